What follows belongs to an exercise in optimizing a design on an open flow for small area, a short achievable clock period and few clock cycles; a production flow would make more cautious choices.
RTL that was checked went through simulation tests only; none was proved equivalent to the original.
Order is by start time. A run may have started before the one above it ended, and the first run may already hold edits.
Not every run is shown, and edits may drop behaviour that the tests do not exercise.
For runs 3 and 4, only the layout was checked, not whether the RTL still works.
No activity file was given, so power comes from the tool's default toggle rates.

## flow/constraint.sdc

```tcl
create_clock -name core_clock -period 10.0 [get_ports {clk}]
set_input_delay 2.0000 -clock core_clock [delete_from_list [all_inputs] [get_ports {clk}]]
set_output_delay 2.0000 -clock core_clock [all_outputs]
set_load 0.01 [all_outputs]
```

## flow/design.v

```verilog
module fpu64 (
  input             clk,
  input             rst,         
  input             in_valid,
  output            in_ready,
  input      [1:0]  in_op,       
  input      [63:0] in_a,
  input      [63:0] in_b,
  output reg        out_valid,
  output reg [63:0] out_result
);
  localparam OP_ADD = 2'd0, OP_SUB = 2'd1, OP_MUL = 2'd2, OP_DIV = 2'd3;
  localparam S_IDLE   = 3'd0,
             S_UNPACK = 3'd1,
             S_ALIGN  = 3'd2,
             S_ADD    = 3'd3,
             S_MUL    = 3'd4,
             S_DIV    = 3'd5,
             S_NORM   = 3'd6,
             S_ROUND  = 3'd7;
  localparam [63:0] QNAN = 64'h7FF8000000000000;
  reg [2:0]  state;
  reg [1:0]  op;
  reg [63:0] a_r, b_r;
  assign in_ready = (state == S_IDLE);
  wire        sa     = a_r[63];
  wire        sb     = b_r[63];
  wire        sb_eff = b_r[63] ^ (op == OP_SUB);
  wire [10:0] ea     = a_r[62:52];
  wire [10:0] eb     = b_r[62:52];
  wire [51:0] fa     = a_r[51:0];
  wire [51:0] fb     = b_r[51:0];
  wire a_zero = (ea == 11'd0)    && (fa == 52'd0);
  wire b_zero = (eb == 11'd0)    && (fb == 52'd0);
  wire a_inf  = (ea == 11'd2047) && (fa == 52'd0);
  wire b_inf  = (eb == 11'd2047) && (fb == 52'd0);
  wire a_nan  = (ea == 11'd2047) && (fa != 52'd0);
  wire b_nan  = (eb == 11'd2047) && (fb != 52'd0);
  wire [52:0] ma0 = {ea != 11'd0, fa};
  wire [52:0] mb0 = {eb != 11'd0, fb};
  reg [5:0] lza, lzb;
  integer i;
  always @* begin
    lza = 6'd0;
    for (i = 0; i <= 52; i = i + 1)
      if (ma0[i]) lza = 6'd52 - i[5:0];
    lzb = 6'd0;
    for (i = 0; i <= 52; i = i + 1)
      if (mb0[i]) lzb = 6'd52 - i[5:0];
  end
  wire [52:0]        ma_n = ma0 << lza;
  wire [52:0]        mb_n = mb0 << lzb;
  wire signed [13:0] Ea_n = ((ea == 11'd0) ? 14'sd1 : $signed({3'b000, ea})) - $signed({8'd0, lza});
  wire signed [13:0] Eb_n = ((eb == 11'd0) ? 14'sd1 : $signed({3'b000, eb})) - $signed({8'd0, lzb});
  reg        spec;
  reg [63:0] spec_val;
  always @* begin
    spec     = 1'b1;
    spec_val = 64'd0;
    case (op)
      OP_ADD, OP_SUB: begin
        if (a_nan || b_nan)          spec_val = QNAN;
        else if (a_inf && b_inf)     spec_val = (sa == sb_eff) ? {sa, 11'h7FF, 52'd0} : QNAN;
        else if (a_inf)              spec_val = {sa, 11'h7FF, 52'd0};
        else if (b_inf)              spec_val = {sb_eff, 11'h7FF, 52'd0};
        else if (a_zero && b_zero)   spec_val = {sa & sb_eff, 63'd0};
        else if (a_zero)             spec_val = {sb_eff, b_r[62:0]};
        else if (b_zero)             spec_val = a_r;
        else                         spec     = 1'b0;
      end
      OP_MUL: begin
        if (a_nan || b_nan)                          spec_val = QNAN;
        else if ((a_inf && b_zero) || (a_zero && b_inf)) spec_val = QNAN;
        else if (a_inf || b_inf)                     spec_val = {sa ^ sb, 11'h7FF, 52'd0};
        else if (a_zero || b_zero)                   spec_val = {sa ^ sb, 63'd0};
        else                                         spec     = 1'b0;
      end
      default: begin  
        if (a_nan || b_nan)                          spec_val = QNAN;
        else if ((a_zero && b_zero) || (a_inf && b_inf)) spec_val = QNAN;
        else if (a_inf || b_zero)                    spec_val = {sa ^ sb, 11'h7FF, 52'd0};
        else if (a_zero || b_inf)                    spec_val = {sa ^ sb, 63'd0};
        else                                         spec     = 1'b0;
      end
    endcase
  end
  reg               sgn;           
  reg               s_a, s_b;      
  reg        [52:0] ma, mb;        
  reg signed [13:0] Ea, Eb;
  reg signed [13:0] X;             
  reg        [63:0] m_big, m_small;
  reg               sub_eff;
  reg        [63:0] m_sum;
  reg       [105:0] prod;          
  reg        [63:0] quo;           
  reg        [54:0] rem;           
  reg         [6:0] cnt;
  wire              a_ge    = (Ea > Eb) || ((Ea == Eb) && (ma >= mb));
  wire signed [13:0] e_diff = a_ge ? (Ea - Eb) : (Eb - Ea);
  wire       [63:0] big64   = {1'b0, (a_ge ? ma : mb), 10'd0};
  wire       [63:0] sml64   = {1'b0, (a_ge ? mb : ma), 10'd0};
  reg        [63:0] sml_sh;
  reg               sml_stk;
  always @* begin
    if (e_diff >= 14'sd64) begin
      sml_sh  = 64'd0;
      sml_stk = 1'b1;
    end else begin
      sml_sh  = sml64 >> e_diff[5:0];
      sml_stk = |(sml64 & ~(64'hFFFFFFFFFFFFFFFF << e_diff[5:0]));
    end
  end
  wire [53:0] mul_sum  = {1'b0, prod[105:53]} + (prod[0] ? {1'b0, ma} : 54'd0);
  wire        div_ge   = (rem >= {2'b00, mb});
  wire [54:0] div_next = div_ge ? (rem - {2'b00, mb}) : rem;
  reg [63:0] m_pre;
  always @* begin
    case (op)
      OP_MUL:  m_pre = {prod[105:43], prod[42] | (|prod[41:0])};
      OP_DIV:  m_pre = {quo[63:1], quo[0] | (rem != 55'd0)};
      default: m_pre = m_sum;
    endcase
  end
  reg [6:0] lzm;
  always @* begin
    lzm = 7'd0;
    for (i = 0; i <= 63; i = i + 1)
      if (m_pre[i]) lzm = 7'd63 - i[6:0];
  end
  wire        [63:0] m_shl  = m_pre << lzm;
  wire signed [13:0] be_pre = X - $signed({7'd0, lzm}) + 14'sd1086;
  wire signed [13:0] dn_sh  = 14'sd1 - be_pre;
  reg         [63:0] m_nrm;
  reg  signed [13:0] be_nrm;
  always @* begin
    if (be_pre >= 14'sd1) begin
      m_nrm  = m_shl;
      be_nrm = be_pre;
    end else begin
      be_nrm = 14'sd1;
      if (dn_sh >= 14'sd64)
        m_nrm = {63'd0, |m_shl};
      else
        m_nrm = (m_shl >> dn_sh[5:0]) |
                {63'd0, |(m_shl & ~(64'hFFFFFFFFFFFFFFFF << dn_sh[5:0]))};
    end
  end
  reg        [63:0] m_r;
  reg signed [13:0] be_r;
  wire [52:0]        rn_n   = m_r[63:11];
  wire               rn_g   = m_r[10];
  wire               rn_s   = |m_r[9:0];
  wire               rn_up  = rn_g & (rn_s | rn_n[0]);
  wire [53:0]        rn_sum = {1'b0, rn_n} + {53'd0, rn_up};
  wire [52:0]        rn_m   = rn_sum[53] ? rn_sum[53:1] : rn_sum[52:0];
  wire signed [13:0] rn_e   = rn_sum[53] ? (be_r + 14'sd1) : be_r;
  reg  [63:0]        rn_val;
  always @* begin
    if (rn_e >= 14'sd2047)
      rn_val = {sgn, 11'h7FF, 52'd0};
    else if (rn_m[52])
      rn_val = {sgn, rn_e[10:0], rn_m[51:0]};
    else
      rn_val = {sgn, 11'd0, rn_m[51:0]};
  end
  always @(posedge clk) begin
    if (rst) begin
      state     <= S_IDLE;
      out_valid <= 1'b0;
    end else begin
      out_valid <= 1'b0;
      case (state)
        S_IDLE: begin
          if (in_valid) begin
            op    <= in_op;
            a_r   <= in_a;
            b_r   <= in_b;
            state <= S_UNPACK;
          end
        end
        S_UNPACK: begin
          ma  <= ma_n;
          mb  <= mb_n;
          Ea  <= Ea_n;
          Eb  <= Eb_n;
          s_a <= sa;
          s_b <= sb_eff;
          cnt <= 7'd0;
          if (spec) begin
            out_result <= spec_val;
            out_valid  <= 1'b1;
            state      <= S_IDLE;
          end else begin
            case (op)
              OP_MUL: begin
                sgn   <= sa ^ sb;
                X     <= Ea_n + Eb_n - 14'sd2108;
                prod  <= {53'd0, mb_n};
                state <= S_MUL;
              end
              OP_DIV: begin
                sgn   <= sa ^ sb;
                X     <= Ea_n - Eb_n - 14'sd63;
                rem   <= {2'b00, ma_n};
                quo   <= 64'd0;
                state <= S_DIV;
              end
              default: state <= S_ALIGN;
            endcase
          end
        end
        S_ALIGN: begin
          sgn     <= a_ge ? s_a : s_b;
          sub_eff <= (s_a != s_b);
          X       <= (a_ge ? Ea : Eb) - 14'sd1085;
          m_big   <= big64;
          m_small <= sml_sh | {63'd0, sml_stk};
          state   <= S_ADD;
        end
        S_ADD: begin
          m_sum <= sub_eff ? (m_big - m_small) : (m_big + m_small);
          state <= S_NORM;
        end
        S_MUL: begin
          prod <= {mul_sum, prod[52:1]};
          cnt  <= cnt + 7'd1;
          if (cnt == 7'd52) state <= S_NORM;
        end
        S_DIV: begin
          quo <= {quo[62:0], div_ge};
          rem <= {div_next[53:0], 1'b0};
          cnt <= cnt + 7'd1;
          if (cnt == 7'd63) state <= S_NORM;
        end
        S_NORM: begin
          if (m_pre == 64'd0) begin
            out_result <= 64'd0;
            out_valid  <= 1'b1;
            state      <= S_IDLE;
          end else begin
            m_r   <= m_nrm;
            be_r  <= be_nrm;
            state <= S_ROUND;
          end
        end
        S_ROUND: begin
          out_result <= rn_val;
          out_valid  <= 1'b1;
          state      <= S_IDLE;
        end
        default: state <= S_IDLE;
      endcase
    end
  end
endmodule
```

## flow/config.mk

```make
export PLATFORM = sky130hd
export DESIGN_NAME = fpu64
export DESIGN_NICKNAME = fpu64
export VERILOG_FILES = /design/flow/design.v
export SDC_FILE = /design/flow/constraint.sdc
export NUM_CORES = 4
export LEC_CHECK = 0
export CAP_MARGIN = 20
export CORE_MARGIN = 2
export CORE_UTILIZATION = 30
export SLEW_MARGIN = 20
```

## flow/run.sh

```bash
#!/bin/bash
# synth_recipe.tcl (not shown) runs the flow's synth.tcl, then flattens the netlist and writes it again
# the make line also repeats each setting of config.mk as NAME=value (left out here)
make -C /OpenROAD-flow-scripts/flow DESIGN_CONFIG=/design/flow/config.mk WORK_HOME=/design/flow/orfs CLKGATE_MAP_FILE= SYNTH_SCRIPT=/design/flow/synth_recipe.tcl finish
```

==> results of run 1 <==
-- worst register-to-register path, delay by kind of cell (launching register included) --
family	cells	cell delay [ps]
AO/OA/AOI/OAI	8	1880
buffers and inverters	4	600
AND/OR/NAND/NOR	12	4110
flip-flops	1	480
XOR/XNOR	2	680
adder cells (fa/ha/maj)	2	750
-- cell usage after synthesis, drive strengths merged (105+ instances only) --
cell / count
inv: 367
nor3: 236
nand3: 204
clkbuf: 371
and2: 132
nor2: 937
a21oi: 655
ha: 377
mux4: 107
nand2: 744
mux2: 140
o22ai: 147
xor2: 105
xnor2: 179
a21o: 160
edfxtp: 832
o211ai: 131
o21ai: 500
and3: 132
a211oi: 136
buf: 143
mux2i: 461
-- sequential cells by signal (all words and copies together) (netlist names), 2 cells and up --
register and count:
cnt 7, rem 55, a_r 64, m_sum 64
out_result 64, m_r 64, Eb 12, Ea 12
prod 106, be_r 14, X 14, b_r 64
m_big 53, op 2, quo 64, m_small 63
mb 53, state 3, ma 53
-- power by group --
group          leakage [nW]  internal [mW]  switching [mW]
Combinational          22.4           4.53            9.60
Sequential             7.67           4.57           0.568
Clock                  1.62           2.10            1.65
Total                  31.7           11.2            11.8
-- per-stage QoR --
step | util, % | hold slack (ps) | setup WS, ps | instance area [µm²] | cells
after detailed placement | 32.6 | 546 | 1190 | 80300 | 11600
after CTS | 34.0 | 550 | 1280 | 83600 | 11800
final | 34.0 | 552 | 1190 | 83700 | 11800
after floorplan | - | 475 | 956 | 74400 | 8438
after global placement | 32.6 | 528 | 1410 | 80300 | 11600
after global routing | 34.0 | 580 | 769 | 83700 | 11800
-- routing by layer --
layer  share of wire [%]  GRT usage (%)
met5               0.020              0
met3                 9.4           5.33
met2                  43           42.1
met4                 5.4           12.8
met1                  42           37.8
-- layout make-up --
cell class / instances / area, µm²
fillers: 25400 / 162000
multi-input cells: 6718 / 46100
flip-flops and latches: 836 / 25100
well taps: 3312 / 4140
repair buffers: 411 / 3680
clock buffers: 125 / 2670
inverters: 370 / 1400
clock inverters: 60 / 657
diodes: 7 / 17.5
-- cells by family (layout without fill, tap and decap cells) --
kind of cell	after synthesis	count (layout)	synth area share (%)
AND/OR/NAND/NOR	2840	2840	17.8
XOR/XNOR	284	284	3.34
multiplexers	708	708	11.7
buffers and inverters	884	966	4.83
adder cells (fa/ha/maj)	386	386	6.57
AO/OA/AOI/OAI	2497	2497	22.0
flip-flops	836	836	33.7
other	2	10	0.0101
-- how the worst max path moves through the flow --
stage | from | end | slack (ps) | cells past startpoint
2_1_floorplan | rst | m_sum[0]$_DFFE_PP_ | 960 | 2
3_3_place_gp | rem[2]$_DFFE_PP_ | m_r[0]$_DFFE_PP_ | 1410 | 28
3_5_place_dp | op[0]$_DFFE_PP_ | m_r[0]$_DFFE_PP_ | 1190 | 28
4_1_cts | op[0]$_DFFE_PP_ | m_r[0]$_DFFE_PP_ | 1280 | 28
5_1_grt | rem[2]$_DFFE_PP_ | m_r[0]$_DFFE_PP_ | 770 | 28
6_report | rem[2]$_DFFE_PP_ | m_r[0]$_DFFE_PP_ | 1190 | 28
==> flow_metrics.env, run 1 <==
export IMPL_status="no timing/DRC/antenna violations"
export IMPL_synth_edf_count=832
export IMPL_tritoncts="built"
export IMPL_grt_max_degree=193
export IMPL_rsz0062_at_grt="no"
export IMPL_area_delta_synth_final_pct=12.5
export IMPL_ctsLongestPathBuffers=3
export IMPL_cp_common_cell="nand4_1"
export IMPL_whs_path_depth=2
export IMPL_vias=72600
export IMPL_hold_viol=0
export IMPL_rows=182
export IMPL_initialDrtViolationCount=10400
export IMPL_drive_above_1_share_pct=9.24
export IMPL_port_buffers=198
export IMPL_layout_commonest_cell="nor2_1"
export IMPL_antenna_found_initial=16
export IMPL_cp_top_family="simple AND/OR/NAND/NOR gates"
export IMPL_max_cap_violations=0
export IMPL_finalMaxSlewViolations=0
export IMPL_synth_ff_type="edfxtp_1"
export IMPL_drc=0
export IMPL_crit_slowest_cell="nor4_1"
export IMPL_worstMarginPinSlew_ps=1240
export IMPL_dieArea_mm2=0.252
export IMPL_synth_top_area_cell="edfxtp_1"
export IMPL_ir_drop_mv=0.213
export IMPL_power_density_mw_per_mm2=275
export IMPL_crit_type="flop to flop"
export IMPL_ff2ff_path_depth=28
export IMPL_cts_hold_buf=0
export IMPL_worstPathRequired_ps=10480
export IMPL_finalCritPeriodShare_pct=88.1
export IMPL_postCtsSetupBuffers=0
export IMPL_holdPathEnd="prod[1]$_DFFE_PP_"
export IMPL_die_y_um=502
export IMPL_final_cell_mix="nor2_1, edfxtp_1, nand2_1"
export IMPL_synth_warnings=1
export IMPL_synth_cell_area_mm2=0.0744
export IMPL_arrival_ps=9290
export IMPL_cts_resized=0
export IMPL_ys_ff_latch=836
export IMPL_ant_nets=0
export IMPL_max_stage_delay_ps=750
export IMPL_timing_slew_headroom_pct=17.2
export IMPL_nets=8954
export IMPL_gp_congestion=1.03
export IMPL_fin_worst_skew_ps=88.1
export IMPL_hp_class="flop to flop"
export IMPL_die_w_um=502
export IMPL_grtUsageTotal_pct=27.7
export IMPL_start_kind="flop"
export IMPL_synth_cells=8437
export IMPL_cts_root_buf="clkbuf_16"
export IMPL_yosysUniqueCellTypes=127
export IMPL_start_util_pct=30.2
export IMPL_r2r_end="m_r[0]$_DFFE_PP_"
export IMPL_crit_path_end_kind="flop"
export IMPL_cts_sinks=836
export IMPL_power_leakage_nw=31.7
export IMPL_fin_tns_setup_ps=0
export IMPL_routed_wl_um=363000
export IMPL_hpwl_um=285000
export IMPL_crit_fanout=53
export IMPL_cts_buffers=99
export IMPL_async_reset_ff_share_pct=0
export IMPL_r2r_slack_ps=1190
export IMPL_wl_per_cell_um=30.7
export IMPL_grt_pass1_vias=67100
export IMPL_setup_violations=0
export IMPL_clk_pin_slew_ps=90
export IMPL_postSynthAreaPerCell_um2=8.82
export IMPL_synth_seq_area_share_pct=33.7
export IMPL_grt_pass1_wl_um=508000
export IMPL_hold_start="prod[2]$_DFFE_PP_"
export IMPL_yosys_top_cells_area="edfxtp_1, ha_1, mux2i_1"
export IMPL_drtPass1Iterations=9
export IMPL_p_total_mw=23.0
export IMPL_synth_top_area_share_pct=33.6
export IMPL_min_period_ps=8810
export IMPL_coreArea_mm2=0.246
export IMPL_regToRegStartpoint="rem[2]$_DFFE_PP_"
export IMPL_cp_num_buf_inv=4
export IMPL_htree_num_levels=3
export IMPL_vias_per_cell=6.13
export IMPL_max_freq_mhz=113
export IMPL_pin_count=199
export IMPL_grt_overflow_total=0
export IMPL_clock_latency_ps=790
Testbench counts, summed over its fixed seeds: cycles 399,269.
==> run 2: changes to the inputs <==
==> flow/design.v (replaced) <==
module fpu64 (
  input             clk,
  input             rst,         
  input             in_valid,
  output            in_ready,
  input      [1:0]  in_op,       
  input      [63:0] in_a,
  input      [63:0] in_b,
  output reg        out_valid,
  output reg [63:0] out_result
);
  reg        v0;
  reg [1:0]  op0;
  reg [63:0] a0, b0;
  reg               v1;
  reg               mul1, div1;    
  reg               sp1;           
  reg         [1:0] spk1;          
  reg               sg1;           
  reg               zs1;           
  reg               sub1;          
  reg        [56:0] X;             
  reg        [55:0] Y;             
  reg signed [12:0] E1;            
  localparam P_START = 3'd0, P_ITER = 3'd1, P_F1 = 3'd2, P_F2 = 3'd3, P_DEN = 3'd4;
  reg  [2:0] ph;
  reg  [4:0] cnt;
  reg [58:0] S, C;
  reg [56:0] Qn;
  reg        cin, stk;
  reg               v3;
  reg               sp3, z3, sg3, zs3;
  reg         [1:0] spk3;
  reg         [5:0] lz3;
  reg signed [12:0] E3;
  wire done2;
  wire take0 = v0 & (~v1 | done2);
  assign in_ready = ~v0 | take0;
  always @(posedge clk) begin
    if (rst) v0 <= 1'b0;
    else if (in_ready) v0 <= in_valid;
    if (in_ready) begin
      op0 <= in_op;
      a0  <= in_a;
      b0  <= in_b;
    end
  end
  wire        sa  = a0[63];
  wire        sb  = b0[63];
  wire [10:0] ea  = a0[62:52];
  wire [10:0] eb  = b0[62:52];
  wire [51:0] fa  = a0[51:0];
  wire [51:0] fb  = b0[51:0];
  wire        ea0 = ~|ea, eb0 = ~|eb;
  wire        eam = &ea,  ebm = &eb;
  wire        fa0 = ~|fa, fb0 = ~|fb;
  wire a_zero = ea0 & fa0, b_zero = eb0 & fb0;
  wire a_inf  = eam & fa0, b_inf  = ebm & fb0;
  wire a_nan  = eam & ~fa0, b_nan = ebm & ~fb0;
  wire [10:0] ea1 = {ea[10:1], ea[0] | ea0};
  wire [10:0] eb1 = {eb[10:1], eb[0] | eb0};
  wire [52:0] ma  = {~ea0, fa};
  wire [52:0] mb  = {~eb0, fb};
  wire is_add = ~op0[1];
  wire is_mul = op0 == 2'd2;
  wire is_div = op0 == 2'd3;
  wire sbe    = sb ^ (op0 == 2'd1);
  wire        a_ge = a0[62:0] >= b0[62:0];
  wire        swap = is_add & ~a_ge;
  wire [52:0] mbig = swap ? mb : ma;
  wire [52:0] msml = swap ? ma : mb;
  wire [10:0] dab  = ea1 - eb1;
  wire [10:0] dba  = eb1 - ea1;
  wire [10:0] dd   = swap ? dba : dab;
  wire  [5:0] sh   = ~is_add ? 6'd0 : (|dd[10:6]) ? 6'd63 : dd[5:0];
  reg [55:0] al;
  reg        ast;
  always @* begin
    al  = {msml, 3'b000};
    ast = 1'b0;
    if (sh[0]) begin ast = ast | al[0];        al = {1'd0,  al[55:1]};  end
    if (sh[1]) begin ast = ast | (|al[1:0]);   al = {2'd0,  al[55:2]};  end
    if (sh[2]) begin ast = ast | (|al[3:0]);   al = {4'd0,  al[55:4]};  end
    if (sh[3]) begin ast = ast | (|al[7:0]);   al = {8'd0,  al[55:8]};  end
    if (sh[4]) begin ast = ast | (|al[15:0]);  al = {16'd0, al[55:16]}; end
    if (sh[5]) begin ast = ast | (|al[31:0]);  al = {32'd0, al[55:32]}; end
  end
  wire signed [12:0] e_add = {2'b00, swap ? eb1 : ea1};
  wire signed [12:0] e_md  = $signed({2'b00, ea1}) + (is_mul ? $signed({2'b00, eb1}) : ~$signed({2'b00, eb1}))
                             + (is_mul ? -13'sd1023 : 13'sd1023);
  reg       sp;
  reg [1:0] spk;
  always @* begin
    sp  = 1'b1;
    spk = 2'd1;
    if (is_add) begin
      if (a_nan | b_nan)          spk = 2'd1;
      else if (a_inf & b_inf)     spk = (sa == sbe) ? 2'd2 : 2'd1;
      else if (a_inf | b_inf)     spk = 2'd2;
      else                        sp  = 1'b0;
    end else if (is_mul) begin
      if (a_nan | b_nan)                          spk = 2'd1;
      else if ((a_inf & b_zero) | (a_zero & b_inf)) spk = 2'd1;
      else if (a_inf | b_inf)                     spk = 2'd2;
      else if (a_zero | b_zero)                   spk = 2'd3;
      else                                        sp  = 1'b0;
    end else begin
      if (a_nan | b_nan)                          spk = 2'd1;
      else if ((a_zero & b_zero) | (a_inf & b_inf)) spk = 2'd1;
      else if (a_inf | b_zero)                    spk = 2'd2;
      else if (a_zero | b_inf)                    spk = 2'd3;
      else                                        sp  = 1'b0;
    end
  end
  wire        first = (ph == P_START);
  wire [58:0] Sg = first ? 59'd0 : S;
  wire [58:0] Cg = first ? 59'd0 : C;
  wire        cg = first ? 1'b0 : cin;
  wire [67:0] M6 = {9'd0, X[55:3], 6'd0};
  wire  [7:0] yb = Y[10:3];
  wire [67:0] pp0 = yb[0] ? M6      : 68'd0;
  wire [67:0] pp1 = yb[1] ? M6 << 1 : 68'd0;
  wire [67:0] pp2 = yb[2] ? M6 << 2 : 68'd0;
  wire [67:0] pp3 = yb[3] ? M6 << 3 : 68'd0;
  wire [67:0] pp4 = yb[4] ? M6 << 4 : 68'd0;
  wire [67:0] pp5 = yb[5] ? M6 << 5 : 68'd0;
  wire [67:0] pp6 = yb[6] ? M6 << 6 : 68'd0;
  wire [67:0] pp7 = yb[7] ? M6 << 7 : 68'd0;
  wire [67:0] Sgx = {9'd0, Sg};
  wire [67:0] Cgx = {9'd0, Cg};
  wire [67:0] t1s = pp0 ^ pp1 ^ pp2;
  wire [67:0] t1c = {((pp0 & pp1) | (pp0 & pp2) | (pp1 & pp2)), cg};
  wire [67:0] t2s = pp3 ^ pp4 ^ pp5;
  wire [67:0] t2c = {((pp3 & pp4) | (pp3 & pp5) | (pp4 & pp5)), 1'b0};
  wire [67:0] t3s = pp6 ^ pp7 ^ Sgx;
  wire [67:0] t3c = {((pp6 & pp7) | (pp6 & Sgx) | (pp7 & Sgx)), 1'b0};
  wire [67:0] t4s = t1s ^ t1c ^ t2s;
  wire [67:0] t4c = {((t1s & t1c) | (t1s & t2s) | (t1c & t2s)), 1'b0};
  wire [67:0] t5s = t2c ^ t3s ^ t3c;
  wire [67:0] t5c = {((t2c & t3s) | (t2c & t3c) | (t3s & t3c)), 1'b0};
  wire [67:0] t6s = t4s ^ t4c ^ t5s;
  wire [67:0] t6c = {((t4s & t4c) | (t4s & t5s) | (t4c & t5s)), 1'b0};
  wire [67:0] t7s = t6s ^ t6c ^ t5c;
  wire [67:0] t7c = {((t6s & t6c) | (t6s & t5c) | (t6c & t5c)), 1'b0};
  wire [67:0] t8s = t7s ^ t7c ^ Cgx;
  wire [67:0] t8c = {((t7s & t7c) | (t7s & Cgx) | (t7c & Cgx)), 1'b0};
  wire  [8:0] mlow = {1'b0, t8s[7:0]} + {1'b0, t8c[7:0]};
  wire [56:0] D2 = {2'b00, Y[55:3], 2'b00} >> 1;    
  wire [56:0] ws0 = first ? {4'd0, X[55:3]} : S[56:0];
  wire [56:0] wc0 = first ? 57'd0 : C[56:0];
  function [115:0] srt_step;    
    input [56:0] s;
    input [56:0] c;
    input [56:0] d2;
    reg   [56:0] ys, yc, m, ns, nc;
    reg    [3:0] est;
    reg          qp, qn;
    begin
      ys  = {s[55:0], 1'b0};
      yc  = {c[55:0], 1'b0};
      est = ys[56:53] + yc[56:53];
      qp  = ~est[3];
      qn  = est[3] & ~(&est);
      m   = qp ? ~d2 : (qn ? d2 : 57'd0);
      ns  = ys ^ yc ^ m;
      nc  = {((ys[55:0] & yc[55:0]) | (ys[55:0] & m[55:0]) | (yc[55:0] & m[55:0])), qp};
      srt_step = {ns, nc, qp, qn};
    end
  endfunction
  wire [115:0] r1 = srt_step(ws0, wc0, D2);
  wire [115:0] r2 = srt_step(r1[115:59], r1[58:2], D2);
  wire [115:0] r3 = srt_step(r2[115:59], r2[58:2], D2);
  wire add_op = ~mul1 & ~div1;
  reg  [56:0] ca, cb;
  reg         c0, cor;
  wire [56:0] Wr   = S[56:0];
  wire        w_z  = ~|Wr;
  wire        w_md = ((Wr ^ D2) == {(Wr[55:0] | D2[55:0]), 1'b0});
  wire        rem_nz = ~(w_z | w_md);
  always @* begin
    ca = X; cb = {1'b0, Y}; c0 = 1'b0; cor = 1'b0;
    if (ph == P_START) begin
      ca = X; cb = sub1 ? ~{1'b0, Y} : {1'b0, Y}; c0 = sub1;
    end else if (ph == P_F1 & mul1) begin
      ca = {S[55:0], cin}; cb = {C[55:0], cin}; cor = stk;
    end else if (ph == P_F1) begin
      ca = S[56:0]; cb = C[56:0];
    end else begin
      ca = X; cb = ~Qn; c0 = ~S[56]; cor = rem_nz;
    end
  end
  wire [56:0] csum0 = ca + cb + {56'd0, c0};
  wire [56:0] csum  = {csum0[56:1], csum0[0] | cor};
  function [6:0] lzc64;    
    input [63:0] x;
    reg [31:0] v1; reg [31:0] c1;
    reg [15:0] v2; reg [31:0] c2;
    reg  [7:0] v3; reg [23:0] c3;
    reg  [3:0] v4; reg [15:0] c4;
    reg  [1:0] v5; reg  [9:0] c5;
    integer i;
    begin
      for (i = 0; i < 32; i = i + 1) begin
        v1[i] = x[2*i+1] | x[2*i];
        c1[i] = ~x[2*i+1];
      end
      for (i = 0; i < 16; i = i + 1) begin
        v2[i] = v1[2*i+1] | v1[2*i];
        c2[2*i +: 2] = v1[2*i+1] ? {1'b0, c1[2*i+1]} : {1'b1, c1[2*i]};
      end
      for (i = 0; i < 8; i = i + 1) begin
        v3[i] = v2[2*i+1] | v2[2*i];
        c3[3*i +: 3] = v2[2*i+1] ? {1'b0, c2[2*(2*i+1) +: 2]} : {1'b1, c2[2*(2*i) +: 2]};
      end
      for (i = 0; i < 4; i = i + 1) begin
        v4[i] = v3[2*i+1] | v3[2*i];
        c4[4*i +: 4] = v3[2*i+1] ? {1'b0, c3[3*(2*i+1) +: 3]} : {1'b1, c3[3*(2*i) +: 3]};
      end
      for (i = 0; i < 2; i = i + 1) begin
        v5[i] = v4[2*i+1] | v4[2*i];
        c5[5*i +: 5] = v4[2*i+1] ? {1'b0, c4[4*(2*i+1) +: 4]} : {1'b1, c4[4*(2*i) +: 4]};
      end
      lzc64 = {~(v5[1] | v5[0]), v5[1] ? {1'b0, c5[9:5]} : {1'b1, c5[4:0]}};
    end
  endfunction
  wire [6:0] lzr = lzc64({csum[55:0], 8'd0});
  wire       czero = ~csum[56] & lzr[6];
  wire prenorm = (mul1 | div1) & ~sp1 & (~X[55] | ~Y[55]);
  wire e_ok    = ~E1[12] & (E1 != 13'sd0);             
  assign done2 = v1 & ((ph == P_START & (sp1 | add_op)) |
                       (ph == P_F1 & mul1 & e_ok) |
                       (ph == P_F2 & e_ok) |
                       (ph == P_DEN & e_ok));
  always @(posedge clk) begin
    if (mul1) begin
      S   <= {t8s[66:8]};
      C   <= {t8c[66:8]};
      cin <= mlow[8];
      stk <= (first ? 1'b0 : stk) | (|mlow[7:0]);
    end else begin
      S   <= {2'b00, r3[115:59]};
      C   <= {2'b00, r3[58:2]};
    end
    if (ph == P_START | ph == P_ITER) Qn <= {Qn[53:0], r1[0], r2[0], r3[0]};
    if (ph == P_F1 | ph == P_F2 | (ph == P_START & (sp1 | add_op)))
      S <= {2'b00, csum};
    if (ph == P_DEN) begin
      if (e_ok)               S <= S;
      else if (E1 < -13'sd60) S <= {58'd0, |S[56:0]};
      else                    S <= {3'b000, S[56:2], S[1] | S[0]};
    end
    lz3 <= lzr[5:0];
    z3  <= czero & add_op;
    E3  <= E1;
    sp3 <= sp1; spk3 <= spk1; sg3 <= sg1; zs3 <= zs1;
    if (take0) begin
      X    <= {1'b0, mbig, 3'b000};
      Y    <= {al[55:1], al[0] | ast};
      E1   <= is_add ? e_add : e_md;
      mul1 <= is_mul;
      div1 <= is_div;
      sp1  <= sp;
      spk1 <= spk;
      sg1  <= is_add ? (swap ? sbe : sa) : (sa ^ sb);
      zs1  <= sa & sbe;
      sub1 <= sa ^ sbe;
      ph   <= P_START;
      cnt  <= 5'd0;
    end else if (v1) begin
      case (ph)
        P_START: begin
          if (prenorm) begin
            if (~X[55]) X <= {X[55:0], 1'b0};
            if (~Y[55]) Y <= {Y[54:0], 1'b0};
            E1 <= E1 - {12'd0, ~X[55]} + ((div1 & ~Y[55]) ? 13'sd1 : (~Y[55] ? -13'sd1 : 13'sd0));
          end else if (~sp1 & ~add_op) begin
            ph  <= P_ITER;
            cnt <= 5'd1;
            if (mul1) Y <= {8'd0, Y[55:8]};
            else      X <= {X[53:0], r1[1], r2[1], r3[1]};
          end
        end
        P_ITER: begin
          cnt <= cnt + 5'd1;
          if (mul1) begin
            Y <= {8'd0, Y[55:8]};
            if (cnt == 5'd6) ph <= P_F1;
          end else begin
            X <= {X[53:0], r1[1], r2[1], r3[1]};
            if (cnt == 5'd18) ph <= P_F1;
          end
        end
        P_F1: begin
          if (div1)       ph <= P_F2;
          else if (~e_ok) ph <= P_DEN;
        end
        P_F2: begin
          if (~e_ok) ph <= P_DEN;
        end
        default: begin  
          if (~e_ok) E1 <= (E1 < -13'sd60) ? 13'sd1 : E1 + 13'sd1;
        end
      endcase
    end
    if (rst) begin
      v1 <= 1'b0;
      v3 <= 1'b0;
    end else begin
      if (take0)      v1 <= 1'b1;
      else if (done2) v1 <= 1'b0;
      v3 <= done2;
    end
  end
  wire        [56:0] V   = S[56:0];
  wire signed [12:0] Em1 = E3 - 13'sd1;
  wire         [5:0] L   = (Em1 < $signed({7'd0, lz3})) ? Em1[5:0] : lz3;
  wire        [55:0] Nl  = V[55:0] << L;
  wire        [55:0] N   = V[56] ? {V[56:2], V[1] | V[0]} : Nl;
  wire signed [12:0] Ef  = V[56] ? E3 + 13'sd1 : E3 - $signed({7'd0, L});
  wire        [52:0] sig = N[55:3];
  wire               rup = N[2] & (N[1] | N[0] | sig[0]);
  wire        [53:0] R   = {1'b0, sig} + {53'd0, rup};
  wire signed [12:0] Eo  = R[53] ? Ef + 13'sd1 : Ef;
  wire               ovf = Eo >= 13'sd2047;
  wire        [10:0] ef  = (R[53] | R[52]) ? Eo[10:0] : 11'd0;
  reg         [63:0] res;
  always @* begin
    if (sp3)
      case (spk3)
        2'd2:    res = {sg3, 11'h7FF, 52'd0};
        2'd3:    res = {sg3, 63'd0};
        default: res = 64'h7FF8000000000000;
      endcase
    else if (z3)  res = {zs3, 63'd0};
    else if (ovf) res = {sg3, 11'h7FF, 52'd0};
    else          res = {sg3, ef, R[51:0]};
  end
  always @(posedge clk) begin
    out_result <= res;
    if (rst) out_valid <= 1'b0;
    else     out_valid <= v3;
  end
endmodule
==> run 2 against run 1 <==
Effect of this change: setup slack lost 340 ps; global-route usage is 3.3 points lower; fmax is 3.8% lower; register-to-register slack got worse by 340 ps; critical path type unchanged; critical endpoint is now S[10]$_DFFE_PN_; largest cell class unchanged.
==> flow_metrics.env, run 2 <==
export IMPL_status="no timing/DRC/antenna violations"
export IMPL_postCtsSetupBuffers=0
export IMPL_ctsLongestPathBuffers=3
export IMPL_reg_largest_list="a0: 64 flops, b0: 64 flops, out_result: 64 flops"
export IMPL_synth_top_area_share_pct=16.6
export IMPL_routed_wl_um=295000
export IMPL_grtUsageTotal_pct=24.5
export IMPL_finalMaxSlewViolations=0
export IMPL_max_freq_mhz=109
export IMPL_htree_num_levels=3
export IMPL_rows=176
export IMPL_drc=0
export IMPL_synth_seq_area_share_pct=21.2
export IMPL_max_cap_violations=0
export IMPL_clk_pin_slew_ps=60
export IMPL_holdPathEnd="zs3$_DFF_P_"
export IMPL_port_buffers=198
export IMPL_whs_path_depth=0
export IMPL_regToRegStartpoint="ph[1]$_SDFFE_PP0P_"
export IMPL_hold_viol=0
export IMPL_cts_buffers=69
export IMPL_cp_common_cell="nand2_1"
export IMPL_vias_per_cell=5.73
export IMPL_pin_count=199
export IMPL_coreArea_mm2=0.229
export IMPL_ff2ff_path_depth=41
export IMPL_setup_violations=0
export IMPL_async_reset_ff_share_pct=0
export IMPL_worstMarginPinSlew_ps=1190
export IMPL_die_y_um=484
export IMPL_dpl_cell_area_mm2=0.0739
export IMPL_layout_commonest_cell="inv_1"
export IMPL_grt_pass1_vias=62700
export IMPL_initialDrtViolationCount=8096
export IMPL_start_kind="flop"
export IMPL_grt_overflow_total=0
export IMPL_die_w_um=484
export IMPL_rsz0062_at_grt="no"
export IMPL_vias=64400
export IMPL_dieArea_mm2=0.234
export IMPL_ys_ff_latch=542
export IMPL_synth_cells=8318
export IMPL_ant_nets=0
export IMPL_cts_root_buf="clkbuf_16"
export IMPL_r2r_end="S[10]$_DFFE_PN_"
export IMPL_postLayoutCellArea_mm2=0.0763
export IMPL_worstPathRequired_ps=10470
export IMPL_drtPass1Iterations=7
export IMPL_area_delta_synth_final_pct=10.6
export IMPL_synth_edf_count=378
export IMPL_synth_warnings=1
export IMPL_crit_type="flop to flop"
export IMPL_synth_ff_type="edfxtp_1"
export IMPL_min_period_ps=9160
export IMPL_hpwl_um=226000
export IMPL_hp_class="flop to flop"
export IMPL_worst_path_stages=41
export IMPL_fill_cells=24100
export IMPL_utilization_pct=33.3
export IMPL_arrival_ps=9620
export IMPL_synth_top_area_cell="fa_1"
export IMPL_cts_hold_buf=0
export IMPL_final_cell_mix="inv_1, nand2_1, fa_1"
export IMPL_grt_pass1_wl_um=432000
export IMPL_hold_start="zs1$_DFFE_PP_"
export IMPL_synth_most_common_cell="inv_1"
export IMPL_crit_slowest_cell="fa_1"
export IMPL_r2r_slack_ps=840
export IMPL_gp_congestion=1.01
export IMPL_cts_sinks=542
export IMPL_yosysUniqueCellTypes=118
export IMPL_synth_cell_area_mm2=0.0690
export IMPL_antenna_found_initial=16
export IMPL_wl_per_cell_um=26.3
export IMPL_finalCritPeriodShare_pct=91.6
export IMPL_cts_resized=0
export IMPL_postSynthAreaPerCell_um2=8.30
export IMPL_cp_num_buf_inv=8
export IMPL_timing_slew_headroom_pct=19.3
export IMPL_fin_worst_skew_ps=72.3
export IMPL_hold_slack_ps=348
export IMPL_grt_max_degree=125
export IMPL_crit_path_end_kind="flop"
export IMPL_crit_fanout=54
export IMPL_yosys_top_cells_area="fa_1, edfxtp_1, inv_1"
export IMPL_cp_top_family="compound AO/OA/AOI/OAI gates"
export IMPL_tritoncts="built"
export IMPL_start_util_pct=30.1
export IMPL_fin_tns_setup_ps=0
export IMPL_nets=9150
export IMPL_clock_latency_ps=740
export IMPL_yosys_top_cells_count="inv_1, nand2_1, fa_1, nor2_1, clkbuf_1"
export IMPL_max_stage_delay_ps=610
export IMPL_drive_above_1_share_pct=6.81
[run 2: final cells by class]
cell class / count / area, µm² / area share, %
Antenna cell: 5 / 12.5 / 0.0164
Clock buffer: 85 / 1840 / 2.41
Timing Repair Buffer: 410 / 3650 / 4.78
Clock inverter: 43 / 571 / 0.748
Inverter: 1098 / 4120 / 5.40
Tap cell: 3026 / 3790 / 4.96
Sequential cell: 542 / 14600 / 19.2
Multi-Input combinational cell: 6016 / 47700 / 62.5
[run 2: metrics by stage]
| stage | setup WS [ps] | std cells |
|---|---|---|
| global route | 157 | 11200 |
| CTS | 938 | 11200 |
| floorplan | 340 | 8318 |
| global placement | 1000 | 11100 |
| finish | 845 | 11200 |
| detailed placement | 991 | 11100 |
[run 2: worst max path at each step]
stage                            start                     end
floorplan           ph[0]$_SDFFE_PP0P_         S[10]$_DFFE_PN_
CTS                 ph[1]$_SDFFE_PP0P_         S[10]$_DFFE_PN_
detailed placement  ph[1]$_SDFFE_PP0P_         S[10]$_DFFE_PN_
global route        ph[0]$_SDFFE_PP0P_         S[10]$_DFFE_PN_
finish              ph[1]$_SDFFE_PP0P_         S[10]$_DFFE_PN_
global placement         E3[0]$_DFF_P_  out_result[62]$_DFF_P_
[run 2: cells by family (layout without fill, tap and decap cells)]
group	after synthesis	after routing	share of synthesized area [%]
and+or+nand+nor	2401	2401	16.2
xor gates and xnor gates	311	311	3.97
buffers and inverters	1760	1636	10.1
AOI/OAI and AO/OA	1950	1950	18.2
DFF	542	542	21.2
muxes	474	474	8.14
other	0	5	0
adders and majority gates	880	880	22.2
[run 2: per-layer routing]
metal | wire (µm) | GRT usage, % | vias to the layer above
met5 | 26 | 0 | -
met2 | 127000 | 36.9 | 3658
met4 | 16000 | 11.3 | 4
met1 | 122000 | 33.1 | 31800
met3 | 30100 | 5.73 | 682
li1 | - | - | 28200
Testbench counts for the RTL of run 2, summed over its fixed seeds: cycles 85,541.
Power of run 2 is not shown: the default activity estimate is doubtful for this run.
==> run 3: changes to the inputs <==
--- a/flow/design.v
+++ b/flow/design.v
@@ -20,5 +20,5 @@
   reg               zs1;           
   reg               sub1;          
-  reg        [56:0] X;             
+  reg        [55:0] X;             
   reg        [55:0] Y;             
   reg signed [12:0] E1;            
@@ -27,5 +27,5 @@
   reg  [4:0] cnt;
   reg [58:0] S, C;
-  reg [56:0] Qn;
+  reg [55:0] Qn;
   reg        cin, stk;
   reg               v3;
@@ -146,29 +146,58 @@
   wire [67:0] t8c = {((t7s & t7c) | (t7s & Cgx) | (t7c & Cgx)), 1'b0};
   wire  [8:0] mlow = {1'b0, t8s[7:0]} + {1'b0, t8c[7:0]};
-  wire [56:0] D2 = {2'b00, Y[55:3], 2'b00} >> 1;    
-  wire [56:0] ws0 = first ? {4'd0, X[55:3]} : S[56:0];
-  wire [56:0] wc0 = first ? 57'd0 : C[56:0];
-  function [115:0] srt_step;    
-    input [56:0] s;
-    input [56:0] c;
-    input [56:0] d2;
-    reg   [56:0] ys, yc, m, ns, nc;
-    reg    [3:0] est;
-    reg          qp, qn;
+  localparam ND = 4;
+  wire [56:0] D2  = {3'b000, Y[55:3], 1'b0};
+  wire [16:0] D2w = D2[56:40];
+  function [1:0] srt_sel;     
+    input [3:0] s;
+    input [3:0] c;
+    reg   [3:0] e;
     begin
-      ys  = {s[55:0], 1'b0};
-      yc  = {c[55:0], 1'b0};
-      est = ys[56:53] + yc[56:53];
-      qp  = ~est[3];
-      qn  = est[3] & ~(&est);
-      m   = qp ? ~d2 : (qn ? d2 : 57'd0);
-      ns  = ys ^ yc ^ m;
-      nc  = {((ys[55:0] & yc[55:0]) | (ys[55:0] & m[55:0]) | (yc[55:0] & m[55:0])), qp};
-      srt_step = {ns, nc, qp, qn};
+      e = s + c;
+      srt_sel = {~e[3], e[3] & ~(&e)};
     end
   endfunction
-  wire [115:0] r1 = srt_step(ws0, wc0, D2);
-  wire [115:0] r2 = srt_step(r1[115:59], r1[58:2], D2);
-  wire [115:0] r3 = srt_step(r2[115:59], r2[58:2], D2);
+  function [33:0] csa_w;      
+    input [16:0] s;
+    input [16:0] c;
+    input [16:0] m;
+    reg   [16:0] ys, yc;
+    begin
+      ys = {s[15:0], 1'b0};
+      yc = {c[15:0], 1'b0};
+      csa_w = {ys ^ yc ^ m, ((ys[15:0] & yc[15:0]) | (ys[15:0] & m[15:0]) | (yc[15:0] & m[15:0])), 1'b0};
+    end
+  endfunction
+  reg [56:0] ws, wc, ys2, yc2, mm;
+  reg [16:0] vs, vc;
+  reg [33:0] cp, cz, cn;
+  reg  [1:0] qc, sp_, sz_, sn_;
+  reg [ND-1:0] dqp, dqn;
+  integer j;
+  always @* begin
+    ws = first ? {4'd0, X[55:3]} : S[56:0];
+    wc = first ? 57'd0 : C[56:0];
+    vs = ws[56:40];
+    vc = wc[56:40];
+    qc = srt_sel(vs[15:12], vc[15:12]);
+    for (j = 0; j < ND; j = j + 1) begin
+      dqp[ND-1-j] = qc[1];
+      dqn[ND-1-j] = qc[0];
+      ys2 = {ws[55:0], 1'b0};
+      yc2 = {wc[55:0], 1'b0};
+      mm  = qc[1] ? ~D2 : (qc[0] ? D2 : 57'd0);
+      ws  = ys2 ^ yc2 ^ mm;
+      wc  = {((ys2[55:0] & yc2[55:0]) | (ys2[55:0] & mm[55:0]) | (yc2[55:0] & mm[55:0])), qc[1]};
+      cp  = csa_w(vs, vc, ~D2w);
+      cz  = csa_w(vs, vc, 17'd0);
+      cn  = csa_w(vs, vc, D2w);
+      sp_ = srt_sel(cp[32:29], cp[15:12]);
+      sz_ = srt_sel(cz[32:29], cz[15:12]);
+      sn_ = srt_sel(cn[32:29], cn[15:12]);
+      vs  = qc[1] ? cp[33:17] : (qc[0] ? cn[33:17] : cz[33:17]);
+      vc  = qc[1] ? cp[16:0]  : (qc[0] ? cn[16:0]  : cz[16:0]);
+      qc  = qc[1] ? sp_ : (qc[0] ? sn_ : sz_);
+    end
+  end
   wire add_op = ~mul1 & ~div1;
   reg  [56:0] ca, cb;
@@ -179,7 +208,7 @@
   wire        rem_nz = ~(w_z | w_md);
   always @* begin
-    ca = X; cb = {1'b0, Y}; c0 = 1'b0; cor = 1'b0;
+    ca = {1'b0, X}; cb = {1'b0, Y}; c0 = 1'b0; cor = 1'b0;
     if (ph == P_START) begin
-      ca = X; cb = sub1 ? ~{1'b0, Y} : {1'b0, Y}; c0 = sub1;
+      ca = {1'b0, X}; cb = sub1 ? ~{1'b0, Y} : {1'b0, Y}; c0 = sub1;
     end else if (ph == P_F1 & mul1) begin
       ca = {S[55:0], cin}; cb = {C[55:0], cin}; cor = stk;
@@ -187,5 +216,5 @@
       ca = S[56:0]; cb = C[56:0];
     end else begin
-      ca = X; cb = ~Qn; c0 = ~S[56]; cor = rem_nz;
+      ca = {X, ~S[56]}; cb = {~Qn, ~S[56]}; cor = rem_nz;
     end
   end
@@ -231,5 +260,5 @@
                        (ph == P_F1 & mul1 & e_ok) |
                        (ph == P_F2 & e_ok) |
-                       (ph == P_DEN & e_ok));
+                       (ph == P_DEN & (E1 == 13'sd0 | E1 < -13'sd60)));
   always @(posedge clk) begin
     if (mul1) begin
@@ -239,21 +268,20 @@
       stk <= (first ? 1'b0 : stk) | (|mlow[7:0]);
     end else begin
-      S   <= {2'b00, r3[115:59]};
-      C   <= {2'b00, r3[58:2]};
+      S   <= {2'b00, ws};
+      C   <= {2'b00, wc};
     end
-    if (ph == P_START | ph == P_ITER) Qn <= {Qn[53:0], r1[0], r2[0], r3[0]};
+    if (ph == P_START | ph == P_ITER) Qn <= {Qn[55-ND:0], dqn};
     if (ph == P_F1 | ph == P_F2 | (ph == P_START & (sp1 | add_op)))
       S <= {2'b00, csum};
     if (ph == P_DEN) begin
-      if (e_ok)               S <= S;
-      else if (E1 < -13'sd60) S <= {58'd0, |S[56:0]};
-      else                    S <= {3'b000, S[56:2], S[1] | S[0]};
+      if (E1 < -13'sd60) S <= {58'd0, |S[56:0]};
+      else               S <= {3'b000, S[56:2], S[1] | S[0]};
     end
     lz3 <= lzr[5:0];
     z3  <= czero & add_op;
-    E3  <= E1;
+    E3  <= (ph == P_DEN) ? 13'sd1 : E1;
     sp3 <= sp1; spk3 <= spk1; sg3 <= sg1; zs3 <= zs1;
     if (take0) begin
-      X    <= {1'b0, mbig, 3'b000};
+      X    <= {mbig, 3'b000};
       Y    <= {al[55:1], al[0] | ast};
       E1   <= is_add ? e_add : e_md;
@@ -271,5 +299,5 @@
         P_START: begin
           if (prenorm) begin
-            if (~X[55]) X <= {X[55:0], 1'b0};
+            if (~X[55]) X <= {X[54:0], 1'b0};
             if (~Y[55]) Y <= {Y[54:0], 1'b0};
             E1 <= E1 - {12'd0, ~X[55]} + ((div1 & ~Y[55]) ? 13'sd1 : (~Y[55] ? -13'sd1 : 13'sd0));
@@ -278,5 +306,5 @@
             cnt <= 5'd1;
             if (mul1) Y <= {8'd0, Y[55:8]};
-            else      X <= {X[53:0], r1[1], r2[1], r3[1]};
+            else      X <= {X[55-ND:0], dqp};
           end
         end
@@ -287,6 +315,6 @@
             if (cnt == 5'd6) ph <= P_F1;
           end else begin
-            X <= {X[53:0], r1[1], r2[1], r3[1]};
-            if (cnt == 5'd18) ph <= P_F1;
+            X <= {X[55-ND:0], dqp};
+            if (cnt == 56 / ND - 1) ph <= P_F1;
           end
         end
@@ -299,5 +327,5 @@
         end
         default: begin  
-          if (~e_ok) E1 <= (E1 < -13'sd60) ? 13'sd1 : E1 + 13'sd1;
+          E1 <= (E1 < -13'sd60) ? 13'sd1 : E1 + 13'sd1;
         end
       endcase
--- a/flow/config.mk
+++ b/flow/config.mk
@@ -9,3 +9,4 @@
 export CORE_MARGIN = 2
 export CORE_UTILIZATION = 30
+export SETUP_SLACK_MARGIN = 4
 export SLEW_MARGIN = 20
==> run 3 against run 2 <==
Effect of this change: still clean; wire length increased by 30%; sequential share of layout area is 4.7 points lower; flip-flop and latch count is 2 lower; first-iteration DRC count increased by 19%; largest cell class unchanged.
==> flow_metrics.env, run 3 <==
export IMPL_synth_top_area_cell="fa_1"
export IMPL_ys_ff_latch=540
export IMPL_ant_nets=0
export IMPL_synth_edf_count=318
export IMPL_synthMuxAreaShare_pct=6.28
export IMPL_synth_ff_type="edfxtp_1"
export IMPL_cts_buffers=68
export IMPL_timing_slew_headroom_pct=24.7
export IMPL_worstPathRequired_ps=10580
export IMPL_coreArea_mm2=0.243
export IMPL_reg_largest_list="a0: 64 flops, b0: 64 flops, out_result: 64 flops"
export IMPL_yosysUniqueCellTypes=121
export IMPL_area_delta_synth_final_pct=32.1
export IMPL_ctsLongestPathBuffers=3
export IMPL_start_kind="flop"
export IMPL_synth_warnings=1
export IMPL_drc=0
export IMPL_nets=10800
export IMPL_rows=181
export IMPL_port_buffers=198
export IMPL_cts_sinks=540
export IMPL_vias_per_cell=5.93
export IMPL_holdPathEnd="sg3$_DFF_P_"
export IMPL_register_area_mm2=0.0140
export IMPL_yosys_top_cells_area="fa_1, edfxtp_1, dfxtp_1"
export IMPL_pin_count=199
export IMPL_crit_slowest_cell="fa_2"
export IMPL_grt_max_degree=110
export IMPL_grt_pass1_vias=75400
export IMPL_rsz0062_at_grt="yes"
export IMPL_htree_num_levels=3
export IMPL_grtUsageTotal_pct=29.3
export IMPL_initialDrtViolationCount=9612
export IMPL_hold_start="sg1$_DFFE_PP_"
export IMPL_hold_slack_ps=342
export IMPL_crit_type="flop to flop"
export IMPL_max_cap_violations=0
export IMPL_arrival_ps=7860
export IMPL_layout_commonest_cell="inv_1"
export IMPL_crit_path_end_kind="flop"
export IMPL_fill_cells=24000
export IMPL_synth_cell_area_mm2=0.0731
export IMPL_r2r_slack_ps=2720
export IMPL_synth_comb_area_leader="adder cells"
export IMPL_cp_common_cell="buf_12"
export IMPL_cts_hold_buf=0
export IMPL_wl_per_cell_um=29.5
export IMPL_dieArea_mm2=0.248
export IMPL_synthAdderAreaFrac_pct=24.1
export IMPL_max_freq_mhz=137
export IMPL_max_stage_delay_ps=550
export IMPL_r2r_end="S[50]$_DFF_P_"
export IMPL_worstMarginPinSlew_ps=1120
export IMPL_synth_most_common_cell="inv_1"
export IMPL_start_util_pct=30.1
export IMPL_routed_wl_um=383000
export IMPL_min_period_ps=7280
export IMPL_fin_worst_skew_ps=43.3
export IMPL_finalMaxSlewViolations=0
export IMPL_hpwl_um=266000
export IMPL_yosys_top_cells_count="inv_1, nand2_1, o21ai_0, fa_1, nor2_1"
export IMPL_die_w_um=498
export IMPL_vias=76900
export IMPL_setup_violations=0
export IMPL_drive_above_1_share_pct=23.5
export IMPL_clock_latency_ps=740
export IMPL_hold_viol=0
export IMPL_ff2ff_path_depth=36
export IMPL_grt_pass1_wl_um=536000
export IMPL_postSynthAreaPerCell_um2=8.02
export IMPL_synth_cells=9112
export IMPL_finalCritPeriodShare_pct=72.8
export IMPL_crit_fanout=7
export IMPL_tritoncts="built"
export IMPL_antenna_found_initial=21
export IMPL_cts_root_buf="clkbuf_16"
export IMPL_synth_xor_area_share_pct=3.88
export IMPL_whs_path_depth=0
export IMPL_synth_compound_area_share_pct=19.9
export IMPL_hp_class="flop to flop"
export IMPL_gp_congestion=1.04
export IMPL_clk_pin_slew_ps=60
export IMPL_synth_top_area_share_pct=18.2
export IMPL_regToRegStartpoint="ph[1]$_SDFFE_PP0P_"
export IMPL_grt_overflow_total=0
export IMPL_final_cell_mix="inv_1, nand2_1, buf_4"
export IMPL_status="no timing/DRC/antenna violations"
export IMPL_multi_input_area_mm2=0.0590
export IMPL_synth_seq_area_share_pct=19.1
export IMPL_fin_tns_setup_ps=0
export IMPL_async_reset_ff_share_pct=0
export IMPL_die_y_um=498
export IMPL_drtPass1Iterations=6
export IMPL_synth_simple_gate_area_share_pct=17.1
-- run 3: worst max-delay path: cells and delay by family (launching register included) --
kind,cells,cell delay (ps)
muxes,1,330
xor gates and xnor gates,2,330
buffers and inverters,10,1210
DFF,1,360
and+or+nand+nor,5,590
adders and majority gates,8,2810
AOI/OAI and AO/OA,10,1460
-- run 3: per-layer routing --
layer	up-vias	track usage, %	share of wire (%)
li1	32500	-	-
met4	30	21.1	9.4
met5	-	0.251	0.072
met3	1516	7.82	11
met1	37700	35.5	37
met2	5188	44.9	43
-- run 3: worst max-delay path by stage --
stage                                  start                        end  slack, ps  cells past startpoint
after floorplan           ph[0]$_SDFFE_PP0P_              S[26]$_DFF_P_       2750                     37
after global placement      E3[0]$_SDFF_PP1_  out_result[19]$_SDFF_PP0_       1150                     24
after detailed placement    E3[0]$_SDFF_PP1_  out_result[19]$_SDFF_PP0_       1110                     24
after CTS                 ph[1]$_SDFFE_PP0P_              S[32]$_DFF_P_       2920                     37
after global routing      ph[1]$_SDFFE_PP0P_              S[34]$_DFF_P_       2580                     38
final                     ph[1]$_SDFFE_PP0P_              S[50]$_DFF_P_       2720                     36
-- run 3: timing repair --
action                                  in CTS  in global routing
hold endpoints to repair                     0                  0
endpoints found under the setup margin     244                231
pin swaps                                  427                296
setup buffers                              442                191
gates resized for setup                   1253                348
gates cloned                                76                 13
-- run 3: layout make-up --
type | instances | share of cell area [%]
timing repair inverter | 1 | 0.00648
sequential | 540 | 14.5
inverter | 1136 | 4.48
antenna | 10 | 0.0259
clock inverter | 41 | 0.570
tap | 3202 | 4.15
multi-input combinational | 6761 | 61.0
timing repair buffer | 1190 | 13.3
clock buffer | 82 | 1.90
-- run 3: through the flow --
step / setup slack (ps) / area, µm² / utilization (%) / std cells
after CTS: 2920 / 93000 / 38.3 / 12700
after floorplan: 2750 / 74300 / - / 9112
final: 2720 / 96600 / 39.8 / 13000
after detailed placement: 1110 / 79700 / 32.8 / 12100
after global routing: 2580 / 96600 / 39.8 / 13000
after global placement: 1150 / 79700 / 32.8 / 12100
-- run 3: logic make-up (layout without fill, tap and decap cells) --
| family | after synthesis | in the layout |
|---|---|---|
| compound gates | 2300 | 2310 |
| xor+xnor | 323 | 324 |
| fa+ha+maj | 1009 | 1009 |
| buf+inv | 1826 | 2450 |
| flops | 540 | 540 |
| mux | 412 | 413 |
| other cells | 0 | 10 |
| simple gates | 2702 | 2705 |
Power of run 3 is not shown: default switching activity piles up to over one toggle a cycle in this logic, so the estimate is an artifact.
==> run 4: changes to the inputs <==
--- a/flow/design.v
+++ b/flow/design.v
@@ -25,8 +25,10 @@
   localparam P_START = 3'd0, P_ITER = 3'd1, P_F1 = 3'd2, P_F2 = 3'd3, P_DEN = 3'd4;
   reg  [2:0] ph;
+  reg        fst;
+  reg  [1:0] qnx;    
   reg  [4:0] cnt;
-  reg [58:0] S, C;
+  reg [61:0] S, C;
   reg [55:0] Qn;
-  reg        cin, stk;
+  reg        cin, stk, negp, ylast;
   reg               v3;
   reg               sp3, z3, sg3, zs3;
@@ -66,11 +68,12 @@
   wire is_div = op0 == 2'd3;
   wire sbe    = sb ^ (op0 == 2'd1);
-  wire        a_ge = a0[62:0] >= b0[62:0];
-  wire        swap = is_add & ~a_ge;
+  wire        e_lt = ea < eb;
+  wire        f_lt = (ea == eb) & (fa < fb);
+  wire        swap = is_add & (e_lt | f_lt);
   wire [52:0] mbig = swap ? mb : ma;
-  wire [52:0] msml = swap ? ma : mb;
+  wire [52:0] msml = (is_add & e_lt) ? ma : mb;
   wire [10:0] dab  = ea1 - eb1;
   wire [10:0] dba  = eb1 - ea1;
-  wire [10:0] dd   = swap ? dba : dab;
+  wire [10:0] dd   = e_lt ? dba : dab;
   wire  [5:0] sh   = ~is_add ? 6'd0 : (|dd[10:6]) ? 6'd63 : dd[5:0];
   reg [55:0] al;
@@ -86,5 +89,5 @@
     if (sh[5]) begin ast = ast | (|al[31:0]);  al = {32'd0, al[55:32]}; end
   end
-  wire signed [12:0] e_add = {2'b00, swap ? eb1 : ea1};
+  wire signed [12:0] e_add = {2'b00, e_lt ? eb1 : ea1};
   wire signed [12:0] e_md  = $signed({2'b00, ea1}) + (is_mul ? $signed({2'b00, eb1}) : ~$signed({2'b00, eb1}))
                              + (is_mul ? -13'sd1023 : 13'sd1023);
@@ -113,36 +116,42 @@
     end
   end
-  wire        first = (ph == P_START);
-  wire [58:0] Sg = first ? 59'd0 : S;
-  wire [58:0] Cg = first ? 59'd0 : C;
+  wire        first = fst;              
+  wire [61:0] Sg = first ? {1'b1, 61'd0} : S;
+  wire [61:0] Cg = first ? 62'd0 : C;
   wire        cg = first ? 1'b0 : cin;
-  wire [67:0] M6 = {9'd0, X[55:3], 6'd0};
-  wire  [7:0] yb = Y[10:3];
-  wire [67:0] pp0 = yb[0] ? M6      : 68'd0;
-  wire [67:0] pp1 = yb[1] ? M6 << 1 : 68'd0;
-  wire [67:0] pp2 = yb[2] ? M6 << 2 : 68'd0;
-  wire [67:0] pp3 = yb[3] ? M6 << 3 : 68'd0;
-  wire [67:0] pp4 = yb[4] ? M6 << 4 : 68'd0;
-  wire [67:0] pp5 = yb[5] ? M6 << 5 : 68'd0;
-  wire [67:0] pp6 = yb[6] ? M6 << 6 : 68'd0;
-  wire [67:0] pp7 = yb[7] ? M6 << 7 : 68'd0;
-  wire [67:0] Sgx = {9'd0, Sg};
-  wire [67:0] Cgx = {9'd0, Cg};
-  wire [67:0] t1s = pp0 ^ pp1 ^ pp2;
-  wire [67:0] t1c = {((pp0 & pp1) | (pp0 & pp2) | (pp1 & pp2)), cg};
-  wire [67:0] t2s = pp3 ^ pp4 ^ pp5;
-  wire [67:0] t2c = {((pp3 & pp4) | (pp3 & pp5) | (pp4 & pp5)), 1'b0};
-  wire [67:0] t3s = pp6 ^ pp7 ^ Sgx;
-  wire [67:0] t3c = {((pp6 & pp7) | (pp6 & Sgx) | (pp7 & Sgx)), 1'b0};
-  wire [67:0] t4s = t1s ^ t1c ^ t2s;
-  wire [67:0] t4c = {((t1s & t1c) | (t1s & t2s) | (t1c & t2s)), 1'b0};
-  wire [67:0] t5s = t2c ^ t3s ^ t3c;
-  wire [67:0] t5c = {((t2c & t3s) | (t2c & t3c) | (t3s & t3c)), 1'b0};
-  wire [67:0] t6s = t4s ^ t4c ^ t5s;
-  wire [67:0] t6c = {((t4s & t4c) | (t4s & t5s) | (t4c & t5s)), 1'b0};
-  wire [67:0] t7s = t6s ^ t6c ^ t5c;
-  wire [67:0] t7c = {((t6s & t6c) | (t6s & t5c) | (t6c & t5c)), 1'b0};
-  wire [67:0] t8s = t7s ^ t7c ^ Cgx;
-  wire [67:0] t8c = {((t7s & t7c) | (t7s & Cgx) | (t7c & Cgx)), 1'b0};
+  wire        ng = first ? 1'b0 : negp;
+  wire  [8:0] yb = {Y[10:3], first ? 1'b0 : ylast};    
+  wire [52:0] MM = X[55:3];
+  function [55:0] booth_row;     
+    input [2:0]  y;              
+    input [52:0] m;
+    reg          neg, one, two;
+    reg   [53:0] mag;
+    begin
+      neg = y[2];
+      one = y[1] ^ y[0];
+      two = y[2] ? (~y[1] & ~y[0]) : (y[1] & y[0]);
+      mag = one ? {1'b0, m} : (two ? {m, 1'b0} : 54'd0);
+      booth_row = {~neg, neg, mag ^ {54{neg}}};
+    end
+  endfunction
+  wire [55:0] br0 = booth_row(yb[2:0], MM);
+  wire [55:0] br1 = booth_row(yb[4:2], MM);
+  wire [55:0] br2 = booth_row(yb[6:4], MM);
+  wire [55:0] br3 = booth_row(yb[8:6], MM);
+  wire [69:0] R0 = {1'b0, 7'b1010101, br0, 1'b0, ng, 3'b000, cg};    
+  wire [69:0] R1 = {6'd0, br1, 1'b0, yb[2], 6'd0};                  
+  wire [69:0] R2 = {4'd0, br2, 1'b0, yb[4], 8'd0};                  
+  wire [69:0] R3 = {2'd0, br3, 1'b0, yb[6], 10'd0};                 
+  wire [69:0] Sgx = {8'd0, Sg};
+  wire [69:0] Cgx = {8'd0, Cg};
+  wire [69:0] t1s = R0 ^ R1 ^ R2;
+  wire [69:0] t1c = {((R0 & R1) | (R0 & R2) | (R1 & R2)), 1'b0};
+  wire [69:0] t2s = R3 ^ Sgx ^ Cgx;
+  wire [69:0] t2c = {((R3 & Sgx) | (R3 & Cgx) | (Sgx & Cgx)), 1'b0};
+  wire [69:0] t3s = t1s ^ t1c ^ t2s;
+  wire [69:0] t3c = {((t1s & t1c) | (t1s & t2s) | (t1c & t2s)), 1'b0};
+  wire [69:0] t8s = t3s ^ t3c ^ t2c;
+  wire [69:0] t8c = {((t3s & t3c) | (t3s & t2c) | (t3c & t2c)), 1'b0};
   wire  [8:0] mlow = {1'b0, t8s[7:0]} + {1'b0, t8c[7:0]};
   localparam ND = 4;
@@ -180,5 +189,5 @@
     vs = ws[56:40];
     vc = wc[56:40];
-    qc = srt_sel(vs[15:12], vc[15:12]);
+    qc = first ? 2'b10 : qnx;              
     for (j = 0; j < ND; j = j + 1) begin
       dqp[ND-1-j] = qc[1];
@@ -200,4 +209,5 @@
     end
   end
+  always @(posedge clk) qnx <= qc;
   wire add_op = ~mul1 & ~div1;
   reg  [56:0] ca, cb;
@@ -253,6 +263,8 @@
     end
   endfunction
-  wire [6:0] lzr = lzc64({csum[55:0], 8'd0});
-  wire       czero = ~csum[56] & lzr[6];
+  wire [63:0] mark  = (~|E1[12:6]) ? (64'h8000000000000000 >> E1[5:0]) : 64'd0;
+  wire  [6:0] lzr   = lzc64({csum, 7'd0} | mark);
+  wire        czero = ~|csum;
+  wire  [5:0] lzl   = lzr[5:0];
   wire prenorm = (mul1 | div1) & ~sp1 & (~X[55] | ~Y[55]);
   wire e_ok    = ~E1[12] & (E1 != 13'sd0);             
@@ -263,20 +275,22 @@
   always @(posedge clk) begin
     if (mul1) begin
-      S   <= {t8s[66:8]};
-      C   <= {t8c[66:8]};
+      S   <= t8s[69:8];
+      C   <= t8c[69:8];
       cin <= mlow[8];
+      negp  <= yb[8];
+      ylast <= yb[8];
       stk <= (first ? 1'b0 : stk) | (|mlow[7:0]);
     end else begin
-      S   <= {2'b00, ws};
-      C   <= {2'b00, wc};
+      S   <= {5'd0, ws};
+      C   <= {5'd0, wc};
     end
     if (ph == P_START | ph == P_ITER) Qn <= {Qn[55-ND:0], dqn};
     if (ph == P_F1 | ph == P_F2 | (ph == P_START & (sp1 | add_op)))
-      S <= {2'b00, csum};
+      S <= {5'd0, csum};
     if (ph == P_DEN) begin
-      if (E1 < -13'sd60) S <= {58'd0, |S[56:0]};
-      else               S <= {3'b000, S[56:2], S[1] | S[0]};
+      if (E1 < -13'sd60) S <= {61'd0, |S[56:0]};
+      else               S <= {6'd0, S[56:2], S[1] | S[0]};
     end
-    lz3 <= lzr[5:0];
+    lz3 <= (ph == P_DEN) ? 6'd1 : lzl;
     z3  <= czero & add_op;
     E3  <= (ph == P_DEN) ? 13'sd1 : E1;
@@ -284,5 +298,5 @@
     if (take0) begin
       X    <= {mbig, 3'b000};
-      Y    <= {al[55:1], al[0] | ast};
+      Y    <= (is_add & f_lt) ? {ma, 3'b000} : {al[55:1], al[0] | ast};
       E1   <= is_add ? e_add : e_md;
       mul1 <= is_mul;
@@ -294,4 +308,5 @@
       sub1 <= sa ^ sbe;
       ph   <= P_START;
+      fst  <= 1'b1;
       cnt  <= 5'd0;
     end else if (v1) begin
@@ -302,5 +317,8 @@
             if (~Y[55]) Y <= {Y[54:0], 1'b0};
             E1 <= E1 - {12'd0, ~X[55]} + ((div1 & ~Y[55]) ? 13'sd1 : (~Y[55] ? -13'sd1 : 13'sd0));
-          end else if (~sp1 & ~add_op) begin
+          end else begin
+            fst <= 1'b0;
+          end
+          if (~prenorm & ~sp1 & ~add_op) begin
             ph  <= P_ITER;
             cnt <= 5'd1;
@@ -340,16 +358,12 @@
     end
   end
-  wire        [56:0] V   = S[56:0];
-  wire signed [12:0] Em1 = E3 - 13'sd1;
-  wire         [5:0] L   = (Em1 < $signed({7'd0, lz3})) ? Em1[5:0] : lz3;
-  wire        [55:0] Nl  = V[55:0] << L;
-  wire        [55:0] N   = V[56] ? {V[56:2], V[1] | V[0]} : Nl;
-  wire signed [12:0] Ef  = V[56] ? E3 + 13'sd1 : E3 - $signed({7'd0, L});
-  wire        [52:0] sig = N[55:3];
-  wire               rup = N[2] & (N[1] | N[0] | sig[0]);
+  wire        [56:0] Vs  = S[56:0] << lz3;
+  wire signed [12:0] Ef  = E3 + 13'sd1 - $signed({7'd0, lz3});
+  wire        [52:0] sig = Vs[56:4];
+  wire               rup = Vs[3] & (Vs[2] | Vs[1] | Vs[0] | sig[0]);
   wire        [53:0] R   = {1'b0, sig} + {53'd0, rup};
-  wire signed [12:0] Eo  = R[53] ? Ef + 13'sd1 : Ef;
-  wire               ovf = Eo >= 13'sd2047;
-  wire        [10:0] ef  = (R[53] | R[52]) ? Eo[10:0] : 11'd0;
+  wire               ovf = (Ef >= 13'sd2047) | (R[53] & (Ef == 13'sd2046));
+  wire        [10:0] ef1 = Ef[10:0] + 11'd1;
+  wire        [10:0] ef  = R[53] ? ef1 : (R[52] ? Ef[10:0] : 11'd0);
   reg         [63:0] res;
   always @* begin
--- a/flow/config.mk
+++ b/flow/config.mk
@@ -9,4 +9,4 @@
 export CORE_MARGIN = 2
 export CORE_UTILIZATION = 30
-export SETUP_SLACK_MARGIN = 4
+export SETUP_SLACK_MARGIN = 5
 export SLEW_MARGIN = 20
==> run 4 against run 3 <==
Effect of this change: still clean on timing, DRC and antenna; setup slack better by 550 ps; wire length is 11% lower; clock-buffer cell count stayed put; global-route usage is 1.7 points lower; sequential share of layout area is 1.5 points higher; via count is 8.4% lower; fmax is 8.2% higher; clock skew is 22 ps higher; cell area is 8.1% lower; synthesized cell count is 5.7% lower; critical endpoint is now S[17]$_DFF_P_; largest cell class unchanged; highest routed layer unchanged.
==> flow_metrics.env, run 4 <==
export IMPL_status="no timing/DRC/antenna violations"
export IMPL_hold_slack_ps=443
export IMPL_hold_viol=0
export IMPL_vias_per_cell=5.86
export IMPL_clk_pin_slew_ps=70
export IMPL_synth_top_area_cell="edfxtp_1"
export IMPL_max_freq_mhz=149
export IMPL_arrival_ps=7290
export IMPL_yosys_top_cells_area="edfxtp_1, fa_1, dfxtp_1"
export IMPL_grt_pass1_vias=67700
export IMPL_wl_per_cell_um=28.4
export IMPL_hp_class="flop to flop"
export IMPL_cts_root_buf="clkbuf_16"
export IMPL_grtUsageTotal_pct=27.6
export IMPL_utilization_pct=38.2
export IMPL_drtPass1Iterations=7
export IMPL_synth_seq_area_share_pct=20.2
export IMPL_cp_common_cell="inv_2"
export IMPL_cts_sinks=546
export IMPL_vias=70500
export IMPL_async_reset_ff_share_pct=0
export IMPL_finalMaxSlewViolations=0
export IMPL_die_y_um=487
export IMPL_crit_slowest_cell="fa_2"
export IMPL_yosysUniqueCellTypes=112
export IMPL_start_kind="flop"
export IMPL_gp_congestion=1.01
export IMPL_grt_pass1_wl_um=482000
export IMPL_final_cell_mix="inv_1, nand2_1, nor2_1"
export IMPL_layout_commonest_cell="inv_1"
export IMPL_cts_buffers=69
export IMPL_tritoncts="built"
export IMPL_port_buffers=198
export IMPL_ctsLongestPathBuffers=3
export IMPL_ys_ff_latch=546
export IMPL_postSynthAreaPerCell_um2=8.15
export IMPL_synth_cell_area_mm2=0.0701
export IMPL_synth_warnings=1
export IMPL_ant_nets=0
export IMPL_worstPathRequired_ps=10560
export IMPL_crit_path_end_kind="flop"
export IMPL_reg_largest_list="a0: 64 flops, b0: 64 flops, out_result: 64 flops"
export IMPL_coreArea_mm2=0.232
export IMPL_nets=9881
export IMPL_drive_above_1_share_pct=21.8
export IMPL_pin_count=199
export IMPL_dieArea_mm2=0.237
export IMPL_max_stage_delay_ps=520
export IMPL_fin_tns_setup_ps=0
export IMPL_yosys_top_cells_count="inv_1, nand2_1, nor2_1, o21ai_0, a21oi_1"
export IMPL_worstMarginPinSlew_ps=1180
export IMPL_synth_ff_type="edfxtp_1"
export IMPL_synth_edf_count=319
export IMPL_synth_cells=8591
export IMPL_fin_cells=12000
export IMPL_htree_num_levels=3
export IMPL_routed_wl_um=341000
export IMPL_fin_worst_skew_ps=64.8
export IMPL_hpwl_um=243000
export IMPL_grt_overflow_total=0
export IMPL_crit_fanout=5
export IMPL_die_w_um=487
export IMPL_synth_most_common_cell="inv_1"
export IMPL_min_period_ps=6730
export IMPL_crit_type="flop to flop"
export IMPL_rows=177
export IMPL_setup_violations=0
export IMPL_clock_latency_ps=730
export IMPL_finalCritPeriodShare_pct=67.3
export IMPL_rsz0062_at_grt="yes"
export IMPL_numPlacedInstances=11400
export IMPL_initialDrtViolationCount=8914
export IMPL_max_cap_violations=0
export IMPL_grt_max_degree=101
export IMPL_area_delta_synth_final_pct=26.7
export IMPL_cts_hold_buf=0
export IMPL_drc=0
export IMPL_antenna_found_initial=17
export IMPL_timing_slew_headroom_pct=20.3
export IMPL_synth_top_area_share_pct=13.7
export IMPL_start_util_pct=30.2
## run 4: changes by cell type after synthesis, moves of 63 or more
cell,previous run,this run
and2_1,247,43
nand2b_1,30,127
xnor2_1,191,444
fa_1,663,476
mux2i_1,303,366
a211oi_1,186,49
nand2_1,1090,896
a31oi_1,116,44
o21ai_0,677,604
inv_1,1130,916
a22oi_1,70,222
## run 4: routing by layer
layer / up-vias / global-route usage [%] / wire (µm)
met2: 4559 / 40.4 / 142000
met5: - / 0 / 8
met3: 1054 / 8.93 / 42800
met1: 34400 / 35.4 / 132000
li1: 30400 / - / -
met4: 2 / 15.9 / 24900
## run 4: worst paths after layout
kind	slack, ps	from	end	cells after the start
setup / recovery	3270	fst$_SDFFE_PP1P_	S[17]$_DFF_P_	36
setup reg to reg	3270	fst$_SDFFE_PP1P_	S[17]$_DFF_P_	36
hold / removal	440	spk1[0]$_DFFE_PP_	spk3[0]$_DFF_P_	0
hold reg to reg	440	spk1[0]$_DFFE_PP_	spk3[0]$_DFF_P_	0
## run 4: repair_timing
action,in CTS,in global routing
resized for setup,946,472
pin swaps,205,241
setup buffers,322,149
setup endpoints to repair,393,501
gates cloned,39,6
## run 4: per-stage QoR
stage / setup slack (ps) / cell area [µm²]
floorplan: 2980 / 70800
global placement: 2130 / 75600
detailed placement: 2100 / 75600
CTS: 3310 / 85500
global route: 3060 / 88700
finish: 3270 / 88700
## run 4: cell families after synthesis
| logic type | synth area share (%) |
|---|---|
| mux | 9.66 |
| simple gates | 15.3 |
| xor+xnor | 6.75 |
| buf+inv | 8.94 |
| compound gates | 19.1 |
| fa+ha+maj | 20.1 |
| flops | 20.2 |
## run 4: final cells by class
| type | instances | area [µm²] |
|---|---|---|
| Fill cell | 23200 | 144000 |
| Multi-Input combinational cell | 6441 | 55400 |
| Antenna cell | 8 | 20.0 |
| Clock buffer | 82 | 1850 |
| Sequential cell | 546 | 14200 |
| Clock inverter | 45 | 429 |
| Tap cell | 3043 | 3810 |
| Timing Repair Buffer | 928 | 9440 |
| Timing Repair inverter | 1 | 8.76 |
| Inverter | 927 | 3580 |
## run 4: critical path: cells and delay by family (launching register included)
| kind | cells | cell delay [ps] |
|---|---|---|
| buf+inv | 11 | 1220 |
| fa+ha+maj | 7 | 2410 |
| xor+xnor | 1 | 150 |
| mux | 1 | 270 |
| flops | 1 | 410 |
| compound gates | 8 | 1240 |
| simple gates | 8 | 830 |
Power of run 4 is left out for the same reason.
==> run 5: changes to the inputs <==
--- a/flow/design.v
+++ b/flow/design.v
@@ -23,11 +23,11 @@
   reg        [55:0] Y;             
   reg signed [12:0] E1;            
-  localparam P_START = 3'd0, P_ITER = 3'd1, P_F1 = 3'd2, P_F2 = 3'd3, P_DEN = 3'd4;
+  localparam P_START = 3'd0, P_ITER = 3'd1, P_F1 = 3'd2, P_DEN = 3'd4;
   reg  [2:0] ph;
   reg        fst;
   reg  [1:0] qnx;    
   reg  [4:0] cnt;
-  reg [61:0] S, C;
-  reg [55:0] Qn;
+  reg [65:0] S, C;
+  reg [55:0] Qn;          
   reg        cin, stk, negp, ylast;
   reg               v3;
@@ -117,9 +117,9 @@
   end
   wire        first = fst;              
-  wire [61:0] Sg = first ? {1'b1, 61'd0} : S;
-  wire [61:0] Cg = first ? 62'd0 : C;
+  wire [65:0] Sg = first ? {1'b1, 65'd0} : S;
+  wire [65:0] Cg = first ? 66'd0 : C;
   wire        cg = first ? 1'b0 : cin;
   wire        ng = first ? 1'b0 : negp;
-  wire  [8:0] yb = {Y[10:3], first ? 1'b0 : ylast};    
+  wire [12:0] yb = {Y[14:3], first ? 1'b0 : ylast};    
   wire [52:0] MM = X[55:3];
   function [55:0] booth_row;     
@@ -140,19 +140,27 @@
   wire [55:0] br2 = booth_row(yb[6:4], MM);
   wire [55:0] br3 = booth_row(yb[8:6], MM);
-  wire [69:0] R0 = {1'b0, 7'b1010101, br0, 1'b0, ng, 3'b000, cg};    
-  wire [69:0] R1 = {6'd0, br1, 1'b0, yb[2], 6'd0};                  
-  wire [69:0] R2 = {4'd0, br2, 1'b0, yb[4], 8'd0};                  
-  wire [69:0] R3 = {2'd0, br3, 1'b0, yb[6], 10'd0};                 
-  wire [69:0] Sgx = {8'd0, Sg};
-  wire [69:0] Cgx = {8'd0, Cg};
-  wire [69:0] t1s = R0 ^ R1 ^ R2;
-  wire [69:0] t1c = {((R0 & R1) | (R0 & R2) | (R1 & R2)), 1'b0};
-  wire [69:0] t2s = R3 ^ Sgx ^ Cgx;
-  wire [69:0] t2c = {((R3 & Sgx) | (R3 & Cgx) | (Sgx & Cgx)), 1'b0};
-  wire [69:0] t3s = t1s ^ t1c ^ t2s;
-  wire [69:0] t3c = {((t1s & t1c) | (t1s & t2s) | (t1c & t2s)), 1'b0};
-  wire [69:0] t8s = t3s ^ t3c ^ t2c;
-  wire [69:0] t8c = {((t3s & t3c) | (t3s & t2c) | (t3c & t2c)), 1'b0};
-  wire  [8:0] mlow = {1'b0, t8s[7:0]} + {1'b0, t8c[7:0]};
+  wire [55:0] br4 = booth_row(yb[10:8], MM);
+  wire [55:0] br5 = booth_row(yb[12:10], MM);
+  wire [77:0] R0 = {1'b0, 11'b10101010101, br0, 1'b0, ng, 7'd0, cg};   
+  wire [77:0] R1 = {10'd0, br1, 1'b0, yb[2], 10'd0};                  
+  wire [77:0] R2 = {8'd0, br2, 1'b0, yb[4], 12'd0};                   
+  wire [77:0] R3 = {6'd0, br3, 1'b0, yb[6], 14'd0};                   
+  wire [77:0] R4 = {4'd0, br4, 1'b0, yb[8], 16'd0};                   
+  wire [77:0] R5 = {2'd0, br5, 1'b0, yb[10], 18'd0};                  
+  wire [77:0] Sgx = {12'd0, Sg};
+  wire [77:0] Cgx = {12'd0, Cg};
+  wire [77:0] t1s = R0 ^ R1 ^ R2;
+  wire [77:0] t1c = {((R0 & R1) | (R0 & R2) | (R1 & R2)), 1'b0};
+  wire [77:0] t2s = R3 ^ R4 ^ R5;
+  wire [77:0] t2c = {((R3 & R4) | (R3 & R5) | (R4 & R5)), 1'b0};
+  wire [77:0] t3s = t1s ^ t1c ^ t2s;
+  wire [77:0] t3c = {((t1s & t1c) | (t1s & t2s) | (t1c & t2s)), 1'b0};
+  wire [77:0] t4s = t2c ^ Sgx ^ Cgx;
+  wire [77:0] t4c = {((t2c & Sgx) | (t2c & Cgx) | (Sgx & Cgx)), 1'b0};
+  wire [77:0] t5s = t3s ^ t3c ^ t4s;
+  wire [77:0] t5c = {((t3s & t3c) | (t3s & t4s) | (t3c & t4s)), 1'b0};
+  wire [77:0] t8s = t5s ^ t5c ^ t4c;
+  wire [77:0] t8c = {((t5s & t5c) | (t5s & t4c) | (t5c & t4c)), 1'b0};
+  wire [12:0] mlow = {1'b0, t8s[11:0]} + {1'b0, t8c[11:0]};
   localparam ND = 4;
   wire [56:0] D2  = {3'b000, Y[55:3], 1'b0};
@@ -161,8 +169,11 @@
     input [3:0] s;
     input [3:0] c;
-    reg   [3:0] e;
+    reg   [3:0] p, g;
+    reg         sgn;
     begin
-      e = s + c;
-      srt_sel = {~e[3], e[3] & ~(&e)};
+      p   = s ^ c;
+      g   = s & c;
+      sgn = p[3] ^ (g[2] | (p[2] & g[1]) | (p[2] & p[1] & g[0]));
+      srt_sel = {~sgn, sgn & ~(&p)};
     end
   endfunction
@@ -210,11 +221,36 @@
   end
   always @(posedge clk) qnx <= qc;
+  wire        [55:0] Qo  = first ? 56'd0 : X;
+  wire        [55:0] QMo = first ? {56{1'b1}} : Qn;
+  reg [ND-1:0] lq, lqm;
+  reg          hq, hqm, t;      
+  integer k;
+  always @* begin
+    lq = {ND{1'b0}}; lqm = {ND{1'b1}}; hq = 1'b0; hqm = 1'b1;
+    for (k = ND - 1; k >= 0; k = k - 1) begin
+      if (dqp[k]) begin           
+        lqm = {lq[ND-2:0], 1'b0};
+        lq  = {lq[ND-2:0], 1'b1};
+        hqm = hq;
+      end else if (dqn[k]) begin  
+        lq  = {lqm[ND-2:0], 1'b1};
+        lqm = {lqm[ND-2:0], 1'b0};
+        hq  = hqm;
+      end else begin              
+        lq  = {lq[ND-2:0], 1'b0};
+        lqm = {lqm[ND-2:0], 1'b1};
+      end
+    end
+  end
+  wire        [55:0] Qnew  = {(hq  ? QMo[55-ND:0] : Qo[55-ND:0]), lq};
+  wire        [55:0] QMnew = {(hqm ? QMo[55-ND:0] : Qo[55-ND:0]), lqm};
   wire add_op = ~mul1 & ~div1;
   reg  [56:0] ca, cb;
   reg         c0, cor;
-  wire [56:0] Wr   = S[56:0];
+  wire [56:0] Wr   = csum0;
   wire        w_z  = ~|Wr;
   wire        w_md = ((Wr ^ D2) == {(Wr[55:0] | D2[55:0]), 1'b0});
   wire        rem_nz = ~(w_z | w_md);
+  wire [56:0] vdiv = {(Wr[56] ? Qn : X), rem_nz};
   always @* begin
     ca = {1'b0, X}; cb = {1'b0, Y}; c0 = 1'b0; cor = 1'b0;
@@ -223,11 +259,10 @@
     end else if (ph == P_F1 & mul1) begin
       ca = {S[55:0], cin}; cb = {C[55:0], cin}; cor = stk;
-    end else if (ph == P_F1) begin
-      ca = S[56:0]; cb = C[56:0];
     end else begin
-      ca = {X, ~S[56]}; cb = {~Qn, ~S[56]}; cor = rem_nz;
+      ca = S[56:0]; cb = C[56:0];
     end
   end
-  wire [56:0] csum0 = ca + cb + {56'd0, c0};
+  wire [57:0] csum1 = {ca, c0} + {cb, c0};     
+  wire [56:0] csum0 = csum1[57:1];
   wire [56:0] csum  = {csum0[56:1], csum0[0] | cor};
   function [6:0] lzc64;    
@@ -270,27 +305,26 @@
   wire e_ok    = ~E1[12] & (E1 != 13'sd0);             
   assign done2 = v1 & ((ph == P_START & (sp1 | add_op)) |
-                       (ph == P_F1 & mul1 & e_ok) |
-                       (ph == P_F2 & e_ok) |
+                       (ph == P_F1 & e_ok) |
                        (ph == P_DEN & (E1 == 13'sd0 | E1 < -13'sd60)));
   always @(posedge clk) begin
     if (mul1) begin
-      S   <= t8s[69:8];
-      C   <= t8c[69:8];
-      cin <= mlow[8];
-      negp  <= yb[8];
-      ylast <= yb[8];
-      stk <= (first ? 1'b0 : stk) | (|mlow[7:0]);
+      S   <= t8s[77:12];
+      C   <= t8c[77:12];
+      cin <= mlow[12];
+      negp  <= yb[12];
+      ylast <= yb[12];
+      stk <= (first ? 1'b0 : stk) | (|mlow[11:0]);
     end else begin
-      S   <= {5'd0, ws};
-      C   <= {5'd0, wc};
+      S   <= {9'd0, ws};
+      C   <= {9'd0, wc};
     end
-    if (ph == P_START | ph == P_ITER) Qn <= {Qn[55-ND:0], dqn};
-    if (ph == P_F1 | ph == P_F2 | (ph == P_START & (sp1 | add_op)))
-      S <= {5'd0, csum};
+    Qn <= QMnew;
+    if (ph == P_F1 | (ph == P_START & (sp1 | add_op)))
+      S <= {9'd0, div1 ? vdiv : csum};
     if (ph == P_DEN) begin
-      if (E1 < -13'sd60) S <= {61'd0, |S[56:0]};
-      else               S <= {6'd0, S[56:2], S[1] | S[0]};
+      if (E1 < -13'sd60) S <= {65'd0, |S[56:0]};
+      else               S <= {10'd0, S[56:2], S[1] | S[0]};
     end
-    lz3 <= (ph == P_DEN) ? 6'd1 : lzl;
+    lz3 <= (ph == P_DEN) ? 6'd1 : (div1 & ph == P_F1) ? {5'd0, ~vdiv[56]} : lzl;
     z3  <= czero & add_op;
     E3  <= (ph == P_DEN) ? 13'sd1 : E1;
@@ -323,6 +357,6 @@
             ph  <= P_ITER;
             cnt <= 5'd1;
-            if (mul1) Y <= {8'd0, Y[55:8]};
-            else      X <= {X[55-ND:0], dqp};
+            if (mul1) Y <= {12'd0, Y[55:12]};
+            else      X <= Qnew;
           end
         end
@@ -330,16 +364,12 @@
           cnt <= cnt + 5'd1;
           if (mul1) begin
-            Y <= {8'd0, Y[55:8]};
-            if (cnt == 5'd6) ph <= P_F1;
+            Y <= {12'd0, Y[55:12]};
+            if (cnt == 5'd4) ph <= P_F1;
           end else begin
-            X <= {X[55-ND:0], dqp};
+            X <= Qnew;
             if (cnt == 56 / ND - 1) ph <= P_F1;
           end
         end
         P_F1: begin
-          if (div1)       ph <= P_F2;
-          else if (~e_ok) ph <= P_DEN;
-        end
-        P_F2: begin
           if (~e_ok) ph <= P_DEN;
         end
--- a/flow/config.mk
+++ b/flow/config.mk
@@ -9,4 +9,5 @@
 export CORE_MARGIN = 2
 export CORE_UTILIZATION = 30
-export SETUP_SLACK_MARGIN = 5
+export SETUP_SLACK_MARGIN = 4
 export SLEW_MARGIN = 20
+export TNS_END_PERCENT = 0
==> run 5 against run 4 <==
Effect of this change: critical path depth shrank 13; still clean; via count grew 9.0%; hold slack lost 100 ps; cell area shrank 2.7%.
==> flow_metrics.env, run 5 <==
export IMPL_clk_pin_slew_ps=60
export IMPL_finalMaxSlewViolations=0
export IMPL_synth_top_area_cell="fa_1"
export IMPL_timing_slew_headroom_pct=16.4
export IMPL_postSynthAreaPerCell_um2=8.16
export IMPL_grt_max_degree=150
export IMPL_gp_congestion=1.04
export IMPL_crit_chain="nor3b_2, and2_4, buf_4, mux2i_1, o21ai_0, fa_1, a21o_1, a21oi_1, o21bai_2, a2111oi_4, buf_4, or4_1, nand2_1, a41oi_1, xor2_2, and2_1, nand4_1, or4_1, or4_1, nor2_1, nand4b_1, nand3_1, a21oi_1"
export IMPL_ctsLongestPathBuffers=3
export IMPL_yosysUniqueCellTypes=125
export IMPL_status="no timing/DRC/antenna violations"
export IMPL_rows=185
export IMPL_cp_common_cell="or4_1"
export IMPL_area_delta_synth_final_pct=13.1
export IMPL_crit_slowest_cell="xor2_2"
export IMPL_synth_cells=9359
export IMPL_max_stage_delay_ps=820
export IMPL_fin_tns_setup_ps=0
export IMPL_routed_wl_um=412000
export IMPL_yosys_top_cells_count="nand2_1, inv_1, o21ai_0, clkbuf_1, fa_1"
export IMPL_drive_above_1_share_pct=10.9
export IMPL_register_area_mm2=0.0138
export IMPL_port_buffers=198
export IMPL_synth_top_area_share_pct=15.2
export IMPL_yosys_top_cells_area="fa_1, edfxtp_1, dfxtp_1"
export IMPL_pin_count=199
export IMPL_worstPathRequired_ps=10620
export IMPL_max_freq_mhz=141
export IMPL_start_util_pct=30.1
export IMPL_synth_cell_area_mm2=0.0764
export IMPL_ant_nets=0
export IMPL_cts_buffers=73
export IMPL_hp_class="flop to flop"
export IMPL_grt_pass1_wl_um=575000
export IMPL_final_cell_mix="nand2_1, inv_1, o21ai_0"
export IMPL_drtPass1Iterations=9
export IMPL_htree_num_levels=3
export IMPL_tritoncts="built"
export IMPL_dieArea_mm2=0.259
export IMPL_start_kind="flop"
export IMPL_coreArea_mm2=0.254
export IMPL_grt_overflow_total=0
export IMPL_crit_fanout=12
export IMPL_hold_viol=0
export IMPL_wl_per_cell_um=32.6
export IMPL_synth_warnings=1
export IMPL_cts_hold_buf=0
export IMPL_cts_root_buf="clkbuf_16"
export IMPL_crit_path_end_kind="flop"
export IMPL_fin_worst_skew_ps=41.6
export IMPL_synth_most_common_cell="nand2_1"
export IMPL_hpwl_um=307000
export IMPL_async_reset_ff_share_pct=0
export IMPL_synth_seq_area_share_pct=18.0
export IMPL_postLayoutCellArea_mm2=0.0864
export IMPL_ys_ff_latch=556
export IMPL_finalCritPeriodShare_pct=71.1
export IMPL_nets=10300
export IMPL_die_y_um=509
export IMPL_drc=0
export IMPL_die_w_um=509
export IMPL_multi_input_area_mm2=0.0576
export IMPL_synth_ff_type="dfxtp_1"
export IMPL_cts_sinks=556
export IMPL_layout_commonest_cell="nand2_1"
export IMPL_dpl_cell_area_mm2=0.0823
export IMPL_reg_largest_list="C: 65 flops, S: 65 flops"
export IMPL_crit_type="flop to flop"
export IMPL_vias_per_cell=6.07
export IMPL_initialDrtViolationCount=11000
export IMPL_grt_pass1_vias=74300
export IMPL_setup_violations=0
export IMPL_clock_latency_ps=750
export IMPL_min_period_ps=7110
export IMPL_grtUsageTotal_pct=31.0
export IMPL_vias=76800
export IMPL_worstMarginPinSlew_ps=1250
export IMPL_fill_cells=26500
export IMPL_synth_edf_count=263
export IMPL_rsz0062_at_grt="yes"
export IMPL_arrival_ps=7730
export IMPL_antenna_found_initial=28
export IMPL_max_cap_violations=0
==> run 5: critical path, delay by kind of cell, from the launching register on <==
kind / cells / cell delay, ps
buffers and inverters: 2 / 410
muxes: 1 / 200
xor gates and xnor gates: 1 / 820
and+or+nand+nor: 11 / 2950
adders and majority gates: 1 / 440
DFF: 1 / 450
AOI/OAI and AO/OA: 7 / 1720
==> run 5: cell families after synthesis <==
group | share of synthesized area, %
AND/OR/NAND/NOR | 14.9
AO/OA/AOI/OAI | 21.0
XOR/XNOR | 7.22
buffers and inverters | 8.41
multiplexers | 8.82
flip-flops | 18.0
adder cells (fa/ha/maj) | 21.6
==> run 5: metal layers <==
layer / vias to the layer above / global-route usage, % / wire, µm
met5: - / 0 / 100
met4: 16 / 20.9 / 33800
met3: 1282 / 8.89 / 48900
met2: 5413 / 45.9 / 173000
met1: 37900 / 38.9 / 156000
li1: 32200 / - / -
==> run 5: path summary, 6_finish.rpt <==
path,end,slack [ps],depth (start not counted),startpoint
setup / recovery,S[0]$_DFF_P_,2890,23,ph[2]$_SDFFE_PP0P_
hold / removal,spk3[1]$_DFF_P_,340,0,spk1[1]$_DFFE_PP_
setup reg to reg,S[0]$_DFF_P_,2890,23,ph[2]$_SDFFE_PP0P_
hold reg to reg,spk3[1]$_DFF_P_,340,0,spk1[1]$_DFFE_PP_
==> run 5: area by class of cell <==
| class | instances | area share [%] |
|---|---|---|
| antenna | 12 | 0.0348 |
| sequential | 556 | 16.0 |
| timing repair buffer | 550 | 5.89 |
| clock inverter | 22 | 0.207 |
| multi-input combinational | 7162 | 66.7 |
| tap | 3366 | 4.88 |
| clock buffer | 112 | 2.55 |
| inverter | 869 | 3.79 |
==> run 5: per-stage QoR <==
step / cells / setup WS [ps] / utilization [%] / hold slack [ps]
6_report: 12600 / 2890 / 34.0 / 340
5_1_grt: 12600 / 2810 / 34.0 / 347
4_1_cts: 12600 / 3260 / 34.0 / 342
3_5_place_dp: 12400 / 1780 / 32.4 / 330
3_3_place_gp: 12400 / 1760 / 32.4 / 340
2_1_floorplan: 9359 / 3070 / - / 323
==> run 5: repair_timing <==
action                     CTS  global route
setup buffers               65             1
gates cloned                12             0
gates resized for setup    179            10
pin swaps                   49             1
setup endpoints to repair  291           347
Testbench counts for the RTL of run 5, summed over its fixed seeds: cycles 63,835.
Power of run 5 is left out for the same reason.
==> run 6: changes to the inputs <==
--- a/flow/design.v
+++ b/flow/design.v
@@ -196,9 +196,9 @@
   integer j;
   always @* begin
-    ws = first ? {4'd0, X[55:3]} : S[56:0];
-    wc = first ? 57'd0 : C[56:0];
+    ws = S[56:0];
+    wc = C[56:0];
     vs = ws[56:40];
     vc = wc[56:40];
-    qc = first ? 2'b10 : qnx;              
+    qc = qnx;
     for (j = 0; j < ND; j = j + 1) begin
       dqp[ND-1-j] = qc[1];
@@ -220,7 +220,8 @@
     end
   end
-  always @(posedge clk) qnx <= qc;
-  wire        [55:0] Qo  = first ? 56'd0 : X;
-  wire        [55:0] QMo = first ? {56{1'b1}} : Qn;
+  wire div_init = (ph == P_START) & div1;
+  always @(posedge clk) qnx <= div_init ? 2'b10 : qc;
+  wire        [55:0] Qo  = X;
+  wire        [55:0] QMo = Qn;
   reg [ND-1:0] lq, lqm;
   reg          hq, hqm, t;      
@@ -315,9 +316,12 @@
       ylast <= yb[12];
       stk <= (first ? 1'b0 : stk) | (|mlow[11:0]);
+    end else if (div_init) begin
+      S   <= {13'd0, X[55:3]};
+      C   <= 66'd0;
     end else begin
       S   <= {9'd0, ws};
       C   <= {9'd0, wc};
     end
-    Qn <= QMnew;
+    Qn <= div_init ? {56{1'b1}} : QMnew;
     if (ph == P_F1 | (ph == P_START & (sp1 | add_op)))
       S <= {9'd0, div1 ? vdiv : csum};
@@ -356,7 +360,11 @@
           if (~prenorm & ~sp1 & ~add_op) begin
             ph  <= P_ITER;
-            cnt <= 5'd1;
-            if (mul1) Y <= {12'd0, Y[55:12]};
-            else      X <= Qnew;
+            if (mul1) begin
+              cnt <= 5'd1;
+              Y   <= {12'd0, Y[55:12]};
+            end else begin
+              cnt <= 5'd0;
+              X   <= 56'd0;
+            end
           end
         end
@@ -368,5 +376,5 @@
           end else begin
             X <= Qnew;
-            if (cnt == 56 / ND - 1) ph <= P_F1;
+            if (cnt == 56 / ND - 1) ph <= P_F1;    
           end
         end
==> run 6 against run 5 <==
Effect of this change: still clean; sequential share of layout area is essentially flat; die area fell by 0.78%; cell count increased by 0.65%; flip-flop and latch count did not move; synthesized cell count is 0.47% higher; global-route usage increased by 0.42 points; core utilization rose by 0.33 points.
==> flow_metrics.env, run 6 <==
export IMPL_wl_per_cell_um=32.9
export IMPL_clk_pin_slew_ps=60
export IMPL_utilization_pct=34.4
export IMPL_worst_path_stages=22
export IMPL_finalMaxSlewViolations=0
export IMPL_timing_slew_headroom_pct=14.2
export IMPL_drive_above_1_share_pct=10.9
export IMPL_clock_latency_ps=790
export IMPL_final_cell_mix="nand2_1, inv_1, nor2_1"
export IMPL_grt_max_degree=149
export IMPL_max_stage_delay_ps=890
export IMPL_pin_count=199
export IMPL_grt_pass1_wl_um=580000
export IMPL_postSynthAreaPerCell_um2=8.06
export IMPL_synth_cell_area_mm2=0.0758
export IMPL_ant_nets=0
export IMPL_ff2ff_path_depth=22
export IMPL_finalCritPeriodShare_pct=69.5
export IMPL_grtUsageTotal_pct=31.4
export IMPL_synth_edf_count=263
export IMPL_grt_pass1_vias=74700
export IMPL_synth_top_area_share_pct=15.2
export IMPL_rows=184
export IMPL_crit_path_end_kind="flop"
export IMPL_grt_overflow_total=0
export IMPL_routed_wl_um=419000
export IMPL_fin_tns_setup_ps=0
export IMPL_cts_sinks=556
export IMPL_synth_top_area_cell="fa_1"
export IMPL_ctsLongestPathBuffers=3
export IMPL_hold_slack_ps=337
export IMPL_synth_seq_area_share_pct=18.2
export IMPL_worstMarginPinSlew_ps=1250
export IMPL_arrival_ps=7620
export IMPL_crit_chain="nor2_4, and2_2, nand2_8, buf_4, nand2_1, a31oi_1, ha_1, nand2_1, nor2_1, nand3_1, a31oi_1, a211o_1, a2bb2oi_2, o211ai_1, a21oi_1, xor2_4, clkinv_1, buf_4, nand2_1, a311oi_1, a21oi_1, o21ai_0"
export IMPL_synth_most_common_cell="nand2_1"
export IMPL_worstPathRequired_ps=10670
export IMPL_start_kind="flop"
export IMPL_max_freq_mhz=144
export IMPL_gp_congestion=1.12
export IMPL_cp_common_cell="nand2_1"
export IMPL_status="no timing/DRC/antenna violations"
export IMPL_vias=78200
export IMPL_layout_commonest_cell="nand2_1"
export IMPL_synth_warnings=1
export IMPL_cp_top_family="compound AO/OA/AOI/OAI gates"
export IMPL_crit_fanout=51
export IMPL_max_cap_violations=0
export IMPL_cp_num_buf_inv=3
export IMPL_initialDrtViolationCount=12100
export IMPL_whs_path_depth=0
export IMPL_yosys_top_cells_count="nand2_1, inv_1, clkbuf_1, nor2_1, fa_1"
export IMPL_antenna_found_initial=45
export IMPL_yosysUniqueCellTypes=99
export IMPL_nets=10400
export IMPL_dieArea_mm2=0.257
export IMPL_hpwl_um=308000
export IMPL_hold_viol=0
export IMPL_drc=0
export IMPL_htree_num_levels=3
export IMPL_cts_buffers=72
export IMPL_area_delta_synth_final_pct=14.0
export IMPL_start_util_pct=30.2
export IMPL_hp_class="flop to flop"
export IMPL_cts_hold_buf=0
export IMPL_fin_worst_skew_ps=72.6
export IMPL_cts_root_buf="clkbuf_16"
export IMPL_die_w_um=507
export IMPL_synth_cells=9403
export IMPL_reg_largest_list="C: 65 flops, S: 65 flops"
export IMPL_vias_per_cell=6.14
export IMPL_coreArea_mm2=0.251
export IMPL_yosys_top_cells_area="fa_1, edfxtp_1, dfxtp_1"
export IMPL_ys_ff_latch=556
export IMPL_min_period_ps=6950
export IMPL_port_buffers=198
export IMPL_die_y_um=507
export IMPL_rsz0062_at_grt="yes"
export IMPL_synth_ff_type="dfxtp_1"
export IMPL_drtPass1Iterations=10
export IMPL_setup_violations=0
export IMPL_crit_slowest_cell="a311oi_1"
export IMPL_crit_type="flop to flop"
export IMPL_async_reset_ff_share_pct=0
export IMPL_tritoncts="built"
-- run 6: cell types whose count changed in the layout (fill, tap and decap cells not counted), sizes merged, moves of 48 or more --
cell / before / now
o22ai: 93 / 40
a311oi: 9 / 57
nand3: 165 / 251
a31oi: 38 / 153
o21ai: 794 / 572
nand2: 1055 / 1214
-- run 6: layer usage --
layer / routed length [µm] / track usage, % / share of wire, % / vias up
met4: 35700 / 21.8 / 8.5 / 26
li1: - / - / - / 32500
met2: 175000 / 46.1 / 42 / 5646
met5: 305 / 0 / 0.073 / -
met3: 51000 / 9.96 / 12 / 1414
met1: 158000 / 39.0 / 38 / 38700
-- run 6: worst register-to-register path, stage by stage (launching register included) --
cell and delay (ps):
dfxtp_4 540, nor2_4 90, and2_2 290, nand2_8 270, buf_4 420, nand2_1 100
a31oi_1 470, ha_1 350, nand2_1 150, nor2_1 490, nand3_1 200, a31oi_1 300
a211o_1 310, a2bb2oi_2 160, o211ai_1 240, a21oi_1 180, xor2_4 210, clkinv_1 100
buf_4 610, nand2_1 210, a311oi_1 890, a21oi_1 70, o21ai_0 200
-- run 6: cell type report --
type                       instances  area (µm²)
clock buffer                      86        1890
fill                           25900      165000
multi-input combinational       7211       57000
tap                             3348        4190
inverter                         858        3250
clock inverter                    45         558
sequential                       556       13800
antenna                           31        77.6
timing repair buffer             596        5550
-- run 6: final timing paths --
path | endpoint | slack [ps] | from
setup / recovery | S[31]$_DFF_P_ | 3050 | ph[0]$_SDFFE_PP0P_
hold / removal | spk3[1]$_DFF_P_ | 340 | spk1[1]$_DFFE_PP_
hold reg to reg | spk3[1]$_DFF_P_ | 340 | spk1[1]$_DFFE_PP_
setup reg to reg | S[31]$_DFF_P_ | 3050 | ph[0]$_SDFFE_PP0P_
-- run 6: logic make-up after synthesis --
family,Yosys count,share of synthesized area (%)
buffers and inverters,1644,8.28
DFF,556,18.2
xor gates and xnor gates,625,7.30
AOI/OAI and AO/OA,2365,20.3
and+or+nand+nor,2758,16.3
muxes,485,7.88
adders and majority gates,970,21.7
-- run 6: timing repair --
item	in CTS	in global routing
hold endpoints to repair	0	0
setup buffers	76	21
resized for setup	193	25
pin swaps	47	13
setup endpoints to repair	299	343
cloned	17	1
-- run 6: stage by stage --
step                      instances  setup slack [ps]  cell area (µm²)
after floorplan                9403              3070            76000
after global placement        12500              1110            81800
after detailed placement      12500              1490            81800
after CTS                     12700              3290            86000
after global routing          12700              2970            86300
final                         12700              3050            86300
Testbench counts for the RTL of run 6, summed over its fixed seeds: cycles 66,305.
Power of run 6 is left out for the same reason.
==> run 7: changes to the inputs <==
--- a/flow/config.mk
+++ b/flow/config.mk
@@ -6,4 +6,5 @@
 export NUM_CORES = 4
 export LEC_CHECK = 0
+export ABC_AREA = 1
 export CAP_MARGIN = 20
 export CORE_MARGIN = 2
==> run 7 against run 6 <==
Effect of this change: fmax increased by 13%; cell area decreased by 2.7%; global-route usage decreased by 2.3 points; still clean; area after synthesis decreased by 2.1%; cell count increased by 8.4%; first-iteration DRC count increased by 2.1%; synthesized cell count increased by 13%; wire length decreased by 8.1%; hold slack improved by 82 ps.
==> flow_metrics.env, run 7 <==
export IMPL_r2r_end="S[46]$_DFF_P_"
export IMPL_fin_worst_skew_ps=98.5
export IMPL_wl_met2_um=152000
export IMPL_hold_start="v3$_SDFF_PP0_"
export IMPL_wl_met3_um=53000
export IMPL_pin_count=199
export IMPL_die_y_um=501
export IMPL_vias_per_cell=5.85
export IMPL_htree_num_levels=3
export IMPL_fin_tns_setup_ps=0
export IMPL_grt_pass1_wl_um=534000
export IMPL_yosysUniqueCellTypes=75
export IMPL_hp_class="flop to flop"
export IMPL_synth_seq_area_share_pct=18.5
export IMPL_max_cap_violations=0
export IMPL_wl_met1_um=148000
export IMPL_port_buffers=198
export IMPL_hold_viol=0
export IMPL_place_ws_ps=2220
export IMPL_die_w_um=501
export IMPL_layout_setup_ws_ps=3880
export IMPL_postSynthAreaPerCell_um2=7.01
export IMPL_initialDrtViolationCount=12400
export IMPL_finalMaxSlewViolations=0
export IMPL_area_delta_synth_final_pct=13.2
export IMPL_start_util_pct=30.2
export IMPL_ff2ff_path_depth=18
export IMPL_drtPass1Iterations=11
export IMPL_grtUsageTotal_pct=29.1
export IMPL_crit_path_end_kind="flop"
export IMPL_clock_latency_ps=810
export IMPL_cp_common_cell="fa_1"
export IMPL_start_kind="flop"
export IMPL_ctsLongestPathBuffers=3
export IMPL_final_cell_mix="nand2_1, inv_1, o21ai_0"
export IMPL_min_period_ps=6120
export IMPL_fin_cells=13800
export IMPL_setup_violations=0
export IMPL_hpwl_um=289000
export IMPL_synth_warnings=1
export IMPL_numPlacedInstances=13500
export IMPL_crit_type="flop to flop"
export IMPL_synth_comb_area_leader="adder cells"
export IMPL_grt_pass1_vias=74200
export IMPL_layout_commonest_cell="nand2_1"
export IMPL_register_area_mm2=0.0138
export IMPL_antenna_found_initial=35
export IMPL_timing_slew_headroom_pct=23.1
export IMPL_gp_congestion=1.13
export IMPL_worstPathRequired_ps=10690
export IMPL_clk_pin_slew_ps=60
export IMPL_rows=182
export IMPL_async_reset_ff_share_pct=0
export IMPL_grt_overflow_total=0
export IMPL_status="no timing/DRC/antenna violations"
export IMPL_arrival_ps=6810
export IMPL_synth_top_area_share_pct=15.5
export IMPL_yosys_top_cells_area="fa_1, edfxtp_1, nand2_1"
export IMPL_grt_max_degree=126
export IMPL_drive_above_1_share_pct=7.07
export IMPL_cts_root_buf="clkbuf_16"
export IMPL_yosys_top_cells_count="nand2_1, inv_1, o21ai_0, a21oi_1, nand3_1"
export IMPL_routed_wl_um=385000
export IMPL_finalCritPeriodShare_pct=61.2
export IMPL_drc=0
export IMPL_max_freq_mhz=163
export IMPL_synth_simple_gate_area_share_pct=21.2
export IMPL_holdPathEnd="out_valid$_SDFF_PP0_"
export IMPL_crit_slowest_cell="fa_1"
export IMPL_rsz0062_at_grt="yes"
export IMPL_synth_compound_area_share_pct=20.7
export IMPL_ant_nets=0
export IMPL_synth_cell_area_mm2=0.0742
export IMPL_synth_xor_area_share_pct=6.23
export IMPL_crit_fanout=30
export IMPL_synth_cells=10600
export IMPL_highest_layer="met5"
export IMPL_cts_sinks=556
export IMPL_synthMuxAreaShare_pct=0.379
export IMPL_crit_chain="buf_4, clkinv_1, ha_1, nor3_2, clkinv_2, buf_4, o22ai_1, xor2_1, fa_1, inv_1, fa_1, fa_1, inv_1, fa_1, nor2_1, nor2_1, o21ai_0, a31oi_1"
export IMPL_vias=80700
export IMPL_nets=11600
export IMPL_dieArea_mm2=0.251
export IMPL_synth_top_area_cell="fa_1"
export IMPL_coreArea_mm2=0.246
export IMPL_cts_buffers=75
export IMPL_wl_per_cell_um=27.9
export IMPL_whs_path_depth=2
export IMPL_tritoncts="built"
export IMPL_r2r_slack_ps=3880
export IMPL_multi_input_area_mm2=0.0533
export IMPL_synthAdderAreaFrac_pct=22.1
export IMPL_synth_edf_count=263
export IMPL_fill_cells=26700
export IMPL_ys_ff_latch=556
export IMPL_synth_most_common_cell="nand2_1"
export IMPL_synth_ff_type="dfxtp_1"
export IMPL_hold_slack_ps=419
export IMPL_regToRegStartpoint="Y[3]$_DFFE_PP_"
export IMPL_worstMarginPinSlew_ps=1140
export IMPL_max_stage_delay_ps=560
export IMPL_reg_largest_list="C: 65 flops, S: 65 flops"
[run 7: cell types whose count changed after synthesis, sizes merged, moves of 242 or more]
cell   change
xnor2    -403
nand2    +798
o22ai    +309
o21ai    +634
xor2     +306
nand3    +461
inv      +464
mux2i    -242
a22oi    -331
[run 7: area by class of cell]
class                           count  area share, %
Antenna cell                       22         0.0655
Clock buffer                       98           2.52
Clock inverter                     41          0.585
Inverter                         1390           6.35
Multi-Input combinational cell   7965           63.4
Sequential cell                   556           16.4
Tap cell                         3220           4.80
Timing Repair Buffer              509           5.87
[run 7: how the worst max path moves through the flow]
stage               cells past startpoint        startpoint           endpoint
floorplan                              35   Y[55]$_DFFE_PP_      S[48]$_DFF_P_
global placement                       30   Y[54]$_DFFE_PP_  Qn[22]$_SDFF_PP1_
detailed placement                     30   Y[54]$_DFFE_PP_  Qn[20]$_SDFF_PP1_
CTS                                    13  E1[12]$_DFFE_PP_           in_ready
global route                           33   Y[55]$_DFFE_PP_       S[8]$_DFF_P_
finish                                 18    Y[3]$_DFFE_PP_      S[46]$_DFF_P_
[run 7: metal layers]
metal	up-vias	GRT usage (%)
met4	14	19.3
met2	5616	40.9
met5	-	0
met3	1343	10.4
li1	35300	-
met1	38500	37.3
[run 7: cells by family (layout without fill, tap and decap cells)]
group           Yosys count  count (layout)
compound gates         2745            2745
mux                      28              28
other cells               0              22
buf+inv                2062            2038
simple gates           3697            3700
flops                   556             556
xor+xnor                524             524
fa+ha+maj               968             968
[run 7: what timing repair did]
action,4_1_cts,5_1_grt
gates cloned,2,15
hold buffers,0,0
setup endpoints to repair,248,356
pin swaps,12,52
gates resized for setup,117,253
setup buffers,29,57
[run 7: worst max-delay path: cells and delay by family, from the launching register on]
family | cells | cell delay (ps)
AO/OA/AOI/OAI | 3 | 570
flip-flops | 1 | 320
buffers and inverters | 6 | 1670
adder cells (fa/ha/maj) | 5 | 2470
XOR/XNOR | 1 | 200
AND/OR/NAND/NOR | 3 | 760
[run 7: per-stage QoR]
step	utilization (%)	area (µm²)
2_1_floorplan	-	74200
3_3_place_gp	32.2	79200
3_5_place_dp	32.2	79200
4_1_cts	33.5	82400
5_1_grt	34.1	84000
6_report	34.2	84000
Power of run 7 is left out for the same reason.
==> run 8: changes to the inputs <==
--- a/flow/design.v
+++ b/flow/design.v
@@ -122,5 +122,5 @@
   wire        ng = first ? 1'b0 : negp;
   wire [12:0] yb = {Y[14:3], first ? 1'b0 : ylast};    
-  wire [52:0] MM = X[55:3];
+  wire [52:0] MM = {1'b1, X[54:3]};     
   function [55:0] booth_row;     
     input [2:0]  y;              
@@ -164,5 +164,5 @@
   wire [12:0] mlow = {1'b0, t8s[11:0]} + {1'b0, t8c[11:0]};
   localparam ND = 4;
-  wire [56:0] D2  = {3'b000, Y[55:3], 1'b0};
+  wire [56:0] D2  = {3'b000, 1'b1, Y[54:3], 1'b0};    
   wire [16:0] D2w = D2[56:40];
   function [1:0] srt_sel;     
==> run 8 against run 7 <==
Effect of this change: via count shrank 0.41%; fmax is 3.0% lower; synthesized cell count decreased by 1.3%; still clean on timing, DRC and antenna; critical endpoint is now S[55]$_DFF_P_; first-iteration DRC count shrank 0.48%; global-route usage rose by 2.3 points; register-to-register slack got worse by 190 ps.
==> flow_metrics.env, run 8 <==
export IMPL_yosysUniqueCellTypes=74
export IMPL_finalCritPeriodShare_pct=63.1
export IMPL_crit_type="flop to flop"
export IMPL_status="no timing/DRC/antenna violations"
export IMPL_async_reset_ff_share_pct=0
export IMPL_max_freq_mhz=158
export IMPL_cts_root_buf="clkbuf_16"
export IMPL_cts_buffers=75
export IMPL_synth_compound_area_share_pct=21.3
export IMPL_worstPathRequired_ps=10680
export IMPL_synth_top_area_cell="fa_1"
export IMPL_cp_top_family="compound AO/OA/AOI/OAI gates"
export IMPL_reg_largest_list="C: 65 flops, S: 65 flops"
export IMPL_drive_above_1_share_pct=7.34
export IMPL_ant_nets=0
export IMPL_worstMarginPinSlew_ps=1390
export IMPL_cts_hold_buf=0
export IMPL_synth_seq_area_share_pct=18.7
export IMPL_gp_congestion=1.11
export IMPL_fin_worst_skew_ps=55.4
export IMPL_initialDrtViolationCount=12300
export IMPL_start_kind="flop"
export IMPL_synth_cell_area_mm2=0.0735
export IMPL_cts_sinks=556
export IMPL_postSynthAreaPerCell_um2=7.04
export IMPL_wl_per_cell_um=29.9
export IMPL_drc=0
export IMPL_ys_ff_latch=556
export IMPL_fill_cells=26300
export IMPL_rsz0062_at_grt="yes"
export IMPL_synth_warnings=1
export IMPL_register_area_mm2=0.0138
export IMPL_finalMaxSlewViolations=0
export IMPL_crit_path_end_kind="flop"
export IMPL_arrival_ps=6990
export IMPL_hpwl_um=309000
export IMPL_yosys_top_cells_count="nand2_1, inv_1, o21ai_0, a21oi_1, nand3_1"
export IMPL_coreArea_mm2=0.243
export IMPL_layout_commonest_cell="nand2_1"
export IMPL_vias=80400
export IMPL_synth_xor_area_share_pct=6.57
export IMPL_timing_slew_headroom_pct=6.66
export IMPL_hp_class="flop to flop"
export IMPL_rows=181
export IMPL_max_cap_violations=0
export IMPL_pin_count=199
export IMPL_die_w_um=499
export IMPL_grt_pass1_vias=75300
export IMPL_start_util_pct=30.2
export IMPL_routed_wl_um=409000
export IMPL_min_period_ps=6310
export IMPL_grt_pass1_wl_um=568000
export IMPL_nets=11500
export IMPL_grtUsageTotal_pct=31.4
export IMPL_crit_slowest_cell="o21ai_0"
export IMPL_tritoncts="built"
export IMPL_dieArea_mm2=0.249
export IMPL_htree_num_levels=3
export IMPL_final_cell_mix="nand2_1, inv_1, o21ai_0"
export IMPL_port_buffers=198
export IMPL_synth_simple_gate_area_share_pct=20.2
export IMPL_synth_comb_area_leader="adder cells"
export IMPL_setup_violations=0
export IMPL_utilization_pct=34.4
export IMPL_grt_max_degree=105
export IMPL_die_y_um=499
export IMPL_max_stage_delay_ps=1010
export IMPL_drtPass1Iterations=7
export IMPL_synth_ff_type="dfxtp_1"
export IMPL_ctsLongestPathBuffers=3
export IMPL_synth_edf_count=263
export IMPL_crit_fanout=41
export IMPL_cp_common_cell="o21ai_0"
export IMPL_synthMuxAreaShare_pct=0.454
export IMPL_area_delta_synth_final_pct=14.0
export IMPL_crit_chain="clkinv_1, nand2_1, a21oi_1, ha_1, a21oi_1, inv_1, a31oi_1, o21ai_0, inv_1, o21ai_0, a221oi_1, nand2_1, inv_1, or2_0, nand2_8, inv_1, buf_4, o21ai_0, o21ai_0, a21oi_1, o21ai_0"
export IMPL_clock_latency_ps=790
export IMPL_antenna_found_initial=34
export IMPL_synthAdderAreaFrac_pct=22.2
export IMPL_multi_input_area_mm2=0.0529
export IMPL_grt_overflow_total=0
export IMPL_synth_most_common_cell="nand2_1"
export IMPL_vias_per_cell=5.88
export IMPL_clk_pin_slew_ps=60
export IMPL_cp_num_buf_inv=6
export IMPL_yosys_top_cells_area="fa_1, edfxtp_1, nand2_1"
export IMPL_synth_top_area_share_pct=15.5
export IMPL_hold_viol=0
export IMPL_fin_tns_setup_ps=0
export IMPL_synth_cells=10400
run 8: changes by cell type after synthesis, moves of 20 or more:
| cell | delta |
|---|---|
| xnor2_1 | +36 |
| a21oi_1 | +40 |
| nor2_1 | -45 |
| a31oi_1 | -20 |
| o21ai_1 | -49 |
| nand2_1 | -23 |
| o21ai_0 | +43 |
| nand3_1 | -68 |
run 8: cells by family after synthesis:
kind of cell,Yosys count
AOI/OAI and AO/OA,2785
xor gates and xnor gates,547
adders and majority gates,962
buffers and inverters,2032
DFF,556
muxes,33
and+or+nand+nor,3526
run 8: cell type report:
type / count / area share, %
Antenna cell: 25 / 0.0746
Clock buffer: 99 / 2.53
Clock inverter: 38 / 0.696
Inverter: 1364 / 6.25
Multi-Input combinational cell: 7857 / 63.1
Sequential cell: 556 / 16.5
Tap cell: 3202 / 4.78
Timing Repair Buffer: 533 / 6.14
run 8: metal layers:
layer / part of all wire [%] / track usage, % / wire length, µm
met1: 38 / 39.7 / 155000
met4: 8.5 / 21.6 / 35000
met5: 0.079 / 0 / 325
met3: 14 / 10.6 / 55500
met2: 40 / 44.9 / 163000
run 8: final timing paths:
check / from / end / slack (ps) / cells past startpoint
min: spk1[0]$_DFFE_PP_ / spk3[0]$_DFF_P_ / 330 / 0
max reg2reg: Y[31]$_DFFE_PP_ / S[55]$_DFF_P_ / 3690 / 21
max: Y[31]$_DFFE_PP_ / S[55]$_DFF_P_ / 3690 / 21
min reg2reg: spk1[0]$_DFFE_PP_ / spk3[0]$_DFF_P_ / 330 / 0
run 8: metrics by stage:
stage | hold WS (ps) | setup slack (ps) | cells | instance area (µm²)
floorplan | 323 | 4000 | 10400 | 73500
global placement | 326 | 2510 | 13400 | 78900
detailed placement | 333 | 2310 | 13400 | 78900
CTS | 342 | 3790 | 13600 | 82400
global route | 351 | 3620 | 13600 | 83800
finish | 332 | 3690 | 13700 | 83800
run 8: what timing repair did:
action,CTS,global route
pin swaps,5,54
setup buffers,22,51
resized for setup,130,235
gates cloned,4,13
setup endpoints to repair,306,296
Testbench counts for the RTL of run 8, summed over its fixed seeds: cycles 66,305.
Power of run 8 is left out for the same reason.
==> run 9: changes to the inputs <==
--- a/flow/design.v
+++ b/flow/design.v
@@ -304,8 +304,24 @@
   wire  [5:0] lzl   = lzr[5:0];
   wire prenorm = (mul1 | div1) & ~sp1 & (~X[55] | ~Y[55]);
-  wire e_ok    = ~E1[12] & (E1 != 13'sd0);             
+  reg signed [12:0] E1n;
+  reg               e_ok, e_z, e_lo;      
+  always @* begin
+    E1n = E1;
+    if (take0)
+      E1n = is_add ? e_add : e_md;
+    else if (v1 & ph == P_START & prenorm)
+      E1n = E1 - {12'd0, ~X[55]} + ((div1 & ~Y[55]) ? 13'sd1 : (~Y[55] ? -13'sd1 : 13'sd0));
+    else if (v1 & ph == P_DEN)
+      E1n = e_lo ? 13'sd1 : E1 + 13'sd1;
+  end
+  always @(posedge clk) begin
+    E1   <= E1n;
+    e_ok <= ~E1n[12] & (E1n != 13'sd0);
+    e_z  <= E1n == 13'sd0;
+    e_lo <= E1n < -13'sd60;
+  end
   assign done2 = v1 & ((ph == P_START & (sp1 | add_op)) |
                        (ph == P_F1 & e_ok) |
-                       (ph == P_DEN & (E1 == 13'sd0 | E1 < -13'sd60)));
+                       (ph == P_DEN & (e_z | e_lo)));
   always @(posedge clk) begin
     if (mul1) begin
@@ -327,5 +343,5 @@
       S <= {9'd0, div1 ? vdiv : csum};
     if (ph == P_DEN) begin
-      if (E1 < -13'sd60) S <= {65'd0, |S[56:0]};
+      if (e_lo) S <= {65'd0, |S[56:0]};
       else               S <= {10'd0, S[56:2], S[1] | S[0]};
     end
@@ -337,5 +353,4 @@
       X    <= {mbig, 3'b000};
       Y    <= (is_add & f_lt) ? {ma, 3'b000} : {al[55:1], al[0] | ast};
-      E1   <= is_add ? e_add : e_md;
       mul1 <= is_mul;
       div1 <= is_div;
@@ -354,5 +369,4 @@
             if (~X[55]) X <= {X[54:0], 1'b0};
             if (~Y[55]) Y <= {Y[54:0], 1'b0};
-            E1 <= E1 - {12'd0, ~X[55]} + ((div1 & ~Y[55]) ? 13'sd1 : (~Y[55] ? -13'sd1 : 13'sd0));
           end else begin
             fst <= 1'b0;
@@ -382,7 +396,5 @@
           if (~e_ok) ph <= P_DEN;
         end
-        default: begin  
-          E1 <= (E1 < -13'sd60) ? 13'sd1 : E1 + 13'sd1;
-        end
+        default: ;  
       endcase
     end
==> run 9 against run 8 <==
Effect of this change: still clean; synthesized cell count grew 2.7%; hold slack worse by 3.3 ps; clock-buffer cell count fell by 2; critical path depth decreased by 4; cell area grew 1.7%; core utilization grew 0.21 points; sequential share of layout area decreased by 0.37 points.
==> flow_metrics.env, run 9 <==
export IMPL_status="no timing/DRC/antenna violations"
export IMPL_synth_top_area_share_pct=15.3
export IMPL_min_period_ps=6180
export IMPL_timing_slew_headroom_pct=8.08
export IMPL_finalCritPeriodShare_pct=61.8
export IMPL_tritoncts="built"
export IMPL_dieArea_mm2=0.252
export IMPL_hold_viol=0
export IMPL_die_y_um=502
export IMPL_area_delta_synth_final_pct=14.6
export IMPL_vias_per_cell=5.72
export IMPL_ys_ff_latch=559
export IMPL_drc=0
export IMPL_max_stage_delay_ps=560
export IMPL_fin_tns_setup_ps=0
export IMPL_max_freq_mhz=162
export IMPL_synth_warnings=1
export IMPL_ctsLongestPathBuffers=3
export IMPL_cp_common_cell="fa_1"
export IMPL_hp_class="flop to flop"
export IMPL_antenna_found_initial=45
export IMPL_layout_commonest_cell="nand2_1"
export IMPL_worstPathRequired_ps=10570
export IMPL_fill_cells=26700
export IMPL_register_area_mm2=0.0137
export IMPL_setup_violations=0
export IMPL_die_w_um=502
export IMPL_coreArea_mm2=0.246
export IMPL_start_util_pct=30.2
export IMPL_wl_per_cell_um=28.2
export IMPL_async_reset_ff_share_pct=0
export IMPL_drtPass1Iterations=7
export IMPL_fin_worst_skew_ps=44.4
export IMPL_synth_edf_count=250
export IMPL_finalMaxSlewViolations=0
export IMPL_synth_ff_type="dfxtp_1"
export IMPL_synth_seq_area_share_pct=18.4
export IMPL_synth_comb_area_leader="adder cells"
export IMPL_grtUsageTotal_pct=30.4
export IMPL_yosys_top_cells_count="nand2_1, inv_1, o21ai_0, nand3_1, nor2_1"
export IMPL_final_cell_mix="nand2_1, inv_1, o21ai_0"
export IMPL_htree_num_levels=3
export IMPL_cts_hold_buf=0
export IMPL_crit_fanout=37
export IMPL_rsz0062_at_grt="yes"
export IMPL_initialDrtViolationCount=11300
export IMPL_synth_simple_gate_area_share_pct=21.9
export IMPL_start_kind="flop"
export IMPL_rows=182
export IMPL_nets=11800
export IMPL_grt_pass1_vias=75400
export IMPL_hpwl_um=305000
export IMPL_synth_top_area_cell="fa_1"
export IMPL_multi_input_area_mm2=0.0539
export IMPL_worstMarginPinSlew_ps=1360
export IMPL_cts_buffers=74
export IMPL_synth_cells=10700
export IMPL_crit_slowest_cell="ha_2"
export IMPL_synthAdderAreaFrac_pct=21.9
export IMPL_synth_cell_area_mm2=0.0744
export IMPL_drive_above_1_share_pct=8.25
export IMPL_synth_xor_area_share_pct=6.20
export IMPL_synth_compound_area_share_pct=20.0
export IMPL_synthMuxAreaShare_pct=0.434
export IMPL_yosysUniqueCellTypes=82
export IMPL_grt_overflow_total=0
export IMPL_reg_largest_list="C: 65 flops, S: 65 flops"
export IMPL_cts_root_buf="clkbuf_16"
export IMPL_crit_type="flop to flop"
export IMPL_grt_max_degree=93
export IMPL_ant_nets=0
export IMPL_max_cap_violations=0
export IMPL_arrival_ps=6750
export IMPL_clk_pin_slew_ps=70
export IMPL_crit_path_end_kind="flop"
export IMPL_gp_congestion=1.09
export IMPL_grt_pass1_wl_um=555000
export IMPL_synth_most_common_cell="nand2_1"
export IMPL_vias=80300
export IMPL_postSynthAreaPerCell_um2=6.94
export IMPL_clock_latency_ps=760
export IMPL_port_buffers=198
export IMPL_crit_chain="inv_1, ha_2, nor2_1, clkinv_1, buf_4, o22ai_1, xor2_1, fa_1, fa_1, inv_1, fa_1, inv_1, fa_1, a21oi_1, a21oi_1, o21ai_0, o21ai_0"
export IMPL_cts_sinks=559
export IMPL_pin_count=199
export IMPL_yosys_top_cells_area="fa_1, nand2_1, edfxtp_1"
export IMPL_routed_wl_um=397000
==> run 9: cell count changes after synthesis, sizes merged, moves of 16 or more <==
| cell | delta |
|---|---|
| a211oi | +65 |
| a21oi | -196 |
| a31oi | -33 |
| dfxtp | +16 |
| inv | +115 |
| nand2 | +177 |
| nand3 | +54 |
| nor2 | +76 |
| o211ai | -55 |
| o21ai | +56 |
| o22ai | +42 |
| xnor2 | -24 |
==> run 9: cells by family after synthesis <==
family,after synthesis
AND/OR/NAND/NOR,3846
XOR/XNOR,524
flip-flops,559
AO/OA/AOI/OAI,2642
adder cells (fa/ha/maj),963
buffers and inverters,2159
multiplexers,32
==> run 9: final timing paths <==
kind / slack, ps / cells after the start / to / start
setup / recovery: 3820 / 17 / S[54]$_DFF_P_ / Y[7]$_DFFE_PP_
hold / removal: 330 / 0 / zs3$_DFF_P_ / zs1$_DFFE_PP_
setup reg to reg: 3820 / 17 / S[54]$_DFF_P_ / Y[7]$_DFFE_PP_
hold reg to reg: 330 / 0 / zs3$_DFF_P_ / zs1$_DFFE_PP_
==> run 9: timing repair <==
action / 4_1_cts / 5_1_grt
resized for setup: 163 / 331
setup buffers: 45 / 69
cloned: 5 / 13
endpoints found under the setup margin: 234 / 291
pin swaps: 14 / 97
==> run 9: critical path, delay by kind of cell (launching register included) <==
kind	cells	cell delay, ps
AO/OA/AOI/OAI	5	1240
XOR/XNOR	1	110
adder cells (fa/ha/maj)	5	2520
buffers and inverters	5	1130
flip-flops	1	540
AND/OR/NAND/NOR	1	450
==> run 9: area by class of cell <==
| cell class | count | share of cell area (%) |
|---|---|---|
| multi-input combinational | 8010 | 63.2 |
| sequential | 559 | 16.1 |
| inverter | 1464 | 6.62 |
| timing repair buffer | 556 | 6.24 |
| tap | 3312 | 4.86 |
| clock buffer | 97 | 2.39 |
| clock inverter | 40 | 0.556 |
| antenna | 16 | 0.0470 |
| timing repair inverter | 2 | 0.0264 |
==> run 9: layer usage <==
metal,vias to the layer above,share of wire [%],global-route usage (%)
li1,35500,-,-
met1,38600,39,39.4
met2,5145,41,44.6
met3,1125,11,6.89
met4,22,8.7,21.2
met5,-,0.039,0
==> run 9: per-stage QoR <==
| stage | setup WS (ps) | utilization, % | cell area [µm²] | std cells | hold slack, ps |
|---|---|---|---|---|---|
| global placement | 2130 | 32.4 | 79600 | 13800 | 329 |
| floorplan | 4020 | - | 74400 | 10700 | 323 |
| detailed placement | 2100 | 32.4 | 79700 | 13800 | 329 |
| global route | 3750 | 34.6 | 85200 | 14000 | 338 |
| CTS | 3790 | 33.8 | 83300 | 14000 | 329 |
| finish | 3820 | 34.6 | 85300 | 14100 | 329 |
Testbench counts for the RTL of run 9, summed over its fixed seeds: cycles 66,305.
Power of run 9 is left out for the same reason.
==> run 10: changes to the inputs <==
--- a/flow/config.mk
+++ b/flow/config.mk
@@ -9,5 +9,6 @@
 export CAP_MARGIN = 20
 export CORE_MARGIN = 2
-export CORE_UTILIZATION = 30
+export CORE_UTILIZATION = 45
+export PLACE_DENSITY = 0.75
 export SETUP_SLACK_MARGIN = 4
 export SLEW_MARGIN = 20
==> run 10 against run 9 <==
Effect of this change: the layout now fails its checks (slew limit); via count increased by 6.9%; clock skew rose by 32 ps; wire length is 11% higher; setup slack worse by 280 ps; clock-buffer cell count increased by 11; global-route usage increased by 20 points; synthesized cell count stayed put; register-to-register slack lost 280 ps; hold slack better by 12 ps; cell area decreased by 1.3%; critical path type unchanged.
==> flow_metrics.env, run 10 <==
export IMPL_grt_pass1_wl_um=602000
export IMPL_synth_cells=10700
export IMPL_rsz0062_at_grt="yes"
export IMPL_r2r_end="S[21]$_DFF_P_"
export IMPL_critPathLaunch="Y[3]$_DFFE_PP_"
export IMPL_drive_above_1_share_pct=8.70
export IMPL_max_cap_violations=0
export IMPL_rows=149
export IMPL_grt_overflow_total=0
export IMPL_synth_cell_area_mm2=0.0744
export IMPL_clock_latency_ps=780
export IMPL_reg_largest_list="C: 65 flops, S: 65 flops"
export IMPL_yosys_top_cells_area="fa_1, nand2_1, edfxtp_1"
export IMPL_ctsLongestPathBuffers=3
export IMPL_setup_violations=0
export IMPL_finalCritPeriodShare_pct=64.6
export IMPL_drc=0
export IMPL_drtPass1Iterations=15
export IMPL_grt_pass1_vias=80200
export IMPL_regToRegStartpoint="Y[3]$_DFFE_PP_"
export IMPL_start_kind="flop"
export IMPL_area_delta_synth_final_pct=13.1
export IMPL_r2r_slack_ps=3540
export IMPL_place_ws_ps=2080
export IMPL_cts_hold_buf=0
export IMPL_hold_viol=0
export IMPL_postLayoutCellArea_mm2=0.0842
export IMPL_coreArea_mm2=0.165
export IMPL_arrival_ps=7050
export IMPL_pin_count=199
export IMPL_clk_pin_slew_ps=60
export IMPL_vias_per_cell=6.62
export IMPL_die_w_um=411
export IMPL_wl_per_cell_um=34.0
export IMPL_utilization_pct=51.1
export IMPL_status="failed layout checks"
export IMPL_hp_class="flop to flop"
export IMPL_synth_top_area_share_pct=15.3
export IMPL_async_reset_ff_share_pct=0
export IMPL_synth_seq_area_share_pct=18.4
export IMPL_port_buffers=198
export IMPL_htree_num_levels=3
export IMPL_antenna_found_initial=53
export IMPL_finalMaxSlewViolations=48
export IMPL_ant_nets=0
export IMPL_postSynthAreaPerCell_um2=6.94
export IMPL_synth_ff_type="dfxtp_1"
export IMPL_min_period_ps=6460
export IMPL_vias=85900
export IMPL_fin_tns_setup_ps=0
export IMPL_nets=11800
export IMPL_synth_warnings=1
export IMPL_die_y_um=411
export IMPL_ys_ff_latch=559
export IMPL_dieArea_mm2=0.169
export IMPL_dpl_cell_area_mm2=0.0784
export IMPL_synth_most_common_cell="nand2_1"
export IMPL_hpwl_um=326000
export IMPL_worstPathRequired_ps=10590
export IMPL_grtUsageTotal_pct=50.1
export IMPL_cts_buffers=74
export IMPL_fin_worst_skew_ps=76.3
export IMPL_yosys_top_cells_count="nand2_1, inv_1, o21ai_0, nand3_1, nor2_1"
export IMPL_layout_setup_ws_ps=3540
export IMPL_synth_top_area_cell="fa_1"
export IMPL_start_util_pct=45.2
export IMPL_grt_max_degree=127
export IMPL_final_cell_mix="nand2_1, inv_1, o21ai_0"
export IMPL_crit_type="flop to flop"
export IMPL_initialDrtViolationCount=13900
export IMPL_crit_fanout=30
export IMPL_tritoncts="built"
export IMPL_gp_congestion=1.12
export IMPL_ff2ff_path_depth=19
export IMPL_worstMarginPinSlew_ps=1560
export IMPL_synth_edf_count=250
export IMPL_routed_wl_um=442000
export IMPL_whs_path_depth=0
export IMPL_layout_commonest_cell="nand2_1"
export IMPL_max_freq_mhz=155
export IMPL_cts_root_buf="clkbuf_16"
export IMPL_crit_path_end_kind="flop"
export IMPL_timing_slew_headroom_pct=-4.30
export IMPL_cts_sinks=559
export IMPL_cp_endpoint="S[21]$_DFF_P_"
export IMPL_failed_checks="slew limit"
export IMPL_yosysUniqueCellTypes=82
-- run 10: cell counts after synthesis --
Identical to the previous run, type by type.
-- run 10: layout make-up --
cell class,instances,area [µm²]
inverter,1464,5640
tap,2189,2740
clock inverter,29,404
sequential,559,13700
timing repair inverter,3,22.5
antenna,29,72.6
fill,16400,80500
multi-input combinational,8014,54000
timing repair buffer,578,5430
clock buffer,108,2110
-- run 10: stage by stage --
stage / hold WS (ps) / instances
6_report: 341 / 13000
5_1_grt: 364 / 12900
4_1_cts: 344 / 12900
3_5_place_dp: 330 / 12700
3_3_place_gp: 331 / 12700
2_1_floorplan: 323 / 10700
-- run 10: worst min path at each step --
| stage | from | endpoint | slack [ps] |
|---|---|---|---|
| CTS | spk1[0]$_DFFE_PP_ | spk3[0]$_DFF_P_ | 340 |
| global route | spk1[0]$_DFFE_PP_ | spk3[0]$_DFF_P_ | 360 |
| floorplan | sg1$_DFFE_PP_ | sg3$_DFF_P_ | 320 |
| detailed placement | spk1[0]$_DFFE_PP_ | spk3[0]$_DFF_P_ | 330 |
| global placement | spk1[0]$_DFFE_PP_ | spk3[0]$_DFF_P_ | 330 |
| finish | spk1[0]$_DFFE_PP_ | spk3[0]$_DFF_P_ | 340 |
-- run 10: cell families after synthesis --
group / count (synthesis) / synth area share, %
XOR/XNOR: 524 / 6.20
AO/OA/AOI/OAI: 2642 / 20.0
flip-flops: 559 / 18.4
buffers and inverters: 2159 / 11.2
adder cells (fa/ha/maj): 963 / 21.9
multiplexers: 32 / 0.434
AND/OR/NAND/NOR: 3846 / 21.9
-- run 10: repair_timing --
item | 4_1_cts | 5_1_grt
gates cloned | 5 | 15
endpoints found under the hold margin | 0 | 0
endpoints found under the setup margin | 322 | 334
setup buffers | 46 | 67
pin swaps | 15 | 103
gates resized for setup | 222 | 295
-- run 10: worst max-delay path, cell delays in order (launching register included) --
cell      delay (ps)
edfxtp_1         330
buf_4            270
inv_1            350
ha_1             350
mux2i_4          390
nor2_1           200
inv_4            370
buf_4            500
o22ai_1          160
xor2_1           190
fa_1             520
inv_1             50
fa_1             510
fa_1             510
inv_1             50
fa_1             450
o21ai_0          620
o22ai_1          160
nand2_1           80
o21ai_0           90
-- run 10: routing by layer --
layer	global-route usage, %	part of all wire [%]
met1	59.0	35
met2	71.2	40
met5	0.933	0.12
met3	20.6	14
met4	40.7	11
Power of run 10 is left out for the same reason.
==> run 11: changes to the inputs <==
--- a/flow/config.mk
+++ b/flow/config.mk
@@ -9,7 +9,6 @@
 export CAP_MARGIN = 20
 export CORE_MARGIN = 2
-export CORE_UTILIZATION = 45
-export PLACE_DENSITY = 0.75
-export SETUP_SLACK_MARGIN = 4
+export CORE_UTILIZATION = 30
+export SETUP_SLACK_MARGIN = 5
 export SLEW_MARGIN = 20
 export TNS_END_PERCENT = 0
==> run 11 against run 10 <==
Effect of this change: the run now finishes clean; wire length down 10%; non-clock buffer count down 30; hold slack worse by 2.4 ps; die area up 49%; fmax up 5.6%; global-route usage down 20 points; critical path depth down 1; first-iteration DRC count down 16%; synthesized cell count unchanged; register-to-register slack better by 340 ps; critical path type unchanged.
==> flow_metrics.env, run 11 <==
export IMPL_yosys_top_cells_count="nand2_1, inv_1, o21ai_0, nand3_1, nor2_1"
export IMPL_synth_most_common_cell="nand2_1"
export IMPL_highest_layer="met5"
export IMPL_drc=0
export IMPL_async_reset_ff_share_pct=0
export IMPL_grtUsageTotal_pct=30.4
export IMPL_wl_met1_um=152000
export IMPL_hold_viol=0
export IMPL_synth_cell_area_mm2=0.0744
export IMPL_synth_ff_type="dfxtp_1"
export IMPL_grt_max_degree=127
export IMPL_drtPass1Iterations=7
export IMPL_hp_class="flop to flop"
export IMPL_synth_edf_count=250
export IMPL_layout_commonest_cell="nand2_1"
export IMPL_cts_sinks=559
export IMPL_fin_tns_setup_ps=0
export IMPL_nets=11800
export IMPL_dpl_cell_area_mm2=0.0797
export IMPL_die_w_um=502
export IMPL_rsz0062_at_grt="yes"
export IMPL_finalMaxSlewViolations=0
export IMPL_arrival_ps=6700
export IMPL_initialDrtViolationCount=11700
export IMPL_port_buffers=198
export IMPL_coreArea_mm2=0.246
export IMPL_wl_per_cell_um=28.2
export IMPL_start_kind="flop"
export IMPL_ys_ff_latch=559
export IMPL_area_delta_synth_final_pct=14.9
export IMPL_yosysUniqueCellTypes=82
export IMPL_status="no timing/DRC/antenna violations"
export IMPL_gp_congestion=1.11
export IMPL_crit_fanout=51
export IMPL_dieArea_mm2=0.252
export IMPL_wl_met2_um=162000
export IMPL_vias=80100
export IMPL_fill_cells=26700
export IMPL_timing_slew_headroom_pct=8.77
export IMPL_max_freq_mhz=163
export IMPL_utilization_pct=34.7
export IMPL_wl_met3_um=47000
export IMPL_vias_per_cell=5.70
export IMPL_grt_overflow_total=0
export IMPL_synth_seq_area_share_pct=18.4
export IMPL_ctsLongestPathBuffers=3
export IMPL_routed_wl_um=396000
export IMPL_cts_buffers=75
export IMPL_reg_largest_list="C: 65 flops, S: 65 flops"
export IMPL_fin_worst_skew_ps=57.4
export IMPL_tritoncts="built"
export IMPL_pin_count=199
export IMPL_crit_type="flop to flop"
export IMPL_drive_above_1_share_pct=8.12
export IMPL_synth_top_area_cell="fa_1"
export IMPL_min_period_ps=6120
export IMPL_crit_path_end_kind="flop"
export IMPL_clock_latency_ps=790
export IMPL_postLayoutCellArea_mm2=0.0855
export IMPL_clk_pin_slew_ps=60
export IMPL_rows=182
export IMPL_max_cap_violations=0
export IMPL_worstMarginPinSlew_ps=1360
export IMPL_yosys_top_cells_area="fa_1, nand2_1, edfxtp_1"
export IMPL_synth_cells=10700
export IMPL_htree_num_levels=3
export IMPL_synth_top_area_share_pct=15.3
export IMPL_synth_warnings=1
export IMPL_final_cell_mix="nand2_1, inv_1, o21ai_0"
export IMPL_start_util_pct=30.2
export IMPL_cts_hold_buf=0
export IMPL_ant_nets=0
export IMPL_postSynthAreaPerCell_um2=6.94
export IMPL_hpwl_um=300000
export IMPL_antenna_found_initial=39
export IMPL_grt_pass1_vias=75000
export IMPL_setup_violations=0
export IMPL_worstPathRequired_ps=10580
export IMPL_grt_pass1_wl_um=554000
export IMPL_cts_root_buf="clkbuf_16"
export IMPL_finalCritPeriodShare_pct=61.2
export IMPL_die_y_um=502
## run 11: cell count changes in the layout (fill, tap and decap cells not counted), sizes merged, moves of 6 or more
cell / delta
bufbuf: +7
clkinv: +6
bufinv: +7
diode: -13
buf: -34
clkbuf: -19
## run 11: worst max-delay path, stage by stage, from the launching register on
cell	delay, ps
edfxtp_1	620
clkinvlp_4	460
ha_2	330
mux2i_4	390
nor2_2	180
clkinv_1	120
buf_8	350
o22ai_1	150
xor2_1	200
fa_1	490
fa_1	640
inv_1	90
fa_1	490
inv_1	60
fa_1	560
a21oi_1	250
a21oi_1	90
o21ai_0	250
o21ai_0	170
## run 11: per-layer routing
metal  GRT usage [%]  vias to the layer above
met5               0                        -
met4            20.9                       18
met3            7.81                     1129
met2            44.2                     5189
met1            39.2                    38400
li1                -                    35400
## run 11: area by class of cell
class / count / area, µm² / share of cell area [%]
diodes: 16 / 40.0 / 0.0469
flip-flops and latches: 559 / 13700 / 16.1
multi-input cells: 8008 / 53700 / 62.9
repair inverters: 1 / 8.76 / 0.0102
well taps: 3312 / 4140 / 4.85
clock inverters: 45 / 586 / 0.685
inverters: 1464 / 5660 / 6.62
clock buffers: 92 / 2060 / 2.41
repair buffers: 548 / 5500 / 6.43
## run 11: stage by stage
step                cells  worst slack [ps]  hold slack (ps)
floorplan           10700              4110              323
global placement    13800              1920              330
detailed placement  13800              1870              328
CTS                 14000              4130              339
global route        14000              3740              365
finish              14000              3880              338
## run 11: logic make-up after synthesis
group	share of synthesized area, %
xor gates and xnor gates	6.20
and+or+nand+nor	21.9
buffers and inverters	11.2
DFF	18.4
adders and majority gates	21.9
muxes	0.434
AOI/OAI and AO/OA	20.0
## run 11: what timing repair did
action | in CTS | in global routing
setup buffers | 70 | 35
cloned | 11 | 8
pin swaps | 36 | 77
resized for setup | 301 | 181
hold endpoints to repair | 0 | 0
endpoints found under the setup margin | 371 | 362
## run 11: final timing paths
path	start	end	slack, ps	cells past startpoint
worst max-delay path	Y[7]$_DFFE_PP_	S[54]$_DFF_P_	3880	18
worst min register to register	spk1[1]$_DFFE_PP_	spk3[1]$_DFF_P_	340	0
worst min-delay path	spk1[1]$_DFFE_PP_	spk3[1]$_DFF_P_	340	0
worst max register to register	Y[7]$_DFFE_PP_	S[54]$_DFF_P_	3880	18
Power of run 11 is left out for the same reason.
==> run 12: changes to the inputs <==
--- a/flow/design.v
+++ b/flow/design.v
@@ -31,4 +31,6 @@
   reg [55:0] Qn;          
   reg        cin, stk, negp, ylast;
+  reg        [56:0] V3;            
+  reg               dini;          
   reg               v3;
   reg               sp3, z3, sg3, zs3;
@@ -220,7 +222,8 @@
     end
   end
-  wire div_init = (ph == P_START) & div1;
-  always @(posedge clk) qnx <= div_init ? 2'b10 : qc;
-  wire        [55:0] Qo  = X;
+  wire div_load = (take0 & is_div) | (v1 & ph == P_START & div1 & dini & ~prenorm);
+  wire [52:0] w0 = take0 ? ma : X[55:3];
+  always @(posedge clk) qnx <= div_load ? 2'b10 : qc;
+  wire        [55:0] Qo  = (ph == P_START) ? 56'd0 : X;
   wire        [55:0] QMo = Qn;
   reg [ND-1:0] lq, lqm;
@@ -332,17 +335,17 @@
       ylast <= yb[12];
       stk <= (first ? 1'b0 : stk) | (|mlow[11:0]);
-    end else if (div_init) begin
-      S   <= {13'd0, X[55:3]};
-      C   <= 66'd0;
     end else begin
       S   <= {9'd0, ws};
       C   <= {9'd0, wc};
     end
-    Qn <= div_init ? {56{1'b1}} : QMnew;
-    if (ph == P_F1 | (ph == P_START & (sp1 | add_op)))
-      S <= {9'd0, div1 ? vdiv : csum};
+    if (div_load) begin
+      S   <= {13'd0, w0};
+      C   <= 66'd0;
+    end
+    Qn <= div_load ? {56{1'b1}} : QMnew;
+    V3 <= (div1 & ph == P_F1) ? vdiv : csum;
     if (ph == P_DEN) begin
-      if (e_lo) S <= {65'd0, |S[56:0]};
-      else               S <= {10'd0, S[56:2], S[1] | S[0]};
+      if (e_lo) V3 <= {56'd0, |V3};
+      else      V3 <= {1'b0, V3[56:2], V3[1] | V3[0]};
     end
     lz3 <= (ph == P_DEN) ? 6'd1 : (div1 & ph == P_F1) ? {5'd0, ~vdiv[56]} : lzl;
@@ -362,4 +365,5 @@
       ph   <= P_START;
       fst  <= 1'b1;
+      dini <= 1'b0;
       cnt  <= 5'd0;
     end else if (v1) begin
@@ -369,16 +373,15 @@
             if (~X[55]) X <= {X[54:0], 1'b0};
             if (~Y[55]) Y <= {Y[54:0], 1'b0};
+            dini <= 1'b1;
+          end else if (div1 & dini) begin
+            dini <= 1'b0;              
           end else begin
             fst <= 1'b0;
           end
-          if (~prenorm & ~sp1 & ~add_op) begin
+          if (~prenorm & ~sp1 & ~add_op & ~(div1 & dini)) begin
             ph  <= P_ITER;
-            if (mul1) begin
-              cnt <= 5'd1;
-              Y   <= {12'd0, Y[55:12]};
-            end else begin
-              cnt <= 5'd0;
-              X   <= 56'd0;
-            end
+            cnt <= 5'd1;
+            if (mul1) Y <= {12'd0, Y[55:12]};
+            else      X <= Qnew;
           end
         end
@@ -408,5 +411,5 @@
     end
   end
-  wire        [56:0] Vs  = S[56:0] << lz3;
+  wire        [56:0] Vs  = V3 << lz3;
   wire signed [12:0] Ef  = E3 + 13'sd1 - $signed({7'd0, lz3});
   wire        [52:0] sig = Vs[56:4];
--- a/flow/config.mk
+++ b/flow/config.mk
@@ -10,5 +10,5 @@
 export CORE_MARGIN = 2
 export CORE_UTILIZATION = 30
-export SETUP_SLACK_MARGIN = 5
+export SETUP_SLACK_MARGIN = 4
 export SLEW_MARGIN = 20
 export TNS_END_PERCENT = 0
==> run 12 against run 11 <==
Effect of this change: highest routed layer unchanged; largest cell class unchanged; clock-buffer cell count increased by 14; flip-flop and latch count increased by 58; critical path depth unchanged.
==> flow_metrics.env, run 12 <==
export IMPL_coreArea_mm2=0.246
export IMPL_ys_ff_latch=617
export IMPL_r2r_end="S[3]$_DFF_P_"
export IMPL_synth_top_area_cell="fa_1"
export IMPL_fin_worst_skew_ps=71.2
export IMPL_antenna_found_initial=38
export IMPL_layout_commonest_cell="nand2_1"
export IMPL_synth_most_common_cell="nand2_1"
export IMPL_finalCritPeriodShare_pct=60.9
export IMPL_ff2ff_path_depth=18
export IMPL_wl_met1_um=152000
export IMPL_dieArea_mm2=0.252
export IMPL_start_util_pct=30.2
export IMPL_grt_overflow_total=0
export IMPL_final_cell_mix="nand2_1, inv_1, o21ai_0"
export IMPL_clk_pin_slew_ps=60
export IMPL_drive_above_1_share_pct=7.31
export IMPL_hold_slack_ps=437
export IMPL_nets=11500
export IMPL_min_period_ps=6090
export IMPL_cp_top_family="adder cells"
export IMPL_critPathLaunch="fst$_SDFFE_PP1P_"
export IMPL_r2r_slack_ps=3910
export IMPL_max_freq_mhz=164
export IMPL_rows=182
export IMPL_numPlacedInstances=13500
export IMPL_reg_largest_list="C: 65 flops, S: 65 flops"
export IMPL_status="no timing/DRC/antenna violations"
export IMPL_pin_count=199
export IMPL_hold_start="zs1$_DFFE_PP_"
export IMPL_area_delta_synth_final_pct=13.9
export IMPL_start_kind="flop"
export IMPL_drtPass1Iterations=8
export IMPL_port_buffers=198
export IMPL_wl_met2_um=160000
export IMPL_synth_cells=10500
export IMPL_crit_fanout=51
export IMPL_hp_class="flop to flop"
export IMPL_cts_root_buf="clkbuf_16"
export IMPL_cp_num_buf_inv=6
export IMPL_synth_cell_area_mm2=0.0745
export IMPL_highest_layer="met5"
export IMPL_hpwl_um=295000
export IMPL_synth_seq_area_share_pct=19.9
export IMPL_grt_max_degree=108
export IMPL_postSynthAreaPerCell_um2=7.10
export IMPL_grt_pass1_vias=73300
export IMPL_vias=79500
export IMPL_worstPathRequired_ps=10580
export IMPL_initialDrtViolationCount=11500
export IMPL_routed_wl_um=394000
export IMPL_grtUsageTotal_pct=29.9
export IMPL_fin_tns_setup_ps=0
export IMPL_synth_warnings=1
export IMPL_yosys_top_cells_area="fa_1, nand2_1, edfxtp_1"
export IMPL_htree_num_levels=3
export IMPL_crit_slowest_cell="mux2i_2"
export IMPL_die_y_um=502
export IMPL_vias_per_cell=5.75
export IMPL_fin_cells=13800
export IMPL_cts_buffers=81
export IMPL_gp_congestion=1.07
export IMPL_yosysUniqueCellTypes=77
export IMPL_tritoncts="built"
export IMPL_max_stage_delay_ps=620
export IMPL_cp_common_cell="fa_1"
export IMPL_timing_slew_headroom_pct=11.6
export IMPL_clock_latency_ps=780
export IMPL_synth_top_area_share_pct=15.3
export IMPL_worstMarginPinSlew_ps=1310
export IMPL_finalMaxSlewViolations=0
export IMPL_max_cap_violations=0
export IMPL_ant_nets=0
export IMPL_yosys_top_cells_count="nand2_1, inv_1, o21ai_0, nand3_1, nor2_1"
export IMPL_cts_sinks=617
export IMPL_synth_edf_count=250
export IMPL_grt_pass1_wl_um=546000
export IMPL_crit_type="flop to flop"
export IMPL_whs_path_depth=0
export IMPL_setup_violations=0
export IMPL_crit_path_end_kind="flop"
export IMPL_regToRegStartpoint="fst$_SDFFE_PP1P_"
export IMPL_drc=0
export IMPL_rsz0062_at_grt="yes"
export IMPL_async_reset_ff_share_pct=0
export IMPL_synth_ff_type="dfxtp_1"
export IMPL_die_w_um=502
export IMPL_ctsLongestPathBuffers=3
export IMPL_crit_chain="buf_4, inv_2, nand2_1, inv_1, ha_1, mux2i_2, nor2_1, clkinv_1, buf_6, o22ai_1, xor2_1, fa_1, fa_1, fa_1, inv_1, fa_1, nor2_1, nor3_1"
export IMPL_wl_per_cell_um=28.5
export IMPL_wl_met3_um=50000
export IMPL_hold_viol=0
export IMPL_holdPathEnd="zs3$_DFF_P_"
export IMPL_arrival_ps=6660
## run 12: cell types whose count changed after synthesis, moves of 48 or more
cell,previous run,this run
o21ai_0,1194,950
nand2_1,2140,2027
o221ai_1,18,112
inv_1,1382,1297
nand3_1,688,762
nor2_1,674,742
a211oi_1,77,17
dfxtp_1,309,367
a21oi_1,583,631
## run 12: through the flow
step	setup WS [ps]	area, µm²	utilization, %
2_1_floorplan	4080	74500	-
3_3_place_gp	1870	79400	32.2
3_5_place_dp	1770	79400	32.2
4_1_cts	3800	83200	33.8
5_1_grt	3830	84800	34.4
6_report	3910	84800	34.4
## run 12: final cells by class
cell class,count,area (µm²)
Tap cell,3312,4140
Fill cell,26700,162000
Sequential cell,617,14900
Antenna cell,35,87.6
Multi-Input combinational cell,7860,53100
Inverter,1364,5240
Timing Repair Buffer,477,4620
Clock inverter,44,494
Clock buffer,106,2300
## run 12: what timing repair did
action / 4_1_cts / 5_1_grt
setup buffers: 26 / 58
endpoints found under the setup margin: 334 / 340
pin swaps: 14 / 57
resized for setup: 137 / 209
gates cloned: 10 / 14
hold buffers: 0 / 0
## run 12: how the worst max path moves through the flow
stage                                 end  slack (ps)  cells after the start
after floorplan                  in_ready        4080                      6
after global placement    X[22]$_DFFE_PP_        1870                     30
after detailed placement  X[15]$_DFFE_PP_        1770                     30
after CTS                   V3[0]$_DFF_P_        3800                     27
after global routing        V3[0]$_DFF_P_        3830                     33
final                        S[3]$_DFF_P_        3910                     18
## run 12: cell families after synthesis
logic type	share of synthesized area, %
fa+ha+maj	21.9
xor+xnor	6.25
buf+inv	10.5
mux	0.474
simple gates	22.0
compound gates	18.9
flops	19.9
## run 12: per-layer routing
layer / vias to the layer above / track usage, %
li1: 34800 / -
met1: 38000 / 38.4
met2: 5462 / 43.1
met3: 1182 / 9.42
met4: 20 / 19.2
met5: - / 0
Testbench counts for the RTL of run 12, summed over its fixed seeds: cycles 63,835.
Power of run 12 is left out for the same reason.
==> run 13: changes to the inputs <==
--- a/flow/config.mk
+++ b/flow/config.mk
@@ -7,8 +7,8 @@
 export LEC_CHECK = 0
 export ABC_AREA = 1
-export CAP_MARGIN = 20
+export CAP_MARGIN = 10
 export CORE_MARGIN = 2
 export CORE_UTILIZATION = 30
 export SETUP_SLACK_MARGIN = 4
-export SLEW_MARGIN = 20
+export SLEW_MARGIN = 10
 export TNS_END_PERCENT = 0
==> run 13 against run 12 <==
Effect of this change: still clean on timing, DRC and antenna; sequential share of layout area hardly changed; global-route usage rose by 0.14 points; hold slack got worse by 11 ps; non-clock buffer count up 7; critical endpoint is now S[21]$_DFF_P_.
==> flow_metrics.env, run 13 <==
export IMPL_crit_type="flop to flop"
export IMPL_vias_per_cell=5.74
export IMPL_max_cap_violations=0
export IMPL_hpwl_um=295000
export IMPL_clk_pin_slew_ps=60
export IMPL_hold_viol=0
export IMPL_grt_pass1_vias=73400
export IMPL_area_delta_synth_final_pct=14.0
export IMPL_synth_xor_area_share_pct=6.25
export IMPL_async_reset_ff_share_pct=0
export IMPL_min_period_ps=6070
export IMPL_worstPathRequired_ps=10660
export IMPL_fin_worst_skew_ps=77.4
export IMPL_setup_violations=0
export IMPL_cp_num_buf_inv=5
export IMPL_max_stage_delay_ps=560
export IMPL_final_cell_mix="nand2_1, inv_1, o21ai_0"
export IMPL_dieArea_mm2=0.252
export IMPL_yosys_top_cells_area="fa_1, nand2_1, edfxtp_1"
export IMPL_grt_max_degree=108
export IMPL_die_w_um=502
export IMPL_htree_num_levels=3
export IMPL_cts_sinks=617
export IMPL_synth_top_area_share_pct=15.3
export IMPL_antenna_found_initial=40
export IMPL_grtUsageTotal_pct=30.0
export IMPL_routed_wl_um=396000
export IMPL_synth_compound_area_share_pct=18.9
export IMPL_reg_largest_list="C: 65 flops, S: 65 flops"
export IMPL_gp_congestion=1.07
export IMPL_crit_path_end_kind="flop"
export IMPL_grt_overflow_total=0
export IMPL_drc=0
export IMPL_arrival_ps=6730
export IMPL_cp_top_family="adder cells"
export IMPL_finalMaxSlewViolations=0
export IMPL_clock_latency_ps=800
export IMPL_wl_per_cell_um=28.6
export IMPL_utilization_pct=34.4
export IMPL_start_util_pct=30.2
export IMPL_timing_slew_headroom_pct=5.96
export IMPL_synth_seq_area_share_pct=19.9
export IMPL_synth_comb_area_leader="simple AND/OR/NAND/NOR gates"
export IMPL_cts_root_buf="clkbuf_16"
export IMPL_rsz0062_at_grt="yes"
export IMPL_ys_ff_latch=617
export IMPL_fin_tns_setup_ps=0
export IMPL_synthAdderAreaFrac_pct=21.9
export IMPL_finalCritPeriodShare_pct=60.7
export IMPL_hp_class="flop to flop"
export IMPL_drtPass1Iterations=7
export IMPL_start_kind="flop"
export IMPL_synth_cells=10500
export IMPL_ant_nets=0
export IMPL_vias=79400
export IMPL_cp_common_cell="fa_1"
export IMPL_cts_hold_buf=0
export IMPL_synth_simple_gate_area_share_pct=22.0
export IMPL_rows=182
export IMPL_nets=11500
export IMPL_pin_count=199
export IMPL_crit_slowest_cell="edfxtp_1"
export IMPL_tritoncts="built"
export IMPL_cts_buffers=82
export IMPL_drive_above_1_share_pct=7.42
export IMPL_worstMarginPinSlew_ps=1400
export IMPL_layout_commonest_cell="nand2_1"
export IMPL_initialDrtViolationCount=11600
export IMPL_synth_top_area_cell="fa_1"
export IMPL_synth_cell_area_mm2=0.0745
export IMPL_hold_slack_ps=426
export IMPL_status="no timing/DRC/antenna violations"
export IMPL_synth_most_common_cell="nand2_1"
export IMPL_ctsLongestPathBuffers=3
export IMPL_synth_edf_count=250
export IMPL_postSynthAreaPerCell_um2=7.10
export IMPL_yosys_top_cells_count="nand2_1, inv_1, o21ai_0, nand3_1, nor2_1"
export IMPL_die_y_um=502
export IMPL_yosysUniqueCellTypes=77
export IMPL_grt_pass1_wl_um=548000
export IMPL_crit_fanout=27
export IMPL_max_freq_mhz=165
export IMPL_synthMuxAreaShare_pct=0.474
export IMPL_port_buffers=198
export IMPL_synth_ff_type="dfxtp_1"
export IMPL_synth_warnings=1
export IMPL_crit_chain="inv_1, buf_4, ha_1, nor2_1, clkinv_2, buf_4, o22ai_1, xor2_1, fa_1, fa_1, fa_1, inv_1, fa_1, o22ai_1, nor2_1"
export IMPL_coreArea_mm2=0.246
==> run 13: cell counts after synthesis <==
Identical to the previous run, type by type.
==> run 13: timing repair <==
| item | 4_1_cts | 5_1_grt |
|---|---|---|
| cloned | 13 | 12 |
| gates resized for setup | 158 | 213 |
| pin swaps | 16 | 55 |
| setup buffers | 27 | 64 |
| endpoints found under the setup margin | 335 | 354 |
==> run 13: layout make-up <==
type,count,area [µm²]
diodes,31,77.6
clock buffers,104,2280
clock inverters,47,492
fillers,26600,162000
inverters,1364,5240
multi-input cells,7858,53100
flip-flops and latches,617,14900
well taps,3312,4140
repair buffers,484,4680
repair inverters,1,8.76
==> run 13: worst reg2reg max path, delay by kind of cell, from the launching register on <==
family          cells  cell delay [ps]
fa+ha+maj           5             2450
buf+inv             5             1920
flops               1              560
compound gates      2              430
simple gates        2              370
xor+xnor            1              200
==> run 13: cells by family after synthesis <==
kind of cell / count (synthesis)
multiplexers: 35
flip-flops: 617
buffers and inverters: 2022
AO/OA/AOI/OAI: 2453
XOR/XNOR: 529
adder cells (fa/ha/maj): 962
AND/OR/NAND/NOR: 3869
==> run 13: routing by layer <==
layer / global-route usage, % / vias to the layer above / wire [µm] / share of wire (%)
li1: - / 34800 / - / -
met1: 38.4 / 37900 / 153000 / 39
met2: 43.0 / 5362 / 161000 / 41
met3: 9.90 / 1265 / 50500 / 13
met4: 19.4 / 42 / 31700 / 8.0
met5: 0 / - / 296 / 0.075
==> run 13: through the flow <==
stage / instances / instance area, µm² / setup WS [ps]
3_5_place_dp: 13500 / 79400 / 1730
5_1_grt: 13800 / 84800 / 3800
2_1_floorplan: 10500 / 74500 / 4080
3_3_place_gp: 13500 / 79400 / 1870
4_1_cts: 13700 / 83300 / 3900
6_report: 13800 / 84900 / 3930
==> run 13: final timing paths <==
path         slack (ps)             to      startpoint  depth (start not counted)
max reg2reg        3930  S[21]$_DFF_P_  Y[8]$_DFFE_PP_                         15
min                 430    sg3$_DFF_P_   sg1$_DFFE_PP_                          0
max                3930  S[21]$_DFF_P_  Y[8]$_DFFE_PP_                         15
min reg2reg         430    sg3$_DFF_P_   sg1$_DFFE_PP_                          0
Power of run 13 is left out for the same reason.
==> run 14: changes to the inputs <==
--- a/flow/design.v
+++ b/flow/design.v
@@ -28,5 +28,5 @@
   reg  [1:0] qnx;    
   reg  [4:0] cnt;
-  reg [65:0] S, C;
+  reg [61:0] S, C;
   reg [55:0] Qn;          
   reg        cin, stk, negp, ylast;
@@ -119,9 +119,9 @@
   end
   wire        first = fst;              
-  wire [65:0] Sg = first ? {1'b1, 65'd0} : S;
-  wire [65:0] Cg = first ? 66'd0 : C;
+  wire [61:0] Sg = first ? {1'b1, 61'd0} : S;
+  wire [61:0] Cg = first ? 62'd0 : C;
   wire        cg = first ? 1'b0 : cin;
   wire        ng = first ? 1'b0 : negp;
-  wire [12:0] yb = {Y[14:3], first ? 1'b0 : ylast};    
+  wire [14:0] yb = {Y[16:3], first ? 1'b0 : ylast};    
   wire [52:0] MM = {1'b1, X[54:3]};     
   function [55:0] booth_row;     
@@ -144,25 +144,29 @@
   wire [55:0] br4 = booth_row(yb[10:8], MM);
   wire [55:0] br5 = booth_row(yb[12:10], MM);
-  wire [77:0] R0 = {1'b0, 11'b10101010101, br0, 1'b0, ng, 7'd0, cg};   
-  wire [77:0] R1 = {10'd0, br1, 1'b0, yb[2], 10'd0};                  
-  wire [77:0] R2 = {8'd0, br2, 1'b0, yb[4], 12'd0};                   
-  wire [77:0] R3 = {6'd0, br3, 1'b0, yb[6], 14'd0};                   
-  wire [77:0] R4 = {4'd0, br4, 1'b0, yb[8], 16'd0};                   
-  wire [77:0] R5 = {2'd0, br5, 1'b0, yb[10], 18'd0};                  
-  wire [77:0] Sgx = {12'd0, Sg};
-  wire [77:0] Cgx = {12'd0, Cg};
-  wire [77:0] t1s = R0 ^ R1 ^ R2;
-  wire [77:0] t1c = {((R0 & R1) | (R0 & R2) | (R1 & R2)), 1'b0};
-  wire [77:0] t2s = R3 ^ R4 ^ R5;
-  wire [77:0] t2c = {((R3 & R4) | (R3 & R5) | (R4 & R5)), 1'b0};
-  wire [77:0] t3s = t1s ^ t1c ^ t2s;
-  wire [77:0] t3c = {((t1s & t1c) | (t1s & t2s) | (t1c & t2s)), 1'b0};
-  wire [77:0] t4s = t2c ^ Sgx ^ Cgx;
-  wire [77:0] t4c = {((t2c & Sgx) | (t2c & Cgx) | (Sgx & Cgx)), 1'b0};
-  wire [77:0] t5s = t3s ^ t3c ^ t4s;
-  wire [77:0] t5c = {((t3s & t3c) | (t3s & t4s) | (t3c & t4s)), 1'b0};
-  wire [77:0] t8s = t5s ^ t5c ^ t4c;
-  wire [77:0] t8c = {((t5s & t5c) | (t5s & t4c) | (t5c & t4c)), 1'b0};
-  wire [12:0] mlow = {1'b0, t8s[11:0]} + {1'b0, t8c[11:0]};
+  wire [55:0] br6 = booth_row(yb[14:12], MM);
+  wire [75:0] R0 = {1'b0, 13'b1010101010101, br0, 1'b0, ng, 3'd0, cg};   
+  wire [75:0] R1 = {12'd0, br1, 1'b0, yb[2], 6'd0};                    
+  wire [75:0] R2 = {10'd0, br2, 1'b0, yb[4], 8'd0};                    
+  wire [75:0] R3 = {8'd0, br3, 1'b0, yb[6], 10'd0};                    
+  wire [75:0] R4 = {6'd0, br4, 1'b0, yb[8], 12'd0};                    
+  wire [75:0] R5 = {4'd0, br5, 1'b0, yb[10], 14'd0};                   
+  wire [75:0] R6 = {2'd0, br6, 1'b0, yb[12], 16'd0};                   
+  wire [75:0] Sgx = {14'd0, Sg};
+  wire [75:0] Cgx = {14'd0, Cg};
+  wire [75:0] t1s = R0 ^ R1 ^ R2;
+  wire [75:0] t1c = {((R0 & R1) | (R0 & R2) | (R1 & R2)), 1'b0};
+  wire [75:0] t2s = R3 ^ R4 ^ R5;
+  wire [75:0] t2c = {((R3 & R4) | (R3 & R5) | (R4 & R5)), 1'b0};
+  wire [75:0] t3s = R6 ^ Sgx ^ Cgx;
+  wire [75:0] t3c = {((R6 & Sgx) | (R6 & Cgx) | (Sgx & Cgx)), 1'b0};
+  wire [75:0] t4s = t1s ^ t1c ^ t2s;
+  wire [75:0] t4c = {((t1s & t1c) | (t1s & t2s) | (t1c & t2s)), 1'b0};
+  wire [75:0] t5s = t2c ^ t3s ^ t3c;
+  wire [75:0] t5c = {((t2c & t3s) | (t2c & t3c) | (t3s & t3c)), 1'b0};
+  wire [75:0] t6s = t4s ^ t4c ^ t5s;
+  wire [75:0] t6c = {((t4s & t4c) | (t4s & t5s) | (t4c & t5s)), 1'b0};
+  wire [75:0] t8s = t6s ^ t6c ^ t5c;
+  wire [75:0] t8c = {((t6s & t6c) | (t6s & t5c) | (t6c & t5c)), 1'b0};
+  wire [14:0] mlow = {1'b0, t8s[13:0]} + {1'b0, t8c[13:0]};
   localparam ND = 4;
   wire [56:0] D2  = {3'b000, 1'b1, Y[54:3], 1'b0};    
@@ -329,17 +333,17 @@
   always @(posedge clk) begin
     if (mul1) begin
-      S   <= t8s[77:12];
-      C   <= t8c[77:12];
-      cin <= mlow[12];
-      negp  <= yb[12];
-      ylast <= yb[12];
-      stk <= (first ? 1'b0 : stk) | (|mlow[11:0]);
+      S   <= t8s[75:14];
+      C   <= t8c[75:14];
+      cin <= mlow[14];
+      negp  <= yb[14];
+      ylast <= yb[14];
+      stk <= (first ? 1'b0 : stk) | (|mlow[13:0]);
     end else begin
-      S   <= {9'd0, ws};
-      C   <= {9'd0, wc};
+      S   <= {5'd0, ws};
+      C   <= {5'd0, wc};
     end
     if (div_load) begin
-      S   <= {13'd0, w0};
-      C   <= 66'd0;
+      S   <= {9'd0, w0};
+      C   <= 62'd0;
     end
     Qn <= div_load ? {56{1'b1}} : QMnew;
@@ -382,5 +386,5 @@
             ph  <= P_ITER;
             cnt <= 5'd1;
-            if (mul1) Y <= {12'd0, Y[55:12]};
+            if (mul1) Y <= {14'd0, Y[55:14]};
             else      X <= Qnew;
           end
@@ -389,6 +393,6 @@
           cnt <= cnt + 5'd1;
           if (mul1) begin
-            Y <= {12'd0, Y[55:12]};
-            if (cnt == 5'd4) ph <= P_F1;
+            Y <= {14'd0, Y[55:14]};
+            if (cnt == 5'd3) ph <= P_F1;
           end else begin
             X <= Qnew;
--- a/flow/config.mk
+++ b/flow/config.mk
@@ -7,8 +7,8 @@
 export LEC_CHECK = 0
 export ABC_AREA = 1
-export CAP_MARGIN = 10
+export CAP_MARGIN = 20
 export CORE_MARGIN = 2
 export CORE_UTILIZATION = 30
 export SETUP_SLACK_MARGIN = 4
-export SLEW_MARGIN = 10
+export SLEW_MARGIN = 20
 export TNS_END_PERCENT = 0
==> run 14 against run 13 <==
Effect of this change: still clean on timing, DRC and antenna; clock-buffer cell count decreased by 5; cell area increased by 2.5%; flip-flop and latch count decreased by 10; core utilization decreased by 0.26 points; largest cell class unchanged; highest routed layer unchanged.
==> flow_metrics.env, run 14 <==
export IMPL_status="no timing/DRC/antenna violations"
export IMPL_synthAdderAreaFrac_pct=22.8
export IMPL_setup_violations=0
export IMPL_drive_above_1_share_pct=6.95
export IMPL_synth_xor_area_share_pct=6.59
export IMPL_dieArea_mm2=0.260
export IMPL_tritoncts="built"
export IMPL_ys_ff_latch=607
export IMPL_async_reset_ff_share_pct=0
export IMPL_postLayoutCellArea_mm2=0.0870
export IMPL_max_cap_violations=0
export IMPL_yosys_top_cells_area="fa_1, nand2_1, edfxtp_1"
export IMPL_finalMaxSlewViolations=0
export IMPL_ant_nets=0
export IMPL_postSynthAreaPerCell_um2=7.15
export IMPL_worstPathRequired_ps=10620
export IMPL_routed_wl_um=396000
export IMPL_synth_top_area_share_pct=16.2
export IMPL_cts_buffers=76
export IMPL_synth_compound_area_share_pct=19.0
export IMPL_pin_count=199
export IMPL_start_kind="flop"
export IMPL_synth_cell_area_mm2=0.0768
export IMPL_gp_congestion=1.08
export IMPL_final_cell_mix="nand2_1, inv_1, o21ai_0"
export IMPL_dpl_cell_area_mm2=0.0819
export IMPL_holdPathEnd="spk3[0]$_DFF_P_"
export IMPL_utilization_pct=34.2
export IMPL_grtUsageTotal_pct=29.3
export IMPL_synth_comb_area_leader="adder cells"
export IMPL_start_util_pct=30.2
export IMPL_hp_class="flop to flop"
export IMPL_crit_path_end_kind="flop"
export IMPL_ctsLongestPathBuffers=3
export IMPL_regToRegStartpoint="Y[11]$_DFFE_PP_"
export IMPL_hpwl_um=294000
export IMPL_clk_pin_slew_ps=70
export IMPL_nets=11800
export IMPL_die_y_um=510
export IMPL_port_buffers=198
export IMPL_drtPass1Iterations=13
export IMPL_crit_fanout=38
export IMPL_wl_per_cell_um=28.1
export IMPL_reg_largest_list="a0: 64 flops, b0: 64 flops, out_result: 64 flops"
export IMPL_max_freq_mhz=164
export IMPL_layout_setup_ws_ps=3890
export IMPL_layout_commonest_cell="nand2_1"
export IMPL_arrival_ps=6730
export IMPL_hold_start="spk1[0]$_DFFE_PP_"
export IMPL_grt_max_degree=122
export IMPL_timing_slew_headroom_pct=15.7
export IMPL_min_period_ps=6110
export IMPL_fin_tns_setup_ps=0
export IMPL_fill_cells=27200
export IMPL_synth_simple_gate_area_share_pct=21.6
export IMPL_rows=185
export IMPL_synth_ff_type="dfxtp_1"
export IMPL_worstMarginPinSlew_ps=1250
export IMPL_rsz0062_at_grt="yes"
export IMPL_yosysUniqueCellTypes=82
export IMPL_grt_pass1_wl_um=553000
export IMPL_yosys_top_cells_count="nand2_1, inv_1, o21ai_0, nand3_1, nor2_1"
export IMPL_vias_per_cell=5.77
export IMPL_r2r_slack_ps=3890
export IMPL_htree_num_levels=3
export IMPL_whs_path_depth=0
export IMPL_crit_type="flop to flop"
export IMPL_grt_pass1_vias=75100
export IMPL_finalCritPeriodShare_pct=61.1
export IMPL_cts_root_buf="clkbuf_16"
export IMPL_synth_most_common_cell="nand2_1"
export IMPL_grt_overflow_total=0
export IMPL_coreArea_mm2=0.254
export IMPL_ff2ff_path_depth=13
export IMPL_synth_cells=10700
export IMPL_synthMuxAreaShare_pct=0.392
export IMPL_die_w_um=510
export IMPL_synth_top_area_cell="fa_1"
export IMPL_clock_latency_ps=750
export IMPL_place_ws_ps=1970
export IMPL_area_delta_synth_final_pct=13.2
export IMPL_synth_warnings=1
export IMPL_fin_worst_skew_ps=42.1
export IMPL_initialDrtViolationCount=11400
export IMPL_synth_seq_area_share_pct=19.1
export IMPL_vias=81300
export IMPL_r2r_end="S[35]$_DFF_P_"
export IMPL_drc=0
export IMPL_cts_sinks=607
export IMPL_synth_edf_count=250
export IMPL_antenna_found_initial=32
export IMPL_hold_viol=0
## run 14: cell count changes after synthesis, sizes merged, moves of 9 or more
cell | previous run | this run
fa | 568 | 621
o22ai | 424 | 468
clkinv | 33 | 83
o31ai | 3 | 12
o211ai | 81 | 91
a31oi | 30 | 15
dfxtp | 367 | 357
or2 | 40 | 30
xor2 | 428 | 484
ha | 394 | 409
nor2 | 761 | 774
nand3 | 769 | 794
## run 14: cells by family (layout without fill, tap and decap cells)
| logic type | Yosys count | after routing |
|---|---|---|
| fa+ha+maj | 1030 | 1030 |
| xor+xnor | 577 | 577 |
| other cells | 0 | 37 |
| buf+inv | 2086 | 2021 |
| simple gates | 3892 | 3900 |
| flops | 607 | 607 |
| mux | 30 | 30 |
| compound gates | 2527 | 2527 |
## run 14: worst max-delay path, cell delays in order, from the launching register on
cell	delay, ps
edfxtp_1	700
clkinvlp_4	750
ha_1	620
clkinv_1	550
buf_4	510
o22ai_1	280
xor2_1	230
fa_1	510
fa_1	530
fa_1	490
inv_1	50
fa_1	430
o22ai_1	180
nor2_1	60
## run 14: per-layer routing
layer | GRT usage [%] | routed length (µm) | vias to the layer above
met3 | 10.8 | 53700 | 1281
met1 | 37.1 | 150000 | 38800
met2 | 41.3 | 159000 | 5551
li1 | - | - | 35700
met5 | 0.292 | 476 | -
met4 | 19.3 | 32200 | 38
## run 14: per-stage QoR
stage / hold WS, ps / instances
final: 350 / 14100
after global routing: 351 / 14100
after CTS: 349 / 14000
after detailed placement: 331 / 13800
after global placement: 334 / 13800
after floorplan: 323 / 10700
## run 14: timing repair
action / in CTS / in global routing
resized for setup: 130 / 246
hold buffers: 0 / 0
cloned: 8 / 13
pin swaps: 9 / 28
setup endpoints to repair: 314 / 338
setup buffers: 28 / 40
## run 14: worst max path at each step
stage	from	end	slack, ps	depth (start not counted)
detailed placement	Y[53]$_DFFE_PP_	S[15]$_DFF_P_	1970	30
CTS	ph[0]$_SDFFE_PP0P_	V3[0]$_DFF_P_	3920	32
global placement	Y[53]$_DFFE_PP_	S[13]$_DFF_P_	2210	30
floorplan	Y[54]$_DFFE_PP_	S[14]$_DFF_P_	3950	30
finish	Y[11]$_DFFE_PP_	S[35]$_DFF_P_	3890	13
global route	Y[54]$_DFFE_PP_	S[49]$_DFF_P_	3850	32
## run 14: layout make-up
cell class              count  area, µm²  area share (%)
diodes                     37       92.6           0.106
clock buffers              99       2180            2.51
clock inverters            38        424           0.488
inverters                1421       5480            6.31
multi-input cells        8064      55300            63.6
flip-flops and latches    607      14700            16.9
well taps                3366       4210            4.84
repair buffers            463       4590            5.28
Testbench counts for the RTL of run 14, summed over its fixed seeds: cycles 60,392.
Power of run 14 is left out for the same reason.
==> run 15: changes to the inputs <==
--- a/flow/config.mk
+++ b/flow/config.mk
@@ -10,5 +10,5 @@
 export CORE_MARGIN = 2
 export CORE_UTILIZATION = 30
-export SETUP_SLACK_MARGIN = 4
+export SETUP_SLACK_MARGIN = 5
 export SLEW_MARGIN = 20
 export TNS_END_PERCENT = 0
==> run 15 against run 14 <==
Effect of this change: clock-buffer cell count unchanged; cell count rose by 0.27%; global-route usage rose by 0.34 points; cell area rose by 1.2%; critical path type unchanged; via count up 0.67%; fmax is 3.1% higher; still clean; largest cell class unchanged; setup slack improved by 180 ps; die area did not move.
==> flow_metrics.env, run 15 <==
export IMPL_synth_seq_area_share_pct=19.1
export IMPL_arrival_ps=6550
export IMPL_timing_slew_headroom_pct=11.1
export IMPL_max_stage_delay_ps=690
export IMPL_drive_above_1_share_pct=8.43
export IMPL_pin_count=199
export IMPL_synth_top_area_cell="fa_1"
export IMPL_grtUsageTotal_pct=29.6
export IMPL_hp_class="flop to flop"
export IMPL_worstMarginPinSlew_ps=1320
export IMPL_gp_congestion=1.08
export IMPL_yosys_top_cells_count="nand2_1, inv_1, o21ai_0, nand3_1, nor2_1"
export IMPL_clk_pin_slew_ps=70
export IMPL_antenna_found_initial=29
export IMPL_start_kind="flop"
export IMPL_die_w_um=510
export IMPL_port_buffers=198
export IMPL_crit_chain="clkinv_2, ha_1, clkinv_1, buf_4, o22ai_1, xor2_1, fa_1, fa_1, fa_1, inv_1, fa_1, o22ai_1, nor2_1"
export IMPL_clock_latency_ps=740
export IMPL_async_reset_ff_share_pct=0
export IMPL_grt_pass1_vias=75500
export IMPL_drtPass1Iterations=9
export IMPL_synth_cells=10700
export IMPL_cp_endpoint="S[28]$_DFF_P_"
export IMPL_routed_wl_um=400000
export IMPL_tritoncts="built"
export IMPL_regToRegStartpoint="Y[11]$_DFFE_PP_"
export IMPL_crit_slowest_cell="edfxtp_1"
export IMPL_synth_warnings=1
export IMPL_max_cap_violations=0
export IMPL_r2r_slack_ps=4070
export IMPL_synth_most_common_cell="nand2_1"
export IMPL_dieArea_mm2=0.260
export IMPL_wl_per_cell_um=28.3
export IMPL_crit_fanout=38
export IMPL_fill_cells=27100
export IMPL_grt_pass1_wl_um=558000
export IMPL_hpwl_um=294000
export IMPL_ys_ff_latch=607
export IMPL_vias_per_cell=5.79
export IMPL_grt_max_degree=122
export IMPL_ant_nets=0
export IMPL_max_freq_mhz=169
export IMPL_area_delta_synth_final_pct=14.6
export IMPL_hold_viol=0
export IMPL_cp_common_cell="fa_1"
export IMPL_rows=185
export IMPL_yosysUniqueCellTypes=82
export IMPL_start_util_pct=30.2
export IMPL_initialDrtViolationCount=12000
export IMPL_crit_type="flop to flop"
export IMPL_crit_path_end_kind="flop"
export IMPL_yosys_top_cells_area="fa_1, nand2_1, edfxtp_1"
export IMPL_cts_buffers=76
export IMPL_critPathLaunch="Y[11]$_DFFE_PP_"
export IMPL_min_period_ps=5930
export IMPL_finalCritPeriodShare_pct=59.3
export IMPL_htree_num_levels=3
export IMPL_postSynthAreaPerCell_um2=7.15
export IMPL_layout_commonest_cell="nand2_1"
export IMPL_worstPathRequired_ps=10620
export IMPL_rsz0062_at_grt="yes"
export IMPL_nets=11800
export IMPL_finalMaxSlewViolations=0
export IMPL_setup_violations=0
export IMPL_vias=81900
export IMPL_cts_root_buf="clkbuf_16"
export IMPL_synth_top_area_share_pct=16.2
export IMPL_fin_worst_skew_ps=37.7
export IMPL_ctsLongestPathBuffers=3
export IMPL_ff2ff_path_depth=13
export IMPL_synth_cell_area_mm2=0.0768
export IMPL_reg_largest_list="a0: 64 flops, b0: 64 flops, out_result: 64 flops"
export IMPL_synth_edf_count=250
export IMPL_grt_overflow_total=0
export IMPL_fin_tns_setup_ps=0
export IMPL_cts_sinks=607
export IMPL_r2r_end="S[28]$_DFF_P_"
export IMPL_coreArea_mm2=0.254
export IMPL_die_y_um=510
export IMPL_status="no timing/DRC/antenna violations"
export IMPL_synth_ff_type="dfxtp_1"
export IMPL_drc=0
export IMPL_final_cell_mix="nand2_1, inv_1, o21ai_0"
run 15: cell count changes in the layout (fill, tap and decap cells not counted), sizes merged:
cell      previous run  this run
clkinv              97       105
bufbuf               2         3
inv               1337      1330
clkinvlp            21        20
buf                251       296
diode               37        30
clkbuf             111       110
run 15: cell type report:
type / count / area, µm² / share of cell area (%)
Antenna cell: 30 / 75.1 / 0.0853
Clock buffer: 99 / 2180 / 2.48
Clock inverter: 38 / 424 / 0.482
Inverter: 1421 / 5510 / 6.26
Multi-Input combinational cell: 8064 / 55900 / 63.5
Sequential cell: 607 / 14700 / 16.7
Tap cell: 3366 / 4210 / 4.78
Timing Repair Buffer: 508 / 5070 / 5.76
run 15: worst min path at each step:
| stage | start | endpoint | slack [ps] | cells past startpoint |
|---|---|---|---|---|
| final | spk1[0]$_DFFE_PP_ | spk3[0]$_DFF_P_ | 350 | 0 |
| after global routing | spk1[0]$_DFFE_PP_ | spk3[0]$_DFF_P_ | 350 | 0 |
| after CTS | spk1[0]$_DFFE_PP_ | spk3[0]$_DFF_P_ | 350 | 0 |
| after detailed placement | spk1[0]$_DFFE_PP_ | spk3[0]$_DFF_P_ | 330 | 0 |
| after global placement | spk1[0]$_DFFE_PP_ | spk3[0]$_DFF_P_ | 330 | 0 |
| after floorplan | sg1$_DFFE_PP_ | sg3$_DFF_P_ | 320 | 0 |
run 15: cells by family after synthesis:
family	count (synthesis)	synth area share, %
compound gates	2527	19.0
xor+xnor	577	6.59
fa+ha+maj	1030	22.8
buf+inv	2086	10.5
flops	607	19.1
mux	30	0.392
simple gates	3892	21.6
run 15: repair_timing:
action	CTS	global route
hold buffers	0	0
gates cloned	15	11
resized for setup	284	272
pin swaps	29	65
setup buffers	57	51
endpoints found under the setup margin	518	416
run 15: layer usage:
metal | track usage, % | part of all wire (%)
met5 | 0.274 | 0.071
met4 | 19.0 | 8.1
met3 | 11.3 | 14
met2 | 42.0 | 40
met1 | 37.4 | 38
run 15: critical path, delay by kind of cell, from the launching register on:
family | cells | cell delay (ps)
fa+ha+maj | 5 | 2460
xor+xnor | 1 | 210
flops | 1 | 690
buf+inv | 4 | 1750
simple gates | 1 | 70
compound gates | 2 | 550
run 15: through the flow:
stage | instance area (µm²) | util [%] | hold WS [ps] | setup WS [ps] | std cells
finish | 88000 | 34.6 | 353 | 4070 | 14100
global route | 87900 | 34.6 | 350 | 3990 | 14100
CTS | 86400 | 34.0 | 349 | 4260 | 14000
detailed placement | 81900 | 32.2 | 331 | 1970 | 13800
global placement | 81900 | 32.2 | 334 | 2210 | 13800
floorplan | 76800 | - | 323 | 3950 | 10700
Power of run 15 is left out for the same reason.

==> static timing again, ports no longer ideal <==
How much do the figures lean on ideal ports? The routed layouts below were timed once more, with nothing changed but the port constraints.
Step 1: set_driving_cell puts a clkbuf_16 on clk and a buf_2 on each other input, an assumption about the parent block.
Step 2, shift: input delay + t, output delay - t, t = (earliest + latest rising clock arrival at the registers) / 2. This alone moves slack from input paths to output paths.
Slacks: ideal / step 1 / step 2; pairs: ideal / step 1.
| run | t (ns) | setup slack, ns | clock arrival spread, ns | slew at the worst register clock pin (ns) |
|---|---|---|---|---|
| run 1 | 0.839 | 1.189 / 1.189 / 1.189 | 0.094 / 0.095 | 0.09 / 0.09 |
| run 2 | 0.795 | 0.845 / 0.845 / 0.845 | 0.073 / 0.073 | 0.08 / 0.08 |
| run 3 | 0.804 | 2.717 / 2.717 / 2.717 | 0.045 / 0.045 | 0.09 / 0.09 |
| run 4 | 0.784 | 3.270 / 3.270 / 3.270 | 0.066 / 0.066 | 0.08 / 0.08 |
| run 5 | 0.824 | 2.885 / 2.885 / 2.885 | 0.043 / 0.042 | 0.08 / 0.08 |
| run 6 | 0.848 | 3.054 / 3.054 / 3.054 | 0.073 / 0.073 | 0.07 / 0.07 |
| run 7 | 0.859 | 3.880 / 3.832 / 3.880 | 0.099 / 0.098 | 0.07 / 0.07 |
| run 8 | 0.852 | 3.690 / 3.690 / 3.690 | 0.055 / 0.056 | 0.08 / 0.08 |
| run 9 | 0.830 | 3.819 / 3.819 / 3.819 | 0.046 / 0.046 | 0.08 / 0.08 |
| run 10 | 0.834 | 3.543 / 3.543 / 3.543 | 0.081 / 0.081 | 0.07 / 0.07 |
| run 11 | 0.844 | 3.883 / 3.883 / 3.883 | 0.057 / 0.058 | 0.07 / 0.07 |
| run 12 | 0.838 | 3.914 / 3.914 / 3.914 | 0.071 / 0.072 | 0.07 / 0.07 |
| run 13 | 0.845 | 3.930 / 3.930 / 3.930 | 0.078 / 0.078 | 0.07 / 0.07 |
| run 14 | 0.841 | 3.890 / 3.890 / 3.890 | 0.043 / 0.043 | 0.07 / 0.07 |
| run 15 | 0.833 | 4.073 / 4.073 / 4.073 | 0.041 / 0.041 | 0.07 / 0.07 |
